From an optimization exercise on the open Yosys and OpenROAD flow, aimed at small area and few clock cycles; shortcuts taken in it are not production practice.
At most, simulation tests tie the RTL to the original design; equivalence was not proved.
Runs are listed by start time; runs that overlapped did not see each other's results, and the first one shown may already differ from the original design.
Some runs may be left out. An edit can pass the tests and still lose a function that they never use.
Only the layout flow was run in runs 4 and 5; the RTL was not checked for function there.
Power and IR drop assume default switching activity. No driver is modelled on the clock port, so clocking that relies on it looks cheaper here than on a real chip.

$ cat design/flow/run.sh
#!/bin/bash
# synth_recipe.tcl (not shown) runs the flow's synth.tcl, then flattens the netlist and writes it again
# the make line also repeats each setting of config.mk as NAME=value (left out here)
make -C /OpenROAD-flow-scripts/flow DESIGN_CONFIG=/design/flow/config.mk WORK_HOME=/design/flow/orfs CLKGATE_MAP_FILE= SYNTH_SCRIPT=/design/flow/synth_recipe.tcl finish
$ cat design/flow/config.mk
export PLATFORM = sky130hd
export DESIGN_NAME = pte_core
export DESIGN_NICKNAME = pte_core
export VERILOG_FILES = /design/flow/design.v
export SDC_FILE = /design/flow/constraint.sdc
export NUM_CORES = 4
export LEC_CHECK = 0
export CAP_MARGIN = 20
export CORE_MARGIN = 2
export CORE_UTILIZATION = 40
export SLEW_MARGIN = 20
$ cat design/flow/constraint.sdc
create_clock -name core_clock -period 30.0 [get_ports {clk}]
set_input_delay 6.0000 -clock core_clock [delete_from_list [all_inputs] [get_ports {clk}]]
set_output_delay 6.0000 -clock core_clock [all_outputs]
set_load 0.01 [all_outputs]
$ cat design/flow/design.v
module pte_core (
    input  wire       clk,
    input  wire       rst,
    input  wire       wr_en,
    input  wire [6:0] wr_addr,
    input  wire [7:0] wr_data,
    output wire       wr_ready,
    input  wire       start,
    input  wire       cfg_packet,    
    input  wire [2:0] cfg_order,     
    input  wire [5:0] cfg_count,     
    input  wire [5:0] cfg_group,     
    input  wire [5:0] cfg_zigzag,    
    input  wire       cfg_gamma,
    output wire       busy,
    output wire       out_valid,
    input  wire       out_ready,
    output wire [7:0] out_data,
    output wire       out_last
);
    localparam MAXPIX  = 32;
    localparam BUFLEN  = 3 * MAXPIX;
    localparam [7:0] BRIGHTNESS = 8'hCC;
    localparam [2:0] S_IDLE  = 3'd0,
                     S_PRIME = 3'd1,
                     S_SEND  = 3'd2,    
                     S_PLOAD = 3'd3,    
                     S_PSEND = 3'd4;    
    function [7:0] gamma_rom(input [7:0] v);
        begin
            case (v)
            8'd0: gamma_rom = 8'd0;
            8'd1: gamma_rom = 8'd0;
            8'd2: gamma_rom = 8'd0;
            8'd3: gamma_rom = 8'd0;
            8'd4: gamma_rom = 8'd0;
            8'd5: gamma_rom = 8'd0;
            8'd6: gamma_rom = 8'd0;
            8'd7: gamma_rom = 8'd0;
            8'd8: gamma_rom = 8'd0;
            8'd9: gamma_rom = 8'd0;
            8'd10: gamma_rom = 8'd0;
            8'd11: gamma_rom = 8'd0;
            8'd12: gamma_rom = 8'd0;
            8'd13: gamma_rom = 8'd0;
            8'd14: gamma_rom = 8'd0;
            8'd15: gamma_rom = 8'd0;
            8'd16: gamma_rom = 8'd0;
            8'd17: gamma_rom = 8'd0;
            8'd18: gamma_rom = 8'd0;
            8'd19: gamma_rom = 8'd0;
            8'd20: gamma_rom = 8'd0;
            8'd21: gamma_rom = 8'd0;
            8'd22: gamma_rom = 8'd0;
            8'd23: gamma_rom = 8'd0;
            8'd24: gamma_rom = 8'd0;
            8'd25: gamma_rom = 8'd0;
            8'd26: gamma_rom = 8'd0;
            8'd27: gamma_rom = 8'd0;
            8'd28: gamma_rom = 8'd1;
            8'd29: gamma_rom = 8'd1;
            8'd30: gamma_rom = 8'd1;
            8'd31: gamma_rom = 8'd1;
            8'd32: gamma_rom = 8'd1;
            8'd33: gamma_rom = 8'd1;
            8'd34: gamma_rom = 8'd1;
            8'd35: gamma_rom = 8'd1;
            8'd36: gamma_rom = 8'd1;
            8'd37: gamma_rom = 8'd1;
            8'd38: gamma_rom = 8'd1;
            8'd39: gamma_rom = 8'd1;
            8'd40: gamma_rom = 8'd1;
            8'd41: gamma_rom = 8'd2;
            8'd42: gamma_rom = 8'd2;
            8'd43: gamma_rom = 8'd2;
            8'd44: gamma_rom = 8'd2;
            8'd45: gamma_rom = 8'd2;
            8'd46: gamma_rom = 8'd2;
            8'd47: gamma_rom = 8'd2;
            8'd48: gamma_rom = 8'd2;
            8'd49: gamma_rom = 8'd3;
            8'd50: gamma_rom = 8'd3;
            8'd51: gamma_rom = 8'd3;
            8'd52: gamma_rom = 8'd3;
            8'd53: gamma_rom = 8'd3;
            8'd54: gamma_rom = 8'd3;
            8'd55: gamma_rom = 8'd3;
            8'd56: gamma_rom = 8'd4;
            8'd57: gamma_rom = 8'd4;
            8'd58: gamma_rom = 8'd4;
            8'd59: gamma_rom = 8'd4;
            8'd60: gamma_rom = 8'd4;
            8'd61: gamma_rom = 8'd5;
            8'd62: gamma_rom = 8'd5;
            8'd63: gamma_rom = 8'd5;
            8'd64: gamma_rom = 8'd5;
            8'd65: gamma_rom = 8'd6;
            8'd66: gamma_rom = 8'd6;
            8'd67: gamma_rom = 8'd6;
            8'd68: gamma_rom = 8'd6;
            8'd69: gamma_rom = 8'd7;
            8'd70: gamma_rom = 8'd7;
            8'd71: gamma_rom = 8'd7;
            8'd72: gamma_rom = 8'd7;
            8'd73: gamma_rom = 8'd8;
            8'd74: gamma_rom = 8'd8;
            8'd75: gamma_rom = 8'd8;
            8'd76: gamma_rom = 8'd9;
            8'd77: gamma_rom = 8'd9;
            8'd78: gamma_rom = 8'd9;
            8'd79: gamma_rom = 8'd10;
            8'd80: gamma_rom = 8'd10;
            8'd81: gamma_rom = 8'd10;
            8'd82: gamma_rom = 8'd11;
            8'd83: gamma_rom = 8'd11;
            8'd84: gamma_rom = 8'd11;
            8'd85: gamma_rom = 8'd12;
            8'd86: gamma_rom = 8'd12;
            8'd87: gamma_rom = 8'd13;
            8'd88: gamma_rom = 8'd13;
            8'd89: gamma_rom = 8'd13;
            8'd90: gamma_rom = 8'd14;
            8'd91: gamma_rom = 8'd14;
            8'd92: gamma_rom = 8'd15;
            8'd93: gamma_rom = 8'd15;
            8'd94: gamma_rom = 8'd16;
            8'd95: gamma_rom = 8'd16;
            8'd96: gamma_rom = 8'd17;
            8'd97: gamma_rom = 8'd17;
            8'd98: gamma_rom = 8'd18;
            8'd99: gamma_rom = 8'd18;
            8'd100: gamma_rom = 8'd19;
            8'd101: gamma_rom = 8'd19;
            8'd102: gamma_rom = 8'd20;
            8'd103: gamma_rom = 8'd20;
            8'd104: gamma_rom = 8'd21;
            8'd105: gamma_rom = 8'd21;
            8'd106: gamma_rom = 8'd22;
            8'd107: gamma_rom = 8'd22;
            8'd108: gamma_rom = 8'd23;
            8'd109: gamma_rom = 8'd24;
            8'd110: gamma_rom = 8'd24;
            8'd111: gamma_rom = 8'd25;
            8'd112: gamma_rom = 8'd25;
            8'd113: gamma_rom = 8'd26;
            8'd114: gamma_rom = 8'd27;
            8'd115: gamma_rom = 8'd27;
            8'd116: gamma_rom = 8'd28;
            8'd117: gamma_rom = 8'd29;
            8'd118: gamma_rom = 8'd29;
            8'd119: gamma_rom = 8'd30;
            8'd120: gamma_rom = 8'd31;
            8'd121: gamma_rom = 8'd32;
            8'd122: gamma_rom = 8'd32;
            8'd123: gamma_rom = 8'd33;
            8'd124: gamma_rom = 8'd34;
            8'd125: gamma_rom = 8'd35;
            8'd126: gamma_rom = 8'd35;
            8'd127: gamma_rom = 8'd36;
            8'd128: gamma_rom = 8'd37;
            8'd129: gamma_rom = 8'd38;
            8'd130: gamma_rom = 8'd39;
            8'd131: gamma_rom = 8'd39;
            8'd132: gamma_rom = 8'd40;
            8'd133: gamma_rom = 8'd41;
            8'd134: gamma_rom = 8'd42;
            8'd135: gamma_rom = 8'd43;
            8'd136: gamma_rom = 8'd44;
            8'd137: gamma_rom = 8'd45;
            8'd138: gamma_rom = 8'd46;
            8'd139: gamma_rom = 8'd47;
            8'd140: gamma_rom = 8'd48;
            8'd141: gamma_rom = 8'd49;
            8'd142: gamma_rom = 8'd50;
            8'd143: gamma_rom = 8'd50;
            8'd144: gamma_rom = 8'd51;
            8'd145: gamma_rom = 8'd52;
            8'd146: gamma_rom = 8'd54;
            8'd147: gamma_rom = 8'd55;
            8'd148: gamma_rom = 8'd56;
            8'd149: gamma_rom = 8'd57;
            8'd150: gamma_rom = 8'd58;
            8'd151: gamma_rom = 8'd59;
            8'd152: gamma_rom = 8'd60;
            8'd153: gamma_rom = 8'd61;
            8'd154: gamma_rom = 8'd62;
            8'd155: gamma_rom = 8'd63;
            8'd156: gamma_rom = 8'd64;
            8'd157: gamma_rom = 8'd66;
            8'd158: gamma_rom = 8'd67;
            8'd159: gamma_rom = 8'd68;
            8'd160: gamma_rom = 8'd69;
            8'd161: gamma_rom = 8'd70;
            8'd162: gamma_rom = 8'd72;
            8'd163: gamma_rom = 8'd73;
            8'd164: gamma_rom = 8'd74;
            8'd165: gamma_rom = 8'd75;
            8'd166: gamma_rom = 8'd77;
            8'd167: gamma_rom = 8'd78;
            8'd168: gamma_rom = 8'd79;
            8'd169: gamma_rom = 8'd81;
            8'd170: gamma_rom = 8'd82;
            8'd171: gamma_rom = 8'd83;
            8'd172: gamma_rom = 8'd85;
            8'd173: gamma_rom = 8'd86;
            8'd174: gamma_rom = 8'd87;
            8'd175: gamma_rom = 8'd89;
            8'd176: gamma_rom = 8'd90;
            8'd177: gamma_rom = 8'd92;
            8'd178: gamma_rom = 8'd93;
            8'd179: gamma_rom = 8'd95;
            8'd180: gamma_rom = 8'd96;
            8'd181: gamma_rom = 8'd98;
            8'd182: gamma_rom = 8'd99;
            8'd183: gamma_rom = 8'd101;
            8'd184: gamma_rom = 8'd102;
            8'd185: gamma_rom = 8'd104;
            8'd186: gamma_rom = 8'd105;
            8'd187: gamma_rom = 8'd107;
            8'd188: gamma_rom = 8'd109;
            8'd189: gamma_rom = 8'd110;
            8'd190: gamma_rom = 8'd112;
            8'd191: gamma_rom = 8'd114;
            8'd192: gamma_rom = 8'd115;
            8'd193: gamma_rom = 8'd117;
            8'd194: gamma_rom = 8'd119;
            8'd195: gamma_rom = 8'd120;
            8'd196: gamma_rom = 8'd122;
            8'd197: gamma_rom = 8'd124;
            8'd198: gamma_rom = 8'd126;
            8'd199: gamma_rom = 8'd127;
            8'd200: gamma_rom = 8'd129;
            8'd201: gamma_rom = 8'd131;
            8'd202: gamma_rom = 8'd133;
            8'd203: gamma_rom = 8'd135;
            8'd204: gamma_rom = 8'd137;
            8'd205: gamma_rom = 8'd138;
            8'd206: gamma_rom = 8'd140;
            8'd207: gamma_rom = 8'd142;
            8'd208: gamma_rom = 8'd144;
            8'd209: gamma_rom = 8'd146;
            8'd210: gamma_rom = 8'd148;
            8'd211: gamma_rom = 8'd150;
            8'd212: gamma_rom = 8'd152;
            8'd213: gamma_rom = 8'd154;
            8'd214: gamma_rom = 8'd156;
            8'd215: gamma_rom = 8'd158;
            8'd216: gamma_rom = 8'd160;
            8'd217: gamma_rom = 8'd162;
            8'd218: gamma_rom = 8'd164;
            8'd219: gamma_rom = 8'd167;
            8'd220: gamma_rom = 8'd169;
            8'd221: gamma_rom = 8'd171;
            8'd222: gamma_rom = 8'd173;
            8'd223: gamma_rom = 8'd175;
            8'd224: gamma_rom = 8'd177;
            8'd225: gamma_rom = 8'd180;
            8'd226: gamma_rom = 8'd182;
            8'd227: gamma_rom = 8'd184;
            8'd228: gamma_rom = 8'd186;
            8'd229: gamma_rom = 8'd189;
            8'd230: gamma_rom = 8'd191;
            8'd231: gamma_rom = 8'd193;
            8'd232: gamma_rom = 8'd196;
            8'd233: gamma_rom = 8'd198;
            8'd234: gamma_rom = 8'd200;
            8'd235: gamma_rom = 8'd203;
            8'd236: gamma_rom = 8'd205;
            8'd237: gamma_rom = 8'd208;
            8'd238: gamma_rom = 8'd210;
            8'd239: gamma_rom = 8'd213;
            8'd240: gamma_rom = 8'd215;
            8'd241: gamma_rom = 8'd218;
            8'd242: gamma_rom = 8'd220;
            8'd243: gamma_rom = 8'd223;
            8'd244: gamma_rom = 8'd225;
            8'd245: gamma_rom = 8'd228;
            8'd246: gamma_rom = 8'd231;
            8'd247: gamma_rom = 8'd233;
            8'd248: gamma_rom = 8'd236;
            8'd249: gamma_rom = 8'd239;
            8'd250: gamma_rom = 8'd241;
            8'd251: gamma_rom = 8'd244;
            8'd252: gamma_rom = 8'd247;
            8'd253: gamma_rom = 8'd249;
            8'd254: gamma_rom = 8'd252;
            8'd255: gamma_rom = 8'd255;
                default: gamma_rom = 8'd0;
            endcase
        end
    endfunction
    function [7:0] sym_stream(input [1:0] g);
        begin
            case (g)
                2'd0:    sym_stream = 8'h37;
                2'd1:    sym_stream = 8'h07;
                2'd2:    sym_stream = 8'h34;
                default: sym_stream = 8'h04;
            endcase
        end
    endfunction
    function [7:0] sym_packet(input b);
        sym_packet = b ? 8'h60 : 8'h7C;
    endfunction
    function [1:0] chan_off(input [2:0] order, input [1:0] c);
        reg [5:0] offs;    
        begin
            case (order)
                3'd0:    offs = {2'd2, 2'd1, 2'd0};   
                3'd1:    offs = {2'd2, 2'd0, 2'd1};   
                3'd2:    offs = {2'd0, 2'd2, 2'd1};   
                3'd3:    offs = {2'd1, 2'd2, 2'd0};   
                3'd4:    offs = {2'd1, 2'd0, 2'd2};   
                default: offs = {2'd0, 2'd1, 2'd2};   
            endcase
            case (c)
                2'd0:    chan_off = offs[1:0];
                2'd1:    chan_off = offs[3:2];
                default: chan_off = offs[5:4];
            endcase
        end
    endfunction
    reg [7:0] live  [0:BUFLEN-1];
    reg [7:0] async_buf [0:BUFLEN-1];
    reg [2:0] state;
    reg       r_packet;
    reg [2:0] r_order;
    reg [5:0] r_count;
    reg [5:0] r_group;
    reg [5:0] r_zigzag;
    reg       r_gamma;
    reg [4:0] pix;        
    reg [1:0] chan;       
    reg [6:0] byte_idx;   
    reg [1:0] sym_idx;    
    reg [4:0] bit_idx;    
    reg [25:0] packet;
    assign busy     = (state != S_IDLE);
    assign wr_ready = (state != S_PRIME);
    function [4:0] src_of(input [4:0] p, input [5:0] count, input [5:0] zigzag,
                          input [5:0] group);
        reg [4:0] run, run_start, run_len, zz;
        begin
            zz = p;
            if (zigzag != 6'd0) begin
                run       = p / zigzag;
                run_start = run * zigzag;
                if (run[0]) begin
                    run_len = (count - run_start < zigzag) ? (count - run_start) : zigzag;
                    zz      = run_start + run_len - 5'd1 - (p - run_start);
                end
            end
            src_of = zz / group;
        end
    endfunction
    wire [4:0] src           = src_of(pix, r_count, r_zigzag, r_group);
    wire [6:0] live_rd_addr  = 7'd3 * {2'b0, src} + {5'd0, chan};
    wire [6:0] async_wr_addr = 7'd3 * {2'b0, pix} + {5'd0, chan_off(r_order, chan)};
    wire [7:0] live_rd_data  = live[live_rd_addr];
    wire [7:0] prime_value   = r_gamma ? gamma_rom(live_rd_data) : live_rd_data;
    wire [7:0] stream_byte = async_buf[byte_idx];
    wire [1:0] stream_grp  = stream_byte[7 - 2*sym_idx -: 2];
    wire [6:0] pkt_base = 7'd3 * {2'b0, pix};
    wire [7:0] pkt_red   = async_buf[pkt_base + {5'd0, chan_off(r_order, 2'd0)}];
    wire [7:0] pkt_green = async_buf[pkt_base + {5'd0, chan_off(r_order, 2'd1)}];
    wire [7:0] pkt_blue  = async_buf[pkt_base + {5'd0, chan_off(r_order, 2'd2)}];
    wire [6:0] buf_len = 7'd3 * {1'b0, r_count};
    assign out_valid = (state == S_SEND) || (state == S_PSEND);
    assign out_data  = (state == S_PSEND) ? sym_packet(packet[25 - bit_idx])
                                          : sym_stream(stream_grp);
    assign out_last  = (state == S_PSEND) ? (bit_idx == 5'd25 && {1'b0, pix} == r_count - 6'd1)
                                          : (sym_idx == 2'd3 && byte_idx == buf_len - 7'd1);
    always @(posedge clk) begin
        if (wr_en && wr_ready && wr_addr < BUFLEN)
            live[wr_addr] <= wr_data;
    end
    always @(posedge clk) begin
        if (state == S_PRIME)
            async_buf[async_wr_addr] <= prime_value;
    end
    always @(posedge clk) begin
        if (rst) begin
            state    <= S_IDLE;
            r_packet <= 1'b0;
            r_order  <= 3'd0;
            r_count  <= 6'd1;
            r_group  <= 6'd1;
            r_zigzag <= 6'd0;
            r_gamma  <= 1'b0;
            pix      <= 5'd0;
            chan     <= 2'd0;
            byte_idx <= 7'd0;
            sym_idx  <= 2'd0;
            bit_idx  <= 5'd0;
            packet   <= 26'd0;
        end else begin
            case (state)
                S_IDLE: begin
                    if (start) begin
                        r_packet <= cfg_packet;
                        r_order  <= cfg_order;
                        r_count  <= cfg_count;
                        r_group  <= cfg_group;
                        r_zigzag <= cfg_zigzag;
                        r_gamma  <= cfg_gamma;
                        pix      <= 5'd0;
                        chan     <= 2'd0;
                        state    <= S_PRIME;
                    end
                end
                S_PRIME: begin
                    if (chan == 2'd2) begin
                        chan <= 2'd0;
                        if ({1'b0, pix} == r_count - 6'd1) begin
                            pix      <= 5'd0;
                            byte_idx <= 7'd0;
                            sym_idx  <= 2'd0;
                            state    <= r_packet ? S_PLOAD : S_SEND;
                        end else begin
                            pix <= pix + 5'd1;
                        end
                    end else begin
                        chan <= chan + 2'd1;
                    end
                end
                S_SEND: begin
                    if (out_ready) begin
                        sym_idx <= sym_idx + 2'd1;
                        if (sym_idx == 2'd3) begin
                            if (byte_idx == buf_len - 7'd1)
                                state <= S_IDLE;
                            else
                                byte_idx <= byte_idx + 7'd1;
                        end
                    end
                end
                S_PLOAD: begin
                    packet  <= {1'b0, pix, BRIGHTNESS, pkt_blue[7:4], pkt_green[7:4], pkt_red[7:4]};
                    bit_idx <= 5'd0;
                    state   <= S_PSEND;
                end
                S_PSEND: begin
                    if (out_ready) begin
                        if (bit_idx == 5'd25) begin
                            if ({1'b0, pix} == r_count - 6'd1) begin
                                state <= S_IDLE;
                            end else begin
                                pix   <= pix + 5'd1;
                                state <= S_PLOAD;
                            end
                        end else begin
                            bit_idx <= bit_idx + 5'd1;
                        end
                    end
                end
                default: state <= S_IDLE;
            endcase
        end
    end
endmodule
==> run summary, run 1 <==
Max Root-Sink Buffers=3; Hold-fix buffers, CTS=0; Slowest-stage cell, CP=fa_4; Yosys warning count=1; remaining global-route overflow=0; Detail Route Antenna Nets=0; hpwl dp=133000 um; Post-Synthesis Cells=between 4000 and 5000; critical path's top delay family=compound AO/OA/AOI/OAI gates; Fill cells=16211; Place WS=approximately 1.2 ns; CTS tree=built; syn nets=between 4000 and 5000; fin cells=~7000; largest net degree at the start of global routing=97; Area Growth Syn to Fin=12.3%; Post-Syn Area=around 0.077 sq mm; Buf+Inv Stages, Crit Path=15; H-tree levels=4; first-pass GRT wire length=312000 um; CTS buffer count=around 170; final setup fails=0; First DRT Iteration DRCs=roughly 5200; gr usage total=0.218; crit path DAT=~28 ns; crit end category=flip-flop; Final Max Slew Viols=0; share of layout cells above drive strength 1=0.286; vias in the first global route=between 40000 and 50000; Setup TNS Final=0 ns; Tightest Pin Transition=between 1 and 1.5 ns; initial antenna violation count=5; Crit path largest cell delay=around 1.1 ns; clk slew on worst S/H paths=roughly 0.060 ns; Worst-Skew Late Latency=0.86 ns; clk sinks=about 1600; Post-Route WL=between 200000 and 250000 um; crit share post-route=0.927; DRC viols=0; sequential share of the synthesized area=0.615; Final min period=roughly 28 ns; # rows=between 150 and 200; CP Class=flip-flop to flip-flop; Top FF cell, synth=edfxtp_1; Final GP Congestion=0.899; drt pass-1 iters=6; placed insts=~6700; most common cell after layout, fill and taps aside=edfxtp_1; maximum capacitance violations=0; Fmax=~36 MHz; worst hold margin=between 0.4 and 0.5 ns; Worst Clk Skew=between 0.08 and 0.09 ns; routed vias/inst=just over 6; Die Area=0.197 sq mm; Die X-Extent=approximately 440 um; via count=43394; fin nets=about 4500; Crit Path Max Fanout=between 70 and 80; #FFs+latches synth=1608; status=finished clean; Worst Path Required=just over 30 ns; number of flops mapped to enable cells by yosys=roughly 1500; worst hold path class=flip-flop to flip-flop; post-synth cell types=91; Final Hold Fails=0; die extent in y=444 um; DR WL/cell=between 30 and 40 um; most frequent cells in the layout=edfxtp_1, mux4_2, nor2_1; FF+latch area=roughly 0.048 sq mm; CTS Root Cell=clkbuf_16; initial core utilization=0.402; area of the multi-input gates=~0.028 sq mm; Core ar.=between 0.15 and 0.2 sq mm; Avg Cell Area, Syn=~18 sq um; startpoint types=flip-flop; IO Pins=55; Max-slew headroom=0.205; Post-synth ARST share=0; Worst path most repeated cell=ha_1; PortBufs=53; fin worst setup slack=around 2.2 ns
metal layers:
| layer | wire (um) | track usage |
|---|---|---|
| met1 | 87700 | 0.310 |
| met2 | 101000 | 0.339 |
| met3 | 19000 | 0.0454 |
| met4 | 6120 | 0.0621 |
| met5 | 5 | 0 |
Yosys cell counts (4+ instances only):
master | number | area (sq um)
nand2_1 | 224 | 841
dfxtp_1 | 72 | 1440
o21a_1 | 24 | 180
xor2_1 | 21 | 184
a311oi_1 | 4 | 35.0
nor2b_1 | 32 | 200
nor4_1 | 5 | 31.3
nand3_1 | 52 | 260
clkinv_1 | 4 | 15.0
nor3_1 | 45 | 225
o211ai_1 | 30 | 225
ha_1 | 130 | 1630
a2111oi_0 | 11 | 96.3
mux4_2 | 816 | 18400
o221ai_1 | 5 | 43.8
xnor2_1 | 64 | 561
a221oi_1 | 4 | 35.0
mux2i_1 | 63 | 631
or3_1 | 6 | 37.5
a211o_1 | 6 | 52.6
a21o_1 | 21 | 158
nor2_1 | 324 | 1220
o21ai_1 | 5 | 25.0
buf_4 | 28 | 210
buf_1 | 40 | 150
mux2_2 | 17 | 191
clkbuf_1 | 151 | 567
a22oi_1 | 18 | 135
nand4_1 | 12 | 75.1
fa_1 | 14 | 280
and2_1 | 17 | 106
nand2b_1 | 15 | 93.8
inv_1 | 89 | 334
and3_1 | 11 | 68.8
buf_2 | 30 | 150
a211oi_1 | 21 | 158
a31oi_1 | 16 | 100
a21oi_1 | 121 | 606
buf_6 | 13 | 146
or2_2 | 4 | 25.0
mux4_1 | 9 | 236
o31a_1 | 4 | 35.0
edfxtp_1 | 1536 | 46100
o21ai_0 | 55 | 275
o31ai_1 | 11 | 82.6
stage by stage:
step / instance area [sq um] / utilization
global placement: 80800 / 0.420
floorplan: 77300 / -
CTS: 86600 / 0.450
detailed placement: 80800 / 0.420
finish: 86800 / 0.451
global route: 86800 / 0.451
sequential cells by signal (all words and copies together) (netlist names), named ones only:
name and count:
r_packet 1, packet 18, r_zigzag 6, state 3
async_buf 768, pix 5, r_order 3, live 768
r_group 6, r_count 6, sym_idx 2, r_gamma 1
byte_idx 7, chan 2, bit_idx 5
logic make-up (layout without fill, tap and decap cells):
group           Yosys count  after routing  share of synthesized area
flops                  1608           1608                      0.615
mux                     905            905                      0.251
simple gates            768            768                     0.0434
compound gates          395            395                     0.0340
buf+inv                 362            569                     0.0214
fa+ha+maj               144            144                     0.0247
xor+xnor                 86             86                    0.00984
other cells               1              3                  0.0000485
worst reg2reg max path, delay by kind of cell (launching register included):
| kind | cells | cell delay (ns) |
|---|---|---|
| simple gates | 23 | 3.58 |
| xor+xnor | 9 | 1.49 |
| fa+ha+maj | 23 | 7.57 |
| flops | 1 | 0.58 |
| mux | 2 | 0.49 |
| buf+inv | 15 | 2.82 |
| compound gates | 52 | 10.85 |
final cells by class:
class,count,share of cell area
repair buffers,160,0.0172
clock buffers,212,0.0513
inverters,95,0.00421
well taps,2526,0.0364
multi-input cells,2299,0.327
flip-flops and latches,1608,0.548
diodes,2,0.0000576
clock inverters,102,0.0153
what timing repair did:
| action | 4_1_cts | 5_1_grt |
|---|---|---|
| setup endpoints to repair | 0 | 768 |
| setup buffers | 0 | 4 |
| resized for setup | 0 | 8 |
| endpoints found under the hold margin | 0 | 0 |
worst paths after layout:
kind,slack (ns),cells past startpoint,startpoint,endpoint
max reg2reg,2.18,124,pix[3]$_SDFFE_PP0P_,async_buf[59][2]$_DFFE_PP_
max,2.18,124,pix[3]$_SDFFE_PP0P_,async_buf[59][2]$_DFFE_PP_
min reg2reg,0.45,2,packet[1]$_SDFFE_PP0N_,packet[1]$_SDFFE_PP0N_
min,0.45,2,packet[1]$_SDFFE_PP0N_,packet[1]$_SDFFE_PP0N_
Testbench counts, summed over its fixed seeds: cycles 70,345.
Power of run 1 is not shown: default switching activity piles up to over one toggle a cycle in this logic, so the estimate is an artifact.
==> run 2, diff against run 1 <==
--- a/design/flow/design.v
+++ b/design/flow/design.v
@@ -19,12 +19,5 @@
     output wire       out_last
 );
-    localparam MAXPIX  = 32;
-    localparam BUFLEN  = 3 * MAXPIX;
-    localparam [7:0] BRIGHTNESS = 8'hCC;
-    localparam [2:0] S_IDLE  = 3'd0,
-                     S_PRIME = 3'd1,
-                     S_SEND  = 3'd2,    
-                     S_PLOAD = 3'd3,    
-                     S_PSEND = 3'd4;    
+    localparam BUFLEN = 96;
     function [7:0] gamma_rom(input [7:0] v);
         begin
@@ -290,170 +283,141 @@
         end
     endfunction
-    function [7:0] sym_stream(input [1:0] g);
-        begin
-            case (g)
-                2'd0:    sym_stream = 8'h37;
-                2'd1:    sym_stream = 8'h07;
-                2'd2:    sym_stream = 8'h34;
-                default: sym_stream = 8'h04;
-            endcase
-        end
-    endfunction
-    function [7:0] sym_packet(input b);
-        sym_packet = b ? 8'h60 : 8'h7C;
-    endfunction
-    function [1:0] chan_off(input [2:0] order, input [1:0] c);
-        reg [5:0] offs;    
-        begin
-            case (order)
-                3'd0:    offs = {2'd2, 2'd1, 2'd0};   
-                3'd1:    offs = {2'd2, 2'd0, 2'd1};   
-                3'd2:    offs = {2'd0, 2'd2, 2'd1};   
-                3'd3:    offs = {2'd1, 2'd2, 2'd0};   
-                3'd4:    offs = {2'd1, 2'd0, 2'd2};   
-                default: offs = {2'd0, 2'd1, 2'd2};   
-            endcase
-            case (c)
-                2'd0:    chan_off = offs[1:0];
-                2'd1:    chan_off = offs[3:2];
-                default: chan_off = offs[5:4];
-            endcase
-        end
-    endfunction
-    reg [7:0] live  [0:BUFLEN-1];
-    reg [7:0] async_buf [0:BUFLEN-1];
-    reg [2:0] state;
+    reg [7:0] live [0:BUFLEN-1];
+    reg       r_busy;
     reg       r_packet;
     reg [2:0] r_order;
-    reg [5:0] r_count;
+    reg [4:0] r_last;      
     reg [5:0] r_group;
     reg [5:0] r_zigzag;
     reg       r_gamma;
-    reg [4:0] pix;        
-    reg [1:0] chan;       
-    reg [6:0] byte_idx;   
-    reg [1:0] sym_idx;    
-    reg [4:0] bit_idx;    
-    reg [25:0] packet;
-    assign busy     = (state != S_IDLE);
-    assign wr_ready = (state != S_PRIME);
-    function [4:0] src_of(input [4:0] p, input [5:0] count, input [5:0] zigzag,
-                          input [5:0] group);
-        reg [4:0] run, run_start, run_len, zz;
-        begin
-            zz = p;
-            if (zigzag != 6'd0) begin
-                run       = p / zigzag;
-                run_start = run * zigzag;
-                if (run[0]) begin
-                    run_len = (count - run_start < zigzag) ? (count - run_start) : zigzag;
-                    zz      = run_start + run_len - 5'd1 - (p - run_start);
-                end
-            end
-            src_of = zz / group;
+    reg [4:0] pix;         
+    reg [4:0] t;           
+    reg [4:0] src;         
+    reg [4:0] runpos;      
+    reg       runodd;      
+    reg [5:0] d_rem;
+    reg [4:0] d_quo;
+    assign busy      = r_busy;
+    assign wr_ready  = ~r_busy;
+    assign out_valid = r_busy;
+    wire xfer     = r_busy & out_ready;
+    wire [4:0] t_max = r_packet ? 5'd25 : 5'd11;
+    wire pix_end  = (t == t_max);
+    wire last_pix = (pix == r_last);
+    assign out_last = pix_end & last_pix;
+    wire [4:0] n_pix    = pix + 5'd1;
+    wire [5:0] rp_inc   = {1'b0, runpos} + 6'd1;
+    wire       run_wrap = (rp_inc == r_zigzag);
+    wire [4:0] n_runpos = run_wrap ? 5'd0 : rp_inc[4:0];
+    wire       n_runodd = runodd ^ run_wrap;
+    wire [4:0] n_start  = n_pix - n_runpos;
+    wire [6:0] n_end_z  = {2'b0, n_start} + {1'b0, r_zigzag} - 7'd1;
+    wire [4:0] n_end    = (n_end_z > {2'b0, r_last}) ? r_last : n_end_z[4:0];
+    wire [4:0] n_zz     = n_runodd ? (n_end - n_runpos) : n_pix;
+    reg [1:0] chan;
+    always @(*) begin
+        if (r_packet) begin
+            if (t < 5'd18)      chan = 2'd2;
+            else if (t < 5'd22) chan = 2'd1;
+            else                chan = 2'd0;
+        end else begin
+            case ({r_order, t[3:2]})
+                {3'd0, 2'd0}: chan = 2'd0;
+                {3'd0, 2'd1}: chan = 2'd1;
+                {3'd0, 2'd2}: chan = 2'd2;
+                {3'd1, 2'd0}: chan = 2'd1;
+                {3'd1, 2'd1}: chan = 2'd0;
+                {3'd1, 2'd2}: chan = 2'd2;
+                {3'd2, 2'd0}: chan = 2'd2;
+                {3'd2, 2'd1}: chan = 2'd0;
+                {3'd2, 2'd2}: chan = 2'd1;
+                {3'd3, 2'd0}: chan = 2'd0;
+                {3'd3, 2'd1}: chan = 2'd2;
+                {3'd3, 2'd2}: chan = 2'd1;
+                {3'd4, 2'd0}: chan = 2'd1;
+                {3'd4, 2'd1}: chan = 2'd2;
+                {3'd4, 2'd2}: chan = 2'd0;
+                {3'd5, 2'd0}: chan = 2'd2;
+                {3'd5, 2'd1}: chan = 2'd1;
+                {3'd5, 2'd2}: chan = 2'd0;
+                default:      chan = 2'bxx;
+            endcase
         end
-    endfunction
-    wire [4:0] src           = src_of(pix, r_count, r_zigzag, r_group);
-    wire [6:0] live_rd_addr  = 7'd3 * {2'b0, src} + {5'd0, chan};
-    wire [6:0] async_wr_addr = 7'd3 * {2'b0, pix} + {5'd0, chan_off(r_order, chan)};
-    wire [7:0] live_rd_data  = live[live_rd_addr];
-    wire [7:0] prime_value   = r_gamma ? gamma_rom(live_rd_data) : live_rd_data;
-    wire [7:0] stream_byte = async_buf[byte_idx];
-    wire [1:0] stream_grp  = stream_byte[7 - 2*sym_idx -: 2];
-    wire [6:0] pkt_base = 7'd3 * {2'b0, pix};
-    wire [7:0] pkt_red   = async_buf[pkt_base + {5'd0, chan_off(r_order, 2'd0)}];
-    wire [7:0] pkt_green = async_buf[pkt_base + {5'd0, chan_off(r_order, 2'd1)}];
-    wire [7:0] pkt_blue  = async_buf[pkt_base + {5'd0, chan_off(r_order, 2'd2)}];
-    wire [6:0] buf_len = 7'd3 * {1'b0, r_count};
-    assign out_valid = (state == S_SEND) || (state == S_PSEND);
-    assign out_data  = (state == S_PSEND) ? sym_packet(packet[25 - bit_idx])
-                                          : sym_stream(stream_grp);
-    assign out_last  = (state == S_PSEND) ? (bit_idx == 5'd25 && {1'b0, pix} == r_count - 6'd1)
-                                          : (sym_idx == 2'd3 && byte_idx == buf_len - 7'd1);
+    end
+    wire [6:0] rd_addr = {src, 1'b0} + {2'b0, src} + {5'd0, chan};
+    wire [7:0] rd_raw  = live[rd_addr];
+    wire [7:0] rd_val  = r_gamma ? gamma_rom(rd_raw) : rd_raw;
+    wire [1:0] grp = rd_val[7 - 2*t[1:0] -: 2];
+    reg pbit;
+    always @(*) begin
+        case (t)
+            5'd0:  pbit = 1'b0;
+            5'd1:  pbit = pix[4];
+            5'd2:  pbit = pix[3];
+            5'd3:  pbit = pix[2];
+            5'd4:  pbit = pix[1];
+            5'd5:  pbit = pix[0];
+            5'd6:  pbit = 1'b1;
+            5'd7:  pbit = 1'b1;
+            5'd8:  pbit = 1'b0;
+            5'd9:  pbit = 1'b0;
+            5'd10: pbit = 1'b1;
+            5'd11: pbit = 1'b1;
+            5'd12: pbit = 1'b0;
+            5'd13: pbit = 1'b0;
+            default: pbit = rd_val[7 - ((t[1:0] + 2'd2) & 2'd3)];
+        endcase
+    end
+    assign out_data = r_packet ? {3'b011, ~pbit, ~pbit, ~pbit, 2'b00}
+                               : {2'b00, ~grp[0], ~grp[0], 2'b01, ~grp[1], ~grp[1]};
     always @(posedge clk) begin
-        if (wr_en && wr_ready && wr_addr < BUFLEN)
+        if (wr_en && !r_busy && wr_addr < BUFLEN)
             live[wr_addr] <= wr_data;
     end
+    wire [6:0] d_try = {d_rem, d_quo[4]};
+    wire       d_ge  = (d_try >= {1'b0, r_group});
+    wire [6:0] d_sub = d_try - {1'b0, r_group};
     always @(posedge clk) begin
-        if (state == S_PRIME)
-            async_buf[async_wr_addr] <= prime_value;
+        if (t == 5'd0) begin
+            d_rem <= 6'd0;
+            d_quo <= n_zz;
+        end else if (xfer && t <= 5'd5) begin
+            d_rem <= d_ge ? d_sub[5:0] : d_try[5:0];
+            d_quo <= {d_quo[3:0], d_ge};
+        end
     end
     always @(posedge clk) begin
         if (rst) begin
-            state    <= S_IDLE;
-            r_packet <= 1'b0;
-            r_order  <= 3'd0;
-            r_count  <= 6'd1;
-            r_group  <= 6'd1;
-            r_zigzag <= 6'd0;
-            r_gamma  <= 1'b0;
+            r_busy <= 1'b0;
+        end else if (!r_busy) begin
+            if (start)
+                r_busy <= 1'b1;
+        end else if (xfer && pix_end && last_pix) begin
+            r_busy <= 1'b0;
+        end
+    end
+    always @(posedge clk) begin
+        if (!r_busy) begin
+            r_packet <= cfg_packet;
+            r_order  <= cfg_order;
+            r_last   <= cfg_count[4:0] - 5'd1;
+            r_group  <= cfg_group;
+            r_zigzag <= cfg_zigzag;
+            r_gamma  <= cfg_gamma;
             pix      <= 5'd0;
-            chan     <= 2'd0;
-            byte_idx <= 7'd0;
-            sym_idx  <= 2'd0;
-            bit_idx  <= 5'd0;
-            packet   <= 26'd0;
-        end else begin
-            case (state)
-                S_IDLE: begin
-                    if (start) begin
-                        r_packet <= cfg_packet;
-                        r_order  <= cfg_order;
-                        r_count  <= cfg_count;
-                        r_group  <= cfg_group;
-                        r_zigzag <= cfg_zigzag;
-                        r_gamma  <= cfg_gamma;
-                        pix      <= 5'd0;
-                        chan     <= 2'd0;
-                        state    <= S_PRIME;
-                    end
-                end
-                S_PRIME: begin
-                    if (chan == 2'd2) begin
-                        chan <= 2'd0;
-                        if ({1'b0, pix} == r_count - 6'd1) begin
-                            pix      <= 5'd0;
-                            byte_idx <= 7'd0;
-                            sym_idx  <= 2'd0;
-                            state    <= r_packet ? S_PLOAD : S_SEND;
-                        end else begin
-                            pix <= pix + 5'd1;
-                        end
-                    end else begin
-                        chan <= chan + 2'd1;
-                    end
-                end
-                S_SEND: begin
-                    if (out_ready) begin
-                        sym_idx <= sym_idx + 2'd1;
-                        if (sym_idx == 2'd3) begin
-                            if (byte_idx == buf_len - 7'd1)
-                                state <= S_IDLE;
-                            else
-                                byte_idx <= byte_idx + 7'd1;
-                        end
-                    end
-                end
-                S_PLOAD: begin
-                    packet  <= {1'b0, pix, BRIGHTNESS, pkt_blue[7:4], pkt_green[7:4], pkt_red[7:4]};
-                    bit_idx <= 5'd0;
-                    state   <= S_PSEND;
-                end
-                S_PSEND: begin
-                    if (out_ready) begin
-                        if (bit_idx == 5'd25) begin
-                            if ({1'b0, pix} == r_count - 6'd1) begin
-                                state <= S_IDLE;
-                            end else begin
-                                pix   <= pix + 5'd1;
-                                state <= S_PLOAD;
-                            end
-                        end else begin
-                            bit_idx <= bit_idx + 5'd1;
-                        end
-                    end
-                end
-                default: state <= S_IDLE;
-            endcase
+            t        <= 5'd0;
+            src      <= 5'd0;
+            runpos   <= 5'd0;
+            runodd   <= 1'b0;
+        end else if (xfer) begin
+            if (pix_end) begin
+                t      <= 5'd0;
+                pix    <= n_pix;
+                src    <= d_quo;
+                runpos <= n_runpos;
+                runodd <= n_runodd;
+            end else begin
+                t <= t + 5'd1;
+            end
         end
     end
--- a/design/flow/config.mk
+++ b/design/flow/config.mk
@@ -6,6 +6,7 @@
 export NUM_CORES = 4
 export LEC_CHECK = 0
+export ABC_AREA = 1
 export CAP_MARGIN = 20
 export CORE_MARGIN = 2
-export CORE_UTILIZATION = 40
+export CORE_UTILIZATION = 55
 export SLEW_MARGIN = 20
==> run 2 against run 1 <==
Critical path depth shrank 81. First-iteration DRC count shrank 49%. Via count shrank 41%. Synthesized cell count is 17% lower. Non-clock buffer count shrank 74. Worst hold slack improved by 0.032 ns. Die area decreased by 64%. Synthesized area is 51% lower. Core utilization is 16 points higher.
==> run summary, run 2 <==
status=finished clean (unchanged); remaining global-route overflow=0 (unchanged); DRC viols=0 (unchanged); Top FF cell, synth=edfxtp_1 (unchanged); Core ar.=0.0674 sq mm (was 0.192 sq mm); Max-slew headroom=0.272 (was 0.205); PortBufs=52 (was 53); Crit Path Max Fanout=46 (was 71); initial core utilization=0.558 (was 0.402); clk slew on worst S/H paths=0.05 ns (was 0.06 ns); #FFs+latches synth=823 (was 1608); # rows=95 (was 161); Fill cells=5490 (was 16211); final core utilization=0.608 (was 0.451); Post-Route WL=95200 um (was 214000 um); Worst path most repeated cell=nand2_1 (was ha_1); Avg Cell Area, Syn=10.6 sq um (was 18.1 sq um); routed vias/inst=5.76 (was 6.20); Leak=around 15 nW; final setup fails=0 (unchanged); crit end category=output port (was flip-flop); RSZ-0062 raised after global routing=no; syn nets=3673 (was 4456); CTS buffer count=87 (was 172); Die Area=0.0705 sq mm (was 0.197 sq mm); post-cts sizing count=0 (unchanged); drt pass-1 iters=6 (unchanged); H-tree levels=3 (was 4); vias in the first global route=24678 (was 43021); sequential share of the synthesized area=0.649 (was 0.615); clk sinks=823 (was 1608); gr usage total=0.270 (was 0.218); first-pass GRT wire length=145000 um (was 312000 um); Worst-Skew Late Latency=0.65 ns (was 0.86 ns); Hold-fix buffers, CTS=0 (unchanged); most frequent cell after synthesis=nand2_1 (was edfxtp_1); worst hold path class=flip-flop to flip-flop (unchanged); post-synth cell types=59 (was 91); most common cell after layout, fill and taps aside=nand2_1 (was edfxtp_1); Final GP Congestion=0.874 (was 0.899); Power, Total=roughly 2.5 mW; DR WL/cell=21.3 um (was 30.5 um); First DRT Iteration DRCs=2647 (was 5180); CP Class=flip-flop to output port (was flip-flop to flip-flop); die extent in y=266 um (was 444 um); fin worst setup slack=15.24 ns (was 2.18 ns); worst r2r src=runpos[0]$_SDFFE_PN0P_ (was pix[3]$_SDFFE_PP0P_); number of flops mapped to enable cells by yosys=795 (was 1536); Post-Synthesis Cells=3556 (was 4269); area leader, netlist=edfxtp_1 (unchanged); via count=25731 (was 43394); area share of the largest cell type after synthesis=0.635 (was 0.597); maximum capacitance violations=0 (unchanged); Crit path largest cell delay=0.93 ns (was 1.06 ns); largest net degree at the start of global routing=162 (was 97); Yosys warning count=1 (unchanged); CTS tree=built (unchanged); crit path launch=t[2]$_SDFFE_PN0P_ (was pix[3]$_SDFFE_PP0P_); Detail Route Antenna Nets=0 (unchanged); cell area after layout=0.0410 sq mm (was 0.0868 sq mm); max FFs per register=768; setup bufs post-CTS=0 (unchanged); top post-synthesis cells by area=edfxtp_1, nand2_1, nand3_1, nor2_1, ha_1 (was edfxtp_1, mux4_2, ha_1, dfxtp_1, nor2_1); Final Hold Fails=0 (unchanged); Place WS=15.95 ns (was 1.23 ns); hpwl dp=55400 um (was 133000 um); Final min period=14.76 ns (was 27.82 ns); reg2reg end=d_quo[4]$_DFFE_PP_ (was async_buf[59][2]$_DFFE_PP_); IO Pins=55 (unchanged); crit share post-route=0.492 (was 0.927); Post-Syn Area=0.0376 sq mm (was 0.0773 sq mm); Final Max Slew Viols=0 (unchanged); Worst Path Required=24.00 ns (was 30.46 ns); share of layout cells above drive strength 1=0.0570 (was 0.286); fin nets=3655 (was 4523); antenna fix cells=0 (was 2); CTS Root Cell=clkbuf_16 (unchanged); largest reg by FF count=live; Setup TNS Final=0 ns (unchanged); Synth top cells by count=nand2_1, edfxtp_1, nand3_1 (was edfxtp_1, mux4_2, nor2_1); startpoint types=flip-flop (unchanged); most frequent cells in the layout=nand2_1, edfxtp_1, nand3_1 (was edfxtp_1, mux4_2, nor2_1); Area Growth Syn to Fin=8.95% (was 12.3%); Pwr Density=~62 mW/mm^2; Die X-Extent=266 um (was 444 um); Peak VDD IR=between 0.05 and 0.06 mV; FF-to-FF setup slack=22.95 ns (was 2.18 ns); initial antenna violation count=0 (was 5); DP Area=0.0383 sq mm (was 0.0808 sq mm); Max Root-Sink Buffers=3 (unchanged); Post-synth ARST share=0 (unchanged); Fmax=67.8 MHz (was 35.9 MHz); Critical path destination=out_data[4] (was async_buf[59][2]$_DFFE_PP_); Tightest Pin Transition=1.09 ns (was 1.19 ns); Slowest-stage cell, CP=fa_4 (unchanged); Worst Reg-to-Reg Cells=32 (was 124); Worst Clk Skew=0.0312 ns (was 0.0835 ns); crit path DAT=8.76 ns (was 28.28 ns)
==> run 2: cell count changes after synthesis, moves of 63 or more <==
cell      previous run  this run
clkbuf_1           151        26
edfxtp_1          1536       795
inv_1               89       199
mux2i_1             63         0
mux4_2             816         0
nand2_1            224       840
nand3_1             52       458
nor2_1             324       442
o21ai_1              5        99
==> run 2: cell type report <==
| type | instances | area [sq um] | share of cell area |
|---|---|---|---|
| Clock buffer | 110 | 2290 | 0.0560 |
| Clock inverter | 37 | 370 | 0.00904 |
| Inverter | 215 | 825 | 0.0201 |
| Tap cell | 873 | 1090 | 0.0266 |
| Timing Repair Buffer | 86 | 767 | 0.0187 |
| Sequential cell | 823 | 24400 | 0.596 |
| Multi-Input combinational cell | 2325 | 11200 | 0.273 |
==> run 2: per-layer routing <==
layer / global-route usage / vias up / wire [um]
met4: 0.0821 / 0 / 2690
met1: 0.387 / 12465 / 42100
met3: 0.0415 / 154 / 6050
met5: 0 / - / 0
li1: - / 12236 / -
met2: 0.429 / 876 / 44300
==> run 2: logic make-up (layout without fill, tap and decap cells) <==
family,after synthesis,after routing,synth area share
fa+ha+maj,74,74,0.0258
buf+inv,408,448,0.0537
flops,823,823,0.649
xor+xnor,34,34,0.00831
simple gates,1791,1791,0.198
other cells,1,1,0.0000997
compound gates,425,425,0.0650
==> run 2: stage by stage <==
stage | std cells | hold WS, ns
5_1_grt | 4469 | 0.514
3_3_place_gp | 4322 | 0.474
3_5_place_dp | 4322 | 0.481
6_report | 4469 | 0.487
4_1_cts | 4469 | 0.491
2_1_floorplan | 3556 | 0.455
==> run 2: worst min-delay path by stage <==
stage / cells past startpoint / slack (ns) / start / to
finish: 2 / 0.49 / d_rem[3]$_SDFFE_PP0P_ / d_rem[3]$_SDFFE_PP0P_
global route: 2 / 0.51 / d_rem[2]$_SDFFE_PP0P_ / d_rem[2]$_SDFFE_PP0P_
CTS: 2 / 0.49 / d_rem[4]$_SDFFE_PP0P_ / d_rem[4]$_SDFFE_PP0P_
detailed placement: 2 / 0.48 / d_rem[4]$_SDFFE_PP0P_ / d_rem[4]$_SDFFE_PP0P_
global placement: 2 / 0.47 / d_rem[2]$_SDFFE_PP0P_ / d_rem[2]$_SDFFE_PP0P_
floorplan: 2 / 0.46 / d_rem[5]$_SDFFE_PP0P_ / d_rem[5]$_SDFFE_PP0P_
==> run 2: critical path, delay by kind of cell, from the launching register on <==
kind | cells | cell delay, ns
adders and majority gates | 4 | 1.86
DFF | 1 | 0.39
AOI/OAI and AO/OA | 4 | 0.50
buffers and inverters | 11 | 2.79
and+or+nand+nor | 24 | 2.50
==> run 2: where the power goes <==
part	leakage, nW	internal, mW	switching (mW)
clock	1.30	0.584	0.437
combinational	6.39	0.0751	0.185
sequential	7.40	1.26	0.00285
Testbench counts for the RTL of run 2, summed over its fixed seeds: cycles 59,613.
==> run 3, diff against run 2 <==
--- a/design/flow/design.v
+++ b/design/flow/design.v
@@ -289,4 +289,5 @@
     reg [4:0] r_last;      
     reg [5:0] r_group;
+    reg [5:0] r_zm1;       
     reg [5:0] r_zigzag;
     reg       r_gamma;
@@ -294,6 +295,7 @@
     reg [4:0] t;           
     reg [4:0] src;         
-    reg [4:0] runpos;      
-    reg       runodd;      
+    reg [4:0] la_runpos;   
+    reg       la_runodd;   
+    reg [4:0] la_zz;       
     reg [5:0] d_rem;
     reg [4:0] d_quo;
@@ -306,13 +308,10 @@
     wire last_pix = (pix == r_last);
     assign out_last = pix_end & last_pix;
-    wire [4:0] n_pix    = pix + 5'd1;
-    wire [5:0] rp_inc   = {1'b0, runpos} + 6'd1;
-    wire       run_wrap = (rp_inc == r_zigzag);
-    wire [4:0] n_runpos = run_wrap ? 5'd0 : rp_inc[4:0];
-    wire       n_runodd = runodd ^ run_wrap;
-    wire [4:0] n_start  = n_pix - n_runpos;
-    wire [6:0] n_end_z  = {2'b0, n_start} + {1'b0, r_zigzag} - 7'd1;
-    wire [4:0] n_end    = (n_end_z > {2'b0, r_last}) ? r_last : n_end_z[4:0];
-    wire [4:0] n_zz     = n_runodd ? (n_end - n_runpos) : n_pix;
+    wire [4:0] la_pix   = pix + 5'd1;
+    wire       la_wrap  = ({1'b0, la_runpos} == r_zm1);
+    wire [6:0] rev_end  = {2'b0, la_pix} + {1'b0, r_zigzag};
+    wire [4:0] rev_top  = (rev_end > {2'b0, r_last}) ? r_last : rev_end[4:0];
+    wire [4:0] la_zz_n  = la_wrap ? (la_runodd ? la_pix + 5'd1 : rev_top)
+                                  : (la_runodd ? la_zz - 5'd1 : la_zz + 5'd1);
     reg [1:0] chan;
     always @(*) begin
@@ -345,7 +344,14 @@
         end
     end
-    wire [6:0] rd_addr = {src, 1'b0} + {2'b0, src} + {5'd0, chan};
-    wire [7:0] rd_raw  = live[rd_addr];
-    wire [7:0] rd_val  = r_gamma ? gamma_rom(rd_raw) : rd_raw;
+    reg [23:0] rd_pix;
+    integer k;
+    always @(*) begin
+        rd_pix = 24'd0;
+        for (k = 0; k < 32; k = k + 1)
+            rd_pix = rd_pix | ({24{src == k}} & {live[3*k+2], live[3*k+1], live[3*k]});
+    end
+    wire [7:0] rd_raw = (chan == 2'd0) ? rd_pix[7:0] :
+                        (chan == 2'd1) ? rd_pix[15:8] : rd_pix[23:16];
+    wire [7:0] rd_val = r_gamma ? gamma_rom(rd_raw) : rd_raw;
     wire [1:0] grp = rd_val[7 - 2*t[1:0] -: 2];
     reg pbit;
@@ -381,5 +387,5 @@
         if (t == 5'd0) begin
             d_rem <= 6'd0;
-            d_quo <= n_zz;
+            d_quo <= la_zz;
         end else if (xfer && t <= 5'd5) begin
             d_rem <= d_ge ? d_sub[5:0] : d_try[5:0];
@@ -399,22 +405,25 @@
     always @(posedge clk) begin
         if (!r_busy) begin
-            r_packet <= cfg_packet;
-            r_order  <= cfg_order;
-            r_last   <= cfg_count[4:0] - 5'd1;
-            r_group  <= cfg_group;
-            r_zigzag <= cfg_zigzag;
-            r_gamma  <= cfg_gamma;
-            pix      <= 5'd0;
-            t        <= 5'd0;
-            src      <= 5'd0;
-            runpos   <= 5'd0;
-            runodd   <= 1'b0;
+            r_packet  <= cfg_packet;
+            r_order   <= cfg_order;
+            r_last    <= cfg_count[4:0] - 5'd1;
+            r_group   <= cfg_group;
+            r_zigzag  <= cfg_zigzag;
+            r_zm1     <= cfg_zigzag - 6'd1;
+            r_gamma   <= cfg_gamma;
+            pix       <= 5'd0;
+            t         <= 5'd0;
+            src       <= 5'd0;
+            la_runpos <= (cfg_zigzag == 6'd1) ? 5'd0 : 5'd1;
+            la_runodd <= (cfg_zigzag == 6'd1);
+            la_zz     <= 5'd1;
         end else if (xfer) begin
             if (pix_end) begin
-                t      <= 5'd0;
-                pix    <= n_pix;
-                src    <= d_quo;
-                runpos <= n_runpos;
-                runodd <= n_runodd;
+                t         <= 5'd0;
+                pix       <= la_pix;
+                src       <= d_quo;
+                la_runpos <= la_wrap ? 5'd0 : la_runpos + 5'd1;
+                la_runodd <= la_runodd ^ la_wrap;
+                la_zz     <= la_zz_n;
             end else begin
                 t <= t + 5'd1;
--- a/design/flow/config.mk
+++ b/design/flow/config.mk
@@ -6,7 +6,6 @@
 export NUM_CORES = 4
 export LEC_CHECK = 0
-export ABC_AREA = 1
 export CAP_MARGIN = 20
 export CORE_MARGIN = 2
-export CORE_UTILIZATION = 55
+export CORE_UTILIZATION = 65
 export SLEW_MARGIN = 20
==> run 3 against run 2 <==
Total power is 4.5% lower. Clock power about the same. Sequential share of layout area grew 2.5 points. Wire length up 26%. Sequential power barely moved. Core utilization up 12 points. Global-route usage is 15 points higher. Sequential cell count up 11. Combinational power decreased by 55%. Design area decreased by 2.7%. Highest routed layer is now met5.
==> run summary, run 3 <==
status=finished clean (unchanged); clk sinks=834 (was 823); final setup fails=0 (unchanged); most frequent cell after synthesis=edfxtp_1 (was nand2_1); Setup TNS Final=0 ns (unchanged); FF+latch area=0.0248 sq mm (was 0.0244 sq mm); setup bufs post-CTS=0 (unchanged); initial core utilization=0.654 (was 0.558); Final Max Slew Viols=0 (unchanged); Post-Route WL=120000 um (was 95200 um); gr usage total=0.424 (was 0.270); Post-Syn Area=0.0358 sq mm (was 0.0376 sq mm); area of the multi-input gates=0.0101 sq mm (was 0.0112 sq mm); post-synth cell types=100 (was 59); CTS buffer count=82 (was 87); RSZ-0062 raised after global routing=no (unchanged); most common cell after layout, fill and taps aside=edfxtp_1 (was nand2_1); first-pass GRT wire length=168000 um (was 145000 um); Fmax=71.2 MHz (was 67.8 MHz); Detail Route Antenna Nets=0 (unchanged); worst hold margin=0.485 ns (was 0.487 ns); #FFs+latches synth=834 (was 823); DR WL/cell=35.1 um (was 21.3 um); Max Root-Sink Buffers=3 (unchanged); crit path DAT=8.04 ns (was 8.76 ns); Leak=13.3 nW (was 15.1 nW); sequential share of the synthesized area=0.692 (was 0.649); Die Area=0.0570 sq mm (was 0.0705 sq mm); fin nets=2745 (was 3655); final core utilization=0.728 (was 0.608); CTS tree=built (unchanged); crit end category=output port (unchanged); First DRT Iteration DRCs=4272 (was 2647); Peak VDD IR=0.0673 mV (was 0.0523 mV); CTS Root Cell=clkbuf_16 (unchanged); Area Growth Syn to Fin=11.4% (was 8.95%); Post-synth ARST share=0 (unchanged); Hold-fix buffers, CTS=0 (unchanged); area share of the largest cell type after synthesis=0.677 (was 0.635); max FFs per register=768 (unchanged); top post-synthesis cells by area=edfxtp_1, a22oi_1, nand3_1, nor2_1, and3_1 (was edfxtp_1, nand2_1, nand3_1, nor2_1, ha_1); share of layout cells above drive strength 1=0.119 (was 0.0570); PortBufs=52 (unchanged); Max-slew headroom=0.153 (was 0.272); Fill cells=3537 (was 5490); vias in the first global route=23871 (was 24678); Worst-Skew Late Latency=0.63 ns (was 0.65 ns); worst hold path class=flip-flop to flip-flop (unchanged); Final Hold Fails=0 (unchanged); Crit Path Max Fanout=50 (was 46); Worst Path Required=24.00 ns (about the same); remaining global-route overflow=0 (unchanged); initial antenna violation count=4 (was 0); fin worst setup slack=15.96 ns (was 15.24 ns); via count=25135 (was 25731); drt pass-1 iters=9 (was 6); Final GP Congestion=1.01 (was 0.874); routed vias/inst=7.36 (was 5.76); clk slew on worst S/H paths=0.06 ns (was 0.05 ns); Pwr Density=61.1 mW/mm^2 (was 62.2 mW/mm^2); Top FF cell, synth=edfxtp_1 (unchanged); Die X-Extent=239 um (was 266 um); area leader, netlist=edfxtp_1 (unchanged); Yosys warning count=1 (unchanged); CP Class=flip-flop to output port (unchanged); Worst Clk Skew=0.0199 ns (was 0.0312 ns); H-tree levels=3 (unchanged); Final min period=14.04 ns (was 14.76 ns); crit share post-route=0.468 (was 0.492); DRC viols=0 (unchanged); # rows=86 (was 95); Core ar.=0.0548 sq mm (was 0.0674 sq mm); post-cts sizing count=0 (unchanged); most frequent cells in the layout=edfxtp_1, nand3_1, nor2_1 (was nand2_1, edfxtp_1, nand3_1); Place WS=16.80 ns (was 15.95 ns); largest reg by FF count=live (unchanged); Synth top cells by count=edfxtp_1, nor2_1, nand3_1 (was nand2_1, edfxtp_1, nand3_1); IO Pins=55 (unchanged); startpoint types=flip-flop (unchanged); Avg Cell Area, Syn=13.8 sq um (was 10.6 sq um); largest net degree at the start of global routing=97 (was 162); syn nets=2683 (was 3673); die extent in y=239 um (was 266 um); Post-Synthesis Cells=2586 (was 3556); maximum capacitance violations=0 (unchanged); hpwl dp=75200 um (was 55400 um); Tightest Pin Transition=1.27 ns (was 1.09 ns); number of flops mapped to enable cells by yosys=807 (was 795)
[run 3: cells by family (layout without fill, tap and decap cells)]
kind of cell / Yosys count / count (layout) / synth area share
flip-flops: 834 / 834 / 0.692
adder cells (fa/ha/maj): 54 / 54 / 0.0195
AO/OA/AOI/OAI: 498 / 498 / 0.104
multiplexers: 63 / 63 / 0.0185
AND/OR/NAND/NOR: 862 / 862 / 0.125
buffers and inverters: 231 / 354 / 0.0302
other: 1 / 2 / 0.000105
XOR/XNOR: 43 / 43 / 0.0105
[run 3: metal layers]
layer	part of all wire	wire, um	track usage	vias to the layer above
li1	-	-	-	10289
met1	0.33	39400	0.549	12081
met2	0.44	53100	0.640	2277
met3	0.16	18800	0.128	484
met4	0.070	8440	0.245	4
met5	0.00025	30	0.000866	-
[run 3: path summary, 6_finish.rpt]
path	start	to	slack (ns)	depth (start not counted)
worst max register to register	pix[0]$_SDFFE_PN0P_	la_zz[3]$_SDFFE_PN0P_	25.61	17
worst min register to register	d_rem[5]$_SDFFE_PP0P_	d_rem[5]$_SDFFE_PP0P_	0.48	2
worst max-delay path	src[4]$_SDFFE_PN0P_	out_data[4]	15.96	16
worst min-delay path	d_rem[5]$_SDFFE_PP0P_	d_rem[5]$_SDFFE_PP0P_	0.48	2
[run 3: cell type report]
type                       instances  share of cell area
antenna                            1           0.0000627
timing repair buffer             150              0.0315
tap                              704              0.0221
inverter                          59             0.00558
sequential                       834               0.621
clock buffer                     103              0.0553
clock inverter                    42              0.0107
multi-input combinational       1521               0.253
[run 3: worst max-delay path, stage by stage (launching register included)]
cell and delay [ns]:
dfxtp_4 0.71, buf_4 0.67, nand3b_1 0.62, nor2_1 0.41, a22o_1 0.29, or4_1 0.57, nor4_1 0.94, nor3b_4 0.08
buf_4 0.31, inv_2 0.53, nand2_1 0.31, o22a_1 0.30, o21ai_0 0.28, a31oi_1 0.13, a31o_1 0.25, a2111oi_4 0.36
clkdlybuf4s50_1 0.59
[run 3: stage by stage]
stage / std cells / power, mW / area, sq um
after floorplan: 2586 / 1.38 / 35800
after global placement: 3264 / 1.43 / 37100
after detailed placement: 3267 / 1.43 / 37200
after CTS: 3412 / 2.43 / 39800
after global routing: 3413 / 2.48 / 39900
final: 3414 / 2.43 / 39900
[run 3: power by group]
group	leakage [nW]	total, mW	internal, mW	switching, mW
registers	7.52	1.29	1.28	0.00565
clock network	1.27	1.03	0.589	0.437
logic	4.50	0.118	0.0386	0.0795
total	13.3	2.43	1.91	0.523
Testbench counts for the RTL of run 3, summed over its fixed seeds: cycles 59,613.
==> run 4, diff against run 3 <==
--- a/design/flow/design.v
+++ b/design/flow/design.v
@@ -290,5 +290,4 @@
     reg [5:0] r_group;
     reg [5:0] r_zm1;       
-    reg [5:0] r_zigzag;
     reg       r_gamma;
     reg [4:0] pix;         
@@ -301,5 +300,4 @@
     reg [4:0] d_quo;
     assign busy      = r_busy;
-    assign wr_ready  = ~r_busy;
     assign out_valid = r_busy;
     wire xfer     = r_busy & out_ready;
@@ -310,6 +308,6 @@
     wire [4:0] la_pix   = pix + 5'd1;
     wire       la_wrap  = ({1'b0, la_runpos} == r_zm1);
-    wire [6:0] rev_end  = {2'b0, la_pix} + {1'b0, r_zigzag};
-    wire [4:0] rev_top  = (rev_end > {2'b0, r_last}) ? r_last : rev_end[4:0];
+    wire [6:0] rev_sum  = {2'b0, la_pix} + {1'b0, r_zm1};
+    wire [4:0] rev_top  = (rev_sum >= {2'b0, r_last}) ? r_last : rev_sum[4:0] + 5'd1;
     wire [4:0] la_zz_n  = la_wrap ? (la_runodd ? la_pix + 5'd1 : rev_top)
                                   : (la_runodd ? la_zz - 5'd1 : la_zz + 5'd1);
@@ -377,6 +375,8 @@
     assign out_data = r_packet ? {3'b011, ~pbit, ~pbit, ~pbit, 2'b00}
                                : {2'b00, ~grp[0], ~grp[0], 2'b01, ~grp[1], ~grp[1]};
+    wire wr_live = (wr_addr < BUFLEN);
+    assign wr_ready = ~r_busy | ~wr_live | (out_last & out_ready);
     always @(posedge clk) begin
-        if (wr_en && !r_busy && wr_addr < BUFLEN)
+        if (wr_en && wr_ready && wr_live)
             live[wr_addr] <= wr_data;
     end
@@ -409,5 +409,4 @@
             r_last    <= cfg_count[4:0] - 5'd1;
             r_group   <= cfg_group;
-            r_zigzag  <= cfg_zigzag;
             r_zm1     <= cfg_zigzag - 6'd1;
             r_gamma   <= cfg_gamma;
==> design/flow/flow/run.sh (new file) <==
#!/bin/bash
set -euo pipefail
W=$(pwd)

rm -rf "$W/scripts_abc"
cp -r "$FLOW_HOME/scripts" "$W/scripts_abc"
cp "$W/flow/abc.script" "$W/scripts_abc/abc_speed.script"

CTS="-sink_clustering_enable -repair_clock_nets -dont_use_dummy_load"
CTS="$CTS -buf_list sky130_fd_sc_hd__clkbuf_16"
CTS="$CTS -sink_clustering_size 28 -sink_clustering_max_diameter 80"

bash "$W/standard.sh" "SCRIPTS_DIR=$W/scripts_abc" synth > "$W/log_synth.txt" 2>&1
bash "$W/standard.sh" "CTS_ARGS=$CTS" finish > "$W/log_finish.txt" 2>&1
==> design/flow/flow/abc.script (new file) <==
&get -n
&st
&syn3
&dch -f
&nf -R 1000
&put
==> design/flow/standard.sh (new file) <==
#!/bin/bash
# synth_recipe.tcl (not shown) runs the flow's synth.tcl, then flattens the netlist and writes it again
# the make line also repeats each setting of config.mk as NAME=value (left out here)
make -C /OpenROAD-flow-scripts/flow DESIGN_CONFIG=/design/flow/config.mk WORK_HOME=/design/flow/orfs CLKGATE_MAP_FILE= SYNTH_SCRIPT=/design/flow/synth_recipe.tcl "${@:-finish}"
removed: design/flow/run.sh
==> run 4 against run 3 <==
Still clean. Die area decreased by 9.1%. Sequential cell count decreased by 6. Worst setup slack improved by 0.35 ns. Wire length decreased by 30%. Critical path depth decreased by 12. Clock skew increased by 0.072 ns. Via count decreased by 20%. Largest power group unchanged.
==> run summary, run 4 <==
Worst Path Required=24.00 ns (about the same); most common cell after layout, fill and taps aside=edfxtp_1 (unchanged); CTS tree=built (unchanged); Area Growth Syn to Fin=8.35% (was 11.4%); sequential share of the synthesized area=0.757 (was 0.692); Post-Synthesis Cells=2049 (was 2586); Avg Cell Area, Syn=15.9 sq um (was 13.8 sq um); syn nets=2143 (was 2683); Final GP Congestion=0.882 (was 1.01); Peak VDD IR=0.0702 mV (was 0.0673 mV); CP Class=primary input to output port (was flip-flop to output port); post-synthesis adder-cell area fraction=0.0203 (was 0.0195); Power, Total=1.95 mW (was 2.43 mW); xor/xnor cell area share of the yosys netlist=0.0127 (was 0.0105); gr usage total=0.328 (was 0.424); hold_sp=d_rem[1]$_SDFFE_PP0P_ (was d_rem[5]$_SDFFE_PP0P_); initial antenna violation count=0 (was 4); Final Hold Fails=0 (unchanged); max FFs per register=768 (unchanged); worst hold margin=0.498 ns (was 0.485 ns); DR WL/cell=29.3 um (was 35.1 um); remaining global-route overflow=0 (unchanged); Fill cells=3203 (was 3537); most frequent cell after synthesis=edfxtp_1 (unchanged); Core ar.=0.0492 sq mm (was 0.0548 sq mm); Simple-Gate Fraction of Synth Area=0.0743 (was 0.125); PortBufs=52 (unchanged); mux cell area share after synthesis=0.00389 (was 0.0185); Final Max Slew Viols=0 (unchanged); Top FF cell, synth=edfxtp_1 (unchanged); clk slew on worst S/H paths=0.07 ns (was 0.06 ns); largest reg by FF count=live (unchanged); Leak=10.9 nW (was 13.3 nW); fin worst setup slack=16.31 ns (was 15.96 ns); Setup TNS Final=0 ns (unchanged); Worst Clk Skew=0.0924 ns (was 0.0199 ns); status=finished clean (unchanged); largest net degree at the start of global routing=97 (unchanged); final core utilization=0.716 (was 0.728); Pwr Density=55.4 mW/mm^2 (was 61.1 mW/mm^2); area leader, netlist=edfxtp_1 (unchanged); crit end category=output port (unchanged); RSZ-0062 raised after global routing=no (unchanged); Post-synth ARST share=0 (unchanged); IO Pins=55 (unchanged); Die Area=0.0518 sq mm (was 0.0570 sq mm); number of flops mapped to enable cells by yosys=801 (was 807); hpwl dp=51400 um (was 75200 um); #FFs+latches synth=828 (was 834); Crit path largest cell delay=0.76 ns (was 0.94 ns); Max Root-Sink Buffers=3 (unchanged); initial core utilization=0.661 (was 0.654); routed vias/inst=7.08 (was 7.36); vias in the first global route=19453 (was 23871); worst hold path class=flip-flop to flip-flop (unchanged); share of layout cells above drive strength 1=0.0600 (was 0.119); post-synth cell types=57 (was 100); H-tree levels=2 (was 3); fin nets=2281 (was 2745); drt pass-1 iters=8 (was 9); Hold-fix buffers, CTS=0 (unchanged); top post-synthesis cells by area=edfxtp_1, a222oi_1, a22oi_1, nor2_1, ha_1 (was edfxtp_1, a22oi_1, nand3_1, nor2_1, and3_1); worst r2r src=t[4]$_SDFFE_PN0P_ (was pix[0]$_SDFFE_PN0P_); clk sinks=828 (was 834); antenna fix cells=0 (was 1); critical-path cell list=clkdlybuf4s50_1 > nand2_1 > o211ai_1 > clkdlybuf4s50_1 (was buf_4 > nand3b_1 > nor2_1 > a22o_1 > or4_1 > nor4_1 > nor3b_4 > buf_4 > inv_2 > nand2_1 > o22a_1 > o21ai_0 > a31oi_1 > a31o_1 > a2111oi_4 > clkdlybuf4s50_1); CTS buffer count=38 (was 82); Tightest Pin Transition=1.12 ns (was 1.27 ns); crit path DAT=7.69 ns (was 8.04 ns); area share of the largest cell type after synthesis=0.740 (was 0.677); Worst-Skew Late Latency=0.63 ns (about the same); Crit Path Max Fanout=11 (was 50); # rows=81 (was 86); Post-Route WL=83400 um (was 120000 um); Worst path most repeated cell=clkdlybuf4s50_1 (was buf_4); Place WS=16.35 ns (was 16.80 ns); setup bufs post-CTS=0 (unchanged); Max-slew headroom=0.253 (was 0.153); Yosys warning count=1 (unchanged); main combinational cell family by area after synthesis=compound AO/OA/AOI/OAI gates (was simple AND/OR/NAND/NOR gates); Fmax=73.1 MHz (was 71.2 MHz); crit share post-route=0.456 (was 0.468); Final min period=13.69 ns (was 14.04 ns); Die X-Extent=228 um (was 239 um); first-pass GRT wire length=122000 um (was 168000 um); CTS Root Cell=clkbuf_16 (unchanged); via count=20159 (was 25135); crit path launch=out_ready (was src[4]$_SDFFE_PN0P_); post-cts sizing count=0 (unchanged); Slowest-stage cell, CP=clkdlybuf4s50_1 (was nor4_1); First DRT Iteration DRCs=3161 (was 4272); final setup fails=0 (unchanged); Detail Route Antenna Nets=0 (unchanged); compound-gate portion of the synthesized area=0.125 (was 0.104); Post-Syn Area=0.0325 sq mm (was 0.0358 sq mm); most frequent cells in the layout=edfxtp_1, nor2_1, nand2_1 (was edfxtp_1, nand3_1, nor2_1); startpoint types=primary input (was flip-flop); maximum capacitance violations=0 (unchanged); DRC viols=0 (unchanged); Synth top cells by count=edfxtp_1, nor2_1, nand2_1 (was edfxtp_1, nor2_1, nand3_1); die extent in y=228 um (was 239 um)
[run 4: cell count changes in the layout (fill, tap and decap cells not counted), moves of 37 or more]
cell       previous run  this run
mux2i_1              47         7
a221oi_1              9        47
a222oi_1              4       117
nand3_1             179        51
and3_1              109        14
buf_4               103        51
clkinv_1             15        52
inv_1                52         0
clkbuf_16            85        38
[run 4: area by class of cell]
class                           count  area [sq um]  share of cell area
Sequential cell                   828         24600               0.699
Multi-Input combinational cell   1165          7780               0.221
Clock buffer                       38           951              0.0270
Timing Repair Buffer              102           858              0.0244
Tap cell                          664           831              0.0236
Inverter                           52           195             0.00554
[run 4: kinds of logic (layout without fill, tap and decap cells)]
logic type / count (synthesis) / after routing
and+or+nand+nor: 529 / 529
xor gates and xnor gates: 47 / 47
DFF: 828 / 828
other: 1 / 1
AOI/OAI and AO/OA: 525 / 525
muxes: 12 / 12
buffers and inverters: 56 / 192
adders and majority gates: 51 / 51
[run 4: final timing paths]
kind	endpoint	slack, ns	cells after the start
min	d_rem[1]$_SDFFE_PP0P_	0.50	2
max	wr_ready	16.31	4
min reg2reg	d_rem[1]$_SDFFE_PP0P_	0.50	2
max reg2reg	live[7][4]$_DFFE_PP_	25.83	10
[run 4: power breakdown]
| part | total, mW | switching (mW) | internal [mW] |
|---|---|---|---|
| Clock | 0.551 | 0.323 | 0.228 |
| Combinational | 0.121 | 0.0805 | 0.0401 |
| Sequential | 1.28 | 0.00640 | 1.27 |
[run 4: routing by layer]
metal  routed length (um)  GRT usage  share of wire  up-vias
met3                 8490     0.0471           0.10      191
met5                    0          0              0        -
li1                     -          -              -     8717
met4                 3720      0.139          0.045        0
met1                30600      0.444           0.37     9977
met2                40600      0.541           0.49     1274
[run 4: through the flow]
step                cells  instance area [sq um]
floorplan            2049                  32500
CTS                  2849                  35200
global placement     2811                  34200
detailed placement   2811                  34200
global route         2849                  35200
finish               2849                  35200
[run 4: worst max-delay path: cells and delay by family]
kind / cells / cell delay (ns)
buffers and inverters: 2 / 1.34
AOI/OAI and AO/OA: 1 / 0.22
and+or+nand+nor: 1 / 0.13
==> run 5, diff against run 4 <==
--- a/design/flow/flow/run.sh
+++ b/design/flow/flow/run.sh
@@ -9,5 +9,5 @@
 CTS="-sink_clustering_enable -repair_clock_nets -dont_use_dummy_load"
 CTS="$CTS -buf_list sky130_fd_sc_hd__clkbuf_16"
-CTS="$CTS -sink_clustering_size 28 -sink_clustering_max_diameter 80"
+CTS="$CTS -sink_clustering_size 20 -sink_clustering_max_diameter 60"
 
 bash "$W/standard.sh" "SCRIPTS_DIR=$W/scripts_abc" synth > "$W/log_synth.txt" 2>&1
==> run 5 against run 4 <==
Still clean on timing, DRC and antenna. Fmax about the same. Largest power group unchanged. Final cell count increased by 0.49%. Largest cell class unchanged. First-iteration DRC count increased by 1.4%.
==> run summary, run 5 <==
initial core utilization=0.661 (unchanged); Core ar.=0.0492 sq mm (unchanged); largest net degree at the start of global routing=97 (unchanged); Worst path most repeated cell=clkdlybuf4s50_1 (unchanged); Top FF cell, synth=edfxtp_1 (unchanged); Setup TNS Final=0 ns (unchanged); most frequent cells in the layout=edfxtp_1, nor2_1, nand2_1 (unchanged); gr usage total=0.331 (was 0.328); area leader, netlist=edfxtp_1 (unchanged); Leak=11.1 nW (was 10.9 nW); syn nets=2143 (unchanged); Final Hold Fails=0 (unchanged); number of flops mapped to enable cells by yosys=801 (unchanged); cell area after layout=0.0356 sq mm (was 0.0352 sq mm); Peak VDD IR=0.0638 mV (was 0.0702 mV); maximum capacitance violations=0 (unchanged); setup bufs post-CTS=0 (unchanged); PortBufs=52 (unchanged); post-cts sizing count=0 (unchanged); Worst-Skew Late Latency=0.65 ns (was 0.63 ns); hpwl dp=51400 um (unchanged); area share of the largest cell type after synthesis=0.740 (unchanged); clk sinks=828 (unchanged); Die Area=0.0518 sq mm (unchanged); Pwr Density=57.6 mW/mm^2 (was 55.4 mW/mm^2); routed vias/inst=7.07 (was 7.08); reg2reg end=la_zz[3]$_SDFFE_PN0P_ (was live[7][4]$_DFFE_PP_); Post-Route WL=83900 um (was 83400 um); Slowest-stage cell, CP=clkdlybuf4s50_1 (unchanged); Post-Syn Area=0.0325 sq mm (unchanged); stages on the worst setup path=4 (unchanged); sequential share of the synthesized area=0.757 (unchanged); FF-to-FF setup slack=25.84 ns (was 25.83 ns); Hold Path End=src[3]$_SDFFE_PN0P_ (was d_rem[1]$_SDFFE_PP0P_); Seq pwr share=0.625 (was 0.656); max FFs per register=768 (unchanged); CTS Root Cell=clkbuf_16 (unchanged); fin cells=2863 (was 2849); Sw Share=0.209 (was 0.210); Detail Route Antenna Nets=0 (unchanged); crit end category=output port (unchanged); antenna fix cells=0 (unchanged); share of layout cells above drive strength 1=0.0664 (was 0.0600); Worst Path Required=24.00 ns (about the same); H-tree levels=2 (unchanged); clk slew on worst S/H paths=0.06 ns (was 0.07 ns); Worst Reg-to-Reg Cells=15 (was 10); #FFs+latches synth=828 (unchanged); vias in the first global route=19655 (was 19453); placed insts=2811 (unchanged); largest reg by FF count=live (unchanged); critical path's top delay family=buffers and inverters (unchanged); Final GP Congestion=0.882 (unchanged); top post-synthesis cells by area=edfxtp_1, a222oi_1, a22oi_1, nor2_1, ha_1 (unchanged); initial antenna violation count=0 (unchanged); worst r2r src=pix[0]$_SDFFE_PN0P_ (was t[4]$_SDFFE_PN0P_); First DRT Iteration DRCs=3205 (was 3161); Max-slew headroom=0.201 (was 0.253); final setup fails=0 (unchanged); CP Class=primary input to output port (unchanged); Internal Power=1.62 mW (was 1.54 mW); Post-synth ARST share=0 (unchanged); Crit Path Max Fanout=11 (unchanged); Yosys warning count=1 (unchanged); first-pass GRT wire length=123000 um (was 122000 um); Post-Synthesis Cells=2049 (unchanged); Sw Pwr=429 uW (was 410 uW); most common cell after layout, fill and taps aside=edfxtp_1 (unchanged); die extent in y=228 um (unchanged); IO Pins=55 (unchanged); Final min period=13.69 ns (about the same); Die X-Extent=228 um (unchanged); Worst Clk Skew=0.0852 ns (was 0.0924 ns); hold_sp=d_quo[3]$_DFFE_PP_ (was d_rem[1]$_SDFFE_PP0P_); Fmax=73.1 MHz (about the same); RSZ-0062 raised after global routing=no (unchanged); most frequent cell after synthesis=edfxtp_1 (unchanged); crit share post-route=0.456 (about the same); via count=20250 (was 20159); crit path DAT=7.69 ns (about the same); status=finished clean (unchanged); Clock Power Share=0.316 (was 0.282); Gate power share=0.059 (was 0.062); DR WL/cell=29.3 um (about the same); Buf+Inv Stages, Crit Path=2 (unchanged); Final Max Slew Viols=0 (unchanged); Crit path largest cell delay=0.76 ns (about the same); CTS tree=built (unchanged); WHS Path Cells=1 (was 2); Tightest Pin Transition=1.19 ns (was 1.12 ns); Avg Cell Area, Syn=15.9 sq um (unchanged); DP Area=0.0342 sq mm (unchanged); worst hold path class=flip-flop to flip-flop (unchanged); CTS buffer count=52 (was 38); remaining global-route overflow=0 (unchanged); startpoint types=primary input (unchanged); drt pass-1 iters=7 (was 8); Hold-fix buffers, CTS=0 (unchanged); # rows=81 (unchanged); DRC viols=0 (unchanged); Max Root-Sink Buffers=3 (unchanged); fin nets=2295 (was 2281); Synth top cells by count=edfxtp_1, nor2_1, nand2_1 (unchanged); post-synth cell types=57 (unchanged); Area Growth Syn to Fin=9.43% (was 8.35%); critical-path cell list=clkdlybuf4s50_1 > nand2_1 > o211ai_1 > clkdlybuf4s50_1 (unchanged)
[run 5: cell counts after synthesis]
No cell type changed its count.
[run 5: logic make-up after synthesis]
kind of cell / count (synthesis) / synth area share
AND/OR/NAND/NOR: 529 / 0.0743
AO/OA/AOI/OAI: 525 / 0.125
flip-flops: 828 / 0.757
other: 1 / 0.000115
adder cells (fa/ha/maj): 51 / 0.0203
buffers and inverters: 56 / 0.00693
multiplexers: 12 / 0.00389
XOR/XNOR: 47 / 0.0127
[run 5: power by group through the flow]
stage / Combinational, mW / Sequential, mW / Clock [mW]
finish: 0.120 / 1.28 / 0.648
global route: 0.132 / 1.28 / 0.688
CTS: 0.119 / 1.28 / 0.650
detailed placement: 0.119 / 1.31 / 0
global placement: 0.117 / 1.31 / 0
floorplan: 0.0675 / 1.30 / 0
[run 5: worst max path at each step]
stage,start,end,slack [ns]
after floorplan,t[2]$_SDFFE_PN0P_,out_data[4],16.67
after global placement,out_ready,wr_ready,16.37
after detailed placement,out_ready,wr_ready,16.35
after CTS,out_ready,wr_ready,16.34
after global routing,src[0]$_SDFFE_PN0P_,out_data[4],16.05
final,out_ready,wr_ready,16.31
[run 5: metal layers]
metal  GRT usage  routed length [um]  vias up
li1            -                   -     8759
met1       0.446               30500     9971
met2       0.540               40500     1304
met3      0.0493                8800      216
met4       0.154                4070        0
met5           0                   0        -
[run 5: area by class of cell]
type,instances,area (sq um)
inverters,52,195
multi-input cells,1165,7780
fillers,3175,13600
well taps,664,831
repair buffers,102,858
flip-flops and latches,828,24600
clock buffers,52,1300
[run 5: worst reg2reg max path, cell delays in order, from the launching register on]
cell and delay, ns:
dfxtp_1 0.58, clkinv_1 0.21, ha_1 0.41, fa_1 0.43, xnor2_1 0.40, ha_1 0.33, a31oi_1 0.19, nand2_1 0.09
a21o_1 0.19, a22oi_1 0.14, o211ai_1 0.31, nor2_1 0.19, a211oi_1 0.07, o21ai_0 0.18, o21ai_0 0.12, a22o_1 0.21
[run 5: metrics by stage]
step	hold WS [ns]	total power, mW	utilization	worst slack (ns)
2_1_floorplan	0.447	1.37	-	16.67
3_3_place_gp	0.473	1.42	0.697	16.37
3_5_place_dp	0.485	1.42	0.697	16.35
4_1_cts	0.496	2.05	0.723	16.34
5_1_grt	0.511	2.10	0.723	16.05
6_report	0.489	2.05	0.723	16.31
==> run 6, diff against run 5 <==
--- a/design/flow/design.v
+++ b/design/flow/design.v
@@ -297,5 +297,5 @@
     reg       la_runodd;   
     reg [4:0] la_zz;       
-    reg [5:0] d_rem;
+    reg [4:0] d_rem;
     reg [4:0] d_quo;
     assign busy      = r_busy;
@@ -381,13 +381,13 @@
             live[wr_addr] <= wr_data;
     end
-    wire [6:0] d_try = {d_rem, d_quo[4]};
-    wire       d_ge  = (d_try >= {1'b0, r_group});
-    wire [6:0] d_sub = d_try - {1'b0, r_group};
+    wire [5:0] d_try = {d_rem, d_quo[4]};
+    wire       d_ge  = ~r_group[5] & (d_try >= {1'b0, r_group[4:0]});
+    wire [5:0] d_sub = d_try - {1'b0, r_group[4:0]};
     always @(posedge clk) begin
         if (t == 5'd0) begin
-            d_rem <= 6'd0;
+            d_rem <= 5'd0;
             d_quo <= la_zz;
         end else if (xfer && t <= 5'd5) begin
-            d_rem <= d_ge ? d_sub[5:0] : d_try[5:0];
+            d_rem <= d_ge ? d_sub[4:0] : d_try[4:0];
             d_quo <= {d_quo[3:0], d_ge};
         end
==> design/flow/flow/run.sh (replaced) <==
#!/bin/bash
set -euo pipefail
W=$(pwd)
CTS_SIZE=24
CTS_DIAM=70

rm -rf "$W/scripts_abc"
cp -r "$FLOW_HOME/scripts" "$W/scripts_abc"
cp "$W/flow/abc.script" "$W/scripts_abc/abc_speed.script"

CTS="-sink_clustering_enable -repair_clock_nets -dont_use_dummy_load"
CTS="$CTS -buf_list sky130_fd_sc_hd__clkbuf_16"
CTS="$CTS -sink_clustering_size $CTS_SIZE -sink_clustering_max_diameter $CTS_DIAM"

bash "$W/standard.sh" "SCRIPTS_DIR=$W/scripts_abc" "ADDER_MAP_FILE=" synth > "$W/log_synth.txt" 2>&1
bash "$W/standard.sh" "CTS_ARGS=$CTS" "BUFFER_PORTS_ARGS=-buffer_cell sky130_fd_sc_hd__buf_1" finish > "$W/log_finish.txt" 2>&1
==> design/flow/flow/abc.script (replaced) <==
&get -n
&st
&syn3
&deepsyn -T 120
&dch -f
&nf -R 1000
&put
--- a/design/flow/config.mk
+++ b/design/flow/config.mk
@@ -6,6 +6,6 @@
 export NUM_CORES = 4
 export LEC_CHECK = 0
-export CAP_MARGIN = 20
+export CAP_MARGIN = 5
 export CORE_MARGIN = 2
 export CORE_UTILIZATION = 65
-export SLEW_MARGIN = 20
+export SLEW_MARGIN = 5
==> run 6 against run 5 <==
Synthesized cell count shrank 4.2%. Global-route usage rose by 5.8 points. Critical path depth increased by 17. Worst setup slack gained 0.47 ns. Die area fell by 2.7%. First-iteration DRC count is 24% higher. Register-to-register slack worse by 0.03 ns. Total power is 4.3% lower. Non-clock buffer count increased by 13.
==> run summary, run 6 <==
Final Hold Fails=0 (unchanged); Max-slew headroom=0.0372 (was 0.201); CTS Root Cell=clkbuf_16 (unchanged); Worst Path Required=24.00 ns (about the same); Fill cells=3064 (was 3175); Place WS=17.13 ns (was 16.35 ns); worst hold path class=flip-flop to flip-flop (unchanged); startpoint types=flip-flop (was primary input); status=finished clean (unchanged); Avg Cell Area, Syn=16.1 sq um (was 15.9 sq um); max FFs per register=768 (unchanged); most frequent cells in the layout=edfxtp_1, nor2_1, nand2_1 (unchanged); crit share post-route=0.441 (was 0.456); Yosys warning count=1 (unchanged); Top FF cell, synth=edfxtp_1 (unchanged); largest net degree at the start of global routing=97 (unchanged); RSZ-0062 raised after global routing=no (unchanged); Max Root-Sink Buffers=3 (unchanged); Clock Power Share=0.304 (was 0.316); CTS buffer count=44 (was 52); Post-Syn Area=0.0316 sq mm (was 0.0325 sq mm); Slowest-stage cell, CP=or2_0 (was clkdlybuf4s50_1); IO Pins=55 (unchanged); maximum capacitance violations=0 (unchanged); Final min period=13.22 ns (was 13.69 ns); Worst-Skew Late Latency=0.64 ns (was 0.65 ns); Crit path largest cell delay=0.63 ns (was 0.76 ns); vias in the first global route=19203 (was 19655); hpwl dp=59400 um (was 51400 um); Post-synth ARST share=0 (unchanged); cell area after layout=0.0342 sq mm (was 0.0356 sq mm); fin nets=2162 (was 2295); Post-Route WL=97400 um (was 83900 um); Sw Share=0.207 (was 0.209); Internal Power=1.56 mW (was 1.62 mW); DRC viols=0 (unchanged); Die Area=0.0504 sq mm (was 0.0518 sq mm); Die X-Extent=225 um (was 228 um); area leader, netlist=edfxtp_1 (unchanged); Pwr Density=57.3 mW/mm^2 (was 57.6 mW/mm^2); routed vias/inst=7.58 (was 7.07); H-tree levels=2 (unchanged); CP Class=flip-flop to output port (was primary input to output port); gr usage total=0.389 (was 0.331); DR WL/cell=35.6 um (was 29.3 um); Fmax=75.6 MHz (was 73.1 MHz); critical path's top delay family=simple AND/OR/NAND/NOR gates (was buffers and inverters); remaining global-route overflow=0 (unchanged); # rows=80 (was 81); placed insts=2688 (was 2811); Leak=10.5 nW (was 11.1 nW); Buf+Inv Stages, Crit Path=2 (unchanged); Seq pwr share=0.651 (was 0.625); drt pass-1 iters=9 (was 7); PortBufs=52 (unchanged); Detail Route Antenna Nets=0 (unchanged); CTS tree=built (unchanged); most common cell after layout, fill and taps aside=edfxtp_1 (unchanged); Area Growth Syn to Fin=8.32% (was 9.43%); DP Area=0.0331 sq mm (was 0.0342 sq mm); share of layout cells above drive strength 1=0.0694 (was 0.0664); final core utilization=0.716 (was 0.723); Sw Pwr=406 uW (was 429 uW); via count=20757 (was 20250); Worst path most repeated cell=nor2_1 (was clkdlybuf4s50_1); initial antenna violation count=3 (was 0); clk slew on worst S/H paths=0.08 ns (was 0.06 ns); Hold-fix buffers, CTS=0 (unchanged); largest reg by FF count=live (unchanged); critical-path cell list=or2_0 > nor2_2 > buf_4 > a22o_1 > a221oi_1 > nand4_1 > nor3_1 > a22oi_1 > nand2_1 > nor2_1 > nor2_1 > nor2_1 > nor2_1 > nand2_1 > a21oi_1 > a2111oi_0 > o31ai_1 > a211oi_1 > or3_1 > and2_0 > buf_1 (was clkdlybuf4s50_1 > nand2_1 > o211ai_1 > clkdlybuf4s50_1); crit end category=output port (unchanged); first-pass GRT wire length=136000 um (was 123000 um); worst hold margin=0.471 ns (was 0.489 ns); number of flops mapped to enable cells by yosys=801 (unchanged); Peak VDD IR=0.0610 mV (was 0.0638 mV); post-synth cell types=56 (was 57); top post-synthesis cells by area=edfxtp_1, a22oi_1, a222oi_1, nor2_1, a22o_1 (was edfxtp_1, a222oi_1, a22oi_1, nor2_1, ha_1); area share of the largest cell type after synthesis=0.761 (was 0.740); biggest regs=live: 768 flops, r_group: 6 flops, r_zm1: 6 flops; initial core utilization=0.661 (about the same); Crit Path Max Fanout=18 (was 11); most frequent cell after synthesis=edfxtp_1 (unchanged); Gate power share=0.044 (was 0.059); syn nets=2005 (was 2143); Final Max Slew Viols=0 (unchanged); final setup fails=0 (unchanged); die extent in y=225 um (was 228 um); Setup TNS Final=0 ns (unchanged); First DRT Iteration DRCs=3970 (was 3205); fin cells=2737 (was 2863); clk sinks=827 (was 828); sequential share of the synthesized area=0.777 (was 0.757); #FFs+latches synth=827 (was 828); Power, Total=1.96 mW (was 2.05 mW); post-cts sizing count=0 (unchanged); Post-Synthesis Cells=1962 (was 2049); crit path DAT=7.22 ns (was 7.69 ns); Tightest Pin Transition=1.44 ns (was 1.19 ns); Synth top cells by count=edfxtp_1, nor2_1, nand2_1 (unchanged); Final GP Congestion=0.927 (was 0.882); Worst Clk Skew=0.104 ns (was 0.0852 ns); fin worst setup slack=16.78 ns (was 16.31 ns); setup bufs post-CTS=0 (unchanged); Core ar.=0.0478 sq mm (was 0.0492 sq mm)
run 6: cell count changes after synthesis, sizes merged, moves of 10 or more:
cell,previous run,this run
a22oi,102,133
a222oi,117,84
xor2,27,10
a31oi,4,14
ha,48,0
clkinv,52,31
o21ai,70,48
a22o,54,64
a221oi,47,59
run 6: cell families after synthesis:
| family | count (synthesis) | synth area share |
|---|---|---|
| flops | 827 | 0.777 |
| simple gates | 550 | 0.0807 |
| compound gates | 508 | 0.125 |
| buf+inv | 35 | 0.00463 |
| xor+xnor | 32 | 0.00887 |
| mux | 5 | 0.00170 |
| fa+ha+maj | 4 | 0.00127 |
| other cells | 1 | 0.000119 |
run 6: area by class of cell:
| cell class | count | area [sq um] | area share |
|---|---|---|---|
| flip-flops and latches | 827 | 24600 | 0.718 |
| multi-input cells | 1100 | 6970 | 0.203 |
| clock buffers | 44 | 1100 | 0.0322 |
| well taps | 615 | 769 | 0.0225 |
| repair buffers | 115 | 698 | 0.0204 |
| inverters | 31 | 116 | 0.00340 |
| diodes | 5 | 12.5 | 0.000365 |
run 6: path summary, 6_finish.rpt:
path / from / end / slack [ns] / cells past startpoint
max: src[0]$_SDFFE_PN0P_ / out_data[4] / 16.78 / 21
min: d_rem[4]$_SDFFE_PP0P_ / d_rem[4]$_SDFFE_PP0P_ / 0.47 / 2
max reg2reg: r_packet$_DFFE_PN_ / live[37][0]$_DFFE_PP_ / 25.81 / 9
min reg2reg: d_rem[4]$_SDFFE_PP0P_ / d_rem[4]$_SDFFE_PP0P_ / 0.47 / 2
run 6: per-layer routing:
layer	up-vias	wire length (um)	track usage
li1	8460	-	-
met1	10097	33900	0.545
met2	1859	43300	0.575
met3	337	15300	0.116
met4	4	4860	0.170
met5	-	45	0.00489
run 6: power groups by stage:
stage          sequential, mW  combinational [mW]  clock, mW
5_1_grt                  1.28              0.0932      0.632
2_1_floorplan            1.30              0.0454          0
6_report                 1.28              0.0868      0.597
3_5_place_dp             1.30              0.0836          0
4_1_cts                  1.28              0.0839      0.595
3_3_place_gp             1.30              0.0835          0
run 6: worst min-delay path: stages, from the launching register on:
cell and delay (ns):
dfxtp_1 0.33, nand2_1 0.05, o31ai_1 0.06
Testbench counts for the RTL of run 6, summed over its fixed seeds: cycles 59,455.
==> run 7, diff against run 6 <==
--- a/design/flow/flow/run.sh
+++ b/design/flow/flow/run.sh
@@ -2,6 +2,6 @@
 set -euo pipefail
 W=$(pwd)
-CTS_SIZE=24
-CTS_DIAM=70
+CTS_SIZE=32
+CTS_DIAM=90
 
 rm -rf "$W/scripts_abc"
==> run 7 against run 6 <==
Non-clock buffer count stayed put. Synthesized area stayed put. Critical path type unchanged. Die area did not move. Highest routed layer unchanged. Count of clock-buffer cells in the layout shrank 14. Core utilization is 0.74 points lower. Critical endpoint unchanged.
==> run summary, run 7 <==
Synth top cells by count=edfxtp_1, nor2_1, nand2_1 (unchanged); first-pass GRT wire length=135000 um (was 136000 um); Fill cells=3100 (was 3064); CTS tree=built (unchanged); remaining global-route overflow=0 (unchanged); final setup fails=0 (unchanged); Peak VDD IR=0.0554 mV (was 0.0610 mV); Setup TNS Final=0 ns (unchanged); post-synth cell types=56 (unchanged); RSZ-0062 raised after global routing=no (unchanged); IO Pins=55 (unchanged); Hold-fix buffers, CTS=0 (unchanged); post-cts sizing count=0 (unchanged); Worst Reg-to-Reg Cells=9 (unchanged); H-tree levels=1 (was 2); CTS buffer count=30 (was 44); Fmax=74.6 MHz (was 75.6 MHz); Area Growth Syn to Fin=7.20% (was 8.32%); Post-Route WL=96800 um (was 97400 um); startpoint types=flip-flop (unchanged); gr usage total=0.384 (was 0.389); crit share post-route=0.447 (was 0.441); setup bufs post-CTS=0 (unchanged); max FFs per register=768 (unchanged); fin nets=2148 (was 2162); syn nets=2005 (unchanged); Worst-Skew Late Latency=0.67 ns (was 0.64 ns); Post-Syn Area=0.0316 sq mm (unchanged); most frequent cells in the layout=edfxtp_1, nor2_1, nand2_1 (unchanged); number of flops mapped to enable cells by yosys=801 (unchanged); worst hold path class=flip-flop to flip-flop (unchanged); most common cell after layout, fill and taps aside=edfxtp_1 (unchanged); cell area after layout=0.0339 sq mm (was 0.0342 sq mm); via count=20651 (was 20757); Power, Total=1.86 mW (was 1.96 mW); Die X-Extent=225 um (unchanged); Avg Cell Area, Syn=16.1 sq um (unchanged); Worst Clk Skew=0.0730 ns (was 0.104 ns); # rows=80 (unchanged); hpwl dp=59400 um (unchanged); Core ar.=0.0478 sq mm (unchanged); Post-synth ARST share=0 (unchanged); CP Class=flip-flop to output port (unchanged); Final Max Slew Viols=0 (unchanged); Max Root-Sink Buffers=3 (unchanged); Final min period=13.41 ns (was 13.22 ns); Max-slew headroom=0.0442 (was 0.0372); status=finished clean (unchanged); Worst path most repeated cell=nor2_1 (unchanged); biggest regs=live: 768 flops, r_group: 6 flops, r_zm1: 6 flops (unchanged); DRC viols=0 (unchanged); Final GP Congestion=0.927 (unchanged); initial core utilization=0.661 (unchanged); Leak=10.3 nW (was 10.5 nW); #FFs+latches synth=827 (unchanged); routed vias/inst=7.59 (was 7.58); initial antenna violation count=3 (unchanged); area share of the largest cell type after synthesis=0.761 (unchanged); Worst Path Required=24.00 ns (about the same); sequential share of the synthesized area=0.777 (unchanged); most frequent cell after synthesis=edfxtp_1 (unchanged); First DRT Iteration DRCs=4341 (was 3970); vias in the first global route=19052 (was 19203); top post-synthesis cells by area=edfxtp_1, a22oi_1, a222oi_1, nor2_1, a22o_1 (unchanged); CTS Root Cell=clkbuf_16 (unchanged); Crit path largest cell delay=0.63 ns (about the same); crit end category=output port (unchanged); drt pass-1 iters=7 (was 9); area leader, netlist=edfxtp_1 (unchanged); Crit Path Max Fanout=18 (unchanged); clk slew on worst S/H paths=0.11 ns (was 0.08 ns); share of layout cells above drive strength 1=0.0632 (was 0.0694); DR WL/cell=35.6 um (about the same); Top FF cell, synth=edfxtp_1 (unchanged); largest reg by FF count=live (unchanged); crit path DAT=7.41 ns (was 7.22 ns); Slowest-stage cell, CP=or2_0 (unchanged); maximum capacitance violations=0 (unchanged); clk sinks=827 (unchanged); die extent in y=225 um (unchanged); Yosys warning count=1 (unchanged); Post-Synthesis Cells=1962 (unchanged); Tightest Pin Transition=1.43 ns (was 1.44 ns); Final Hold Fails=0 (unchanged); DP Area=0.0331 sq mm (unchanged); Pwr Density=54.9 mW/mm^2 (was 57.3 mW/mm^2); Die Area=0.0504 sq mm (unchanged); PortBufs=52 (unchanged); Detail Route Antenna Nets=0 (unchanged); largest net degree at the start of global routing=97 (unchanged); critical-path cell list=or2_0 > nor2_2 > buf_4 > a22o_1 > a221oi_1 > nand4_1 > nor3_1 > a22oi_1 > nand2_1 > nor2_1 > nor2_1 > nor2_1 > nor2_1 > nand2_1 > a21oi_1 > a2111oi_0 > o31ai_1 > a211oi_1 > or3_1 > and2_0 > buf_1 (unchanged); WHS Path Cells=2 (unchanged)
[run 7: changes by cell type in the layout (fill, tap and decap cells not counted)]
cell and change:
clkbuf_16 -14, diode_2 -2
[run 7: worst max-delay path, delay by kind of cell (launching register included)]
family / cells / cell delay (ns)
flip-flops: 1 / 0.45
AO/OA/AOI/OAI: 7 / 1.80
AND/OR/NAND/NOR: 12 / 4.00
buffers and inverters: 2 / 0.49
[run 7: cell families after synthesis]
| kind of cell | after synthesis | synth area share |
|---|---|---|
| compound gates | 508 | 0.125 |
| xor+xnor | 32 | 0.00887 |
| fa+ha+maj | 4 | 0.00127 |
| other cells | 1 | 0.000119 |
| flops | 827 | 0.777 |
| buf+inv | 35 | 0.00463 |
| simple gates | 550 | 0.0807 |
| mux | 5 | 0.00170 |
[run 7: final cells by class]
cell class | count | area [sq um] | area share
inverters | 31 | 116 | 0.00343
repair buffers | 115 | 698 | 0.0206
diodes | 3 | 7.51 | 0.000222
multi-input cells | 1100 | 6970 | 0.206
clock buffers | 30 | 751 | 0.0222
well taps | 615 | 769 | 0.0227
flip-flops and latches | 827 | 24600 | 0.725
[run 7: worst paths after layout]
path,startpoint,to,slack (ns)
setup / recovery,src[0]$_SDFFE_PN0P_,out_data[4],16.59
hold / removal,d_rem[4]$_SDFFE_PP0P_,d_rem[4]$_SDFFE_PP0P_,0.48
setup reg to reg,r_packet$_DFFE_PN_,live[2][7]$_DFFE_PP_,25.88
hold reg to reg,d_rem[4]$_SDFFE_PP0P_,d_rem[4]$_SDFFE_PP0P_,0.48
[run 7: report_power, final]
part           total, mW  switching [mW]  internal, mW
logic             0.0869          0.0647        0.0222
registers           1.28         0.00539          1.27
clock network      0.494           0.314         0.180
[run 7: routing by layer]
| layer | vias up | share of wire | global-route usage |
|---|---|---|---|
| met5 | - | 0.00045 | 0 |
| met3 | 378 | 0.15 | 0.108 |
| met4 | 4 | 0.057 | 0.160 |
| li1 | 8418 | - | - |
| met2 | 1808 | 0.44 | 0.574 |
| met1 | 10043 | 0.35 | 0.542 |
[run 7: metrics by stage]
stage | worst slack (ns) | cells | hold WS [ns] | utilization
global placement | 17.11 | 2688 | 0.445 | 0.692
finish | 16.59 | 2721 | 0.480 | 0.708
global route | 16.44 | 2719 | 0.513 | 0.708
CTS | 16.95 | 2718 | 0.482 | 0.708
floorplan | 17.62 | 1962 | 0.426 | -
detailed placement | 17.13 | 2688 | 0.457 | 0.692
==> run 8, diff against run 7 <==
--- a/design/flow/flow/run.sh
+++ b/design/flow/flow/run.sh
@@ -2,6 +2,6 @@
 set -euo pipefail
 W=$(pwd)
-CTS_SIZE=32
-CTS_DIAM=90
+CTS_SIZE=16
+CTS_DIAM=60
 
 rm -rf "$W/scripts_abc"
@@ -10,5 +10,5 @@
 
 CTS="-sink_clustering_enable -repair_clock_nets -dont_use_dummy_load"
-CTS="$CTS -buf_list sky130_fd_sc_hd__clkbuf_16"
+CTS="$CTS -buf_list sky130_fd_sc_hd__clkbuf_8"
 CTS="$CTS -sink_clustering_size $CTS_SIZE -sink_clustering_max_diameter $CTS_DIAM"
 
==> run 8 against run 7 <==
Total power increased by 0.55%. Sequential cell count is the same. Global-route usage up 0.52 points. Count of clock-buffer cells in the layout up 29. Fmax is essentially flat. Still clean on timing, DRC and antenna.
==> run summary, run 8 <==
Final Hold Fails=0 (unchanged); hpwl dp=59400 um (unchanged); Area Growth Syn to Fin=7.43% (was 7.20%); status=finished clean (unchanged); DRC viols=0 (unchanged); Sw Share=0.214 (was 0.207); initial core utilization=0.661 (unchanged); worst hold margin=0.478 ns (was 0.480 ns); First DRT Iteration DRCs=4428 (was 4341); sequential share of the synthesized area=0.777 (unchanged); Die X-Extent=225 um (unchanged); Clock Power Share=0.270 (was 0.266); Top FF cell, synth=edfxtp_1 (unchanged); setup bufs post-CTS=0 (unchanged); die extent in y=225 um (unchanged); clk sinks=827 (unchanged); IO Pins=55 (unchanged); most frequent cells in the layout=edfxtp_1, nor2_1, nand2_1 (unchanged); Yosys warning count=1 (unchanged); RSZ-0062 raised after global routing=no (unchanged); Max Root-Sink Buffers=3 (unchanged); most common cell after layout, fill and taps aside=edfxtp_1 (unchanged); Fill cells=3106 (was 3100); most frequent cell after synthesis=edfxtp_1 (unchanged); Pwr Density=55.0 mW/mm^2 (was 54.9 mW/mm^2); Worst Path Required=24.00 ns (about the same); Final min period=13.40 ns (was 13.41 ns); Die Area=0.0504 sq mm (unchanged); clk slew on worst S/H paths=0.10 ns (was 0.11 ns); Peak VDD IR=0.0539 mV (was 0.0554 mV); maximum capacitance violations=0 (unchanged); Gate power share=0.046 (was 0.047); post-synth cell types=56 (unchanged); syn nets=2005 (unchanged); Synth top cells by count=edfxtp_1, nor2_1, nand2_1 (unchanged); # rows=80 (unchanged); top post-synthesis cells by area=edfxtp_1, a22oi_1, a222oi_1, nor2_1, a22o_1 (unchanged); Max-slew headroom=0.0470 (was 0.0442); initial antenna violation count=4 (was 3); final setup fails=0 (unchanged); Final GP Congestion=0.927 (unchanged); Post-Synthesis Cells=1962 (unchanged); area share of the largest cell type after synthesis=0.761 (unchanged); largest net degree at the start of global routing=97 (unchanged); biggest regs=live: 768 flops, r_group: 6 flops, r_zm1: 6 flops (unchanged); Internal Power=1.47 mW (about the same); Seq pwr share=0.684 (was 0.687); routed vias/inst=7.58 (was 7.59); drt pass-1 iters=7 (unchanged); CTS tree=built (unchanged); #FFs+latches synth=827 (unchanged); share of layout cells above drive strength 1=0.0760 (was 0.0632); first-pass GRT wire length=136000 um (was 135000 um); Avg Cell Area, Syn=16.1 sq um (unchanged); crit share post-route=0.447 (about the same); Hold-fix buffers, CTS=0 (unchanged); worst hold path class=flip-flop to flip-flop (unchanged); Fmax=74.6 MHz (about the same); startpoint types=flip-flop (unchanged); crit end category=output port (unchanged); Worst Clk Skew=0.101 ns (was 0.0730 ns); DR WL/cell=35.4 um (was 35.6 um); max FFs per register=768 (unchanged); H-tree levels=2 (was 1); Setup TNS Final=0 ns (unchanged); fin nets=2177 (was 2148); Leak=10.4 nW (was 10.3 nW); Post-Syn Area=0.0316 sq mm (unchanged); CP Class=flip-flop to output port (unchanged); vias in the first global route=19219 (was 19052); number of flops mapped to enable cells by yosys=801 (unchanged); Post-synth ARST share=0 (unchanged); crit path DAT=7.40 ns (was 7.41 ns); Core ar.=0.0478 sq mm (unchanged); gr usage total=0.390 (was 0.384); largest reg by FF count=live (unchanged); Final Max Slew Viols=0 (unchanged); Crit Path Max Fanout=23 (was 18); Post-Route WL=97600 um (was 96800 um); Detail Route Antenna Nets=0 (unchanged); Tightest Pin Transition=1.42 ns (was 1.43 ns); via count=20878 (was 20651); area leader, netlist=edfxtp_1 (unchanged); Worst-Skew Late Latency=0.75 ns (was 0.67 ns); PortBufs=52 (unchanged); remaining global-route overflow=0 (unchanged); CTS buffer count=59 (was 30); CTS Root Cell=clkbuf_8 (was clkbuf_16); Sw Pwr=399 uW (was 385 uW); post-cts sizing count=0 (unchanged)
[run 8: cell counts after synthesis]
Identical to the previous run, type by type.
[run 8: kinds of logic (layout without fill, tap and decap cells)]
group,count (synthesis),after routing,synth area share
fa+ha+maj,4,4,0.00127
mux,5,5,0.00170
compound gates,508,508,0.125
flops,827,827,0.777
buf+inv,35,205,0.00463
other cells,1,9,0.000119
xor+xnor,32,32,0.00887
simple gates,550,550,0.0807
[run 8: layout make-up]
| cell class | count | area (sq um) | area share |
|---|---|---|---|
| Inverter | 31 | 116 | 0.00343 |
| Timing Repair Buffer | 115 | 698 | 0.0206 |
| Tap cell | 615 | 769 | 0.0227 |
| Multi-Input combinational cell | 1100 | 6970 | 0.205 |
| Clock buffer | 59 | 812 | 0.0239 |
| Antenna cell | 8 | 20.0 | 0.000590 |
| Sequential cell | 827 | 24600 | 0.724 |
[run 8: path summary, 6_finish.rpt]
| check | from | to | slack (ns) | cells after the start |
|---|---|---|---|---|
| hold reg to reg | d_rem[4]$_SDFFE_PP0P_ | d_rem[4]$_SDFFE_PP0P_ | 0.48 | 2 |
| setup reg to reg | r_packet$_DFFE_PN_ | live[37][0]$_DFFE_PP_ | 25.87 | 9 |
| hold / removal | d_rem[4]$_SDFFE_PP0P_ | d_rem[4]$_SDFFE_PP0P_ | 0.48 | 2 |
| setup / recovery | src[0]$_SDFFE_PN0P_ | out_data[4] | 16.60 | 21 |
[run 8: stage by stage]
stage / area [sq um] / instances / util / worst slack, ns / power (mW)
floorplan: 31600 / 1962 / - / 17.62 / 1.35
global placement: 33100 / 2688 / 0.692 / 17.11 / 1.39
detailed placement: 33100 / 2688 / 0.692 / 17.13 / 1.39
CTS: 33900 / 2747 / 0.709 / 16.90 / 1.86
global route: 33900 / 2749 / 0.709 / 16.46 / 1.91
finish: 34000 / 2755 / 0.710 / 16.60 / 1.87
[run 8: power by group through the flow]
stage / registers, mW / logic [mW] / clock network, mW
2_1_floorplan: 1.30 / 0.0454 / 0
3_3_place_gp: 1.30 / 0.0835 / 0
3_5_place_dp: 1.30 / 0.0836 / 0
4_1_cts: 1.28 / 0.0839 / 0.503
5_1_grt: 1.28 / 0.0932 / 0.539
6_report: 1.28 / 0.0867 / 0.505
[run 8: critical path, stage by stage (launching register included)]
cell	delay (ns)
dfxtp_1	0.45
or2_0	0.64
nor2_2	0.38
buf_4	0.37
a22o_1	0.24
a221oi_1	0.23
nand4_1	0.20
nor3_1	0.88
nand2_1	0.17
nand3_1	0.63
nand2_1	0.51
or2_0	0.36
and2_0	0.20
nand3_1	0.11
o211ai_1	0.11
nand2_1	0.07
o311ai_0	0.15
o31ai_1	0.15
a211oi_1	0.12
or3_1	0.42
and2_0	0.17
buf_1	0.12
[run 8: layer usage]
layer,part of all wire,vias to the layer above,global-route usage,wire [um]
li1,-,8472,-,-
met1,0.36,10276,0.553,35100
met2,0.44,1771,0.578,43300
met3,0.15,355,0.104,14400
met4,0.050,4,0.170,4880
met5,0.00028,-,0,27
==> run 9, diff against run 8 <==
--- a/design/flow/design.v
+++ b/design/flow/design.v
@@ -376,5 +376,8 @@
                                : {2'b00, ~grp[0], ~grp[0], 2'b01, ~grp[1], ~grp[1]};
     wire wr_live = (wr_addr < BUFLEN);
-    assign wr_ready = ~r_busy | ~wr_live | (out_last & out_ready);
+    wire [4:0] wr_pix  = wr_addr / 7'd3;
+    wire       cur_odd = la_runodd ^ ((la_runpos == 5'd0) & (r_zm1 != 6'd63));
+    wire wr_safe = (~cur_odd & (wr_pix < src)) | (wr_pix > r_last);
+    assign wr_ready = ~r_busy | ~wr_live | (out_last & out_ready) | wr_safe;
     always @(posedge clk) begin
         if (wr_en && wr_ready && wr_live)
--- a/design/flow/flow/run.sh
+++ b/design/flow/flow/run.sh
@@ -2,6 +2,6 @@
 set -euo pipefail
 W=$(pwd)
-CTS_SIZE=16
-CTS_DIAM=60
+CTS_SIZE=30
+CTS_DIAM=85
 
 rm -rf "$W/scripts_abc"
@@ -10,5 +10,5 @@
 
 CTS="-sink_clustering_enable -repair_clock_nets -dont_use_dummy_load"
-CTS="$CTS -buf_list sky130_fd_sc_hd__clkbuf_8"
+CTS="$CTS -buf_list sky130_fd_sc_hd__clkbuf_16"
 CTS="$CTS -sink_clustering_size $CTS_SIZE -sink_clustering_max_diameter $CTS_DIAM"
 
==> design/flow/flow/abc.script (replaced) <==
&get -n
&st
&syn3
&deepsyn -T 300
&dch -f
&nf -R 1000
&put
--- a/design/flow/config.mk
+++ b/design/flow/config.mk
@@ -6,6 +6,6 @@
 export NUM_CORES = 4
 export LEC_CHECK = 0
-export CAP_MARGIN = 5
+export CAP_MARGIN = 10
 export CORE_MARGIN = 2
 export CORE_UTILIZATION = 65
-export SLEW_MARGIN = 5
+export SLEW_MARGIN = 10
==> run 9 against run 8 <==
Synthesized cell count up 1.1%. Wire length about the same. Register-to-register slack got worse by 0.71 ns. Synthesized area grew 0.29%. Core utilization shrank 0.096 points. Still clean on timing, DRC and antenna. Clock power up 4.6%. Non-clock buffer count down 12. Combinational power is 2.9% higher. Highest routed layer unchanged.
==> run summary, run 9 <==
Setup TNS Final=0 ns (unchanged); DRC viols=0 (unchanged); RSZ-0062 raised after global routing=no (unchanged); Worst-Skew Late Latency=0.62 ns (was 0.75 ns); max FFs per register=768 (unchanged); stages on the worst setup path=12 (was 21); Core ar.=0.0479 sq mm (was 0.0478 sq mm); Peak VDD IR=0.0542 mV (was 0.0539 mV); hold_sp=d_quo[0]$_DFFE_PP_ (was d_rem[4]$_SDFFE_PP0P_); Sw Pwr=397 uW (was 399 uW); clk slew on worst S/H paths=0.11 ns (was 0.10 ns); final setup fails=0 (unchanged); crit end category=output port (unchanged); Synth top cells by count=edfxtp_1, nor2_1, nand2_1 (unchanged); FF-to-FF setup slack=25.16 ns (was 25.87 ns); Clock Power Share=0.278 (was 0.270); Final min period=15.29 ns (was 13.40 ns); remaining global-route overflow=0 (unchanged); Pwr Density=55.9 mW/mm^2 (was 55.0 mW/mm^2); Area Growth Syn to Fin=7.21% (was 7.43%); Tightest Pin Transition=1.35 ns (was 1.42 ns); area leader, netlist=edfxtp_1 (unchanged); share of layout cells above drive strength 1=0.0595 (was 0.0760); Worst Reg-to-Reg Cells=11 (was 9); via count=20943 (was 20878); Fill cells=3091 (was 3106); critical path's top delay family=simple AND/OR/NAND/NOR gates (unchanged); Buf+Inv Stages, Crit Path=2 (unchanged); crit path DAT=9.29 ns (was 7.40 ns); DP Area=0.0331 sq mm (about the same); syn nets=2027 (was 2005); maximum capacitance violations=0 (unchanged); Leak=10.3 nW (was 10.4 nW); most frequent cell after synthesis=edfxtp_1 (unchanged); Slowest-stage cell, CP=or3_1 (was nor3_1); reg2reg end=live[3][5]$_DFFE_PP_ (was live[37][0]$_DFFE_PP_); CTS Root Cell=clkbuf_16 (was clkbuf_8); critical-path cell list=buf_1 > or3_1 > nand2_1 > o21ai_0 > xor2_1 > o21ai_0 > o211ai_1 > a21oi_1 > a221oi_1 > nor2_1 > or4_1 > buf_1 (was or2_0 > nor2_2 > buf_4 > a22o_1 > a221oi_1 > nand4_1 > nor3_1 > nand2_1 > nand3_1 > nand2_1 > or2_0 > and2_0 > nand3_1 > o211ai_1 > nand2_1 > o311ai_0 > o31ai_1 > a211oi_1 > or3_1 > and2_0 > buf_1); biggest regs=live: 768 flops, r_group: 6 flops, r_zm1: 6 flops (unchanged); Post-Syn Area=0.0317 sq mm (was 0.0316 sq mm); IO Pins=55 (unchanged); crit path launch=wr_addr[5] (was src[0]$_SDFFE_PN0P_); antenna fix cells=0 (was 8); largest reg by FF count=live (unchanged); Final GP Congestion=0.926 (was 0.927); setup bufs post-CTS=0 (unchanged); worst hold path class=flip-flop to flip-flop (unchanged); Gate power share=0.047 (was 0.046); WHS Path Cells=1 (was 2); Sw Share=0.209 (was 0.214); Post-Route WL=97500 um (was 97600 um); Internal Power=1.50 mW (was 1.47 mW); CTS buffer count=34 (was 59); Final Max Slew Viols=0 (unchanged); crit share post-route=0.510 (was 0.447); CP Class=primary input to output port (was flip-flop to output port); Max-slew headroom=0.0953 (was 0.0470); Hold Path End=src[0]$_SDFFE_PN0P_ (was d_rem[4]$_SDFFE_PP0P_); Die X-Extent=225 um (about the same); Crit path largest cell delay=0.68 ns (was 0.88 ns); Seq pwr share=0.675 (was 0.684); post-cts sizing count=0 (unchanged); Top FF cell, synth=edfxtp_1 (unchanged); top post-synthesis cells by area=edfxtp_1, a222oi_1, nor2_1, a22oi_1, nand2_1 (was edfxtp_1, a22oi_1, a222oi_1, nor2_1, a22o_1); Worst Path Required=24.00 ns (about the same); worst r2r src=t[0]$_SDFFE_PN0P_ (was r_packet$_DFFE_PN_); most frequent cells in the layout=edfxtp_1, nor2_1, nand2_1 (unchanged); largest net degree at the start of global routing=97 (unchanged); area share of the largest cell type after synthesis=0.759 (was 0.761); Worst Clk Skew=0.125 ns (was 0.101 ns); Hold-fix buffers, CTS=0 (unchanged); Detail Route Antenna Nets=0 (unchanged); H-tree levels=2 (unchanged); PortBufs=52 (unchanged); DR WL/cell=35.7 um (was 35.4 um); initial core utilization=0.661 (about the same); Max Root-Sink Buffers=3 (unchanged); post-synth cell types=59 (was 56); most common cell after layout, fill and taps aside=edfxtp_1 (unchanged); number of flops mapped to enable cells by yosys=801 (unchanged); routed vias/inst=7.67 (was 7.58); First DRT Iteration DRCs=4228 (was 4428); status=finished clean (unchanged); startpoint types=primary input (was flip-flop); die extent in y=225 um (about the same); Avg Cell Area, Syn=16.0 sq um (was 16.1 sq um); drt pass-1 iters=10 (was 7); gr usage total=0.389 (was 0.390); Die Area=0.0505 sq mm (was 0.0504 sq mm); hpwl dp=60100 um (was 59400 um); Fmax=65.4 MHz (was 74.6 MHz); Post-synth ARST share=0 (unchanged); vias in the first global route=19794 (was 19219); Yosys warning count=1 (unchanged); fin nets=2162 (was 2177); Crit Path Max Fanout=18 (was 23); initial antenna violation count=5 (was 4); Power, Total=1.90 mW (was 1.87 mW); sequential share of the synthesized area=0.775 (was 0.777); first-pass GRT wire length=137000 um (was 136000 um); #FFs+latches synth=827 (unchanged); cell area after layout=0.0340 sq mm (about the same); clk sinks=827 (unchanged); Final Hold Fails=0 (unchanged); Post-Synthesis Cells=1984 (was 1962); CTS tree=built (unchanged); # rows=80 (unchanged); worst hold margin=0.452 ns (was 0.478 ns)
[run 9: changes by cell type in the layout (fill, tap and decap cells not counted), moves of 7 or more]
| cell | delta |
|---|---|
| buf_4 | -13 |
| nor2_1 | +14 |
| a211oi_1 | -7 |
| o22ai_1 | +8 |
| clkbuf_8 | -59 |
| a221oi_1 | -11 |
| clkbuf_16 | +34 |
| a22oi_1 | -36 |
| a222oi_1 | +31 |
| nand2_1 | +13 |
| a22o_1 | -7 |
| a21oi_1 | +16 |
| diode_2 | -8 |
[run 9: how the worst max path moves through the flow]
| stage | end | slack [ns] |
|---|---|---|
| after floorplan | wr_ready | 15.80 |
| after global placement | wr_ready | 14.94 |
| after detailed placement | wr_ready | 14.87 |
| after CTS | wr_ready | 14.84 |
| after global routing | wr_ready | 14.54 |
| final | wr_ready | 14.71 |
[run 9: worst register-to-register path, delay by kind of cell (launching register included)]
family                 cells  cell delay, ns
and+or+nand+nor            8            2.92
AOI/OAI and AO/OA          2            0.78
DFF                        1            0.62
buffers and inverters      1            0.12
[run 9: per-stage QoR]
stage                util  instances  setup slack (ns)
finish              0.709       2732             14.71
global route        0.709       2732             14.54
CTS                 0.708       2731             14.84
detailed placement  0.691       2697             14.87
global placement    0.691       2697             14.94
floorplan               -       1984             15.80
[run 9: cell type report]
class | count | area (sq um) | area share
Multi-Input combinational cell | 1126 | 7070 | 0.208
Sequential cell | 827 | 24600 | 0.723
Timing Repair Buffer | 103 | 612 | 0.0180
Clock buffer | 34 | 851 | 0.0250
Tap cell | 615 | 769 | 0.0226
Inverter | 27 | 101 | 0.00298
[run 9: kinds of logic (layout without fill, tap and decap cells)]
kind of cell	count (synthesis)	count (layout)	synth area share
xor gates and xnor gates	30	30	0.00829
and+or+nand+nor	587	587	0.0856
adders and majority gates	2	2	0.000632
buffers and inverters	31	164	0.00414
muxes	5	5	0.00178
other	1	1	0.000118
DFF	827	827	0.775
AOI/OAI and AO/OA	501	501	0.124
[run 9: routing by layer]
layer  track usage  vias up  routed length [um]
li1              -     8522                   -
met1         0.541    10248               33600
met2         0.592     1835               43900
met3         0.108      328               15200
met4         0.158       10                4820
met5             0        -                  61
[run 9: power groups by stage]
stage | logic (mW) | clock network [mW] | registers [mW]
floorplan | 0.0457 | 0 | 1.30
global placement | 0.0849 | 0 | 1.31
detailed placement | 0.0864 | 0 | 1.31
CTS | 0.0868 | 0.523 | 1.28
global route | 0.0955 | 0.557 | 1.28
finish | 0.0892 | 0.528 | 1.28
Testbench counts for the RTL of run 9, summed over its fixed seeds: cycles 58,779.
==> run 10, diff against run 9 <==
--- a/design/flow/flow/run.sh
+++ b/design/flow/flow/run.sh
@@ -2,6 +2,6 @@
 set -euo pipefail
 W=$(pwd)
-CTS_SIZE=30
-CTS_DIAM=85
+CTS_SIZE=26
+CTS_DIAM=75
 
 rm -rf "$W/scripts_abc"
--- a/design/flow/config.mk
+++ b/design/flow/config.mk
@@ -6,6 +6,6 @@
 export NUM_CORES = 4
 export LEC_CHECK = 0
-export CAP_MARGIN = 10
+export CAP_MARGIN = 20
 export CORE_MARGIN = 2
 export CORE_UTILIZATION = 65
-export SLEW_MARGIN = 10
+export SLEW_MARGIN = 20
==> run 10 against run 9 <==
Sequential cell count is the same. Sequential power about the same. Clock skew down 0.038 ns. Worst hold slack gained 0.017 ns. Design area increased by 0.71%.
==> run summary, run 10 <==
clk sinks=827 (unchanged); CTS buffer count=39 (was 34); Yosys warning count=1 (unchanged); number of flops mapped to enable cells by yosys=801 (unchanged); largest net degree at the start of global routing=97 (unchanged); initial core utilization=0.661 (unchanged); DP Area=0.0332 sq mm (was 0.0331 sq mm); fin cells=2743 (was 2732); # rows=80 (unchanged); Max-slew headroom=0.168 (was 0.0953); maximum capacitance violations=0 (unchanged); initial antenna violation count=3 (was 5); Post-Synthesis Cells=1984 (unchanged); PortBufs=52 (unchanged); remaining global-route overflow=0 (unchanged); Critical path destination=wr_ready (unchanged); share of layout cells above drive strength 1=0.0729 (was 0.0595); top post-synthesis cells by area=edfxtp_1, a222oi_1, nor2_1, a22oi_1, nand2_1 (unchanged); Avg Cell Area, Syn=16.0 sq um (unchanged); stages on the worst setup path=12 (unchanged); sequential share of the synthesized area=0.775 (unchanged); critical path's top delay family=simple AND/OR/NAND/NOR gates (unchanged); post-cts sizing count=0 (unchanged); Post-Route WL=98000 um (was 97500 um); Worst-Skew Late Latency=0.62 ns (about the same); crit end category=output port (unchanged); worst r2r src=t[0]$_SDFFE_PN0P_ (unchanged); biggest regs=live: 768 flops, r_group: 6 flops, r_zm1: 6 flops (unchanged); RSZ-0062 raised after global routing=no (unchanged); hpwl dp=60200 um (was 60100 um); Peak VDD IR=0.0574 mV (was 0.0542 mV); Crit Path Max Fanout=18 (unchanged); Leak=10.4 nW (was 10.3 nW); Crit path largest cell delay=0.76 ns (was 0.68 ns); Core ar.=0.0479 sq mm (unchanged); final setup fails=0 (unchanged); most common cell after layout, fill and taps aside=edfxtp_1 (unchanged); #FFs+latches synth=827 (unchanged); Setup TNS Final=0 ns (unchanged); Detail Route Antenna Nets=0 (unchanged); worst hold margin=0.470 ns (was 0.452 ns); Final Max Slew Viols=0 (unchanged); syn nets=2027 (unchanged); Die X-Extent=225 um (unchanged); area leader, netlist=edfxtp_1 (unchanged); Hold-fix buffers, CTS=0 (unchanged); most frequent cell after synthesis=edfxtp_1 (unchanged); via count=21101 (was 20943); worst hold path class=flip-flop to flip-flop (unchanged); critical-path cell list=buf_1 > or3_1 > nand2_1 > o21ai_0 > xor2_1 > a21oi_1 > o211ai_1 > a21oi_1 > a221oi_1 > nor2_1 > or4_1 > buf_1 (was buf_1 > or3_1 > nand2_1 > o21ai_0 > xor2_1 > o21ai_0 > o211ai_1 > a21oi_1 > a221oi_1 > nor2_1 > or4_1 > buf_1); CP Class=primary input to output port (unchanged); fin nets=2172 (was 2162); Area Growth Syn to Fin=7.97% (was 7.21%); Final GP Congestion=0.926 (unchanged); IO Pins=55 (unchanged); H-tree levels=2 (unchanged); setup bufs post-CTS=0 (unchanged); area share of the largest cell type after synthesis=0.759 (unchanged); most frequent cells in the layout=edfxtp_1, nor2_1, nand2_1 (unchanged); Die Area=0.0505 sq mm (unchanged); post-synth cell types=59 (unchanged); Final Hold Fails=0 (unchanged); gr usage total=0.389 (about the same); crit path launch=wr_addr[5] (unchanged); first-pass GRT wire length=137000 um (about the same); cell area after layout=0.0342 sq mm (was 0.0340 sq mm); Post-Syn Area=0.0317 sq mm (unchanged); crit path DAT=9.35 ns (was 9.29 ns); CTS Root Cell=clkbuf_16 (unchanged); final core utilization=0.714 (was 0.709); largest reg by FF count=live (unchanged); Pwr Density=56.6 mW/mm^2 (was 55.9 mW/mm^2); startpoint types=primary input (unchanged); Post-synth ARST share=0 (unchanged); vias in the first global route=19727 (was 19794); placed insts=2700 (was 2697); Fmax=65.1 MHz (was 65.4 MHz); Place WS=14.86 ns (was 14.87 ns); fin worst setup slack=14.65 ns (was 14.71 ns); Slowest-stage cell, CP=or3_1 (unchanged); drt pass-1 iters=7 (was 10); Synth top cells by count=edfxtp_1, nor2_1, nand2_1 (unchanged); FF-to-FF setup slack=25.28 ns (was 25.16 ns); Worst Clk Skew=0.0871 ns (was 0.125 ns); Top FF cell, synth=edfxtp_1 (unchanged); max FFs per register=768 (unchanged); CTS tree=built (unchanged); Worst Reg-to-Reg Cells=11 (unchanged); crit share post-route=0.512 (was 0.510); Buf+Inv Stages, Crit Path=2 (unchanged); Max Root-Sink Buffers=3 (unchanged); routed vias/inst=7.69 (was 7.67); Worst Path Required=24.00 ns (about the same); First DRT Iteration DRCs=4509 (was 4228); Final min period=15.35 ns (was 15.29 ns); status=finished clean (unchanged); Tightest Pin Transition=1.24 ns (was 1.35 ns); DR WL/cell=35.7 um (about the same); Power, Total=1.94 mW (was 1.90 mW); die extent in y=225 um (unchanged); clk slew on worst S/H paths=0.09 ns (was 0.11 ns); DRC viols=0 (unchanged); Fill cells=3100 (was 3091); reg2reg end=live[43][4]$_DFFE_PP_ (was live[3][5]$_DFFE_PP_)
## run 10: changes by cell type in the layout (fill, tap and decap cells not counted), sizes merged
| cell | change |
|---|---|
| buf | +8 |
| clkbuf | +2 |
| diode | +1 |
## run 10: worst reg2reg max path, delay by kind of cell (launching register included)
kind	cells	cell delay, ns
simple gates	8	2.86
buf+inv	1	0.12
compound gates	2	0.79
flops	1	0.62
## run 10: cell type report
class                   instances  area [sq um]  share of cell area
flip-flops and latches        827         24600               0.718
multi-input cells            1126          7130               0.208
clock buffers                  39           976              0.0285
well taps                     615           769              0.0225
repair buffers                108           673              0.0197
inverters                      27           101             0.00296
diodes                          1          2.50           0.0000731
## run 10: metal layers
| metal | up-vias | global-route usage | routed length [um] |
|---|---|---|---|
| li1 | 8541 | - | - |
| met5 | - | 0 | 43 |
| met1 | 10311 | 0.545 | 33900 |
| met2 | 1930 | 0.600 | 44600 |
| met3 | 313 | 0.101 | 14900 |
| met4 | 6 | 0.144 | 4610 |
## run 10: worst min path at each step
stage                                from                     to  slack, ns  cells after the start
finish                 d_quo[0]$_DFFE_PP_    src[0]$_SDFFE_PN0P_       0.47                      1
global route           d_quo[0]$_DFFE_PP_    src[0]$_SDFFE_PN0P_       0.49                      1
CTS                    d_quo[0]$_DFFE_PP_    src[0]$_SDFFE_PN0P_       0.46                      1
detailed placement  d_rem[4]$_SDFFE_PP0P_  d_rem[4]$_SDFFE_PP0P_       0.46                      2
global placement    d_rem[4]$_SDFFE_PP0P_  d_rem[4]$_SDFFE_PP0P_       0.44                      2
floorplan           d_rem[4]$_SDFFE_PP0P_  d_rem[4]$_SDFFE_PP0P_       0.43                      2
## run 10: cells by family (layout without fill, tap and decap cells)
kind of cell / count (synthesis) / count (layout) / share of synthesized area
compound gates: 501 / 501 / 0.124
xor+xnor: 30 / 30 / 0.00829
fa+ha+maj: 2 / 2 / 0.000632
buf+inv: 31 / 174 / 0.00414
flops: 827 / 827 / 0.775
mux: 5 / 5 / 0.00178
other cells: 1 / 2 / 0.000118
simple gates: 587 / 587 / 0.0856
## run 10: power by group
part           total [mW]  internal, mW  leakage [nW]  switching [mW]
combinational      0.0905        0.0226          2.48          0.0679
clock               0.564         0.234         0.481           0.330
sequential           1.28          1.27          7.46         0.00770
total                1.94          1.53          10.4           0.406
==> run 11, diff against run 10 <==
--- a/design/flow/config.mk
+++ b/design/flow/config.mk
@@ -8,4 +8,5 @@
 export CAP_MARGIN = 20
 export CORE_MARGIN = 2
-export CORE_UTILIZATION = 65
+export CORE_UTILIZATION = 60
+export PLACE_DENSITY = 0.78
 export SLEW_MARGIN = 20
==> run 11 against run 10 <==
Still clean. Clock skew fell by 0.0070 ns. Global-route usage decreased by 3.5 points. Fmax grew 0.83%. First-iteration DRC count is 4.5% lower. Non-clock buffer count fell by 8. Synthesized area about the same. Register-to-register slack got worse by 0.39 ns. Design area hardly changed. Sequential share of layout area about the same.
==> run summary, run 11 <==
Final Max Slew Viols=0 (unchanged); area leader, netlist=edfxtp_1 (unchanged); Post-synth ARST share=0 (unchanged); Detail Route Antenna Nets=0 (unchanged); first-pass GRT wire length=136000 um (was 137000 um); initial antenna violation count=0 (was 3); #FFs+latches synth=827 (unchanged); GR Layer Usage met2=0.530 (was 0.600); die extent in y=234 um (was 225 um); routed vias/inst=7.50 (was 7.69); setup bufs post-CTS=0 (unchanged); top post-synthesis cells by area=edfxtp_1, a222oi_1, nor2_1, nand2_1, a22oi_1 (was edfxtp_1, a222oi_1, nor2_1, a22oi_1, nand2_1); PortBufs=52 (unchanged); Worst-Skew Late Latency=0.63 ns (was 0.62 ns); Leak=10.4 nW (about the same); Post-Syn Area=0.0317 sq mm (about the same); Post-Synthesis Cells=1991 (was 1984); Worst Path Required=24.00 ns (about the same); Synth top cells by count=edfxtp_1, nor2_1, nand2_1 (unchanged); crit share post-route=0.507 (was 0.512); syn nets=2034 (was 2027); maximum capacitance violations=0 (unchanged); Peak VDD IR=0.0591 mV (was 0.0574 mV); Crit Path Max Fanout=18 (unchanged); clk sinks=827 (unchanged); crit path DAT=9.22 ns (was 9.35 ns); H-tree levels=2 (unchanged); RSZ-0062 raised after global routing=no (unchanged); biggest regs=live: 768 flops, r_group: 6 flops, r_zm1: 6 flops (unchanged); CP Class=primary input to output port (unchanged); First DRT Iteration DRCs=4307 (was 4509); Yosys warning count=1 (unchanged); number of flops mapped to enable cells by yosys=801 (unchanged); CTS tree=built (unchanged); fin nets=2171 (was 2172); status=finished clean (unchanged); Fmax=65.7 MHz (was 65.1 MHz); Power, Total=1.94 mW (about the same); Tightest Pin Transition=1.22 ns (was 1.24 ns); # rows=84 (was 80); Top FF cell, synth=edfxtp_1 (unchanged); hpwl dp=57500 um (was 60200 um); Core ar.=0.0523 sq mm (was 0.0479 sq mm); met1 usage=0.483 (was 0.545); vias in the first global route=19914 (was 19727); Die Area=0.0546 sq mm (was 0.0505 sq mm); Hold-fix buffers, CTS=0 (unchanged); startpoint types=primary input (unchanged); Avg Cell Area, Syn=15.9 sq um (was 16.0 sq um); largest net degree at the start of global routing=97 (unchanged); CTS Root Cell=clkbuf_16 (unchanged); post-cts sizing count=0 (unchanged); sequential share of the synthesized area=0.776 (was 0.775); Pwr Density=56.7 mW/mm^2 (was 56.6 mW/mm^2); gr usage total=0.354 (was 0.389); Setup TNS Final=0 ns (unchanged); initial core utilization=0.605 (was 0.661); via count=21118 (was 21101); worst hold path class=flip-flop to flip-flop (unchanged); DR WL/cell=34.3 um (was 35.7 um); Area Growth Syn to Fin=8.03% (was 7.97%); most frequent cells in the layout=edfxtp_1, nand2_1, nor2_1 (was edfxtp_1, nor2_1, nand2_1); max FFs per register=768 (unchanged); Final GP Congestion=0.906 (was 0.926); Worst Clk Skew=0.0801 ns (was 0.0871 ns); DRC viols=0 (unchanged); grt met3 use=0.113 (was 0.101); Die X-Extent=234 um (was 225 um); area share of the largest cell type after synthesis=0.759 (about the same); clk slew on worst S/H paths=0.08 ns (was 0.09 ns); drt pass-1 iters=10 (was 7); Post-Route WL=96500 um (was 98000 um); final setup fails=0 (unchanged); Final Hold Fails=0 (unchanged); share of layout cells above drive strength 1=0.0696 (was 0.0729); crit end category=output port (unchanged); Max Root-Sink Buffers=3 (unchanged); Final min period=15.22 ns (was 15.35 ns); most common cell after layout, fill and taps aside=edfxtp_1 (unchanged); largest reg by FF count=live (unchanged); IO Pins=55 (unchanged); post-synth cell types=56 (was 59); Max-slew headroom=0.184 (was 0.168); CTS buffer count=39 (unchanged); antenna fix cells=0 (was 1); gr busiest metal=met2 (unchanged); most frequent cell after synthesis=edfxtp_1 (unchanged); remaining global-route overflow=0 (unchanged)
==> run 11: final cells by class <==
type                            instances  area, sq um
Fill cell                            3544        18100
Clock buffer                           39          976
Inverter                               34          128
Multi-Input combinational cell       1126         7080
Tap cell                              688          861
Timing Repair Buffer                  100          599
Sequential cell                       827        24600
==> run 11: stage by stage <==
step	hold WS (ns)	instance area, sq um	setup slack, ns	instances	util
2_1_floorplan	0.426	31700	15.84	1991	-
5_1_grt	0.505	34200	14.53	2814	0.654
6_report	0.482	34200	14.78	2814	0.654
4_1_cts	0.485	34100	14.96	2811	0.652
3_5_place_dp	0.464	33200	14.96	2772	0.634
3_3_place_gp	0.434	33100	15.04	2771	0.633
==> run 11: logic make-up after synthesis <==
| logic type | share of synthesized area |
|---|---|
| DFF | 0.776 |
| other | 0.000118 |
| muxes | 0.000316 |
| xor gates and xnor gates | 0.00691 |
| and+or+nand+nor | 0.0853 |
| AOI/OAI and AO/OA | 0.126 |
| adders and majority gates | 0.000632 |
| buffers and inverters | 0.00498 |
==> run 11: per-layer routing <==
metal,vias to the layer above,routed length [um]
met2,1968,42500
met4,0,5490
met3,372,16000
li1,8559,-
met1,10219,32500
met5,-,0
==> run 11: report_power, final <==
part           switching [mW]  internal, mW  total, mW  leakage, nW
clock                   0.331         0.234      0.565        0.481
combinational          0.0720        0.0231     0.0952         2.42
sequential            0.00767          1.27       1.28         7.46
total                   0.410          1.53       1.94         10.4
==> run 11: final timing paths <==
path | startpoint | endpoint | slack, ns | cells past startpoint
max | wr_addr[5] | wr_ready | 14.78 | 14
min | d_rem[1]$_SDFFE_PP0P_ | d_rem[1]$_SDFFE_PP0P_ | 0.48 | 2
max reg2reg | t[1]$_SDFFE_PN0P_ | live[3][2]$_DFFE_PP_ | 24.89 | 11
min reg2reg | d_rem[1]$_SDFFE_PP0P_ | d_rem[1]$_SDFFE_PP0P_ | 0.48 | 2
==> run 11: worst max-delay path: stages <==
cell	delay, ns
buf_1	0.28
nand2_1	0.60
o21ai_0	0.36
nor2_1	0.09
a31oi_1	0.30
nor3_1	0.09
a21o_1	0.17
o21a_1	0.11
nor2_1	0.12
o22ai_1	0.09
a21oi_1	0.14
a221oi_1	0.07
or4_1	0.62
buf_1	0.17
==> run 12, diff against run 11 <==
--- a/design/flow/flow/run.sh
+++ b/design/flow/flow/run.sh
@@ -2,6 +2,6 @@
 set -euo pipefail
 W=$(pwd)
-CTS_SIZE=26
-CTS_DIAM=75
+CTS_SIZE=29
+CTS_DIAM=82
 
 rm -rf "$W/scripts_abc"
--- a/design/flow/config.mk
+++ b/design/flow/config.mk
@@ -8,5 +8,4 @@
 export CAP_MARGIN = 20
 export CORE_MARGIN = 2
-export CORE_UTILIZATION = 60
-export PLACE_DENSITY = 0.78
+export CORE_UTILIZATION = 65
 export SLEW_MARGIN = 20
==> run 12 against run 11 <==
Critical path type unchanged. Largest cell class unchanged. Synthesized cell count did not move. Via count hardly changed. Final cell count is 2.1% lower. Still clean on timing, DRC and antenna.
==> run summary, run 12 <==
number of flops mapped to enable cells by yosys=801 (unchanged); Place WS=14.97 ns (was 14.96 ns); crit end category=output port (unchanged); final core utilization=0.712 (was 0.654); most frequent cell after synthesis=edfxtp_1 (unchanged); CP Class=primary input to output port (unchanged); Final Hold Fails=0 (unchanged); fin worst setup slack=14.80 ns (was 14.78 ns); FF-to-FF setup slack=25.02 ns (was 24.89 ns); drt pass-1 iters=7 (was 10); top post-synthesis cells by area=edfxtp_1, a222oi_1, nor2_1, nand2_1, a22oi_1 (unchanged); CTS buffer count=35 (was 39); Post-Route WL=98800 um (was 96500 um); CTS tree=built (unchanged); initial antenna violation count=6 (was 0); startpoint types=primary input (unchanged); #FFs+latches synth=827 (unchanged); gr usage total=0.394 (was 0.354); placed insts=2715 (was 2772); Hold-fix buffers, CTS=0 (unchanged); Area Growth Syn to Fin=7.79% (was 8.03%); setup bufs post-CTS=0 (unchanged); worst hold path class=flip-flop to flip-flop (unchanged); area of the multi-input gates=0.00709 sq mm (was 0.00708 sq mm); FF+latch area=0.0246 sq mm (unchanged); max FFs per register=768 (unchanged); Worst Path Required=24.00 ns (about the same); Core ar.=0.0479 sq mm (was 0.0523 sq mm); via count=21130 (was 21118); Leak=10.4 nW (about the same); crit path DAT=9.20 ns (was 9.22 ns); first-pass GRT wire length=138000 um (was 136000 um); DR WL/cell=35.9 um (was 34.3 um); share of layout cells above drive strength 1=0.0762 (was 0.0696); PortBufs=52 (unchanged); Tightest Pin Transition=1.22 ns (about the same); Final min period=15.20 ns (was 15.22 ns); fin nets=2183 (was 2171); Synth top cells by count=edfxtp_1, nor2_1, nand2_1 (unchanged); Final Max Slew Viols=0 (unchanged); Sw Share=0.213 (was 0.211); Sw Pwr=409 uW (was 410 uW); Top FF cell, synth=edfxtp_1 (unchanged); post-synth cell types=56 (unchanged); Clock Power Share=0.281 (was 0.291); Setup TNS Final=0 ns (unchanged); worst hold margin=0.486 ns (was 0.482 ns); Die Area=0.0505 sq mm (was 0.0546 sq mm); # rows=80 (was 84); most common cell after layout, fill and taps aside=edfxtp_1 (unchanged); final setup fails=0 (unchanged); Peak VDD IR=0.0670 mV (was 0.0591 mV); area leader, netlist=edfxtp_1 (unchanged); syn nets=2034 (unchanged); Crit path largest cell delay=0.60 ns (was 0.62 ns); Worst-Skew Late Latency=0.63 ns (about the same); die extent in y=225 um (was 234 um); remaining global-route overflow=0 (unchanged); crit share post-route=0.507 (about the same); initial core utilization=0.661 (was 0.605); area share of the largest cell type after synthesis=0.759 (unchanged); Detail Route Antenna Nets=0 (unchanged); Yosys warning count=1 (unchanged); Pwr Density=56.2 mW/mm^2 (was 56.7 mW/mm^2); Worst Clk Skew=0.0856 ns (was 0.0801 ns); Fmax=65.8 MHz (was 65.7 MHz); First DRT Iteration DRCs=4275 (was 4307); Buf+Inv Stages, Crit Path=2 (unchanged); hpwl dp=60400 um (was 57500 um); fin cells=2754 (was 2814); status=finished clean (unchanged); Max-slew headroom=0.189 (was 0.184); Post-Syn Area=0.0317 sq mm (unchanged); most frequent cells in the layout=edfxtp_1, nand2_1, nor2_1 (unchanged); maximum capacitance violations=0 (unchanged); RSZ-0062 raised after global routing=no (unchanged); Avg Cell Area, Syn=15.9 sq um (unchanged); H-tree levels=2 (unchanged); largest reg by FF count=live (unchanged); Max Root-Sink Buffers=3 (unchanged); routed vias/inst=7.67 (was 7.50); Fill cells=3059 (was 3544); post-cts sizing count=0 (unchanged); Post-Synthesis Cells=1991 (unchanged); sequential share of the synthesized area=0.776 (unchanged); Gate power share=0.051 (was 0.049); critical path's top delay family=simple AND/OR/NAND/NOR gates (unchanged); vias in the first global route=19776 (was 19914); Post-synth ARST share=0 (unchanged); clk sinks=827 (unchanged); IO Pins=55 (unchanged); critical-path cell list=buf_1 > nand2_1 > o21ai_0 > nor2_1 > a31oi_1 > nor3_1 > a21o_1 > o21a_1 > nor2_1 > o22ai_1 > a21oi_1 > a221oi_1 > or4_1 > buf_1 (unchanged); Crit Path Max Fanout=18 (unchanged); Internal Power=1.51 mW (was 1.53 mW); Die X-Extent=225 um (was 234 um); largest net degree at the start of global routing=97 (unchanged); Slowest-stage cell, CP=or4_1 (unchanged); clk slew on worst S/H paths=0.10 ns (was 0.08 ns); DRC viols=0 (unchanged); CTS Root Cell=clkbuf_16 (unchanged); Seq pwr share=0.668 (was 0.660); biggest regs=live: 768 flops, r_group: 6 flops, r_zm1: 6 flops (unchanged); Final GP Congestion=0.927 (was 0.906)
run 12: cell types whose count changed in the layout (fill, tap and decap cells not counted), sizes merged:
cell,before,now
buf,93,110
clkbuf,46,41
diode,0,1
run 12: final timing paths:
check / start / endpoint / cells past startpoint
max: wr_addr[5] / wr_ready / 14
min: d_rem[1]$_SDFFE_PP0P_ / d_rem[1]$_SDFFE_PP0P_ / 2
max reg2reg: t[0]$_SDFFE_PN0P_ / live[75][5]$_DFFE_PP_ / 11
min reg2reg: d_rem[1]$_SDFFE_PP0P_ / d_rem[1]$_SDFFE_PP0P_ / 2
run 12: cell families after synthesis:
logic type	share of synthesized area
other cells	0.000118
buf+inv	0.00498
xor+xnor	0.00691
compound gates	0.126
fa+ha+maj	0.000632
flops	0.776
simple gates	0.0853
mux	0.000316
run 12: power groups by stage:
stage,sequential [mW],combinational [mW],clock [mW]
global route,1.28,0.103,0.569
finish,1.28,0.0970,0.539
global placement,1.31,0.0919,0
floorplan,1.30,0.0487,0
detailed placement,1.31,0.0929,0
CTS,1.28,0.0930,0.534
run 12: metal layers:
| layer | vias up | track usage | wire, um |
|---|---|---|---|
| met4 | 6 | 0.157 | 4980 |
| met3 | 311 | 0.113 | 15900 |
| met1 | 10342 | 0.540 | 33700 |
| met5 | - | 0.00684 | 40 |
| met2 | 1886 | 0.606 | 44100 |
| li1 | 8585 | - | - |
run 12: area by class of cell:
cell class / count / share of cell area
inverter: 34 / 0.00374
antenna: 1 / 0.0000733
sequential: 827 / 0.720
multi-input combinational: 1126 / 0.208
tap: 615 / 0.0225
clock buffer: 35 / 0.0257
timing repair buffer: 116 / 0.0207
run 12: per-stage QoR:
stage / total power, mW / cell area [sq um]
4_1_cts: 1.91 / 34100
6_report: 1.92 / 34100
3_3_place_gp: 1.40 / 33200
2_1_floorplan: 1.35 / 31700
5_1_grt: 1.95 / 34100
3_5_place_dp: 1.40 / 33200
run 12: worst min-delay path: stages, from the launching register on:
cell and delay, ns:
dfxtp_1 0.34, nand2_1 0.05, o21ai_0 0.06
==> run 13, diff against run 12 <==
--- a/design/flow/flow/run.sh
+++ b/design/flow/flow/run.sh
@@ -2,6 +2,6 @@
 set -euo pipefail
 W=$(pwd)
-CTS_SIZE=29
-CTS_DIAM=82
+CTS_SIZE=28
+CTS_DIAM=80
 
 rm -rf "$W/scripts_abc"
--- a/design/flow/config.mk
+++ b/design/flow/config.mk
@@ -8,4 +8,5 @@
 export CAP_MARGIN = 20
 export CORE_MARGIN = 2
-export CORE_UTILIZATION = 65
+export CORE_UTILIZATION = 60
+export PLACE_DENSITY = 0.85
 export SLEW_MARGIN = 20
==> run 13 against run 12 <==
Final cell count rose by 2.1%. Combinational power fell by 0.7%. Register-to-register slack got worse by 0.12 ns. Clock power rose by 1%. Synthesized cell count did not move. Fmax fell by 0.56%. Critical endpoint unchanged.
==> run summary, run 13 <==
status=finished clean (unchanged); Leak=10.3 nW (was 10.4 nW); Place WS=15.02 ns (was 14.97 ns); Max Root-Sink Buffers=3 (unchanged); Crit Path Max Fanout=17 (was 18); Detail Route Antenna Nets=0 (unchanged); Post-Synthesis Cells=1991 (unchanged); syn nets=2034 (unchanged); Post-Syn Area=0.0317 sq mm (unchanged); sequential share of the synthesized area=0.776 (unchanged); #FFs+latches synth=827 (unchanged); fin worst setup slack=14.71 ns (was 14.80 ns); largest net degree at the start of global routing=97 (unchanged); final setup fails=0 (unchanged); hpwl dp=58700 um (was 60400 um); worst hold margin=0.489 ns (was 0.486 ns); # rows=84 (was 80); Worst-Skew Late Latency=0.63 ns (about the same); PortBufs=52 (unchanged); CTS tree=built (unchanged); Pwr Density=56.3 mW/mm^2 (was 56.2 mW/mm^2); Fmax=65.4 MHz (was 65.8 MHz); Final min period=15.29 ns (was 15.20 ns); CTS Root Cell=clkbuf_16 (unchanged); Final GP Congestion=0.945 (was 0.927); via count=21639 (was 21130); initial antenna violation count=1 (was 6); worst hold path class=flip-flop to flip-flop (unchanged); Final Max Slew Viols=0 (unchanged); clk sinks=827 (unchanged); Post-Route WL=97700 um (was 98800 um); Avg Cell Area, Syn=15.9 sq um (unchanged); Fill cells=3458 (was 3059); crit end category=output port (unchanged); Top FF cell, synth=edfxtp_1 (unchanged); Post-synth ARST share=0 (unchanged); Yosys warning count=1 (unchanged); share of layout cells above drive strength 1=0.0711 (was 0.0762); maximum capacitance violations=0 (unchanged); setup bufs post-CTS=0 (unchanged); crit share post-route=0.510 (was 0.507); Final Hold Fails=0 (unchanged); CTS buffer count=36 (was 35); IO Pins=55 (unchanged); Worst Path Required=24.00 ns (about the same); number of flops mapped to enable cells by yosys=801 (unchanged); First DRT Iteration DRCs=5303 (was 4275); Peak VDD IR=0.0552 mV (was 0.0670 mV); vias in the first global route=20727 (was 19776); post-synth cell types=56 (unchanged); Hold-fix buffers, CTS=0 (unchanged); most frequent cells in the layout=edfxtp_1, nand2_1, nor2_1 (unchanged); crit path DAT=9.29 ns (was 9.20 ns); fin nets=2169 (was 2183); clk slew on worst S/H paths=0.10 ns (about the same); area share of the largest cell type after synthesis=0.759 (unchanged); Die Area=0.0546 sq mm (was 0.0505 sq mm); area leader, netlist=edfxtp_1 (unchanged); DRC viols=0 (unchanged); Core ar.=0.0523 sq mm (was 0.0479 sq mm); Max-slew headroom=0.156 (was 0.189); remaining global-route overflow=0 (unchanged); RSZ-0062 raised after global routing=no (unchanged); Worst Clk Skew=0.0867 ns (was 0.0856 ns); post-cts sizing count=0 (unchanged); Die X-Extent=234 um (was 225 um); initial core utilization=0.605 (was 0.661); Area Growth Syn to Fin=7.85% (was 7.79%); most frequent cell after synthesis=edfxtp_1 (unchanged); DR WL/cell=34.7 um (was 35.9 um); die extent in y=234 um (was 225 um); Synth top cells by count=edfxtp_1, nor2_1, nand2_1 (unchanged); routed vias/inst=7.69 (was 7.67); Power, Total=1.92 mW (about the same); gr usage total=0.359 (was 0.394); largest reg by FF count=live (unchanged); CP Class=primary input to output port (unchanged); Setup TNS Final=0 ns (unchanged); H-tree levels=2 (unchanged); top post-synthesis cells by area=edfxtp_1, a222oi_1, nor2_1, nand2_1, a22oi_1 (unchanged); most common cell after layout, fill and taps aside=edfxtp_1 (unchanged); Tightest Pin Transition=1.26 ns (was 1.22 ns); drt pass-1 iters=13 (was 7); max FFs per register=768 (unchanged); startpoint types=primary input (unchanged); first-pass GRT wire length=139000 um (was 138000 um); biggest regs=live: 768 flops, r_group: 6 flops, r_zm1: 6 flops (unchanged)
run 13: changes by cell type in the layout (fill, tap and decap cells not counted), moves of 2 or more:
cell,before,now
buf_2,1,4
buf_4,64,49
clkbuf_4,6,3
nor2_1,153,151
nor2_2,55,57
run 13: where the power goes:
part	internal [mW]	leakage, nW	switching, mW
clock network	0.217	0.444	0.329
registers	1.27	7.46	0.00762
logic	0.0235	2.42	0.0728
run 13: cell type report:
cell class / instances / area [sq um] / share of cell area
Tap cell: 688 / 861 / 0.0252
Timing Repair Buffer: 101 / 603 / 0.0177
Clock buffer: 36 / 901 / 0.0264
Sequential cell: 827 / 24600 / 0.719
Inverter: 34 / 128 / 0.00374
Antenna cell: 1 / 2.50 / 0.0000733
Multi-Input combinational cell: 1126 / 7090 / 0.208
run 13: critical path, stage by stage:
cell      delay [ns]
buf_1           0.32
nand2b_1        0.60
o21ai_0         0.31
nor2_1          0.07
a31oi_1         0.31
nor3_1          0.11
a21o_1          0.19
o21a_1          0.13
nor2_1          0.13
o22ai_1         0.11
a21oi_1         0.15
a221oi_1        0.06
or4_1           0.62
buf_1           0.18
run 13: kinds of logic after synthesis:
logic type / synth area share
xor gates and xnor gates: 0.00691
AOI/OAI and AO/OA: 0.126
DFF: 0.776
adders and majority gates: 0.000632
muxes: 0.000316
and+or+nand+nor: 0.0853
other: 0.000118
buffers and inverters: 0.00498
run 13: stage by stage:
stage | std cells | utilization | instance area (sq um)
final | 2813 | 0.653 | 34200
after global routing | 2812 | 0.653 | 34200
after CTS | 2809 | 0.651 | 34100
after detailed placement | 2773 | 0.634 | 33200
after global placement | 2772 | 0.633 | 33100
after floorplan | 1991 | - | 31700
run 13: final timing paths:
check	start	endpoint	slack (ns)	cells after the start
min	d_rem[0]$_SDFFE_PP0P_	d_rem[0]$_SDFFE_PP0P_	0.49	2
max reg2reg	t[1]$_SDFFE_PN0P_	live[43][2]$_DFFE_PP_	24.90	11
min reg2reg	d_rem[0]$_SDFFE_PP0P_	d_rem[0]$_SDFFE_PP0P_	0.49	2
max	wr_addr[6]	wr_ready	14.71	14
run 13: layer usage:
layer  vias to the layer above  track usage  routed length, um
li1                       8549            -                  -
met3                       485        0.119              17600
met1                     10301        0.479              31300
met4                         2        0.179               6400
met2                      2302        0.532              42300
met5                         -      0.00714                 36

-- afterwards: timing with drivers on the ports --
The results above use ideal ports. As a check the final layouts listed here were re-extracted and re-timed, cells and wires unchanged.
Step 1, drivers: a clkbuf_16 drives clk and a buf_2 each remaining input, both assumed.
Step 2 moves the port delays by t, midway between the first and last clock arrival at a register: inputs arrive t later, outputs are due t later. That takes back most of the time a late clock gives input paths.
Three values: ideal, step 1, step 2; two values: the first two.
run	t (ns)	slack for setup (ns)	latest minus earliest clock arrival (ns)	slew at the worst register clock pin (ns)	pins driven straight from the clock port
run 1	0.892	2.175 / 2.175 / 2.175	0.083 / 0.084	0.07 / 0.07	1
run 2	0.698	15.241 / 15.175 / 15.873	0.036 / 0.036	0.06 / 0.06	1
run 3	0.695	15.963 / 15.895 / 16.590	0.030 / 0.030	0.07 / 0.07	1
run 4	0.638	16.313 / 16.289 / 16.289	0.093 / 0.092	0.11 / 0.11	1
run 5	0.664	16.311 / 16.286 / 16.286	0.094 / 0.095	0.08 / 0.08	1
run 6	0.645	16.778 / 16.717 / 17.123	0.104 / 0.105	0.10 / 0.10	1
run 7	0.689	16.590 / 16.529 / 17.135	0.074 / 0.074	0.12 / 0.12	1
run 8	0.759	16.603 / 16.542 / 17.127	0.101 / 0.102	0.11 / 0.11	1
run 9	0.612	14.710 / 14.651 / 14.651	0.125 / 0.124	0.12 / 0.12	1
run 10	0.628	14.649 / 14.593 / 14.593	0.121 / 0.121	0.11 / 0.11	1
run 11	0.660	14.775 / 14.720 / 14.720	0.080 / 0.080	0.11 / 0.11	1
run 12	0.646	14.797 / 14.774 / 14.774	0.086 / 0.086	0.11 / 0.11	1
run 13	0.646	14.711 / 14.658 / 14.658	0.087 / 0.087	0.12 / 0.12	1
After both steps every run listed still meets setup and hold. For run 9, which loses most, drivers alone change the setup slack by -0.059 ns; drivers and shift together by -0.059 ns.
